Context: an optimization exercise on an open-source flow, tuned for small area and few clock cycles. The choices shown serve that exercise and are no tape-out recipe. Where RTL was checked, it was by simulation tests only, not by an equivalence proof against the original. Order is by start time. A run may have started before the one above it ended, and the first run may already hold edits. The series may have gaps, and a smaller design here may also do less where the tests do not look. No functional check of the RTL was part of runs 2 and 3.

$ cat flow/config.mk
export PLATFORM = sky130hd
export DESIGN_NAME = ftdi_frame_codec
export DESIGN_NICKNAME = ftdi_frame_codec
export VERILOG_FILES = /design/flow/design.v
export SDC_FILE = /design/flow/constraint.sdc
export NUM_CORES = 4
export LEC_CHECK = 0
export CAP_MARGIN = 20
export CORE_MARGIN = 2
export CORE_UTILIZATION = 40
export PLACE_DENSITY = 0.6
export SLEW_MARGIN = 20
$ cat flow/constraint.sdc
create_clock -name core_clock -period 10.0 [get_ports {clk}]
set_input_delay 2.0000 -clock core_clock [delete_from_list [all_inputs] [get_ports {clk}]]
set_output_delay 2.0000 -clock core_clock [all_outputs]
set_load 0.01 [all_outputs]
$ cat flow/design.v
module ftdi_frame_codec (
    input  wire        clk,
    input  wire        rst,           
    input  wire        op_valid,
    input  wire [2:0]  op_code,       
    input  wire [15:0] op_arg,        
    output wire        op_ready,
    output wire        tx_valid,
    output reg  [7:0]  tx_data,
    input  wire        tx_ready,
    input  wire        rx_valid,
    input  wire [7:0]  rx_data,
    output wire        rx_ready,
    input  wire [4:0]  rd_idx,
    output wire [15:0] rd_sp,
    output wire [11:0] rd_samp0,
    output wire [11:0] rd_samp1,
    output wire [11:0] rd_samp2,
    output reg  [2:0]  phase,
    output reg  [2:0]  fault,
    output reg  [5:0]  n_count,
    output wire [10:0] wlen,
    output wire [7:0]  erl,
    output reg  [10:0] txcount,
    output reg  [7:0]  rlen,
    output wire [5:0]  nsamp,
    output wire [16:0] stat_sum,
    output wire [5:0]  stat_cnt,
    output wire        stat_valid
);
    localparam [7:0] OP_PREDIV_OFF     = 8'h8A;
    localparam [7:0] OP_SET_DIVISOR    = 8'h86;
    localparam [7:0] OP_ADAPTIVE_OFF   = 8'h97;
    localparam [7:0] OP_MULTIPHASE_OFF = 8'h8D;
    localparam [7:0] OP_GPIO_SET       = 8'h80;
    localparam [7:0] WR_HDR0 = 8'h11, WR_HDR1 = 8'h02, WR_HDR2 = 8'h00;
    localparam [7:0] XFER_HDR0 = 8'h31, XFER_HDR1 = 8'h00, XFER_HDR2 = 8'h00;
    localparam [7:0] RDBITS_CMD0 = 8'h22, RDBITS_CMD1 = 8'h03;
    localparam [7:0] CLK_DIV_LO = 8'h05, CLK_DIV_HI = 8'h00;
    localparam [7:0] IDLE_STATE = 8'h78;
    localparam [7:0] DIRECTION  = 8'h7B;
    localparam [7:0] SEL_DAC = 8'h08, SEL_ADC0 = 8'h10, SEL_ADC1 = 8'h20, SEL_ADC2 = 8'h40;
    localparam [7:0] DAC_CFG0 = 8'hA1, DAC_CFG1 = 8'hA2, DAC_CFG2 = 8'hA3;
    localparam [7:0] DAC_DATA_REG = 8'hD0;
    localparam [7:0] ADC_TRIGGER  = 8'h00;
    localparam [7:0] SW_DAC  = IDLE_STATE & ~SEL_DAC;
    localparam [7:0] SW_ADC0 = IDLE_STATE & ~SEL_ADC0;
    localparam [7:0] SW_ADC1 = IDLE_STATE & ~SEL_ADC1;
    localparam [7:0] SW_ADC2 = IDLE_STATE & ~SEL_ADC2;
    localparam [7:0] IW      = IDLE_STATE;
    localparam [2:0] OPC_PUSH = 3'd1, OPC_COMPILE = 3'd2, OPC_ABORT = 3'd3, OPC_TXDONE = 3'd4,
                     OPC_RXDATA = 3'd5, OPC_DECODE = 3'd6, OPC_CLEAR = 3'd7;
    localparam [2:0] PH_IDLE = 3'd0, PH_COMPILED = 3'd1, PH_SENT = 3'd2,
                     PH_RECEIVED = 3'd3, PH_DONE = 3'd4, PH_FAULT = 3'd5;
    localparam [1:0] SEG_PRE = 2'd0, SEG_FRAME = 2'd1, SEG_TRAIL = 2'd2, SEG_END = 2'd3;
    localparam [4:0] CAP_POS = 5'd25;
    reg  [511:0] spr;
    reg  [4:0]   psp;
    reg  [1151:0] sr;
    reg  [4:0]    ps;
    reg [15:0] rx_left;       
    reg [4:0]  lag;           
    reg [2:0]  rj;            
    reg [5:0]  kf;            
    reg [16:0] acc;           
    reg [1:0]  seg;
    reg [5:0]  seg_pos;
    reg [4:0]  tx_frame;
    reg [11:0] cap;           
    reg        cap_ok;
    wire busy     = (rx_left != 16'd0);
    wire push_en  = (phase == PH_IDLE) && !n_count[5];
    wire push_wait = op_valid && (op_code == OPC_PUSH) && push_en && (n_count != 6'd0) &&
                     (psp != n_count[4:0] - 5'd1);
    assign op_ready = !busy && !push_wait;
    wire in_frames = (kf < n_count);
    assign rx_ready = busy && (!in_frames || (lag == 5'd0));
    wire op_fire = op_valid && op_ready;
    wire rx_fire = rx_valid && rx_ready;
    wire ins     = rx_fire && in_frames;
    wire cap_need = (seg == SEG_FRAME) && (seg_pos == 6'd7 || seg_pos == 6'd8);
    assign tx_valid = (phase == PH_COMPILED) && (seg != SEG_END) && !(cap_need && !cap_ok);
    wire tx_fire = tx_valid && tx_ready;
    wire       compiled = (phase != PH_IDLE) && !fault[0];
    wire [6:0] n3 = {1'b0, n_count} + {n_count, 1'b0};
    assign wlen = compiled ? {n3 + 7'd1, 4'b0101} : 11'd0;
    assign erl  = compiled ? {n3, 1'b0} : 8'd0;
    wire decoded = (phase == PH_DONE) || ((phase == PH_FAULT) && fault[2]);
    assign nsamp      = decoded ? kf : 6'd0;
    assign stat_sum   = decoded ? acc : 17'd0;
    assign stat_cnt   = (decoded && kf != 6'd0) ? kf - 6'd1 : 6'd0;
    assign stat_valid = (phase == PH_DONE) && (kf[5:1] != 5'd0);
    wire [4:0] rp_sp = psp - rd_idx;
    wire [4:0] rp_s  = ps - {rd_idx[2:0], 2'b00} - {rd_idx[3:0], 1'b0} - {4'd0, rd_idx[4]};
    assign rd_sp = spr[16*rp_sp +: 16];
    wire [35:0] srd = sr[36*rp_s +: 36];
    assign rd_samp0 = srd[35:24];
    assign rd_samp1 = srd[23:12];
    assign rd_samp2 = srd[11:0];
    function [7:0] preamble_byte(input [5:0] j);
        case (j)
            6'd0:  preamble_byte = OP_PREDIV_OFF;
            6'd1:  preamble_byte = OP_SET_DIVISOR;
            6'd2:  preamble_byte = CLK_DIV_LO;
            6'd3:  preamble_byte = CLK_DIV_HI;
            6'd4:  preamble_byte = OP_ADAPTIVE_OFF;
            6'd5:  preamble_byte = OP_MULTIPHASE_OFF;
            6'd6:  preamble_byte = OP_GPIO_SET;
            6'd7:  preamble_byte = SW_DAC;
            6'd8:  preamble_byte = DIRECTION;
            6'd9:  preamble_byte = WR_HDR0;
            6'd10: preamble_byte = WR_HDR1;
            6'd11: preamble_byte = WR_HDR2;
            6'd12: preamble_byte = DAC_CFG0;
            6'd13: preamble_byte = DAC_CFG1;
            6'd14: preamble_byte = DAC_CFG2;
            6'd15: preamble_byte = OP_GPIO_SET;
            6'd16: preamble_byte = IW;
            default: preamble_byte = DIRECTION;
        endcase
    endfunction
    function [7:0] adc_byte(input [3:0] k, input [7:0] sel_word);
        case (k)
            4'd0:  adc_byte = OP_GPIO_SET;
            4'd1:  adc_byte = sel_word;
            4'd2:  adc_byte = DIRECTION;
            4'd3:  adc_byte = XFER_HDR0;
            4'd4:  adc_byte = XFER_HDR1;
            4'd5:  adc_byte = XFER_HDR2;
            4'd6:  adc_byte = ADC_TRIGGER;
            4'd7:  adc_byte = RDBITS_CMD0;
            4'd8:  adc_byte = RDBITS_CMD1;
            4'd9:  adc_byte = OP_GPIO_SET;
            4'd10: adc_byte = IW;
            default: adc_byte = DIRECTION;
        endcase
    endfunction
    function [7:0] frame_byte(input [11:0] v, input [5:0] j);
        if (j < 6'd12) begin
            case (j)
                6'd0:  frame_byte = OP_GPIO_SET;
                6'd1:  frame_byte = SW_DAC;
                6'd2:  frame_byte = DIRECTION;
                6'd3:  frame_byte = WR_HDR0;
                6'd4:  frame_byte = WR_HDR1;
                6'd5:  frame_byte = WR_HDR2;
                6'd6:  frame_byte = DAC_DATA_REG;
                6'd7:  frame_byte = v[11:4];
                6'd8:  frame_byte = {v[3:0], 4'h0};
                6'd9:  frame_byte = OP_GPIO_SET;
                6'd10: frame_byte = IW;
                default: frame_byte = DIRECTION;
            endcase
        end else if (j < 6'd24) begin
            frame_byte = adc_byte(j - 6'd12, SW_ADC0);
        end else if (j < 6'd36) begin
            frame_byte = adc_byte(j - 6'd24, SW_ADC1);
        end else begin
            frame_byte = adc_byte(j - 6'd36, SW_ADC2);
        end
    endfunction
    always @(*) begin
        case (seg)
            SEG_PRE:   tx_data = preamble_byte(seg_pos);
            SEG_FRAME: tx_data = frame_byte(cap, seg_pos);
            SEG_TRAIL: begin
                case (seg_pos)
                    6'd0:    tx_data = OP_GPIO_SET;
                    6'd1:    tx_data = IW;
                    default: tx_data = DIRECTION;
                endcase
            end
            default:   tx_data = 8'h00;
        endcase
    end
    wire [7:0]  rlen_next    = (op_arg > 16'd198) ? 8'd198 : op_arg[7:0];
    wire [10:0] txcount_next = (op_arg > 16'd2047) ? 11'd2047 : op_arg[10:0];
    wire        push_fire    = op_fire && (op_code == OPC_PUSH) && push_en;
    wire        rxdata_fire  = op_fire && (op_code == OPC_RXDATA) && (phase == PH_SENT);
    wire        compile_ok   = op_fire && (op_code == OPC_COMPILE) && (phase == PH_IDLE) &&
                               (n_count < 6'd25);
    wire [4:0]  cap_rel      = psp - tx_frame - {4'd0, (seg == SEG_FRAME) && (seg_pos > 6'd8)};
    wire        cap_load     = !cap_ok && (cap_rel == CAP_POS);
    reg [1151:0] sr_next;
    always @(*) begin
        sr_next = {sr[1115:0], sr[1151:1116]};
        if (ins) begin
            case (rj)
                3'd0: sr_next[36*0+28 +: 8] = rx_data;
                3'd1: sr_next[36*1+24 +: 4] = rx_data[3:0];
                3'd2: sr_next[36*2+16 +: 8] = rx_data;
                3'd3: sr_next[36*3+12 +: 4] = rx_data[3:0];
                3'd4: sr_next[36*4+4  +: 8] = rx_data;
                default: sr_next[36*5+0 +: 4] = rx_data[3:0];
            endcase
        end
    end
    always @(posedge clk) begin
        spr <= {spr[495:0], push_fire ? op_arg : spr[511:496]};
        sr  <= sr_next;
        psp <= (push_fire && n_count == 6'd0) ? 5'd0 : psp + 5'd1;
        ps  <= rxdata_fire ? 5'd31 : ps + 5'd1;
        if (rxdata_fire)
            lag <= 5'd0;
        else if (ins)
            lag <= (rj == 3'd5 && kf == 6'd15) ? 5'd31 : 5'd0;
        else
            lag <= lag + 5'd1;
    end
    always @(posedge clk) begin
        if (rxdata_fire) begin
            rj  <= 3'd0;
            kf  <= 6'd0;
            acc <= 17'd0;
        end else if (ins) begin
            if (rj == 3'd5) begin
                rj <= 3'd0;
                kf <= kf + 6'd1;
                if (kf != 6'd0)
                    acc <= acc + {5'd0, sr[36*4+24 +: 12] ^ 12'h800};
            end else begin
                rj <= rj + 3'd1;
            end
        end
    end
    always @(posedge clk) begin
        if (cap_load)
            cap <= spr[16*CAP_POS +: 12];
    end
    always @(posedge clk) begin
        if (rst) begin
            phase      <= PH_IDLE;
            fault      <= 3'b000;
            n_count    <= 6'd0;
            txcount    <= 11'd0;
            rlen       <= 8'd0;
            rx_left    <= 16'd0;
            seg        <= SEG_END;
            seg_pos    <= 6'd0;
            tx_frame   <= 5'd0;
            cap_ok     <= 1'b0;
        end else begin
            if (cap_load)
                cap_ok <= 1'b1;
            else if (tx_fire && seg == SEG_FRAME && seg_pos == 6'd8)
                cap_ok <= 1'b0;
            if (tx_fire) begin
                case (seg)
                    SEG_PRE: begin
                        if (seg_pos == 6'd17) begin
                            seg_pos <= 6'd0;
                            seg     <= (n_count == 6'd0) ? SEG_TRAIL : SEG_FRAME;
                        end else begin
                            seg_pos <= seg_pos + 6'd1;
                        end
                    end
                    SEG_FRAME: begin
                        if (seg_pos == 6'd47) begin
                            seg_pos <= 6'd0;
                            if ({1'b0, tx_frame} == n_count - 6'd1) begin
                                seg <= SEG_TRAIL;
                            end else begin
                                tx_frame <= tx_frame + 5'd1;
                            end
                        end else begin
                            seg_pos <= seg_pos + 6'd1;
                        end
                    end
                    SEG_TRAIL: begin
                        if (seg_pos == 6'd2) begin
                            seg <= SEG_END;
                        end else begin
                            seg_pos <= seg_pos + 6'd1;
                        end
                    end
                    default: ;
                endcase
            end
            if (rx_fire)
                rx_left <= rx_left - 16'd1;
            if (op_fire) begin
                case (op_code)
                    OPC_PUSH: begin
                        if (push_en)
                            n_count <= n_count + 6'd1;
                    end
                    OPC_COMPILE: begin
                        if (phase == PH_IDLE) begin
                            if (n_count >= 6'd25) begin
                                fault[0] <= 1'b1;
                                phase    <= PH_FAULT;
                            end else begin
                                phase    <= PH_COMPILED;
                                seg      <= SEG_PRE;
                                seg_pos  <= 6'd0;
                                tx_frame <= 5'd0;
                                cap_ok   <= 1'b0;
                            end
                        end
                    end
                    OPC_TXDONE: begin
                        if (phase == PH_COMPILED) begin
                            txcount <= txcount_next;
                            seg     <= SEG_END;
                            if (op_arg != {5'd0, wlen}) begin
                                fault[1] <= 1'b1;
                                phase    <= PH_FAULT;
                            end else begin
                                phase    <= PH_SENT;
                            end
                        end
                    end
                    OPC_RXDATA: begin
                        if (phase == PH_SENT) begin
                            rlen    <= rlen_next;
                            rx_left <= op_arg;
                            phase   <= PH_RECEIVED;
                        end
                    end
                    OPC_DECODE: begin
                        if (phase == PH_RECEIVED) begin
                            if (rlen != erl) begin
                                fault[2] <= 1'b1;
                                phase    <= PH_FAULT;
                            end else begin
                                phase    <= PH_DONE;
                            end
                        end
                    end
                    OPC_ABORT, OPC_CLEAR: begin
                        if ((op_code == OPC_ABORT && (phase == PH_IDLE || phase == PH_COMPILED)) ||
                            (op_code == OPC_CLEAR && (phase == PH_DONE || phase == PH_FAULT))) begin
                            phase      <= PH_IDLE;
                            fault      <= 3'b000;
                            n_count    <= 6'd0;
                            txcount    <= 11'd0;
                            rlen       <= 8'd0;
                            seg        <= SEG_END;
                        end
                    end
                    default: ;
                endcase
            end
        end
    end
endmodule
$ cat flow/run.sh
#!/bin/bash
# synth_recipe.tcl (not shown) runs the flow's synth.tcl, then flattens the netlist and writes it again
# the make line also repeats each setting of config.mk as NAME=value (left out here)
make -C /OpenROAD-flow-scripts/flow DESIGN_CONFIG=/design/flow/config.mk WORK_HOME=/design/flow/orfs CLKGATE_MAP_FILE= SYNTH_SCRIPT=/design/flow/synth_recipe.tcl finish
==> reports/metrics.yaml, run 1 <==
outcome: "no timing/DRC/antenna violations"
dpl_worst_slack_ns: 1.46
synth-seq-cells: 1786
portBuffers: 176
wl_per_cell_um: 19.5
hp-class: "register to register"
clock_path_buffers: 3
cts_resized: 0
htree_num_levels: 4
cpPeakStageDelay_ns: 1.15
final_max_slew_viol_count: 0
cts_hold_buffers: 0
skew_ns: 0.0766
root_buffer: "clkbuf_16"
drive_gt1_share_pct: 24.9
synth-edff-count: 12
synth_cells: 3573
worstPathRequired_ns: 8.00
hold_violations: 0
fin_nets: 3902
antenna_found_initial: 13
max_freq_mhz: 119
clk_pin_slew_worst_paths_ns: 0.06
max_cap_viol_count: 0
min_period_ns: 8.43
core_area_um2: 139000
die_w_um: 378
syn_avg_cell_area_um2: 15.7
grt_pass1_vias: 30700
synthTopCellsByCount: "dfxtp_1 (1,774), mux4_2 (520), clkbuf_1 (121)"
grt_pass1_wl_mm: 179
crit_type: "primary input to primary output"
slew_headroom_pct: 28.7
synth_ff_type: "dfxtp_1"
ys_async_sr_fraction_pct: 0
syn_area_um2: 56000
cp_slowest_cell: "fa_4"
cts_tree: "done"
setup_ws_ns: 1.57
rsz0062_at_grt: "no"
yosysUniqueCellTypes: 87
postCtsSetupBuffers: 0
post_dp_cell_area_um2: 60000
via_count: 29200
synth_top_area_share_pct: 63.4
dieArea_um2: 143000
clk_latency_ns: 0.81
grtUsageTotal_pct: 16.0
cp_data_arrival_time_ns: 6.43
fp-row-count: 137
utilization_pct: 47.4
ant_nets: 0
die_y_um: 378
dp_hpwl_mm: 71.6
cp_cell_sequence: "clkdlybuf4s50_1 -> o21ai_0 -> fa_4 -> buf_4 -> mux4_2 -> mux4_2 -> mux2_2 -> clkdlybuf4s50_1"
area_delta_synth_final_pct: 17.9
yosys_warnings: 1
critPathCaptureType: "primary output"
cts_made_buffers: 174
yosysMostFrequentCell: "dfxtp_1"
synth_area_leader_cell: "dfxtp_1"
drt_iter0_markers: 1709
synth_seq_area_share_pct: 64.1
vias_per_cell: 5.02
worstMarginPinSlew_ns: 1.07
clock_sinks: 1786
synth.area.top_cells: "dfxtp_1 (63%), mux4_2 (21%), mux2_2 (2.1%)"
ioPinCount: 180
drt-pass1-iter-count: 5
fin_crit_sh_pct: 84.3
routed_wl_mm: 113
overflow: 0
setup.worst_path.start_class: "primary input"
postLayoutCellArea_um2: 66000
setup_tns_ns: 0
initial_core_util_pct: 40.2
grt_max_degree: 111
n_antenna_cell: 0
drc: 0
worstPathMaxFanout: 34
finalSetupViolCount: 0
routabilityCongestion: 0.844
[critical path: cells and delay by family]
| kind | cells | cell delay (ns) |
|---|---|---|
| multiplexers | 3 | 1.34 |
| adder cells (fa/ha/maj) | 1 | 1.15 |
| buffers and inverters | 3 | 1.69 |
| AO/OA/AOI/OAI | 1 | 0.20 |
[per-stage QoR]
stage | hold slack (ns) | instances
final | 0.305 | 5808
after CTS | 0.296 | 5808
after global placement | 0.327 | 5487
after global routing | 0.306 | 5808
after floorplan | 0.326 | 3575
after detailed placement | 0.331 | 5487
[area by class of cell]
class / count / area, um2
clock inverter: 70 / 1010
multi-input combinational: 1536 / 19200
tap: 1876 / 2350
clock buffer: 251 / 5000
fill: 12000 / 73200
sequential: 1786 / 35900
timing repair buffer: 221 / 2270
inverter: 68 / 255
[routing by layer]
metal	vias up	wire length, um	global-route usage [%]
li1	13600	-	-
met1	14800	54100	22.7
met2	523	51700	24.7
met3	182	4590	3.32
met4	8	2490	4.89
met5	-	56	0
[registers in the layout, summed over array words and instances, names as in the netlist, 8 cells and up, named ones only]
name,count
spr,512
rlen,8
txcount,11
rx_left,16
acc,17
sr,1152
cap,12
[placed cells by master (no fill, tap or decap), drive strengths merged, types with 10 or more instances in the layout]
master / n
bufinv: 13
nor2: 110
nand2b: 20
nand3: 38
inv: 72
clkbuf: 251
and2: 32
buf: 45
ha: 71
a21oi: 86
clkinv: 47
mux2: 105
mux2i: 14
o21a: 11
o211ai: 17
edfxtp: 12
nand4: 14
nor2b: 15
o21ai: 59
xnor2: 52
a211oi: 28
xor2: 39
mux4: 520
nor4: 11
nor3: 40
dfxtp: 1774
and3: 10
nand2: 88
clkdlybuf4s50: 176
[logic make-up after synthesis]
| group | synth area share (%) |
|---|---|
| compound gates | 3.51 |
| xor+xnor | 1.50 |
| fa+ha+maj | 1.84 |
| buf+inv | 1.85 |
| flops | 64.1 |
| mux | 23.3 |
| other cells | 0.00670 |
| simple gates | 3.95 |
[path summary, 6_finish.rpt]
kind | startpoint | endpoint | slack [ns] | cells after the start
max | rd_idx[4] | rd_samp1[8] | 1.57 | 8
min reg2reg | spr[441] | spr[457] | 0.30 | 0
max reg2reg | seg_pos[2] | cap[5] | 5.38 | 13
min | spr[441] | spr[457] | 0.30 | 0
Testbench counts, summed over its fixed seeds: cycles 23,357.
Power of run 1 is not shown: the default activity estimate is doubtful for this run.
==> run 2, diff against run 1 <==
--- a/flow/design.v
+++ b/flow/design.v
@@ -58,3 +58,3 @@
     reg  [4:0]   psp;
-    reg  [1151:0] sr;
+    reg  [899:0] sr;
     reg  [4:0]    ps;
@@ -93,5 +93,28 @@
     wire [4:0] rp_sp = psp - rd_idx;
-    wire [4:0] rp_s  = ps - {rd_idx[2:0], 2'b00} - {rd_idx[3:0], 1'b0} - {4'd0, rd_idx[4]};
-    assign rd_sp = spr[16*rp_sp +: 16];
-    wire [35:0] srd = sr[36*rp_s +: 36];
+    reg [4:0] neg6;
+    always @(*) begin
+        case (rd_idx)
+            5'd0:  neg6 = 5'd0;   5'd1:  neg6 = 5'd19;  5'd2:  neg6 = 5'd13;  5'd3:  neg6 = 5'd7;
+            5'd4:  neg6 = 5'd1;   5'd5:  neg6 = 5'd20;  5'd6:  neg6 = 5'd14;  5'd7:  neg6 = 5'd8;
+            5'd8:  neg6 = 5'd2;   5'd9:  neg6 = 5'd21;  5'd10: neg6 = 5'd15;  5'd11: neg6 = 5'd9;
+            5'd12: neg6 = 5'd3;   5'd13: neg6 = 5'd22;  5'd14: neg6 = 5'd16;  5'd15: neg6 = 5'd10;
+            5'd16: neg6 = 5'd4;   5'd17: neg6 = 5'd23;  5'd18: neg6 = 5'd17;  5'd19: neg6 = 5'd11;
+            5'd20: neg6 = 5'd5;   5'd21: neg6 = 5'd24;  5'd22: neg6 = 5'd18;  5'd23: neg6 = 5'd12;
+            default: neg6 = 5'd0;
+        endcase
+    end
+    wire [5:0] rp_sum = {1'b0, ps} + {1'b0, neg6};
+    wire [4:0] rp_s   = (rp_sum >= 6'd25) ? rp_sum[4:0] - 5'd25 : rp_sum[4:0];
+    reg [15:0] sprd;
+    reg [35:0] srd;
+    integer p;
+    always @(*) begin
+        sprd = 16'd0;
+        srd  = 36'd0;
+        for (p = 0; p < 32; p = p + 1)
+            sprd = sprd | (spr[16*p +: 16] & {16{rp_sp == p[4:0]}});
+        for (p = 0; p < 25; p = p + 1)
+            srd  = srd  | (sr[36*p +: 36]  & {36{rp_s  == p[4:0]}});
+    end
+    assign rd_sp = sprd;
     assign rd_samp0 = srd[35:24];
@@ -183,5 +206,5 @@
     wire        cap_load     = !cap_ok && (cap_rel == CAP_POS);
-    reg [1151:0] sr_next;
+    reg [899:0] sr_next;
     always @(*) begin
-        sr_next = {sr[1115:0], sr[1151:1116]};
+        sr_next = {sr[863:0], sr[899:864]};
         if (ins) begin
@@ -201,9 +224,7 @@
         psp <= (push_fire && n_count == 6'd0) ? 5'd0 : psp + 5'd1;
-        ps  <= rxdata_fire ? 5'd31 : ps + 5'd1;
-        if (rxdata_fire)
+        ps  <= rxdata_fire ? 5'd24 : (ps == 5'd24) ? 5'd0 : ps + 5'd1;
+        if (rxdata_fire || ins)
             lag <= 5'd0;
-        else if (ins)
-            lag <= (rj == 3'd5 && kf == 6'd15) ? 5'd31 : 5'd0;
         else
-            lag <= lag + 5'd1;
+            lag <= (lag == 5'd24) ? 5'd0 : lag + 5'd1;
     end
--- a/flow/config.mk
+++ b/flow/config.mk
@@ -10,2 +10,3 @@
 export CORE_UTILIZATION = 40
+export CTS_BUF_LIST = sky130_fd_sc_hd__clkbuf_8
 export PLACE_DENSITY = 0.6
==> run 2 against run 1 <==
Net effect: still clean on timing, DRC and antenna; count of clock-buffer cells in the layout increased by 36; first-iteration DRC count is 130% higher; via count up 21%; synthesized cell count increased by 12%; non-clock buffer count grew 154; flip-flop and latch count decreased by 252; cell count up 5.8%.
==> reports/metrics.yaml, run 2 <==
outcome: "no timing/DRC/antenna violations"
fp-row-count: 126  # -8.0%
area_delta_synth_final_pct: 20.2
worstPathMaxFanout: 23  # -32%
core_area_um2: 118000  # -15%
grt_pass1_wl_mm: 227  # +27%
largest_reg_flops: 900  # -22%
htree_num_levels: 4  # unchanged
cp_data_arrival_time_ns: 7.81  # +1.38 ns
reg.largest.list: "sr (900), spr (512), acc (17)"
ant_nets: 0  # unchanged
worstMarginPinSlew_ns: 1.15  # +0.0807 ns
nFillCells: 10500  # -13%
drt-pass1-iter-count: 7  # +2
final_cell_count_no_fill: 6143  # +5.8%
cts_hold_buffers: 0  # unchanged
yosysMostFrequentCell: "dfxtp_1"
synth_top_area_share_pct: 63.9  # +0.51 points
multi_input_area_um2: 16000  # -17%
grt_pass1_vias: 34500  # +12%
synth_seq_area_share_pct: 64.7  # +0.62 points
placed_cells: 5707  # +4.0%
max_cap_viol_count: 0  # unchanged
synthTopCellsByCount: "dfxtp_1 (1,522), a22oi_1 (356), nand2_1 (243)"
routabilityCongestion: 0.947  # +12%
grt_max_degree: 43  # -61%
reg2regPathDepth: 12  # -1
rsz0062_at_grt: "no"
cts_tree: "done"
die_y_um: 349  # -7.7%
regArea_um2: 30800  # -14%
holdPathStages: 0  # unchanged
regMostFlops: "sr"
setup_tns_ns: 0  # unchanged
fin_nets: 4537  # +16%
r2r-start: "seg_pos[2]"
finalSetupViolCount: 0  # unchanged
yosysUniqueCellTypes: 107  # +23%
timing.hold.ws_ns: 0.292  # -0.0126 ns
min_period_ns: 9.81  # +1.38 ns
synth_area_leader_cell: "dfxtp_1"
cts_made_buffers: 228  # +31%
dp_hpwl_mm: 103  # +44%
via_count: 35300  # +21%
final_max_slew_viol_count: 0  # unchanged
root_buffer: "clkbuf_8"
portBuffers: 176  # unchanged
clk_latency_ns: 0.93  # +0.12 ns
antenna_found_initial: 12  # -1
clock_sinks: 1534  # -14%
crit_top_cell: "buf_4"
ys_async_sr_fraction_pct: 0  # unchanged
wl_per_cell_um: 25.7  # +32%
cpPeakStageDelay_ns: 0.64  # -0.51 ns
synth_cells: 4014  # +12%
yosys_warnings: 1  # unchanged
slew_headroom_pct: 23.1  # -5.6 points
postLayoutCellArea_um2: 57300  # -13%
hp-class: "register to register"
routed_wl_mm: 158  # +40%
drive_gt1_share_pct: 14.9  # -10 points
ioPinCount: 180  # unchanged
drc: 0  # unchanged
layout_commonest_cell: "dfxtp_1"
syn_avg_cell_area_um2: 11.9  # -24%
reg2reg_slack_ns: 5.14  # -0.24 ns
worstPathRequired_ns: 8.00  # about the same
synth-seq-cells: 1534  # -14%
max_freq_mhz: 102  # -14%
dieArea_um2: 122000  # -15%
synth-edff-count: 12  # unchanged
critPathCaptureType: "primary output"
synth_ff_type: "dfxtp_1"
fin_crit_sh_pct: 98.1  # +14 points
die_w_um: 349  # -7.7%
vias_per_cell: 5.75  # +15%
crit_type: "primary input to primary output"
post_dp_cell_area_um2: 52200  # -13%
cp_slowest_cell: "clkdlybuf4s50_1"
drt_iter0_markers: 3988  # +130%
clock_path_buffers: 3  # unchanged
skew_ns: 0.0599  # -0.0166 ns
cp_cell_sequence: "clkdlybuf4s50_1 -> inv_1 -> ha_1 -> o311ai_0 -> o21ai_0 -> fa_1 -> buf_4 -> nor2_1 -> a31oi_1 -> o21ai_0 -> a32oi_2 -> buf_4 -> buf_4 -> a211oi_4 -> buf_12 -> a22oi_1 -> and3_1 -> nand4_1 -> clkdlybuf4s50_1"
final_cell_mix: "dfxtp_1 (1,522), a22oi_1 (356), clkbuf_8 (287), nand2_1 (242), buf_4 (186)"
grtUsageTotal_pct: 25.0  # +9.0 points
setup.worst_path.start_class: "primary input"
cp-startpoint: "rd_idx[0]"
synth.area.top_cells: "dfxtp_1 (64%), a22oi_1 (5.6%), ha_1 (2.1%)"
clk_pin_slew_worst_paths_ns: 0.06  # about the same
hold_violations: 0  # unchanged
overflow: 0  # unchanged
initial_core_util_pct: 40.4  # +0.13 points
syn_area_um2: 47700  # -15%
endpoint: "rd_samp1[4]"
## run 2: how the worst min path moves through the flow
stage	start	end	slack, ns
after floorplan	sr[443]	sr[479]	0.32
after global placement	sr[782]	sr[818]	0.33
after detailed placement	sr[782]	sr[818]	0.33
after CTS	sr[16]	sr[52]	0.31
after global routing	sr[658]	sr[694]	0.32
final	sr[16]	sr[52]	0.29
## run 2: area by class of cell
| cell class | count | area share, % |
|---|---|---|
| clock inverter | 130 | 1.59 |
| clock buffer | 287 | 6.90 |
| tap | 1536 | 3.36 |
| inverter | 62 | 0.406 |
| antenna | 7 | 0.0306 |
| multi-input combinational | 2212 | 27.9 |
| timing repair buffer | 375 | 5.97 |
| sequential | 1534 | 53.8 |
## run 2: logic make-up (layout without fill, tap and decap cells)
group	after synthesis	after routing	share of synthesized area, %
AO/OA/AOI/OAI	1052	1052	16.9
other	1	10	0.00787
XOR/XNOR	88	88	1.65
adder cells (fa/ha/maj)	87	87	2.38
multiplexers	109	109	2.45
AND/OR/NAND/NOR	871	873	9.46
buffers and inverters	272	854	2.47
flip-flops	1534	1534	64.7
## run 2: per-layer routing
metal / routed length [um] / vias to the layer above / track usage [%]
met5: 68 / - / 0
met4: 4970 / 10 / 9.17
met3: 13800 / 351 / 5.74
met2: 69800 / 1769 / 38.3
met1: 69100 / 17300 / 34.5
li1: - / 15900 / -
## run 2: critical path: cells and delay by family
family | cells | cell delay, ns
compound gates | 7 | 1.90
fa+ha+maj | 2 | 0.74
buf+inv | 7 | 2.26
simple gates | 3 | 0.87
## run 2: timing repair
action                     in CTS  in global routing
setup endpoints to repair       0                 36
gates resized for setup         0                  8
setup buffers                   0                 10
## run 2: metrics by stage
| step | worst slack (ns) | utilization (%) |
|---|---|---|
| detailed placement | 0.0101 | 44.2 |
| floorplan | 1.83 | - |
| global placement | 0.0438 | 44.2 |
| finish | 0.192 | 48.5 |
| CTS | 0.00595 | 48.3 |
| global route | 0.00213 | 48.5 |
Power of run 2 is not shown: the default activity estimate is doubtful for this run.
==> run 3, diff against run 2 <==
--- a/flow/config.mk
+++ b/flow/config.mk
@@ -10,3 +10,3 @@
 export CORE_UTILIZATION = 40
-export CTS_BUF_LIST = sky130_fd_sc_hd__clkbuf_8
+export CTS_BUF_LIST = sky130_fd_sc_hd__clkbuf_4
 export PLACE_DENSITY = 0.6
==> run 3 against run 2 <==
Net effect: count of clock-buffer cells in the layout rose by 261; utilization shrank 0.24 points; non-clock buffer count decreased by 1; maximum frequency shrank 0.33%; first-iteration DRC count grew 8.6%; hold slack got worse by 0.027 ns; die area unchanged; synthesized cell count unchanged; clock skew is 0.10 ns higher.
==> reports/metrics.yaml, run 3 <==
drive_gt1_share_pct: 18.9  # +4.0 points
synth-seq-cells: 1534  # unchanged
syn_area_um2: 47700  # unchanged
cp_slowest_cell: "clkdlybuf4s50_1"
min_period_ns: 9.84  # +0.0323 ns
drt-pass1-iter-count: 9  # +2
fin_nets: 4691  # +3.4%
routed_wl_mm: 160  # +1.1%
grt_pass1_wl_mm: 230  # +1.4%
outcome: "no timing/DRC/antenna violations"
grt_pass1_vias: 35900  # +4.0%
dieArea_um2: 122000  # unchanged
cpPeakStageDelay_ns: 0.66  # +0.02 ns
cts_tree: "done"
ioPinCount: 180  # unchanged
clock_path_buffers: 4  # +1
core_area_um2: 118000  # unchanged
finalSetupViolCount: 0  # unchanged
yosysMostFrequentCell: "dfxtp_1"
synth_ff_type: "dfxtp_1"
wl_per_cell_um: 25.1  # -2.3%
reg.largest.list: "sr (900), spr (512), acc (17)"
via_count: 36400  # +2.9%
clock_sinks: 1534  # unchanged
wl_met2_mm: 70.7  # +1.2%
cp_data_arrival_time_ns: 7.84  # +0.03 ns
synth_top_area_share_pct: 63.9  # unchanged
synth-edff-count: 12  # unchanged
crit_buf_inv: 5  # -2
topRoutingLayerUsed: "met5"
syn_avg_cell_area_um2: 11.9  # unchanged
max_cap_viol_count: 0  # unchanged
worstMarginPinSlew_ns: 1.18  # +0.0290 ns
slew_headroom_pct: 21.2  # -1.9 points
worstPathRequired_ns: 8.00  # about the same
initial_core_util_pct: 40.4  # unchanged
setup_tns_ns: 0  # unchanged
die_y_um: 349  # unchanged
antenna_found_initial: 12  # unchanged
crit_family: "compound AO/OA/AOI/OAI gates"
die_w_um: 349  # unchanged
crit_type: "primary input to primary output"
final_cell_mix: "dfxtp_1 (1,522), clkbuf_4 (548), a22oi_1 (356), nand2_1 (242), buf_4 (183)"
vias_per_cell: 5.72  # -0.56%
portBuffers: 176  # unchanged
yosysUniqueCellTypes: 107  # unchanged
cts_made_buffers: 383  # +68%
setup.worst_path.start_class: "primary input"
final_max_slew_viol_count: 0  # unchanged
largest_reg_flops: 900  # unchanged
grtUsageTotal_pct: 25.3  # +0.28 points
rsz0062_at_grt: "no"
yosys_warnings: 1  # unchanged
fp-row-count: 126  # unchanged
fin_crit_sh_pct: 98.4  # +0.32 points
ys_async_sr_fraction_pct: 0  # unchanged
dp_hpwl_mm: 103  # unchanged
overflow: 0  # unchanged
cts_hold_buffers: 0  # unchanged
synth.area.top_cells: "dfxtp_1 (64%), a22oi_1 (5.6%), ha_1 (2.1%)"
layout_commonest_cell: "dfxtp_1"
worstPathMaxFanout: 15  # -35%
drc: 0  # unchanged
critPathCaptureType: "primary output"
grt_max_degree: 43  # unchanged
clk_latency_ns: 1.29  # +0.36 ns
htree_num_levels: 5  # +1
drt_iter0_markers: 4332  # +8.6%
routabilityCongestion: 0.947  # unchanged
met3_length_mm: 14.9  # +7.4%
timing.hold.ws_ns: 0.265  # -0.0267 ns
area_delta_synth_final_pct: 19.6
synth_cells: 4014  # unchanged
clk_pin_slew_worst_paths_ns: 0.07  # about the same
synth_seq_area_share_pct: 64.7  # unchanged
regMostFlops: "sr"
drt-met1-wl_mm: 68.9  # -0.31%
hp-class: "register to register"
synthTopCellsByCount: "dfxtp_1 (1,522), a22oi_1 (356), nand2_1 (243)"
synth_area_leader_cell: "dfxtp_1"
skew_ns: 0.159  # +0.0995 ns
ant_nets: 0  # unchanged
max_freq_mhz: 102  # -0.33%
hold_violations: 0  # unchanged
cp_cell_sequence: "clkdlybuf4s50_1 -> inv_1 -> ha_1 -> mux2_2 -> a21oi_1 -> o22ai_1 -> ha_1 -> a211oi_1 -> a22oi_2 -> a211oi_2 -> buf_4 -> nor2_2 -> a41o_1 -> and2_1 -> buf_4 -> a22oi_1 -> nand4_1 -> or4_1 -> clkdlybuf4s50_1"
root_buffer: "clkbuf_4"
==> run 3: cell counts after synthesis <==
Identical to the previous run, type by type.
==> run 3: final cells by class <==
type / instances / area [um2]
sequential: 1534 / 30800
clock inverter: 83 / 454
multi-input combinational: 2212 / 16000
fill: 10700 / 61100
clock buffer: 548 / 4110
antenna: 9 / 22.5
inverter: 62 / 233
timing repair buffer: 374 / 3420
tap: 1536 / 1920
==> run 3: final timing paths <==
path | endpoint | from | slack, ns | cells past startpoint
hold reg to reg | sr[608] | sr[572] | 0.27 | 0
setup / recovery | rd_samp1[7] | rd_idx[0] | 0.16 | 19
setup reg to reg | register | seg_pos[2] | 5.17 | 12
hold / removal | sr[608] | sr[572] | 0.27 | 0
==> run 3: cells by family after synthesis <==
logic type / after synthesis / share of synthesized area (%)
adder cells (fa/ha/maj): 87 / 2.38
other: 1 / 0.00787
buffers and inverters: 272 / 2.47
flip-flops: 1534 / 64.7
AND/OR/NAND/NOR: 871 / 9.46
AO/OA/AOI/OAI: 1052 / 16.9
XOR/XNOR: 88 / 1.65
multiplexers: 109 / 2.45
==> run 3: per-layer routing <==
metal  track usage, %  up-vias
met5                0        -
met4             10.3       10
met3             6.38      362
met2             38.4     1927
met1             34.4    17800
li1                 -    16300
==> run 3: repair_timing <==
action	4_1_cts	5_1_grt
setup endpoints to repair	0	36
setup buffers	0	9
gates resized for setup	0	11
==> run 3: per-stage QoR <==
step                util [%]  cells  cell area [um2]  worst slack (ns)
finish                  48.3   6358            57000             0.159
global route            48.3   6353            57000           0.00472
CTS                     48.1   6338            56800           0.00595
detailed placement      44.2   5707            52200            0.0101
global placement        44.2   5707            52200            0.0438
floorplan                  -   4016            47700              1.83
Power of run 3 is not shown: the default activity estimate is doubtful for this run.
==> run 4, diff against run 3 <==
==> flow/design.v (replaced) <==
module ftdi_frame_codec (
    input  wire        clk,
    input  wire        rst,           
    input  wire        op_valid,
    input  wire [2:0]  op_code,       
    input  wire [15:0] op_arg,        
    output wire        op_ready,
    output wire        tx_valid,
    output reg  [7:0]  tx_data,
    input  wire        tx_ready,
    input  wire        rx_valid,
    input  wire [7:0]  rx_data,
    output wire        rx_ready,
    input  wire [4:0]  rd_idx,
    output wire [15:0] rd_sp,
    output wire [11:0] rd_samp0,
    output wire [11:0] rd_samp1,
    output wire [11:0] rd_samp2,
    output reg  [2:0]  phase,
    output reg  [2:0]  fault,
    output reg  [5:0]  n_count,
    output wire [10:0] wlen,
    output wire [7:0]  erl,
    output reg  [10:0] txcount,
    output reg  [7:0]  rlen,
    output wire [5:0]  nsamp,
    output wire [16:0] stat_sum,
    output wire [5:0]  stat_cnt,
    output wire        stat_valid
);
    localparam [7:0] OP_PREDIV_OFF     = 8'h8A;
    localparam [7:0] OP_SET_DIVISOR    = 8'h86;
    localparam [7:0] OP_ADAPTIVE_OFF   = 8'h97;
    localparam [7:0] OP_MULTIPHASE_OFF = 8'h8D;
    localparam [7:0] OP_GPIO_SET       = 8'h80;
    localparam [7:0] WR_HDR0 = 8'h11, WR_HDR1 = 8'h02, WR_HDR2 = 8'h00;
    localparam [7:0] XFER_HDR0 = 8'h31, XFER_HDR1 = 8'h00, XFER_HDR2 = 8'h00;
    localparam [7:0] RDBITS_CMD0 = 8'h22, RDBITS_CMD1 = 8'h03;
    localparam [7:0] CLK_DIV_LO = 8'h05, CLK_DIV_HI = 8'h00;
    localparam [7:0] IDLE_STATE = 8'h78;
    localparam [7:0] DIRECTION  = 8'h7B;
    localparam [7:0] SEL_DAC = 8'h08, SEL_ADC0 = 8'h10, SEL_ADC1 = 8'h20, SEL_ADC2 = 8'h40;
    localparam [7:0] DAC_CFG0 = 8'hA1, DAC_CFG1 = 8'hA2, DAC_CFG2 = 8'hA3;
    localparam [7:0] DAC_DATA_REG = 8'hD0;
    localparam [7:0] ADC_TRIGGER  = 8'h00;
    localparam [7:0] SW_DAC  = IDLE_STATE & ~SEL_DAC;
    localparam [7:0] SW_ADC0 = IDLE_STATE & ~SEL_ADC0;
    localparam [7:0] SW_ADC1 = IDLE_STATE & ~SEL_ADC1;
    localparam [7:0] SW_ADC2 = IDLE_STATE & ~SEL_ADC2;
    localparam [7:0] IW      = IDLE_STATE;
    localparam [2:0] OPC_PUSH = 3'd1, OPC_COMPILE = 3'd2, OPC_ABORT = 3'd3, OPC_TXDONE = 3'd4,
                     OPC_RXDATA = 3'd5, OPC_DECODE = 3'd6, OPC_CLEAR = 3'd7;
    localparam [2:0] PH_IDLE = 3'd0, PH_COMPILED = 3'd1, PH_SENT = 3'd2,
                     PH_RECEIVED = 3'd3, PH_DONE = 3'd4, PH_FAULT = 3'd5;
    localparam [1:0] TS_PRE = 2'd0, TS_BLK = 2'd1, TS_TRL = 2'd2, TS_END = 2'd3;
    localparam [4:0] CAP_POS = 5'd25;
    reg  [511:0] spr;
    reg  [4:0]   psp;
    reg  [899:0] sr;
    reg  [4:0]   ps;
    reg [15:0] rx_left;       
    reg [4:0]  lag;           
    reg [2:0]  rj;            
    reg [5:0]  kf;            
    reg [16:0] acc;           
    reg [1:0]  ts;            
    reg [3:0]  sub;           
    reg [1:0]  part;          
    reg        hdr;           
    reg [4:0]  tx_frame;
    reg [11:0] cap;           
    reg        cap_ok;
    wire busy      = (rx_left != 16'd0);
    wire push_en   = (phase == PH_IDLE) && !n_count[5];
    wire push_wait = op_valid && (op_code == OPC_PUSH) && push_en && (n_count != 6'd0) &&
                     (psp != n_count[4:0] - 5'd1);
    assign op_ready = !busy && !push_wait;
    wire in_frames = (kf < n_count);
    assign rx_ready = busy && (!in_frames || (lag == 5'd0));
    wire op_fire = op_valid && op_ready;
    wire rx_fire = rx_valid && rx_ready;
    wire ins     = rx_fire && in_frames;
    wire dac_blk  = (ts == TS_BLK) && !hdr && (part == 2'd0);
    wire cap_need = dac_blk && (sub == 4'd7 || sub == 4'd8);
    assign tx_valid = (phase == PH_COMPILED) && (ts != TS_END) && !(cap_need && !cap_ok);
    wire tx_fire = tx_valid && tx_ready;
    wire [6:0]  n3       = {1'b0, n_count} + {n_count, 1'b0};
    wire [10:0] wlen_c   = {n3 + 7'd1, 4'b0101};      
    wire [7:0]  erl_c    = {n3, 1'b0};                
    wire        compiled = (phase != PH_IDLE) && !fault[0];
    assign wlen = compiled ? wlen_c : 11'd0;
    assign erl  = compiled ? erl_c : 8'd0;
    wire decoded = (phase == PH_DONE) || ((phase == PH_FAULT) && fault[2]);
    assign nsamp      = decoded ? kf : 6'd0;
    assign stat_sum   = decoded ? acc : 17'd0;
    assign stat_cnt   = (decoded && kf != 6'd0) ? kf - 6'd1 : 6'd0;
    assign stat_valid = (phase == PH_DONE) && (kf[5:1] != 5'd0);
    wire [4:0] rp_sp = psp - rd_idx;
    reg [4:0] neg6;
    always @(*) begin
        case (rd_idx)
            5'd0:  neg6 = 5'd0;   5'd1:  neg6 = 5'd19;  5'd2:  neg6 = 5'd13;  5'd3:  neg6 = 5'd7;
            5'd4:  neg6 = 5'd1;   5'd5:  neg6 = 5'd20;  5'd6:  neg6 = 5'd14;  5'd7:  neg6 = 5'd8;
            5'd8:  neg6 = 5'd2;   5'd9:  neg6 = 5'd21;  5'd10: neg6 = 5'd15;  5'd11: neg6 = 5'd9;
            5'd12: neg6 = 5'd3;   5'd13: neg6 = 5'd22;  5'd14: neg6 = 5'd16;  5'd15: neg6 = 5'd10;
            5'd16: neg6 = 5'd4;   5'd17: neg6 = 5'd23;  5'd18: neg6 = 5'd17;  5'd19: neg6 = 5'd11;
            5'd20: neg6 = 5'd5;   5'd21: neg6 = 5'd24;  5'd22: neg6 = 5'd18;  5'd23: neg6 = 5'd12;
            default: neg6 = 5'd0;
        endcase
    end
    wire [5:0] rp_sum = {1'b0, ps} + {1'b0, neg6};
    wire [4:0] rp_s   = (rp_sum >= 6'd25) ? rp_sum[4:0] - 5'd25 : rp_sum[4:0];
    wire [35:0] srd;
    ring_read #(.W(16), .N(32)) u_rd_sp (.d(spr), .sel(32'd1 << rp_sp), .q(rd_sp));
    ring_read #(.W(36), .N(25)) u_rd_s  (.d(sr),  .sel(25'd1 << rp_s),  .q(srd));
    assign rd_samp0 = srd[35:24];
    assign rd_samp1 = srd[23:12];
    assign rd_samp2 = srd[11:0];
    reg [7:0] sel_word;
    always @(*) begin
        case (part)
            2'd0:    sel_word = SW_DAC;
            2'd1:    sel_word = SW_ADC0;
            2'd2:    sel_word = SW_ADC1;
            default: sel_word = SW_ADC2;
        endcase
    end
    always @(*) begin
        if (ts == TS_PRE) begin
            case (sub[2:0])
                3'd0:    tx_data = OP_PREDIV_OFF;
                3'd1:    tx_data = OP_SET_DIVISOR;
                3'd2:    tx_data = CLK_DIV_LO;
                3'd3:    tx_data = CLK_DIV_HI;
                3'd4:    tx_data = OP_ADAPTIVE_OFF;
                default: tx_data = OP_MULTIPHASE_OFF;
            endcase
        end else begin
            case (sub)
                4'd0:  tx_data = OP_GPIO_SET;
                4'd1:  tx_data = sel_word;
                4'd2:  tx_data = DIRECTION;
                4'd3:  tx_data = (part == 2'd0) ? WR_HDR0 : XFER_HDR0;
                4'd4:  tx_data = (part == 2'd0) ? WR_HDR1 : XFER_HDR1;
                4'd5:  tx_data = (part == 2'd0) ? WR_HDR2 : XFER_HDR2;
                4'd6:  tx_data = (part != 2'd0) ? ADC_TRIGGER : hdr ? DAC_CFG0 : DAC_DATA_REG;
                4'd7:  tx_data = (part != 2'd0) ? RDBITS_CMD0 : hdr ? DAC_CFG1 : cap[11:4];
                4'd8:  tx_data = (part != 2'd0) ? RDBITS_CMD1 : hdr ? DAC_CFG2 : {cap[3:0], 4'h0};
                4'd9:  tx_data = OP_GPIO_SET;
                4'd10: tx_data = IW;
                default: tx_data = DIRECTION;
            endcase
        end
    end
    wire [7:0]  rlen_next    = ((op_arg[15:8] != 8'd0) || (op_arg[7:0] > 8'd198)) ? 8'd198 : op_arg[7:0];
    wire [10:0] txcount_next = op_arg[10:0] | {11{op_arg[15:11] != 5'd0}};
    wire        push_fire    = op_fire && (op_code == OPC_PUSH) && push_en;
    wire        rxdata_fire  = op_fire && (op_code == OPC_RXDATA) && (phase == PH_SENT);
    wire        compile_fire = op_fire && (op_code == OPC_COMPILE) && (phase == PH_IDLE);
    wire        cap_past     = (ts == TS_BLK) && !hdr && ((part != 2'd0) || (sub > 4'd8));
    wire [4:0]  cap_rel      = psp - tx_frame - {4'd0, cap_past};
    wire        cap_load     = !cap_ok && (cap_rel == CAP_POS);
    reg [899:0] sr_next;
    always @(*) begin
        sr_next = {sr[863:0], sr[899:864]};
        if (ins) begin
            case (rj)
                3'd0: sr_next[36*0+28 +: 8] = rx_data;
                3'd1: sr_next[36*1+24 +: 4] = rx_data[3:0];
                3'd2: sr_next[36*2+16 +: 8] = rx_data;
                3'd3: sr_next[36*3+12 +: 4] = rx_data[3:0];
                3'd4: sr_next[36*4+4  +: 8] = rx_data;
                default: sr_next[36*5+0 +: 4] = rx_data[3:0];
            endcase
        end
    end
    always @(posedge clk) begin
        spr <= {spr[495:0], push_fire ? op_arg : spr[511:496]};
        sr  <= sr_next;
        psp <= (push_fire && n_count == 6'd0) ? 5'd0 : psp + 5'd1;
        ps  <= rxdata_fire ? 5'd24 : (ps == 5'd24) ? 5'd0 : ps + 5'd1;
        if (rxdata_fire || ins)
            lag <= 5'd0;
        else
            lag <= (lag == 5'd24) ? 5'd0 : lag + 5'd1;
    end
    always @(posedge clk) begin
        if (rxdata_fire) begin
            rj  <= 3'd0;
            kf  <= 6'd0;
            acc <= 17'd0;
        end else if (ins) begin
            if (rj == 3'd5) begin
                rj <= 3'd0;
                kf <= kf + 6'd1;
                if (kf != 6'd0)
                    acc <= acc + {5'd0, sr[36*4+24 +: 12] ^ 12'h800};
            end else begin
                rj <= rj + 3'd1;
            end
        end
    end
    always @(posedge clk) begin
        if (cap_load)
            cap <= spr[16*CAP_POS +: 12];
        if (compile_fire) begin
            ts       <= TS_PRE;
            sub      <= 4'd0;
            part     <= 2'd0;
            hdr      <= 1'b1;
            tx_frame <= 5'd0;
            cap_ok   <= 1'b0;
        end else begin
            if (cap_load)
                cap_ok <= 1'b1;
            else if (tx_fire && dac_blk && sub == 4'd8)
                cap_ok <= 1'b0;
            if (tx_fire) begin
                case (ts)
                    TS_PRE: begin
                        if (sub == 4'd5) begin
                            ts  <= TS_BLK;
                            sub <= 4'd0;
                        end else begin
                            sub <= sub + 4'd1;
                        end
                    end
                    TS_BLK: begin
                        if (sub == 4'd11) begin
                            sub <= 4'd0;
                            if (hdr) begin
                                hdr <= 1'b0;
                                if (n_count == 6'd0) begin
                                    ts  <= TS_TRL;
                                    sub <= 4'd9;
                                end
                            end else if (part == 2'd3) begin
                                part <= 2'd0;
                                if ({1'b0, tx_frame} == n_count - 6'd1) begin
                                    ts  <= TS_TRL;
                                    sub <= 4'd9;
                                end else begin
                                    tx_frame <= tx_frame + 5'd1;
                                end
                            end else begin
                                part <= part + 2'd1;
                            end
                        end else begin
                            sub <= sub + 4'd1;
                        end
                    end
                    TS_TRL: begin
                        if (sub == 4'd11)
                            ts <= TS_END;
                        else
                            sub <= sub + 4'd1;
                    end
                    default: ;
                endcase
            end
        end
    end
    always @(posedge clk) begin
        if (rst) begin
            phase   <= PH_IDLE;
            fault   <= 3'b000;
            n_count <= 6'd0;
            txcount <= 11'd0;
            rlen    <= 8'd0;
            rx_left <= 16'd0;
        end else begin
            if (rx_fire)
                rx_left <= rx_left - 16'd1;
            if (op_fire) begin
                case (op_code)
                    OPC_PUSH: begin
                        if (push_en)
                            n_count <= n_count + 6'd1;
                    end
                    OPC_COMPILE: begin
                        if (phase == PH_IDLE) begin
                            if (n_count >= 6'd25) begin    
                                fault[0] <= 1'b1;
                                phase    <= PH_FAULT;
                            end else begin
                                phase    <= PH_COMPILED;
                            end
                        end
                    end
                    OPC_TXDONE: begin
                        if (phase == PH_COMPILED) begin
                            txcount <= txcount_next;
                            if (op_arg != {5'd0, wlen_c}) begin
                                fault[1] <= 1'b1;
                                phase    <= PH_FAULT;
                            end else begin
                                phase    <= PH_SENT;
                            end
                        end
                    end
                    OPC_RXDATA: begin
                        if (phase == PH_SENT) begin
                            rlen    <= rlen_next;
                            rx_left <= op_arg;
                            phase   <= PH_RECEIVED;
                        end
                    end
                    OPC_DECODE: begin
                        if (phase == PH_RECEIVED) begin
                            if (rlen != erl_c) begin
                                fault[2] <= 1'b1;
                                phase    <= PH_FAULT;
                            end else begin
                                phase    <= PH_DONE;
                            end
                        end
                    end
                    OPC_ABORT, OPC_CLEAR: begin
                        if ((op_code == OPC_ABORT && (phase == PH_IDLE || phase == PH_COMPILED)) ||
                            (op_code == OPC_CLEAR && (phase == PH_DONE || phase == PH_FAULT))) begin
                            phase   <= PH_IDLE;
                            fault   <= 3'b000;
                            n_count <= 6'd0;
                            txcount <= 11'd0;
                            rlen    <= 8'd0;
                        end
                    end
                    default: ;
                endcase
            end
        end
    end
endmodule
module ring_read #(parameter integer W = 16, parameter integer N = 32) (
    input  wire [W*N-1:0] d,
    input  wire [N-1:0]   sel,
    output wire [W-1:0]   q
);
    localparam integer G3 = N / 3;           
    localparam integer R  = N - 3 * G3;      
    localparam integer G  = G3 + (R != 0);
    genvar b, g;
    generate
        for (b = 0; b < W; b = b + 1) begin : bit_
            wire [G-1:0] gn;
            for (g = 0; g < G3; g = g + 1) begin : grp
                aoi3 u (.a0(d[W*(3*g)+b]), .a1(d[W*(3*g+1)+b]), .a2(d[W*(3*g+2)+b]),
                        .s0(sel[3*g]), .s1(sel[3*g+1]), .s2(sel[3*g+2]), .y(gn[g]));
            end
            if (R == 2) begin : last2
                aoi2 u (.a0(d[W*(3*G3)+b]), .a1(d[W*(3*G3+1)+b]),
                        .s0(sel[3*G3]), .s1(sel[3*G3+1]), .y(gn[G3]));
            end else if (R == 1) begin : last1
                assign gn[G3] = ~(d[W*(3*G3)+b] & sel[3*G3]);
            end
            assign q[b] = ~&gn;
        end
    endgenerate
endmodule
module aoi3 (
    input  wire a0, a1, a2, s0, s1, s2,
    output wire y
);
    assign y = ~((a0 & s0) | (a1 & s1) | (a2 & s2));
endmodule
module aoi2 (
    input  wire a0, a1, s0, s1,
    output wire y
);
    assign y = ~((a0 & s0) | (a1 & s1));
endmodule
==> flow/flow/run.sh (new file) <==
#!/bin/bash
# Standard ORFS layout with a leaner clock tree (no dummy loads, larger
# sink clusters) and the smallest buffer on each port.
set -euo pipefail
export CTS_ARGS="-sink_clustering_enable -repair_clock_nets -buf_list sky130_fd_sc_hd__clkbuf_16 -sink_clustering_size 30 -sink_clustering_max_diameter 80 -dont_use_dummy_load"
export BUFFER_PORTS_ARGS="-buffer_cell sky130_fd_sc_hd__buf_1"
bash standard.sh > standard.log 2>&1
==> flow/standard.sh (new file) <==
#!/bin/bash
# synth_recipe.tcl (not shown) runs the flow's synth.tcl, then flattens the netlist and writes it again
# the make line also repeats each setting of config.mk as NAME=value (left out here)
make -C /OpenROAD-flow-scripts/flow DESIGN_CONFIG=/design/flow/config.mk WORK_HOME=/design/flow/orfs CLKGATE_MAP_FILE= SYNTH_SCRIPT=/design/flow/synth_recipe.tcl "${@:-finish}"
--- a/flow/config.mk
+++ b/flow/config.mk
@@ -10,4 +10,4 @@
 export CORE_UTILIZATION = 40
-export CTS_BUF_LIST = sky130_fd_sc_hd__clkbuf_4
 export PLACE_DENSITY = 0.6
 export SLEW_MARGIN = 20
+export SYNTH_HIERARCHICAL = 1
removed: flow/run.sh
==> run 4 against run 3 <==
Net effect: still clean; wire length down 26%; register-to-register slack improved by 0.99 ns; non-clock buffer count decreased by 114; synthesized cell count is 17% lower; setup slack improved by 0.29 ns; critical path type unchanged.
==> reports/metrics.yaml, run 4 <==
max_cap_viol_count: 0  # unchanged
cpPeakStageDelay_ns: 0.97  # +0.31 ns
skew_ns: 0.0899  # -0.0696 ns
met3_length_mm: 7.55  # -49%
worstMarginPinSlew_ns: 1.20  # +0.0208 ns
slew_headroom_pct: 19.9  # -1.3 points
reg.largest.list: "sr (900), spr (512), acc (17)"
dieArea_um2: 114000  # -6.5%
synth-edff-count: 12  # unchanged
hp-class: "register to register"
largest_reg_flops: 900  # unchanged
topRoutingLayerUsed: "met5"
crit_family: "compound AO/OA/AOI/OAI gates"
wl_per_cell_um: 23.1  # -7.9%
min_period_ns: 9.55  # -0.287 ns
yosys_warnings: 7  # +6
ioPinCount: 180  # unchanged
grt_max_degree: 40  # -7.0%
nFillCells: 10100  # -5.6%
drt_iter0_markers: 3889  # -10%
synth_cells: 3346  # -17%
drive_gt1_share_pct: 8.13  # -11 points
layout_commonest_cell: "dfxtp_1"
synth_ff_type: "dfxtp_1"
synth_area_leader_cell: "dfxtp_1"
worstPathMaxFanout: 27  # +12
initial_core_util_pct: 40.3  # -0.059 points
yosysUniqueCellTypes: 102  # -4.7%
yosysMostFrequentCell: "dfxtp_1"
regMostFlops: "sr"
ys_async_sr_fraction_pct: 0  # unchanged
drt-met1-wl_mm: 54.1  # -21%
post_dp_cell_area_um2: 47700  # -8.7%
cts_made_buffers: 67  # -83%
setup.worst_path.start_class: "primary input"
ant_nets: 0  # unchanged
max_freq_mhz: 105  # +3.0%
routabilityCongestion: 0.840  # -11%
rsz0062_at_grt: "no"
synth-seq-cells: 1527  # -0.46%
dp_hpwl_mm: 77.8  # -24%
synthTopCellsByCount: "dfxtp_1 (1,515), a222oi_1 (448), nor2_1 (145)"
synth_top_area_share_pct: 68.1  # +4.2 points
outcome: "no timing/DRC/antenna violations"
cp_data_arrival_time_ns: 7.55  # -0.29 ns
die_w_um: 338  # -3.3%
overflow: 0  # unchanged
via_count: 29000  # -20%
fin_nets: 3731  # -20%
die_y_um: 338  # -3.3%
routed_wl_mm: 118  # -26%
clock_path_buffers: 3  # -1
setup_tns_ns: 0  # unchanged
synth_seq_area_share_pct: 68.9  # +4.2 points
drc: 0  # unchanged
syn_avg_cell_area_um2: 13.3  # +12%
syn_area_um2: 44500  # -6.5%
final_max_slew_viol_count: 0  # unchanged
portBuffers: 176  # unchanged
crit_buf_inv: 4  # -1
postCtsSetupBuffers: 0  # unchanged
wl_met2_mm: 52.8  # -25%
htree_num_levels: 3  # -2
critPathCaptureType: "primary output"
grt_pass1_wl_mm: 174  # -24%
drt-pass1-iter-count: 12  # +3
grtUsageTotal_pct: 19.9  # -5.4 points
cp_slowest_cell: "nor2_4"
antenna_found_initial: 6  # -6
postLayoutCellArea_um2: 49400  # -13%
cp_cell_sequence: "buf_1 -> inv_1 -> ha_1 -> o311ai_0 -> o21ai_0 -> fa_1 -> a21o_1 -> a21oi_2 -> xor2_2 -> a21boi_0 -> a21o_1 -> a22oi_1 -> nor2_4 -> buf_4 -> a222oi_1 -> nand4_1 -> a211o_1 -> buf_1"
synth.area.top_cells: "dfxtp_1 (68%), a222oi_1 (10%), ha_1 (2.3%)"
clk_pin_slew_worst_paths_ns: 0.10  # +0.03 ns
core_area_um2: 111000  # -6.4%
root_buffer: "clkbuf_16"
clock_sinks: 1527  # -0.46%
hold_violations: 0  # unchanged
area_delta_synth_final_pct: 11.0
cts_tree: "done"
finalSetupViolCount: 0  # unchanged
worstPathRequired_ns: 8.00  # about the same
crit_type: "primary input to primary output"
vias_per_cell: 5.70  # -0.34%
fp-row-count: 122  # -3.2%
fin_crit_sh_pct: 95.5  # -2.9 points
clk_latency_ns: 0.68  # -0.61 ns
grt_pass1_vias: 27800  # -23%
final_cell_mix: "dfxtp_1 (1,515), a222oi_1 (448), buf_1 (175), nor2_1 (123), nand4_1 (118)"
==> run 4: final cells by class <==
class	instances	area (um2)	share of cell area (%)
diodes	1	2.50	0.00506
clock buffers	67	1680	3.39
inverters	64	240	0.486
multi-input cells	1686	13500	27.3
flip-flops and latches	1527	30700	62.1
well taps	1488	1860	3.77
repair buffers	260	1450	2.93
==> run 4: Yosys stat by module, one instance, submodules excluded, excerpt <==
module	flip-flops and latches	copies in the design
aoi3	0	448
ftdi_frame_codec	1527	1
aoi2	0	16
==> run 4: kinds of logic (layout without fill, tap and decap cells) <==
kind of cell	Yosys count	after routing	synth area share, %
xor gates and xnor gates	98	98	2.15
AOI/OAI and AO/OA	772	772	15.3
adders and majority gates	88	88	2.57
DFF	1527	1527	68.9
muxes	66	66	1.63
buffers and inverters	135	391	1.38
other	1	4	0.00842
and+or+nand+nor	659	659	8.05
==> run 4: worst paths after layout <==
path | slack [ns] | start | end | cells past startpoint
worst min register to register | 0.26 | sr[864] | sr[0] | 0
worst max-delay path | 0.45 | rd_idx[0] | rd_samp2[0] | 18
worst min-delay path | 0.26 | sr[864] | sr[0] | 0
worst max register to register | 6.16 | sub[0] | cap[5] | 15
==> run 4: per-stage QoR <==
| step | setup slack, ns | hold WS, ns | cells | utilization (%) |
|---|---|---|---|---|
| 4_1_cts | 0.333 | 0.269 | 5091 | 44.7 |
| 3_5_place_dp | 0.340 | 0.335 | 5024 | 43.2 |
| 5_1_grt | 0.110 | 0.275 | 5092 | 44.7 |
| 3_3_place_gp | 0.341 | 0.333 | 5019 | 43.1 |
| 6_report | 0.447 | 0.264 | 5093 | 44.7 |
| 2_1_floorplan | 1.45 | 0.330 | 3348 | - |
==> run 4: layer usage <==
| layer | track usage [%] | vias to the layer above |
|---|---|---|
| li1 | - | 13500 |
| met1 | 28.3 | 14400 |
| met2 | 31.3 | 931 |
| met3 | 3.10 | 161 |
| met4 | 6.04 | 8 |
| met5 | 0 | - |
==> run 4: timing repair <==
item                                    CTS  global route
hold buffers                              0             0
hold endpoints to repair                  0             0
endpoints found under the setup margin    0             9
gates resized for setup                   0             4
Testbench counts for the RTL of run 4, summed over its fixed seeds: cycles 23,344.
Power of run 4 is not shown: the default activity estimate is doubtful for this run.
==> run 5, diff against run 4 <==
==> flow/flow/run.sh (replaced) <==
#!/bin/bash
# Standard ORFS layout with a leaner clock tree (no dummy loads, larger
# sink clusters) and the smallest buffer on each port.
set -euo pipefail
export CTS_ARGS="-sink_clustering_enable -repair_clock_nets -buf_list sky130_fd_sc_hd__clkbuf_8 -sink_clustering_size 18 -sink_clustering_max_diameter 60 -dont_use_dummy_load"
export BUFFER_PORTS_ARGS="-buffer_cell sky130_fd_sc_hd__buf_1"
bash standard.sh > standard.log 2>&1
==> run 5 against run 4 <==
Net effect: register-to-register slack gained 0.07 ns; clock skew grew 0.037 ns; via count grew 0.47%; critical path depth is the same; hold slack lost 0.0075 ns; sequential share of layout area grew 0.28 points; non-clock buffer count is the same; global-route usage grew 0.081 points; setup slack gained 0.055 ns; wire length grew 0.20%; utilization shrank 0.20 points; critical path type unchanged.
==> reports/metrics.yaml, run 5 <==
outcome: "no timing/DRC/antenna violations"
routed_wl_mm: 118  # +0.20%
min-delay-start: "sr[260]"
critPathCaptureType: "primary output"
yosysUniqueCellTypes: 102  # unchanged
crit_type: "primary input to primary output"
cts_tree: "done"
portBuffers: 176  # unchanged
synth-edff-count: 12  # unchanged
root_buffer: "clkbuf_8"
via_count: 29200  # +0.47%
postCtsSetupBuffers: 0  # unchanged
worstPathRequired_ns: 8.00  # about the same
clk_latency_ns: 0.79  # +0.11 ns
drt_iter0_markers: 3797  # -2.4%
grt_pass1_vias: 28200  # +1.7%
r2r-end: "sr[152]"
max_freq_mhz: 105  # +0.58%
r2r-start: "n_count[5]"
skew_ns: 0.127  # +0.0371 ns
drt-pass1-iter-count: 8  # -4
dp_hpwl_mm: 77.8  # unchanged
largest_reg_flops: 900  # unchanged
final_max_slew_viol_count: 0  # unchanged
min_period_ns: 9.50  # -0.0554 ns
dieArea_um2: 114000  # unchanged
overflow: 0  # unchanged
area_delta_synth_final_pct: 10.5
ys_async_sr_fraction_pct: 0  # unchanged
cp_cell_sequence: "buf_1 -> inv_1 -> ha_1 -> o311ai_0 -> o21ai_0 -> fa_1 -> a21o_1 -> a21oi_2 -> xor2_2 -> a21boi_0 -> a21o_1 -> a22oi_1 -> nor2_4 -> buf_4 -> a222oi_1 -> nand4_1 -> a211o_1 -> buf_1"
hp-class: "register to register"
yosys_warnings: 7  # unchanged
timing.hold.ws_ns: 0.257  # -0.00755 ns
hold_violations: 0  # unchanged
initial_core_util_pct: 40.3  # unchanged
syn_avg_cell_area_um2: 13.3  # unchanged
fp-row-count: 122  # unchanged
drive_gt1_share_pct: 9.09  # +0.96 points
rsz0062_at_grt: "no"
fin_nets: 3769  # +1.0%
reg.largest.list: "sr (900), spr (512), acc (17)"
cpPeakStageDelay_ns: 0.95  # -0.02 ns
synth_seq_area_share_pct: 68.9  # unchanged
ant_nets: 0  # unchanged
synth.area.top_cells: "dfxtp_1 (68%), a222oi_1 (10%), ha_1 (2.3%)"
synth_top_area_share_pct: 68.1  # unchanged
grtUsageTotal_pct: 20.0  # +0.081 points
reg2reg_slack_ns: 6.23  # +0.07 ns
clock_path_buffers: 3  # unchanged
drc: 0  # unchanged
cp-startpoint: "rd_idx[0]"
worstMarginPinSlew_ns: 1.20  # -0.00180 ns
clk_pin_slew_worst_paths_ns: 0.10  # about the same
worstPathMaxFanout: 27  # unchanged
grt_max_degree: 40  # unchanged
clock_sinks: 1527  # unchanged
endpoint: "rd_samp2[0]"
synth_cells: 3346  # unchanged
setup.worst_path.start_class: "primary input"
layout_commonest_cell: "dfxtp_1"
dpl_worst_slack_ns: 0.340  # unchanged
cp_data_arrival_time_ns: 7.50  # -0.05 ns
antenna_found_initial: 7  # +1
synth_area_leader_cell: "dfxtp_1"
die_y_um: 338  # unchanged
routabilityCongestion: 0.840  # unchanged
finalSetupViolCount: 0  # unchanged
syn_area_um2: 44500  # unchanged
fin_crit_sh_pct: 95.0  # -0.55 points
max_cap_viol_count: 0  # unchanged
slew_headroom_pct: 20.0  # +0.12 points
ioPinCount: 180  # unchanged
regMostFlops: "sr"
yosysMostFrequentCell: "dfxtp_1"
grt_pass1_wl_mm: 175  # +0.59%
setup_ws_ns: 0.502  # +0.0554 ns
htree_num_levels: 3  # unchanged
setup_tns_ns: 0  # unchanged
final_cell_mix: "dfxtp_1 (1,515), a222oi_1 (448), buf_1 (175), nor2_1 (123), nand4_1 (118)"
wl_per_cell_um: 23.0  # -0.60%
core_area_um2: 111000  # unchanged
vias_per_cell: 5.68  # -0.33%
cp_slowest_cell: "nor2_4"
cts_made_buffers: 105  # +57%
synthTopCellsByCount: "dfxtp_1 (1,515), a222oi_1 (448), nor2_1 (145)"
reg2regPathDepth: 7  # -8
die_w_um: 338  # unchanged
synth-seq-cells: 1527  # unchanged
synth_ff_type: "dfxtp_1"
==> run 5: modules after synthesis, one instance, submodules excluded, a selection <==
module            cells inside  area [um2]
aoi2                         1        12.5
ftdi_frame_codec          2706       38600
aoi3                         1        10.0
==> run 5: logic make-up after synthesis <==
group,share of synthesized area [%]
fa+ha+maj,2.57
flops,68.9
simple gates,8.05
buf+inv,1.38
mux,1.63
xor+xnor,2.15
other cells,0.00842
compound gates,15.3
==> run 5: per-stage QoR <==
stage          instances  instance area, um2  utilization [%]
3_3_place_gp        5019               47600             43.1
2_1_floorplan       3348               44500                -
3_5_place_dp        5024               47700             43.2
4_1_cts             5129               49100             44.5
5_1_grt             5132               49200             44.5
6_report            5134               49200             44.5
==> run 5: final cells by class <==
cell class	instances	area, um2
fillers	10100	61300
repair buffers	260	1450
well taps	1488	1860
inverters	64	240
multi-input cells	1686	13500
clock buffers	105	1450
flip-flops and latches	1527	30700
diodes	4	10.0
==> run 5: worst min path at each step <==
stage                           to  slack (ns)  cells past startpoint
after floorplan           spr[112]        0.33                      0
after detailed placement    sr[42]        0.33                      0
after CTS                    sr[1]        0.25                      0
final                      sr[296]        0.26                      0
after global routing         sr[1]        0.27                      0
after global placement    spr[104]        0.33                      0
==> run 5: what timing repair did <==
action | in CTS | in global routing
setup endpoints to repair | 0 | 10
hold buffers | 0 | 0
gates resized for setup | 0 | 4
==> run 5: metal layers <==
layer | GRT usage [%] | routed length, um
met4 | 5.87 | 2970
met1 | 28.5 | 54900
met3 | 3.25 | 7080
met5 | 0 | 56
met2 | 31.3 | 52900
==> run 5: worst max-delay path, delay by kind of cell <==
kind | cells | cell delay (ns)
adder cells (fa/ha/maj) | 2 | 0.73
AO/OA/AOI/OAI | 9 | 2.31
buffers and inverters | 4 | 0.94
XOR/XNOR | 1 | 0.42
AND/OR/NAND/NOR | 2 | 1.09
Power of run 5 is not shown: the default activity estimate is doubtful for this run.
==> run 6, diff against run 5 <==
==> flow/flow/run.sh (replaced) <==
#!/bin/bash
# Standard ORFS layout, with
#  - an area-oriented re-mapping of the combinational logic of the standard
#    synthesis (registers, their names and cell types are kept as they are;
#    the read multiplexers' three-way AND-OR-invert cells are kept too),
#  - a leaner clock tree (no dummy loads, larger sink clusters),
#  - the smallest buffer on each port.
set -euo pipefail
here=$(pwd)
res=$here/orfs/results/$FLOW_PLATFORM/ftdi_frame_codec/base
lib=$FLOW_HOME/platforms/$FLOW_PLATFORM/lib/sky130_fd_sc_hd__tt_025C_1v80.lib

export CTS_ARGS="-sink_clustering_enable -repair_clock_nets -buf_list {sky130_fd_sc_hd__clkbuf_4 sky130_fd_sc_hd__clkbuf_8} -sink_clustering_size 18 -sink_clustering_max_diameter 60 -dont_use_dummy_load"
export BUFFER_PORTS_ARGS="-buffer_cell sky130_fd_sc_hd__buf_1"

# 1. standard synthesis
bash standard.sh synth > standard_synth.log 2>&1

# 2. re-map the combinational logic for area
seq=$(python3 flow/combmap.py "$lib")
yosys -q -l combmap.log -p "read_liberty -ignore_miss_func $lib; delete $seq sky130_fd_sc_hd__conb_1; write_verilog -noattr $here/combmap.v" > /dev/null 2>&1 || true
dontuse=$(grep -o -- "-dont_use [^ ]*" "$here/orfs/logs/$FLOW_PLATFORM/ftdi_frame_codec/base/1_2_yosys.log" | sort -u | tr '\n' ' ')
cp "$res/1_2_yosys.v" "$here/1_2_yosys_standard.v"
yosys -l post_synth.log -p "
read_liberty -lib $lib
read_verilog $here/1_2_yosys_standard.v
hierarchy -top $FLOW_TOP
select -set regs $FLOW_TOP/t:sky130_fd_sc_hd__df* $FLOW_TOP/t:sky130_fd_sc_hd__edf*
tee -o $here/regs_before.txt select -list @regs
techmap -map $here/combmap.v $FLOW_TOP/* $FLOW_TOP/t:sky130_fd_sc_hd__a222oi_1 %d
techmap
opt_expr
opt_clean -purge
abc -liberty $lib $dontuse -script $here/flow/area.abc
rename -hide $FLOW_TOP/w:*.*
opt_clean -purge
hilomap -singleton -hicell sky130_fd_sc_hd__conb_1 HI -locell sky130_fd_sc_hd__conb_1 LO
splitnets
opt_clean -purge
insbuf -buf sky130_fd_sc_hd__buf_4 A X
select -set regs2 $FLOW_TOP/t:sky130_fd_sc_hd__df* $FLOW_TOP/t:sky130_fd_sc_hd__edf*
tee -o $here/regs_after.txt select -list @regs2
stat -liberty $lib
write_verilog -noattr -nohex -nodec $here/1_2_yosys_area.v
" > /dev/null
# keep the standard netlist unless the registers are exactly the same
if cmp -s <(sort regs_before.txt) <(sort regs_after.txt); then
  cp "$here/1_2_yosys_area.v" "$res/1_2_yosys.v"
  rm -f "$res/1_synth.odb" "$res/1_synth.sdc"
  echo "post-synthesis re-mapping used" > post_synth_status.txt
else
  echo "registers differ; standard netlist kept" > post_synth_status.txt
fi

# 3. the rest of the layout
bash standard.sh > standard_finish.log 2>&1
==> flow/flow/area.abc (new file) <==
&get -n
&st
&dch
&nf -a
&st
&dch
&nf -a
&put
==> flow/flow/combmap.py (new file) <==
# Writes the list of sequential cells (flip-flops, latches) of a liberty file,
# one per line, so the post-synthesis pass can leave them untouched.
import re, sys
lib = open(sys.argv[1]).read()
seq = []
for part in re.split(r'\n\s*cell\s*\(', lib)[1:]:
    name = part[:part.index(')')].strip().strip('"')
    if re.search(r'\b(ff|ff_bank|latch|latch_bank|statetable)\s*\(', part):
        seq.append(name)
print(' '.join(seq))
==> run 6 against run 5 <==
Net effect: still clean; global-route usage rose by 1.3 points; flip-flop and latch count did not move; sequential share of layout area rose by 2.9 points; highest routed layer is now met4.
==> reports/metrics.yaml, run 6 <==
critPathCaptureType: "primary output"
routabilityCongestion: 0.879  # +4.6%
worstPathMaxFanout: 24  # -11%
endpoint: "rd_samp0[5]"
worstPathRequired_ns: 8.00  # about the same
clock_path_buffers: 3  # unchanged
grt_pass1_vias: 27400  # -2.8%
grtUsageTotal_pct: 21.4  # +1.3 points
syn_area_um2: 42300  # -4.9%
wl_per_cell_um: 24.1  # +4.8%
slew_headroom_pct: 18.9  # -1.1 points
max_cap_viol_count: 0  # unchanged
hold_violations: 0  # unchanged
r2r-end: "acc[16]"
dp_hpwl_mm: 72.0  # -7.5%
core_area_um2: 105000  # -4.9%
routed_wl_mm: 119  # +1.1%
fin_crit_sh_pct: 92.6  # -2.4 points
outcome: "no timing/DRC/antenna violations"
skew_ns: 0.152  # +0.0250 ns
cts_made_buffers: 104  # -0.95%
htree_num_levels: 3  # unchanged
root_buffer: "clkbuf_8"
crit_type: "primary input to primary output"
drt_iter0_markers: 4224  # +11%
cts_tree: "done"
fp-row-count: 119  # -2.5%
dieArea_um2: 108000  # -4.9%
regArea_um2: 30700  # unchanged
min_period_ns: 9.26  # -0.237 ns
setup_tns_ns: 0  # unchanged
grt_max_degree: 37  # -7.5%
reg2reg_slack_ns: 5.67  # -0.56 ns
clk_latency_ns: 0.83  # +0.04 ns
clock_sinks: 1527  # unchanged
antenna_found_initial: 5  # -2
synth_cells: 3202  # -4.3%
postCtsSetupBuffers: 0  # unchanged
via_count: 28600  # -1.9%
cts_resized: 0  # unchanged
hp-class: "register to register"
ant_nets: 0  # unchanged
regMostFlops: "sr"
die_w_um: 329  # -2.5%
timing.hold.ws_ns: 0.198  # -0.0583 ns
cts_hold_buffers: 0  # unchanged
rsz0062_at_grt: "no"
worstMarginPinSlew_ns: 1.21  # +0.0151 ns
largest_reg_flops: 900  # unchanged
syn_avg_cell_area_um2: 13.2  # -0.64%
vias_per_cell: 5.77  # +1.6%
drive_gt1_share_pct: 6.13  # -3.0 points
yosys_warnings: 7  # unchanged
initial_core_util_pct: 40.3  # about the same
drc: 0  # unchanged
multi_input_area_um2: 11600  # -14%
utilization_pct: 44.7  # +0.22 points
area_delta_synth_final_pct: 11.0
clk_pin_slew_worst_paths_ns: 0.10  # about the same
final_max_slew_viol_count: 0  # unchanged
r2r-start: "n_count[0]"
die_y_um: 329  # -2.5%
max_freq_mhz: 108  # +2.6%
portBuffers: 176  # unchanged
grt_pass1_wl_mm: 176  # +0.17%
setup.worst_path.start_class: "primary input"
fin_nets: 3596  # -4.6%
layout_commonest_cell: "dfxtp_1"
nFillCells: 9751  # -3.6%
cp_data_arrival_time_ns: 7.26  # -0.24 ns
finalSetupViolCount: 0  # unchanged
final_cell_mix: "dfxtp_1 (1,515), a222oi_1 (448), nor2_1 (206), buf_1 (176), nand2_1 (128)"
reg.largest.list: "sr (900), spr (512), acc (17)"
drt-pass1-iter-count: 13  # +5
cp-startpoint: "rd_idx[2]"
ioPinCount: 180  # unchanged
overflow: 0  # unchanged
reg2regPathDepth: 13  # +6
[run 6: worst min path at each step]
| stage | start | endpoint | slack [ns] | depth (start not counted) |
|---|---|---|---|---|
| after global routing | sr[211] | sr[247] | 0.22 | 0 |
| final | sr[211] | sr[247] | 0.20 | 0 |
| after detailed placement | spr[107] | spr[123] | 0.34 | 0 |
| after floorplan | spr[485] | spr[501] | 0.33 | 0 |
| after global placement | sr[791] | sr[827] | 0.33 | 0 |
| after CTS | sr[211] | sr[247] | 0.21 | 0 |
[run 6: cell type report]
| type | count | share of cell area [%] |
|---|---|---|
| sequential | 1527 | 65.3 |
| multi-input combinational | 1601 | 24.6 |
| tap | 1391 | 3.70 |
| clock buffer | 104 | 3.04 |
| timing repair buffer | 257 | 2.78 |
| inverter | 68 | 0.543 |
| antenna | 7 | 0.0372 |
[run 6: critical path: stages]
cell	delay (ns)
buf_1	0.31
nor2b_1	0.11
o21bai_1	0.18
and3_1	0.28
maj3_1	0.41
maj3_1	0.40
maj3_1	0.42
xnor2_1	0.48
o21ai_0	0.21
or2_0	0.44
a21oi_4	0.93
buf_4	0.41
a222oi_1	0.14
nand4_1	0.11
nor2_1	0.05
o31ai_1	0.14
buf_1	0.20
[run 6: routing by layer]
| metal | track usage [%] | wire, um |
|---|---|---|
| met1 | 29.8 | 53100 |
| met2 | 33.2 | 53500 |
| met3 | 4.11 | 9220 |
| met4 | 7.27 | 3430 |
| met5 | 0 | 0 |
[run 6: per-stage QoR]
| stage | instance area [um2] | instances | setup WS (ns) |
|---|---|---|---|
| after floorplan | 42400 | 3204 | 0.141 |
| after global placement | 45600 | 4844 | 0.854 |
| after detailed placement | 45600 | 4844 | 0.789 |
| after CTS | 47000 | 4948 | 0.781 |
| after global routing | 47000 | 4954 | 0.352 |
| final | 47000 | 4955 | 0.739 |
Power of run 6 is not shown: the default activity estimate is doubtful for this run.
==> run 7, diff against run 6 <==
--- a/flow/flow/run.sh
+++ b/flow/flow/run.sh
@@ -12,3 +12,3 @@
 
-export CTS_ARGS="-sink_clustering_enable -repair_clock_nets -buf_list {sky130_fd_sc_hd__clkbuf_4 sky130_fd_sc_hd__clkbuf_8} -sink_clustering_size 18 -sink_clustering_max_diameter 60 -dont_use_dummy_load"
+export CTS_ARGS="-sink_clustering_enable -repair_clock_nets -buf_list sky130_fd_sc_hd__clkbuf_8 -sink_clustering_size 18 -sink_clustering_max_diameter 60 -dont_use_dummy_load"
 export BUFFER_PORTS_ARGS="-buffer_cell sky130_fd_sc_hd__buf_1"
==> run 7 against run 6 <==
Net effect: cell count unchanged; still clean on timing, DRC and antenna; clock skew unchanged; design area unchanged; critical path type unchanged; synthesized area unchanged; die area unchanged; non-clock buffer count unchanged; via count unchanged.
==> reports/metrics.yaml, run 7 <==
min_period_ns: 9.26  # unchanged
finalSetupViolCount: 0  # unchanged
skew_ns: 0.152  # unchanged
vias_per_cell: 5.77  # unchanged
die_y_um: 329  # unchanged
multi_input_area_um2: 11600  # unchanged
grtUsageTotal_pct: 21.4  # unchanged
outcome: "no timing/DRC/antenna violations"
layout_commonest_cell: "dfxtp_1"
drt_iter0_markers: 4224  # unchanged
max_cap_viol_count: 0  # unchanged
drt-pass1-iter-count: 13  # unchanged
routed_wl_mm: 119  # unchanged
nFillCells: 9751  # unchanged
worstPathRequired_ns: 8.00  # about the same
drive_gt1_share_pct: 6.13  # unchanged
portBuffers: 176  # unchanged
fin_nets: 3596  # unchanged
syn_area_um2: 42300  # unchanged
dieArea_um2: 108000  # unchanged
fp-row-count: 119  # unchanged
wl_per_cell_um: 24.1  # unchanged
yosys_warnings: 7  # unchanged
via_count: 28600  # unchanged
setup_tns_ns: 0  # unchanged
cts_hold_buffers: 0  # unchanged
regArea_um2: 30700  # unchanged
antenna_found_initial: 5  # unchanged
routabilityCongestion: 0.879  # unchanged
reg.largest.list: "sr (900), spr (512), acc (17)"
cts_made_buffers: 104  # unchanged
ioPinCount: 180  # unchanged
grt_pass1_wl_mm: 176  # unchanged
grt_max_degree: 37  # unchanged
rsz0062_at_grt: "no"
slew_headroom_pct: 18.9  # unchanged
htree_num_levels: 3  # unchanged
max_freq_mhz: 108  # unchanged
cpPeakStageDelay_ns: 0.93  # about the same
syn_avg_cell_area_um2: 13.2  # unchanged
initial_core_util_pct: 40.3  # unchanged
area_delta_synth_final_pct: 11.0  # unchanged
crit_buf_inv: 3  # unchanged
final_cell_mix: "dfxtp_1 (1,515), a222oi_1 (448), nor2_1 (206), buf_1 (176), nand2_1 (128)"
synth_cells: 3202  # unchanged
cp_data_arrival_time_ns: 7.26  # about the same
clock_sinks: 1527  # unchanged
clk_latency_ns: 0.83  # about the same
cp_slowest_cell: "a21oi_4"
cp_cell_sequence: "buf_1 -> nor2b_1 -> o21bai_1 -> and3_1 -> maj3_1 -> maj3_1 -> maj3_1 -> xnor2_1 -> o21ai_0 -> or2_0 -> a21oi_4 -> buf_4 -> a222oi_1 -> nand4_1 -> nor2_1 -> o31ai_1 -> buf_1"
final_max_slew_viol_count: 0  # unchanged
overflow: 0  # unchanged
root_buffer: "clkbuf_8"
regMostFlops: "sr"
grt_pass1_vias: 27400  # unchanged
dp_hpwl_mm: 72.0  # unchanged
crit_type: "primary input to primary output"
hold_violations: 0  # unchanged
worstPathMaxFanout: 24  # unchanged
crit_family: "compound AO/OA/AOI/OAI gates"
clk_pin_slew_worst_paths_ns: 0.10  # about the same
fin_crit_sh_pct: 92.6  # unchanged
die_w_um: 329  # unchanged
setup.worst_path.start_class: "primary input"
cts_resized: 0  # unchanged
ant_nets: 0  # unchanged
critPathCaptureType: "primary output"
largest_reg_flops: 900  # unchanged
postCtsSetupBuffers: 0  # unchanged
worstMarginPinSlew_ns: 1.21  # unchanged
drc: 0  # unchanged
cts_tree: "done"
core_area_um2: 105000  # unchanged
clock_path_buffers: 3  # unchanged
hp-class: "register to register"
crit_top_cell: "maj3_1"
timing.hold.ws_ns: 0.198  # unchanged
-- run 7: cell counts in the layout (fill, tap and decap cells not counted) --
No cell type changed its count.
-- run 7: final cells by class --
| cell class | count | share of cell area, % |
|---|---|---|
| tap | 1391 | 3.70 |
| antenna | 7 | 0.0372 |
| clock buffer | 104 | 3.04 |
| timing repair buffer | 257 | 2.78 |
| sequential | 1527 | 65.3 |
| inverter | 68 | 0.543 |
| multi-input combinational | 1601 | 24.6 |
-- run 7: metrics by stage --
step	area, um2	instances	util (%)	setup WS, ns
floorplan	42400	3204	-	0.141
global placement	45600	4844	43.4	0.854
detailed placement	45600	4844	43.4	0.789
CTS	47000	4948	44.7	0.781
global route	47000	4954	44.7	0.352
finish	47000	4955	44.7	0.739
-- run 7: worst paths after layout --
path	startpoint	end	slack (ns)	cells past startpoint
max	rd_idx[2]	rd_samp0[5]	0.74	17
min	sr[211]	sr[247]	0.20	0
max reg2reg	n_count[0]	acc[16]	5.67	13
min reg2reg	sr[211]	sr[247]	0.20	0
-- run 7: metal layers --
metal | up-vias | routed length [um] | GRT usage (%)
li1 | 13200 | - | -
met5 | - | 0 | 0
met4 | 0 | 3430 | 7.27
met1 | 14100 | 53100 | 29.8
met2 | 1135 | 53500 | 33.2
met3 | 184 | 9220 | 4.11
Power of run 7 is not shown: the default activity estimate is doubtful for this run.
==> run 8, diff against run 7 <==
--- a/flow/config.mk
+++ b/flow/config.mk
@@ -9,4 +9,4 @@
 export CORE_MARGIN = 2
-export CORE_UTILIZATION = 40
-export PLACE_DENSITY = 0.6
+export CORE_UTILIZATION = 55
+export PLACE_DENSITY = 0.7
 export SLEW_MARGIN = 20
==> run 8 against run 7 <==
Net effect: still clean; flip-flop and latch count did not move; design area fell by 1.1%; utilization rose by 16 points; setup slack got worse by 0.033 ns; die area fell by 27%; clock skew fell by 0.025 ns; maximum frequency fell by 0.36%; count of clock-buffer cells in the layout fell by 3; first-iteration DRC count rose by 9.6%; register-to-register slack got worse by 0.77 ns; synthesized area did not move; via count rose by 4.8%; critical endpoint is now rd_samp0[1].
==> reports/metrics.yaml, run 8 <==
grt_pass1_wl_mm: 178  # +1.6%
min_period_ns: 9.29  # +0.0332 ns
final_cell_mix: "dfxtp_1 (1,515), a222oi_1 (448), nor2_1 (178), buf_1 (176), nand2_1 (128)"
worstPathMaxFanout: 22  # -8.3%
cp_data_arrival_time_ns: 7.29  # +0.03 ns
syn_avg_cell_area_um2: 13.2  # unchanged
grt_pass1_vias: 29700  # +8.2%
max_freq_mhz: 108  # -0.36%
hold_violations: 0  # unchanged
skew_ns: 0.127  # -0.0250 ns
worstPathRequired_ns: 8.00  # about the same
drt-pass1-iter-count: 13  # unchanged
grtUsageTotal_pct: 29.4  # +8.1 points
fin_crit_sh_pct: 92.9  # +0.33 points
htree_num_levels: 3  # unchanged
fin_nets: 3561  # -0.97%
portBuffers: 176  # unchanged
ioPinCount: 180  # unchanged
crit_type: "primary input to primary output"
via_count: 30000  # +4.8%
rsz0062_at_grt: "no"
antenna_found_initial: 13  # +8
clock_path_buffers: 3  # unchanged
die_w_um: 281  # -15%
vias_per_cell: 6.57  # +14%
outcome: "no timing/DRC/antenna violations"
drc: 0  # unchanged
worstMarginPinSlew_ns: 1.29  # +0.0816 ns
dieArea_um2: 79200  # -27%
setup.worst_path.start_class: "primary input"
slew_headroom_pct: 13.6  # -5.2 points
clock_sinks: 1527  # unchanged
reg.largest.list: "sr (900), spr (512), acc (17)"
drt_iter0_markers: 4629  # +9.6%
die_y_um: 281  # -15%
dp_hpwl_mm: 70.9  # -1.6%
finalSetupViolCount: 0  # unchanged
final_max_slew_viol_count: 0  # unchanged
largest_reg_flops: 900  # unchanged
regMostFlops: "sr"
yosys_warnings: 7  # unchanged
cts_hold_buffers: 0  # unchanged
routabilityCongestion: 0.901  # +2.5%
utilization_pct: 61.1  # +16 points
cts_resized: 0  # unchanged
grt_max_degree: 37  # unchanged
core_area_um2: 76100  # -28%
fp-row-count: 101  # -15%
synth_cells: 3202  # unchanged
ant_nets: 0  # unchanged
drive_gt1_share_pct: 5.99  # -0.14 points
syn_area_um2: 42300  # unchanged
setup_tns_ns: 0  # unchanged
postCtsSetupBuffers: 0  # unchanged
hp-class: "register to register"
root_buffer: "clkbuf_8"
max_cap_viol_count: 0  # unchanged
routed_wl_mm: 120  # +0.89%
critPathCaptureType: "primary output"
nFillCells: 5969  # -39%
cts_tree: "done"
initial_core_util_pct: 55.7  # +15 points
clk_pin_slew_worst_paths_ns: 0.10  # about the same
clk_latency_ns: 0.78  # -0.05 ns
wl_per_cell_um: 26.4  # +9.7%
overflow: 0  # unchanged
layout_commonest_cell: "dfxtp_1"
cts_made_buffers: 101  # -2.9%
area_delta_synth_final_pct: 9.83
## run 8: cell types whose count changed in the layout (fill, tap and decap cells not counted), moves of 3 or more
| cell | change |
|---|---|
| nor2_2 | +13 |
| clkbuf_8 | -3 |
| buf_8 | +6 |
| nor2_1 | -28 |
| nor2_4 | +15 |
| buf_4 | -40 |
## run 8: final cells by class
class	instances	area, um2	share of cell area, %
sequential	1527	30700	66.0
multi-input combinational	1601	11700	25.2
clock buffer	101	1390	2.99
tap	1030	1290	2.77
timing repair buffer	225	1140	2.44
inverter	68	255	0.549
antenna	6	15.0	0.0323
## run 8: final timing paths
kind / depth (start not counted) / end / startpoint / slack (ns)
setup / recovery: 18 / rd_samp0[1] / rd_idx[0] / 0.71
hold / removal: 0 / sr[636] / sr[600] / 0.23
setup reg to reg: 10 / acc[16] / n_count[0] / 4.90
hold reg to reg: 0 / sr[636] / sr[600] / 0.23
## run 8: critical path, cell delays in order
cell,delay [ns]
buf_1,0.36
xnor2_1,0.21
o21bai_1,0.10
and3_1,0.29
maj3_1,0.42
maj3_1,0.40
maj3_1,0.42
xnor2_1,0.50
o21ai_0,0.25
or2_0,0.26
buf_4,0.20
nor2_4,0.72
buf_4,0.43
a222oi_1,0.14
nand4_1,0.15
nor2_1,0.05
o31ai_1,0.06
buf_1,0.29
## run 8: routing by layer
| metal | share of wire [%] | track usage, % |
|---|---|---|
| met1 | 41 | 40.2 |
| met2 | 45 | 46.2 |
| met3 | 9.4 | 5.52 |
| met4 | 3.9 | 12.2 |
| met5 | 0.010 | 0 |
## run 8: metrics by stage
step	hold WS, ns	worst slack [ns]	cell area [um2]	std cells
6_report	0.225	0.706	46500	4558
3_3_place_gp	0.333	0.953	44900	4444
3_5_place_dp	0.334	0.746	45000	4450
4_1_cts	0.240	0.724	46400	4551
2_1_floorplan	0.327	0.141	42400	3204
5_1_grt	0.232	0.484	46500	4558
Power of run 8 is not shown: the default activity estimate is doubtful for this run.
==> run 9, diff against run 8 <==
--- a/flow/design.v
+++ b/flow/design.v
@@ -59,3 +59,3 @@
     reg  [899:0] sr;
-    reg  [4:0]   ps;
+    reg  [4:0]   q;             
     reg [15:0] rx_left;       
@@ -98,19 +98,13 @@
     wire [4:0] rp_sp = psp - rd_idx;
-    reg [4:0] neg6;
+    wire [5:0] rp_dif = {1'b0, q} - {1'b0, rd_idx};
+    wire [4:0] rp_s   = rp_dif[5] ? rp_dif[4:0] + 5'd25 : rp_dif[4:0];
+    reg  [899:0] sr_lab;
+    integer l;
     always @(*) begin
-        case (rd_idx)
-            5'd0:  neg6 = 5'd0;   5'd1:  neg6 = 5'd19;  5'd2:  neg6 = 5'd13;  5'd3:  neg6 = 5'd7;
-            5'd4:  neg6 = 5'd1;   5'd5:  neg6 = 5'd20;  5'd6:  neg6 = 5'd14;  5'd7:  neg6 = 5'd8;
-            5'd8:  neg6 = 5'd2;   5'd9:  neg6 = 5'd21;  5'd10: neg6 = 5'd15;  5'd11: neg6 = 5'd9;
-            5'd12: neg6 = 5'd3;   5'd13: neg6 = 5'd22;  5'd14: neg6 = 5'd16;  5'd15: neg6 = 5'd10;
-            5'd16: neg6 = 5'd4;   5'd17: neg6 = 5'd23;  5'd18: neg6 = 5'd17;  5'd19: neg6 = 5'd11;
-            5'd20: neg6 = 5'd5;   5'd21: neg6 = 5'd24;  5'd22: neg6 = 5'd18;  5'd23: neg6 = 5'd12;
-            default: neg6 = 5'd0;
-        endcase
+        for (l = 0; l < 25; l = l + 1)
+            sr_lab[36*l +: 36] = sr[36*((6*l) % 25) +: 36];
     end
-    wire [5:0] rp_sum = {1'b0, ps} + {1'b0, neg6};
-    wire [4:0] rp_s   = (rp_sum >= 6'd25) ? rp_sum[4:0] - 5'd25 : rp_sum[4:0];
     wire [35:0] srd;
     ring_read #(.W(16), .N(32)) u_rd_sp (.d(spr), .sel(32'd1 << rp_sp), .q(rd_sp));
-    ring_read #(.W(36), .N(25)) u_rd_s  (.d(sr),  .sel(25'd1 << rp_s),  .q(srd));
+    ring_read #(.W(36), .N(25)) u_rd_s  (.d(sr_lab), .sel(25'd1 << rp_s), .q(srd));
     assign rd_samp0 = srd[35:24];
@@ -180,3 +174,3 @@
         psp <= (push_fire && n_count == 6'd0) ? 5'd0 : psp + 5'd1;
-        ps  <= rxdata_fire ? 5'd24 : (ps == 5'd24) ? 5'd0 : ps + 5'd1;
+        q   <= rxdata_fire ? 5'd4 : (q >= 5'd4) ? q - 5'd4 : q + 5'd21;
         if (rxdata_fire || ins)
--- a/flow/flow/run.sh
+++ b/flow/flow/run.sh
@@ -12,3 +12,3 @@
 
-export CTS_ARGS="-sink_clustering_enable -repair_clock_nets -buf_list sky130_fd_sc_hd__clkbuf_8 -sink_clustering_size 18 -sink_clustering_max_diameter 60 -dont_use_dummy_load"
+export CTS_ARGS="-sink_clustering_enable -repair_clock_nets -buf_list sky130_fd_sc_hd__clkbuf_8 -sink_clustering_size 20 -sink_clustering_max_diameter 50 -dont_use_dummy_load"
 export BUFFER_PORTS_ARGS="-buffer_cell sky130_fd_sc_hd__buf_1"
==> flow/flow/area.abc (replaced) <==
&get -n
&st
&deepsyn -T 120
&dch
&nf -a
&st
&dch
&nf -a
&put
==> run 9 against run 8 <==
Net effect: register-to-register slack gained 0.55 ns; still clean; design area shrank 1.8%; critical path type unchanged; maximum frequency grew 0.57%.
==> reports/metrics.yaml, run 9 <==
worstPathMaxFanout: 19  # -14%
routed_wl_mm: 119  # -0.82%
routabilityCongestion: 0.898  # -0.36%
area_delta_synth_final_pct: 10.0
layout_commonest_cell: "dfxtp_1"
nFillCells: 5745  # -3.8%
grtUsageTotal_pct: 29.7  # +0.31 points
setup_tns_ns: 0  # unchanged
clk_latency_ns: 0.78  # about the same
fin_nets: 3422  # -3.9%
regMostFlops: "sr"
clk_pin_slew_worst_paths_ns: 0.10  # about the same
clock_path_buffers: 3  # unchanged
drive_gt1_share_pct: 6.71  # +0.72 points
largest_reg_flops: 900  # unchanged
die_y_um: 279  # -0.98%
outcome: "no timing/DRC/antenna violations"
critPathCaptureType: "primary output"
worstPathRequired_ns: 8.00  # about the same
wl_per_cell_um: 27.4  # +3.8%
fin_crit_sh_pct: 92.4  # -0.53 points
cts_tree: "done"
antenna_found_initial: 6  # -7
skew_ns: 0.123  # -0.00429 ns
reg.largest.list: "sr (900), spr (512), acc (17)"
placed_cells: 4240  # -4.7%
synth_cells: 3047  # -4.8%
final_cell_count_no_fill: 4357  # -4.4%
worstMarginPinSlew_ns: 1.33  # +0.0398 ns
multi_input_area_um2: 11000  # -6.1%
grt_max_degree: 37  # unchanged
overflow: 0  # unchanged
cts_made_buffers: 110  # +8.9%
cts_hold_buffers: 0  # unchanged
final_max_slew_viol_count: 0  # unchanged
cp_data_arrival_time_ns: 7.24  # -0.05 ns
dieArea_um2: 77700  # -2.0%
hp-class: "register to register"
hold_violations: 0  # unchanged
min_period_ns: 9.24  # -0.0526 ns
portBuffers: 176  # unchanged
crit_top_cell: "buf_1"
regArea_um2: 30700  # unchanged
final_cell_mix: "dfxtp_1 (1,515), a222oi_1 (448), buf_1 (176), nor2_1 (133), nand2_1 (120)"
drt-pass1-iter-count: 13  # unchanged
vias_per_cell: 6.62  # +0.64%
crit_type: "primary input to primary output"
syn_avg_cell_area_um2: 13.6  # +3.0%
crit_family: "simple AND/OR/NAND/NOR gates"
cp_cell_sequence: "buf_1 -> nand2b_1 -> a21boi_0 -> o21ba_1 -> o21bai_1 -> a21oi_1 -> nor2_1 -> nor2b_1 -> a22oi_1 -> and3_1 -> o21ai_0 -> nand3_1 -> nor2_4 -> buf_4 -> a222oi_1 -> nand4_1 -> a211o_1 -> buf_1"
syn_area_um2: 41500  # -2.0%
dp_hpwl_mm: 73.3  # +3.4%
fp-row-count: 100  # -0.99%
rsz0062_at_grt: "no"
yosys_warnings: 7  # unchanged
die_w_um: 279  # -0.98%
htree_num_levels: 3  # unchanged
drt_iter0_markers: 4957  # +7.1%
cp_slowest_cell: "nor2_4"
setup.worst_path.start_class: "primary input"
max_freq_mhz: 108  # +0.57%
clock_sinks: 1527  # unchanged
core_area_um2: 74600  # -2.0%
ant_nets: 0  # unchanged
slew_headroom_pct: 11.0  # -2.7 points
initial_core_util_pct: 55.7  # about the same
ioPinCount: 180  # unchanged
cpPeakStageDelay_ns: 0.87  # +0.15 ns
finalSetupViolCount: 0  # unchanged
crit_buf_inv: 3  # -1
via_count: 28800  # -3.8%
cts_resized: 0  # unchanged
postCtsSetupBuffers: 0  # unchanged
grt_pass1_vias: 29000  # -2.3%
drc: 0  # unchanged
grt_pass1_wl_mm: 176  # -1.1%
max_cap_viol_count: 0  # unchanged
root_buffer: "clkbuf_8"
## run 9: through the flow
step	util, %	hold WS (ns)	instance area, um2	worst slack (ns)
after floorplan	-	0.330	41500	1.49
after global placement	59.0	0.331	44000	1.11
after detailed placement	59.1	0.336	44100	0.994
after CTS	61.1	0.234	45600	0.991
after global routing	61.2	0.246	45700	0.489
final	61.2	0.240	45700	0.759
## run 9: cell type report
cell class	instances	area share, %
Sequential cell	1527	67.2
Multi-Input combinational cell	1488	24.1
Clock buffer	110	3.31
Tap cell	969	2.65
Timing Repair Buffer	232	2.47
Inverter	26	0.214
Antenna cell	5	0.0274
## run 9: path summary, 6_finish.rpt
check	cells after the start	endpoint	slack [ns]	from
worst max-delay path	18	rd_samp0[2]	0.76	rd_idx[1]
worst min-delay path	0	spr[239]	0.24	spr[223]
worst max register to register	15	acc[15]	5.45	sr[168]
worst min register to register	0	spr[239]	0.24	spr[223]
## run 9: layer usage
metal	global-route usage [%]	wire length (um)	vias to the layer above	share of wire [%]
met5	0	0	-	0
met1	39.1	47800	14200	40
met4	13.0	4500	0	3.8
li1	-	-	12600	-
met3	5.71	11400	296	9.6
met2	48.1	55600	1662	47
Testbench counts for the RTL of run 9, summed over its fixed seeds: cycles 23,344.
Power of run 9 is not shown: the default activity estimate is doubtful for this run.
==> run 10, diff against run 9 <==
--- a/flow/flow/run.sh
+++ b/flow/flow/run.sh
@@ -12,3 +12,3 @@
 
-export CTS_ARGS="-sink_clustering_enable -repair_clock_nets -buf_list sky130_fd_sc_hd__clkbuf_8 -sink_clustering_size 20 -sink_clustering_max_diameter 50 -dont_use_dummy_load"
+export CTS_ARGS="-sink_clustering_enable -repair_clock_nets -buf_list sky130_fd_sc_hd__clkbuf_8 -sink_clustering_size 18 -sink_clustering_max_diameter 60 -dont_use_dummy_load"
 export BUFFER_PORTS_ARGS="-buffer_cell sky130_fd_sc_hd__buf_1"
--- a/flow/config.mk
+++ b/flow/config.mk
@@ -9,4 +9,4 @@
 export CORE_MARGIN = 2
-export CORE_UTILIZATION = 55
-export PLACE_DENSITY = 0.7
+export CORE_UTILIZATION = 40
+export PLACE_DENSITY = 0.6
 export SLEW_MARGIN = 20
==> run 10 against run 9 <==
Net effect: die area grew 37%; register-to-register slack improved by 0.05 ns; sequential share of layout area is 0.64 points lower; non-clock buffer count up 18; still clean; count of clock-buffer cells in the layout is 7 lower; setup slack improved by 0.080 ns.
==> reports/metrics.yaml, run 10 <==
yosys_warnings: 7  # unchanged
placed_cells: 4671  # +10%
htree_num_levels: 3  # unchanged
synth_cells: 3047  # unchanged
holdPathStages: 0  # unchanged
largest_reg_flops: 900  # unchanged
clock_path_buffers: 3  # unchanged
clk_pin_slew_worst_paths_ns: 0.11  # about the same
grt_pass1_vias: 27500  # -5.0%
dpl_worst_slack_ns: 0.849  # -0.145 ns
finalSetupViolCount: 0  # unchanged
setup_tns_ns: 0  # unchanged
rsz0062_at_grt: "no"
cp_data_arrival_time_ns: 7.16  # -0.08 ns
routed_wl_mm: 123  # +3.3%
drive_gt1_share_pct: 6.19  # -0.52 points
worstPathMaxFanout: 24  # +5
reg2regPathDepth: 15  # unchanged
fin_crit_sh_pct: 91.6  # -0.80 points
wl_per_cell_um: 25.8  # -5.8%
worstPathRequired_ns: 8.00  # about the same
area_delta_synth_final_pct: 11.1
final_max_slew_viol_count: 0  # unchanged
cts_hold_buffers: 0  # unchanged
syn_avg_cell_area_um2: 13.6  # unchanged
die_y_um: 326  # +17%
r2r-start: "sr[168]"
drt-pass1-iter-count: 11  # -2
ant_nets: 0  # unchanged
core_area_um2: 103000  # +38%
syn_area_um2: 41500  # unchanged
hold_violations: 0  # unchanged
grtUsageTotal_pct: 22.3  # -7.5 points
drt_iter0_markers: 4688  # -5.4%
whs_endpoint: "sr[673]"
outcome: "no timing/DRC/antenna violations"
min_period_ns: 9.16  # -0.0796 ns
die_w_um: 326  # +17%
hp-class: "register to register"
fp-row-count: 118  # +18%
cts_made_buffers: 103  # -6.4%
dieArea_um2: 106000  # +37%
layout_commonest_cell: "dfxtp_1"
skew_ns: 0.141  # +0.0179 ns
via_count: 28200  # -2.1%
reg.largest.list: "sr (900), spr (512), acc (17)"
final_cell_mix: "dfxtp_1 (1,515), a222oi_1 (448), buf_1 (176), nor2_1 (163), nand2_1 (120)"
final_cell_count_no_fill: 4779  # +9.7%
slew_headroom_pct: 21.6  # +11 points
grt_pass1_wl_mm: 179  # +1.5%
reg2reg_slack_ns: 5.50  # +0.05 ns
portBuffers: 176  # unchanged
ioPinCount: 180  # unchanged
setup.worst_path.start_class: "primary input"
clk_latency_ns: 0.79  # about the same
vias_per_cell: 5.91  # -11%
clock_sinks: 1527  # unchanged
root_buffer: "clkbuf_8"
overflow: 0  # unchanged
antenna_found_initial: 8  # +2
dp_hpwl_mm: 75.1  # +2.6%
initial_core_util_pct: 40.2  # -15 points
r2r-end: "acc[16]"
max_freq_mhz: 109  # +0.87%
grt_max_degree: 37  # unchanged
regMostFlops: "sr"
cts_resized: 0  # unchanged
critPathCaptureType: "primary output"
max_cap_viol_count: 0  # unchanged
worstMarginPinSlew_ns: 1.17  # -0.161 ns
routabilityCongestion: 0.850  # -5.3%
cts_tree: "done"
min-delay-start: "sr[637]"
drc: 0  # unchanged
postCtsSetupBuffers: 0  # unchanged
fin_nets: 3433  # +0.32%
setup_ws_ns: 0.838  # +0.0796 ns
crit_type: "primary input to primary output"
## run 10: layout make-up
class	count	area [um2]
inverters	26	97.6
multi-input cells	1488	10900
fillers	9384	57100
diodes	5	12.5
repair buffers	250	1270
clock buffers	103	1420
well taps	1380	1730
flip-flops and latches	1527	30700
## run 10: worst max-delay path by stage
stage	from	endpoint	cells after the start
3_5_place_dp	rd_idx[1]	rd_samp1[7]	19
5_1_grt	rd_idx[1]	rd_samp1[7]	19
2_1_floorplan	rd_idx[1]	rd_samp0[0]	14
4_1_cts	rd_idx[1]	rd_samp1[7]	19
3_3_place_gp	rd_idx[1]	rd_samp1[7]	19
6_report	rd_idx[1]	rd_samp1[7]	19
## run 10: stage by stage
| stage | util (%) | instance area (um2) | hold WS (ns) |
|---|---|---|---|
| global route | 44.7 | 46100 | 0.199 |
| global placement | 43.3 | 44700 | 0.332 |
| finish | 44.7 | 46100 | 0.198 |
| detailed placement | 43.3 | 44700 | 0.336 |
| floorplan | - | 41500 | 0.330 |
| CTS | 44.7 | 46100 | 0.191 |
## run 10: metal layers
metal  up-vias  global-route usage [%]  part of all wire, %
met1     14000                    30.1                   42
met2      1316                    36.0                   47
met4         2                    7.90                  2.8
li1      12700                       -                    -
met3       219                    3.89                  8.3
met5         -                       0                0.016
## run 10: critical path, stage by stage
cell and delay [ns]:
buf_1 0.15, nand2b_1 0.18, a21boi_0 0.20, o21ba_1 0.19, o21bai_1 0.08, a21oi_1 0.31
nor2_1 0.16, nor2b_1 0.26, a22oi_1 0.13, buf_4 0.20, and3_1 0.19, o21ai_0 0.27
nand3_1 0.65, nor2_4 1.11, buf_4 0.41, a222oi_1 0.10, nand4_1 0.12, a211o_1 0.22
buf_1 0.18
Power of run 10 is not shown: the default activity estimate is doubtful for this run.
==> run 11, diff against run 10 <==
--- a/flow/config.mk
+++ b/flow/config.mk
@@ -7,3 +7,3 @@
 export LEC_CHECK = 0
-export CAP_MARGIN = 20
+export CAP_MARGIN = 5
 export CORE_MARGIN = 2
@@ -11,3 +11,3 @@
 export PLACE_DENSITY = 0.6
-export SLEW_MARGIN = 20
+export SLEW_MARGIN = 5
 export SYNTH_HIERARCHICAL = 1
==> run 11 against run 10 <==
Net effect: critical path type unchanged; synthesized area unchanged; flip-flop and latch count unchanged; critical endpoint unchanged; sequential share of layout area about the same; register-to-register slack better by 0.02 ns; largest cell class unchanged; still clean.
==> reports/metrics.yaml, run 11 <==
wl_per_cell_um: 25.8  # +0.22%
slew_headroom_pct: 23.3  # +1.7 points
clk_latency_ns: 0.80  # about the same
cts_resized: 0  # unchanged
layout_commonest_cell: "dfxtp_1"
overflow: 0  # unchanged
die_y_um: 326  # unchanged
cts_hold_buffers: 0  # unchanged
initial_core_util_pct: 40.2  # unchanged
drt_iter0_markers: 4571  # -2.5%
ant_nets: 0  # unchanged
reg2reg_slack_ns: 5.52  # +0.02 ns
max_freq_mhz: 109  # about the same
grt_pass1_vias: 27500  # unchanged
outcome: "no timing/DRC/antenna violations"
crit_type: "primary input to primary output"
core_area_um2: 103000  # unchanged
fin_crit_sh_pct: 91.5  # about the same
clock_sinks: 1527  # unchanged
reg.largest.list: "sr (900), spr (512), acc (17)"
worstPathMaxFanout: 24  # unchanged
syn_avg_cell_area_um2: 13.6  # unchanged
htree_num_levels: 3  # unchanged
synth_cells: 3047  # unchanged
ioPinCount: 180  # unchanged
syn_area_um2: 41500  # unchanged
drc: 0  # unchanged
drive_gt1_share_pct: 6.19  # unchanged
drt-pass1-iter-count: 11  # unchanged
skew_ns: 0.140  # -0.000435 ns
routabilityCongestion: 0.850  # unchanged
cp-startpoint: "rd_idx[1]"
finalSetupViolCount: 0  # unchanged
worstPathRequired_ns: 8.00  # about the same
rsz0062_at_grt: "no"
final_max_slew_viol_count: 0  # unchanged
vias_per_cell: 5.93  # +0.47%
setup.worst_path.start_class: "primary input"
worstMarginPinSlew_ns: 1.15  # -0.0256 ns
critPathCaptureType: "primary output"
setup_tns_ns: 0  # unchanged
largest_reg_flops: 900  # unchanged
dieArea_um2: 106000  # unchanged
routed_wl_mm: 124  # +0.26%
clk_pin_slew_worst_paths_ns: 0.10  # about the same
antenna_found_initial: 8  # unchanged
final_cell_mix: "dfxtp_1 (1,515), a222oi_1 (448), buf_1 (176), nor2_1 (163), nand2_1 (120)"
reg2regPathDepth: 15  # unchanged
cts_made_buffers: 103  # unchanged
cts_tree: "done"
fp-row-count: 118  # unchanged
endpoint: "rd_samp1[7]"
root_buffer: "clkbuf_8"
min_period_ns: 9.15  # -0.00723 ns
portBuffers: 176  # unchanged
fin_nets: 3433  # unchanged
grt_max_degree: 37  # unchanged
grtUsageTotal_pct: 22.3  # unchanged
via_count: 28400  # +0.51%
grt_pass1_wl_mm: 179  # unchanged
r2r-end: "acc[16]"
die_w_um: 326  # unchanged
r2r-start: "sr[168]"
regMostFlops: "sr"
cp_data_arrival_time_ns: 7.15  # about the same
hp-class: "register to register"
yosys_warnings: 7  # unchanged
hold_violations: 0  # unchanged
postCtsSetupBuffers: 0  # unchanged
final_cell_count_no_fill: 4781  # +0.042%
placed_cells: 4671  # unchanged
dp_hpwl_mm: 75.1  # unchanged
clock_path_buffers: 3  # unchanged
nFillCells: 9383  # -0.011%
max_cap_viol_count: 0  # unchanged
area_delta_synth_final_pct: 11.1  # about the same
[run 11: final cells by class]
class	count	area, um2	share of cell area (%)
timing repair buffer	250	1270	2.75
tap	1380	1730	3.74
inverter	26	97.6	0.212
sequential	1527	30700	66.6
clock buffer	103	1420	3.07
multi-input combinational	1488	10900	23.6
antenna	7	17.5	0.0380
[run 11: how the worst min path moves through the flow]
| stage | start | endpoint | slack (ns) | cells past startpoint |
|---|---|---|---|---|
| finish | sr[637] | sr[673] | 0.20 | 0 |
| global route | sr[637] | sr[673] | 0.20 | 0 |
| CTS | sr[637] | sr[673] | 0.19 | 0 |
| detailed placement | sr[7] | sr[43] | 0.34 | 0 |
| global placement | spr[483] | spr[499] | 0.33 | 0 |
| floorplan | spr[96] | spr[112] | 0.33 | 0 |
[run 11: metal layers]
layer / GRT usage (%) / vias to the layer above / wire length, um
li1: - / 12700 / -
met1: 30.1 / 14100 / 52100
met2: 36.0 / 1352 / 57600
met3: 3.89 / 238 / 10400
met4: 7.90 / 2 / 3530
met5: 0 / - / 20
[run 11: metrics by stage]
stage	area (um2)	utilization (%)	hold slack, ns	worst slack (ns)
6_report	46100	44.7	0.203	0.846
5_1_grt	46100	44.7	0.199	0.464
4_1_cts	46100	44.7	0.191	0.830
3_5_place_dp	44700	43.3	0.336	0.849
3_3_place_gp	44700	43.3	0.332	1.02
2_1_floorplan	41500	-	0.330	1.49
[run 11: worst max-delay path, cell delays in order]
cell and delay [ns]:
buf_1 0.15, nand2b_1 0.18, a21boi_0 0.20, o21ba_1 0.19, o21bai_1 0.08, a21oi_1 0.31
nor2_1 0.16, nor2b_1 0.27, a22oi_1 0.13, buf_4 0.20, and3_1 0.19, o21ai_0 0.27
nand3_1 0.65, nor2_4 1.09, buf_4 0.41, a222oi_1 0.12, nand4_1 0.13, a211o_1 0.21
buf_1 0.17
Power of run 11 is not shown: the default activity estimate is doubtful for this run.
==> run 12, diff against run 11 <==
--- a/flow/design.v
+++ b/flow/design.v
@@ -55,3 +55,2 @@
     localparam [1:0] TS_PRE = 2'd0, TS_BLK = 2'd1, TS_TRL = 2'd2, TS_END = 2'd3;
-    localparam [4:0] CAP_POS = 5'd25;
     reg  [511:0] spr;
@@ -70,4 +69,2 @@
     reg [4:0]  tx_frame;
-    reg [11:0] cap;           
-    reg        cap_ok;
     wire busy      = (rx_left != 16'd0);
@@ -76,3 +73,6 @@
                      (psp != n_count[4:0] - 5'd1);
-    assign op_ready = !busy && !push_wait;
+    wire dac_blk   = (ts == TS_BLK) && !hdr && (part == 2'd0);
+    wire val_byte  = (phase == PH_COMPILED) && dac_blk && (sub == 4'd7 || sub == 4'd8);
+    wire port_tx   = val_byte && tx_ready && !op_valid;
+    assign op_ready = !busy && !push_wait && !port_tx;
     wire in_frames = (kf < n_count);
@@ -82,5 +82,3 @@
     wire ins     = rx_fire && in_frames;
-    wire dac_blk  = (ts == TS_BLK) && !hdr && (part == 2'd0);
-    wire cap_need = dac_blk && (sub == 4'd7 || sub == 4'd8);
-    assign tx_valid = (phase == PH_COMPILED) && (ts != TS_END) && !(cap_need && !cap_ok);
+    assign tx_valid = (phase == PH_COMPILED) && (ts != TS_END) && !(val_byte && op_valid);
     wire tx_fire = tx_valid && tx_ready;
@@ -97,3 +95,3 @@
     assign stat_valid = (phase == PH_DONE) && (kf[5:1] != 5'd0);
-    wire [4:0] rp_sp = psp - rd_idx;
+    wire [4:0] rp_sp = psp - (port_tx ? tx_frame : rd_idx);
     wire [5:0] rp_dif = {1'b0, q} - {1'b0, rd_idx};
@@ -140,4 +138,4 @@
                 4'd6:  tx_data = (part != 2'd0) ? ADC_TRIGGER : hdr ? DAC_CFG0 : DAC_DATA_REG;
-                4'd7:  tx_data = (part != 2'd0) ? RDBITS_CMD0 : hdr ? DAC_CFG1 : cap[11:4];
-                4'd8:  tx_data = (part != 2'd0) ? RDBITS_CMD1 : hdr ? DAC_CFG2 : {cap[3:0], 4'h0};
+                4'd7:  tx_data = (part != 2'd0) ? RDBITS_CMD0 : hdr ? DAC_CFG1 : rd_sp[11:4];
+                4'd8:  tx_data = (part != 2'd0) ? RDBITS_CMD1 : hdr ? DAC_CFG2 : {rd_sp[3:0], 4'h0};
                 4'd9:  tx_data = OP_GPIO_SET;
@@ -153,5 +151,2 @@
     wire        compile_fire = op_fire && (op_code == OPC_COMPILE) && (phase == PH_IDLE);
-    wire        cap_past     = (ts == TS_BLK) && !hdr && ((part != 2'd0) || (sub > 4'd8));
-    wire [4:0]  cap_rel      = psp - tx_frame - {4'd0, cap_past};
-    wire        cap_load     = !cap_ok && (cap_rel == CAP_POS);
     reg [899:0] sr_next;
@@ -197,4 +192,2 @@
     always @(posedge clk) begin
-        if (cap_load)
-            cap <= spr[16*CAP_POS +: 12];
         if (compile_fire) begin
@@ -205,8 +198,3 @@
             tx_frame <= 5'd0;
-            cap_ok   <= 1'b0;
         end else begin
-            if (cap_load)
-                cap_ok <= 1'b1;
-            else if (tx_fire && dac_blk && sub == 4'd8)
-                cap_ok <= 1'b0;
             if (tx_fire) begin
--- a/flow/flow/run.sh
+++ b/flow/flow/run.sh
@@ -12,3 +12,3 @@
 
-export CTS_ARGS="-sink_clustering_enable -repair_clock_nets -buf_list sky130_fd_sc_hd__clkbuf_8 -sink_clustering_size 18 -sink_clustering_max_diameter 60 -dont_use_dummy_load"
+export CTS_ARGS="-sink_clustering_enable -repair_clock_nets -buf_list sky130_fd_sc_hd__clkbuf_8 -sink_clustering_size 20 -sink_clustering_max_diameter 60 -dont_use_dummy_load"
 export BUFFER_PORTS_ARGS="-buffer_cell sky130_fd_sc_hd__buf_1"
--- a/flow/config.mk
+++ b/flow/config.mk
@@ -7,3 +7,3 @@
 export LEC_CHECK = 0
-export CAP_MARGIN = 5
+export CAP_MARGIN = 20
 export CORE_MARGIN = 2
@@ -11,3 +11,3 @@
 export PLACE_DENSITY = 0.6
-export SLEW_MARGIN = 5
+export SLEW_MARGIN = 20
 export SYNTH_HIERARCHICAL = 1
==> run 12 against run 11 <==
Net effect: still clean; critical path depth stayed put; count of clock-buffer cells in the layout is 2 lower; via count is 0.20% lower; first-iteration DRC count is 1.5% higher; flip-flop and latch count is 13 lower; wire length is 0.84% lower; non-clock buffer count is 6 lower; setup slack worse by 0.50 ns; design area is 0.87% lower; largest cell class unchanged.
==> reports/metrics.yaml, run 12 <==
setup.worst_path.start_class: "register"
clk_latency_ns: 0.80  # about the same
drive_gt1_share_pct: 6.26  # +0.072 points
yosys_warnings: 7  # unchanged
worstMarginPinSlew_ns: 1.13  # -0.0124 ns
worstPathMaxFanout: 16  # -33%
crit_top_cell: "nand2_1"
outcome: "no timing/DRC/antenna violations"
ioPinCount: 180  # unchanged
drt-pass1-iter-count: 11  # unchanged
grt_pass1_wl_mm: 178  # -0.67%
clk_pin_slew_worst_paths_ns: 0.10  # about the same
cp-startpoint: "part[1]"
syn_area_um2: 41200  # -0.73%
vias_per_cell: 5.95  # +0.22%
reg2regPathDepth: 15  # unchanged
skew_ns: 0.103  # -0.0369 ns
overflow: 0  # unchanged
crit_type: "register to primary output"
cts_hold_buffers: 0  # unchanged
clock_sinks: 1514  # -0.85%
grt_pass1_vias: 27100  # -1.6%
cts_made_buffers: 101  # -1.9%
dp_hpwl_mm: 77.9  # +3.6%
syn_avg_cell_area_um2: 13.5  # -0.77%
largest_reg_flops: 900  # unchanged
drt_iter0_markers: 4640  # +1.5%
clock_path_buffers: 3  # unchanged
post_dp_cell_area_um2: 44300  # -0.88%
reg.largest.list: "sr (900), spr (512), acc (17)"
grtUsageTotal_pct: 22.3  # -0.036 points
ant_nets: 0  # unchanged
holdPathStages: 0  # unchanged
wl_per_cell_um: 25.7  # -0.42%
area_delta_synth_final_pct: 10.9
via_count: 28300  # -0.20%
critPathCaptureType: "primary output"
regMostFlops: "sr"
setup_ws_ns: 0.347  # -0.499 ns
fp-row-count: 117  # -0.85%
fin_nets: 3426  # -0.20%
cpPeakStageDelay_ns: 0.73  # -0.36 ns
hp-class: "register to register"
drc: 0  # unchanged
placed_cells: 4654  # -0.36%
htree_num_levels: 3  # unchanged
core_area_um2: 102000  # -1.1%
final_cell_count_no_fill: 4761  # -0.42%
portBuffers: 176  # unchanged
root_buffer: "clkbuf_8"
postCtsSetupBuffers: 0  # unchanged
postLayoutCellArea_um2: 45700  # -0.87%
cts_tree: "done"
cp_cell_sequence: "nor3_1 -> nand2_1 -> a21boi_0 -> and4_1 -> mux2_1 -> xor2_1 -> mux2i_1 -> or3_1 -> a41oi_1 -> xnor2_1 -> nand2_1 -> nor2_2 -> a222oi_1 -> nand4_1 -> a2111oi_0 -> nand2_1 -> a211oi_1 -> a31oi_1 -> buf_1"
finalSetupViolCount: 0  # unchanged
die_w_um: 325  # -0.36%
cp_data_arrival_time_ns: 7.65  # +0.50 ns
antenna_found_initial: 9  # +1
initial_core_util_pct: 40.4  # +0.16 points
min_period_ns: 9.65  # +0.499 ns
synth_cells: 3048  # +0.033%
layout_commonest_cell: "dfxtp_1"
dieArea_um2: 106000  # -0.72%
slew_headroom_pct: 23.5  # +0.21 points
worstPathRequired_ns: 8.00  # about the same
final_max_slew_viol_count: 0  # unchanged
fin_crit_sh_pct: 96.5  # +5.0 points
die_y_um: 325  # -0.36%
routed_wl_mm: 123  # -0.84%
max_cap_viol_count: 0  # unchanged
cts_resized: 0  # unchanged
max_freq_mhz: 104  # -5.2%
routabilityCongestion: 0.904  # +6.4%
cp_slowest_cell: "a2111oi_0"
setup_tns_ns: 0  # unchanged
dpl_worst_slack_ns: 0.824  # -0.0257 ns
final_cell_mix: "dfxtp_1 (1,514), a222oi_1 (448), buf_1 (176), nor2_1 (150), nand2_1 (136)"
grt_max_degree: 37  # unchanged
r2r-start: "n_count[2]"
min-delay-start: "sr[457]"
hold_violations: 0  # unchanged
run 12: cell count changes in the layout (fill, tap and decap cells not counted), sizes merged, moves of 12 or more:
cell and change:
a21oi -26, a22oi -17, edfxtp -12, nand2b -17
nand2 +16
run 12: metal layers:
| layer | vias up | global-route usage, % | wire (um) |
|---|---|---|---|
| met1 | 13900 | 31.4 | 52500 |
| met2 | 1508 | 34.4 | 54400 |
| met3 | 240 | 3.96 | 11700 |
| li1 | 12600 | - | - |
| met4 | 4 | 7.50 | 3910 |
| met5 | - | 0 | 23 |
run 12: layout make-up:
| type | count | area (um2) |
|---|---|---|
| antenna | 6 | 15.0 |
| clock buffer | 101 | 1390 |
| fill | 9373 | 56300 |
| inverter | 34 | 128 |
| multi-input combinational | 1494 | 11000 |
| sequential | 1514 | 30300 |
| tap | 1368 | 1710 |
| timing repair buffer | 244 | 1200 |
run 12: through the flow:
stage | utilization [%] | hold WS, ns
floorplan | - | 0.330
global placement | 43.4 | 0.332
detailed placement | 43.4 | 0.334
CTS | 44.8 | 0.281
global route | 44.8 | 0.285
finish | 44.8 | 0.276
run 12: critical path, delay by kind of cell, from the launching register on:
kind,cells,cell delay (ns)
compound gates,6,2.68
xor+xnor,2,0.56
buf+inv,1,0.16
flops,1,0.47
mux,2,0.56
simple gates,8,2.46
run 12: final timing paths:
check	slack (ns)	endpoint
max	0.35	tx_data[4]
min	0.28	sr[493]
max reg2reg	5.24	rx_left[15]
min reg2reg	0.28	sr[493]
Testbench counts for the RTL of run 12, summed over its fixed seeds: cycles 23,344.
Power of run 12 is not shown: the default activity estimate is doubtful for this run.
==> run 13, diff against run 12 <==
--- a/flow/flow/run.sh
+++ b/flow/flow/run.sh
@@ -12,3 +12,3 @@
 
-export CTS_ARGS="-sink_clustering_enable -repair_clock_nets -buf_list sky130_fd_sc_hd__clkbuf_8 -sink_clustering_size 20 -sink_clustering_max_diameter 60 -dont_use_dummy_load"
+export CTS_ARGS="-sink_clustering_enable -repair_clock_nets -buf_list sky130_fd_sc_hd__clkbuf_8 -sink_clustering_size 18 -sink_clustering_max_diameter 60 -dont_use_dummy_load"
 export BUFFER_PORTS_ARGS="-buffer_cell sky130_fd_sc_hd__buf_1"
==> run 13 against run 12 <==
Net effect: count of clock-buffer cells in the layout increased by 4; critical path depth increased by 1; register-to-register slack about the same; utilization increased by 0.054 points; cell count about the same; hold slack improved by 0.011 ns; wire length about the same; sequential share of layout area decreased by 0.080 points; non-clock buffer count unchanged; maximum frequency increased by 0.36%; via count decreased by 0.50%; flip-flop and latch count unchanged; critical path type unchanged.
==> reports/metrics.yaml, run 13 <==
endpoint: "tx_data[6]"
met3_length_mm: 11.7  # -0.41%
min_period_ns: 9.62  # -0.0345 ns
ant_nets: 0  # unchanged
max_freq_mhz: 104  # +0.36%
drt-met1-wl_mm: 52.5  # +0.12%
hp-class: "register to register"
hold_violations: 0  # unchanged
antenna_found_initial: 9  # unchanged
via_count: 28200  # -0.50%
outcome: "no timing/DRC/antenna violations"
drt-pass1-iter-count: 13  # +2
wl_met2_mm: 54.7  # +0.37%
cpPeakStageDelay_ns: 0.72  # about the same
cts_resized: 0  # unchanged
largest_reg_flops: 900  # unchanged
timing.hold.ws_ns: 0.286  # +0.0106 ns
die_w_um: 325  # unchanged
critPathCaptureType: "primary output"
final_max_slew_viol_count: 0  # unchanged
cts_made_buffers: 105  # +4.0%
reg.largest.list: "sr (900), spr (512), acc (17)"
cp_data_arrival_time_ns: 7.62  # -0.03 ns
postCtsSetupBuffers: 0  # unchanged
drt_iter0_markers: 4935  # +6.4%
dieArea_um2: 106000  # unchanged
drc: 0  # unchanged
crit_family: "simple AND/OR/NAND/NOR gates"
syn_avg_cell_area_um2: 13.5  # unchanged
worstMarginPinSlew_ns: 1.11  # -0.0202 ns
drive_gt1_share_pct: 6.37  # +0.11 points
vias_per_cell: 5.91  # -0.59%
routed_wl_mm: 122  # about the same
max_cap_viol_count: 0  # unchanged
r2r-end: "rx_left[15]"
syn_area_um2: 41200  # unchanged
dpl_worst_slack_ns: 0.824  # unchanged
portBuffers: 176  # unchanged
skew_ns: 0.111  # +0.00741 ns
grt_pass1_vias: 27200  # +0.26%
regArea_um2: 30300  # unchanged
overflow: 0  # unchanged
clock_sinks: 1514  # unchanged
final_cell_mix: "dfxtp_1 (1,514), a222oi_1 (448), buf_1 (176), nor2_1 (150), nand2_1 (136)"
nFillCells: 9327  # -0.49%
fin_crit_sh_pct: 96.2  # -0.34 points
clk_pin_slew_worst_paths_ns: 0.10  # about the same
finalSetupViolCount: 0  # unchanged
reg2reg_slack_ns: 5.24  # about the same
synth_cells: 3048  # unchanged
regMostFlops: "sr"
routabilityCongestion: 0.904  # unchanged
fin_nets: 3430  # +0.12%
slew_headroom_pct: 24.9  # +1.4 points
cp_cell_sequence: "nor3_1 -> nand2_1 -> a21boi_0 -> and4_1 -> mux2_1 -> xor2_1 -> mux2i_1 -> or3_1 -> a41oi_1 -> xnor2_1 -> nand2_1 -> nor2_1 -> buf_6 -> a222oi_1 -> nand4_1 -> a2111oi_0 -> nand2_1 -> a21oi_1 -> a31oi_1 -> buf_1"
setup_ws_ns: 0.381  # +0.0345 ns
clock_path_buffers: 3  # unchanged
grt_pass1_wl_mm: 178  # -0.11%
root_buffer: "clkbuf_8"
ioPinCount: 180  # unchanged
min-delay-start: "sr[457]"
cp_slowest_cell: "a2111oi_0"
clk_latency_ns: 0.81  # about the same
setup.worst_path.start_class: "register"
multi_input_area_um2: 11000  # unchanged
crit_buf_inv: 2  # +1
htree_num_levels: 3  # unchanged
dp_hpwl_mm: 77.9  # unchanged
cp.depth: 20  # +1
reg2regPathDepth: 15  # unchanged
cp-startpoint: "part[1]"
core_area_um2: 102000  # unchanged
fp-row-count: 117  # unchanged
yosys_warnings: 7  # unchanged
final_cell_count_no_fill: 4765  # +0.084%
layout_commonest_cell: "dfxtp_1"
cts_hold_buffers: 0  # unchanged
r2r-start: "n_count[2]"
topRoutingLayerUsed: "met5"
utilization_pct: 44.9  # +0.054 points
cts_tree: "done"
grtUsageTotal_pct: 22.2  # -0.038 points
crit_type: "register to primary output"
placed_cells: 4654  # unchanged
wl_per_cell_um: 25.7  # -0.15%
worstPathRequired_ns: 8.00  # about the same
die_y_um: 325  # unchanged
grt_max_degree: 37  # unchanged
crit_top_cell: "nand2_1"
worstPathMaxFanout: 14  # -2
area_delta_synth_final_pct: 11.1
initial_core_util_pct: 40.4  # unchanged
==> run 13: area by class of cell <==
class                   instances  share of cell area, %
multi-input cells            1494                   23.9
inverters                      34                  0.279
well taps                    1368                   3.74
clock buffers                 105                   3.16
diodes                          6                 0.0328
repair buffers                244                   2.62
flip-flops and latches       1514                   66.2
==> run 13: worst min path at each step <==
stage                          end  slack (ns)  depth (start not counted)
after global placement     sr[583]        0.33                          0
after detailed placement  spr[213]        0.33                          0
after global routing       spr[72]        0.30                          0
after floorplan           spr[112]        0.33                          0
final                      sr[493]        0.29                          0
after CTS                  sr[493]        0.29                          0
==> run 13: per-layer routing <==
metal,up-vias,track usage [%]
met3,217,4.47
met2,1443,34.4
met1,13900,31.1
met4,6,7.23
met5,-,0
li1,12600,-
==> run 13: per-stage QoR <==
stage / area, um2 / TNS (ns)
3_5_place_dp: 44300 / 0
5_1_grt: 45800 / -0.00463
2_1_floorplan: 41200 / 0
4_1_cts: 45700 / 0
6_report: 45800 / 0
3_3_place_gp: 44200 / 0
==> run 13: worst reg2reg max path, cell delays in order, from the launching register on <==
cell       delay (ns)
dfxtp_1          0.47
clkinv_1         0.26
o22ai_1          0.12
o221ai_1         0.17
o221ai_1         0.14
o2bb2ai_1        0.19
a21oi_1          0.22
nand2_1          0.13
or4_1            0.50
or4_1            0.48
or2_0            0.31
or4_1            0.51
or3_1            0.42
or4_1            0.45
a22oi_1          0.20
nor2_1           0.05
Power of run 13 is not shown: the default activity estimate is doubtful for this run.
==> run 14, diff against run 13 <==
--- a/flow/flow/run.sh
+++ b/flow/flow/run.sh
@@ -12,3 +12,3 @@
 
-export CTS_ARGS="-sink_clustering_enable -repair_clock_nets -buf_list sky130_fd_sc_hd__clkbuf_8 -sink_clustering_size 18 -sink_clustering_max_diameter 60 -dont_use_dummy_load"
+export CTS_ARGS="-sink_clustering_enable -repair_clock_nets -buf_list sky130_fd_sc_hd__clkbuf_8 -sink_clustering_size 18 -sink_clustering_max_diameter 90 -dont_use_dummy_load"
 export BUFFER_PORTS_ARGS="-buffer_cell sky130_fd_sc_hd__buf_1"
==> run 14 against run 13 <==
Net effect: count of clock-buffer cells in the layout shrank 10; flip-flop and latch count is the same; maximum frequency grew 0.15%; non-clock buffer count is the same; utilization shrank 0.14 points; setup slack gained 0.015 ns; critical endpoint is now tx_data[3]; largest cell class unchanged.
==> reports/metrics.yaml, run 14 <==
drc: 0  # unchanged
final_max_slew_viol_count: 0  # unchanged
layout_commonest_cell: "dfxtp_1"
vias_per_cell: 5.93  # +0.34%
cts_made_buffers: 95  # -9.5%
die_w_um: 325  # unchanged
cts_hold_buffers: 0  # unchanged
dp_hpwl_mm: 77.9  # unchanged
hold_violations: 0  # unchanged
antenna_found_initial: 7  # -2
max_freq_mhz: 104  # +0.15%
postCtsSetupBuffers: 0  # unchanged
dpl_worst_slack_ns: 0.824  # unchanged
crit_type: "register to primary output"
holdPathStages: 0  # unchanged
final_cell_mix: "dfxtp_1 (1,514), a222oi_1 (448), buf_1 (176), nor2_1 (150), nand2_1 (136)"
worstPathRequired_ns: 8.00  # about the same
ant_nets: 0  # unchanged
whs_endpoint: "spr[249]"
overflow: 0  # unchanged
via_count: 28200  # +0.11%
htree_num_levels: 3  # unchanged
crit_top_cell: "nor3_1"
drive_gt1_share_pct: 6.09  # -0.28 points
ioPinCount: 180  # unchanged
postLayoutCellArea_um2: 45600  # -0.31%
min_period_ns: 9.60  # -0.0149 ns
routed_wl_mm: 123  # +0.15%
portBuffers: 176  # unchanged
grtUsageTotal_pct: 22.3  # +0.057 points
reg.largest.list: "sr (900), spr (512), acc (17)"
reg2reg_slack_ns: 5.30  # +0.06 ns
fp-row-count: 117  # unchanged
syn_area_um2: 41200  # unchanged
outcome: "no timing/DRC/antenna violations"
cts_resized: 0  # unchanged
yosys_warnings: 7  # unchanged
die_y_um: 325  # unchanged
post_dp_cell_area_um2: 44300  # unchanged
setup_tns_ns: 0  # unchanged
min-delay-start: "spr[233]"
slew_headroom_pct: 24.0  # -0.91 points
hp-class: "register to register"
cpPeakStageDelay_ns: 0.68  # -0.04 ns
fin_nets: 3420  # -0.29%
crit_family: "simple AND/OR/NAND/NOR gates"
syn_avg_cell_area_um2: 13.5  # unchanged
dieArea_um2: 106000  # unchanged
wl_per_cell_um: 25.8  # +0.38%
clock_path_buffers: 3  # unchanged
setup_ws_ns: 0.396  # +0.0149 ns
r2r-end: "rx_left[15]"
drt-pass1-iter-count: 13  # unchanged
routabilityCongestion: 0.904  # unchanged
reg2regPathDepth: 15  # unchanged
worstPathMaxFanout: 16  # +2
clock_sinks: 1514  # unchanged
clk_pin_slew_worst_paths_ns: 0.10  # about the same
cp_cell_sequence: "nor3_1 -> nand2_1 -> a21boi_0 -> and4_1 -> mux2_1 -> xor2_1 -> mux2i_1 -> or3_1 -> a41oi_1 -> xnor2_1 -> nand2_1 -> nor2_2 -> a222oi_1 -> nand4_1 -> nor3_1 -> a31oi_1 -> nor3_1 -> o21ai_0 -> buf_1"
synth_cells: 3048  # unchanged
rsz0062_at_grt: "no"
worstMarginPinSlew_ns: 1.13  # +0.0134 ns
largest_reg_flops: 900  # unchanged
cp_data_arrival_time_ns: 7.60  # -0.02 ns
cts_tree: "done"
root_buffer: "clkbuf_8"
cp.depth: 19  # -5.0%
cp-startpoint: "part[1]"
initial_core_util_pct: 40.4  # unchanged
r2r-start: "n_count[2]"
critPathCaptureType: "primary output"
cp_slowest_cell: "nor3_1"
core_area_um2: 102000  # unchanged
fin_crit_sh_pct: 96.0  # -0.15 points
drt_iter0_markers: 5089  # +3.1%
grt_pass1_vias: 27100  # -0.20%
max_cap_viol_count: 0  # unchanged
area_delta_synth_final_pct: 10.7
clk_latency_ns: 0.78  # -0.03 ns
regMostFlops: "sr"
finalSetupViolCount: 0  # unchanged
grt_pass1_wl_mm: 178  # +0.29%
crit_buf_inv: 1  # -1
setup.worst_path.start_class: "register"
skew_ns: 0.0963  # -0.0145 ns
grt_max_degree: 37  # unchanged
[run 14: final cells by class]
cell class | count | area (um2)
antenna | 5 | 12.5
clock buffer | 95 | 1310
fill | 9361 | 56400
inverter | 34 | 128
multi-input combinational | 1494 | 11000
sequential | 1514 | 30300
tap | 1368 | 1710
timing repair buffer | 244 | 1200
[run 14: per-layer routing]
| layer | routed length, um | global-route usage [%] | vias to the layer above |
|---|---|---|---|
| li1 | - | - | 12600 |
| met1 | 53000 | 31.5 | 13900 |
| met2 | 54800 | 34.6 | 1455 |
| met3 | 11500 | 3.98 | 206 |
| met4 | 3360 | 6.95 | 2 |
| met5 | 12 | 0 | - |
[run 14: how the worst max path moves through the flow]
stage	endpoint	slack (ns)
final	tx_data[3]	0.40
after detailed placement	tx_data[6]	0.82
after floorplan	rd_samp0[10]	1.75
after global placement	tx_data[5]	0.77
after CTS	tx_data[6]	0.63
after global routing	tx_data[6]	0.06
[run 14: through the flow]
step                      instances  util, %  hold WS, ns
after floorplan                3050        -        0.330
after global placement         4652     43.4        0.332
after detailed placement       4654     43.4        0.334
after CTS                      4749     44.7        0.303
after global routing           4752     44.7        0.303
final                          4754     44.7        0.299
Power of run 14 is not shown: the default activity estimate is doubtful for this run.
==> run 15, diff against run 14 <==
--- a/flow/design.v
+++ b/flow/design.v
@@ -151,2 +151,19 @@
     wire        compile_fire = op_fire && (op_code == OPC_COMPILE) && (phase == PH_IDLE);
+    wire [5:0]  ins_f = ins ? (6'd1 << rj) : 6'd0;
+    wire [35:0] f_en  = {{8{ins_f[0]}}, {4{ins_f[1]}}, {8{ins_f[2]}},
+                         {4{ins_f[3]}}, {8{ins_f[4]}}, {4{ins_f[5]}}};
+    wire [35:0] f_val = {rx_data, rx_data[3:0], rx_data, rx_data[3:0], rx_data, rx_data[3:0]};
+    wire [35:0] f_old = {sr[36*24+28 +: 8], sr[36*0+24 +: 4], sr[36*1+16 +: 8],
+                         sr[36*2+12 +: 4], sr[36*3+4 +: 8], sr[36*4 +: 4]};
+    wire [35:0] f_new;
+    wire [15:0] sp_new;
+    genvar gi;
+    generate
+        for (gi = 0; gi < 36; gi = gi + 1) begin : fsel
+            sel2 u (.a(f_val[gi]), .s(f_en[gi]), .b(f_old[gi]), .sn(~f_en[gi]), .y(f_new[gi]));
+        end
+        for (gi = 0; gi < 16; gi = gi + 1) begin : psel
+            sel2 u (.a(op_arg[gi]), .s(push_fire), .b(spr[496+gi]), .sn(~push_fire), .y(sp_new[gi]));
+        end
+    endgenerate
     reg [899:0] sr_next;
@@ -154,15 +171,11 @@
         sr_next = {sr[863:0], sr[899:864]};
-        if (ins) begin
-            case (rj)
-                3'd0: sr_next[36*0+28 +: 8] = rx_data;
-                3'd1: sr_next[36*1+24 +: 4] = rx_data[3:0];
-                3'd2: sr_next[36*2+16 +: 8] = rx_data;
-                3'd3: sr_next[36*3+12 +: 4] = rx_data[3:0];
-                3'd4: sr_next[36*4+4  +: 8] = rx_data;
-                default: sr_next[36*5+0 +: 4] = rx_data[3:0];
-            endcase
-        end
+        sr_next[36*0+28 +: 8] = f_new[35:28];
+        sr_next[36*1+24 +: 4] = f_new[27:24];
+        sr_next[36*2+16 +: 8] = f_new[23:16];
+        sr_next[36*3+12 +: 4] = f_new[15:12];
+        sr_next[36*4+4  +: 8] = f_new[11:4];
+        sr_next[36*5+0  +: 4] = f_new[3:0];
     end
     always @(posedge clk) begin
-        spr <= {spr[495:0], push_fire ? op_arg : spr[511:496]};
+        spr <= {spr[495:0], sp_new};
         sr  <= sr_next;
@@ -353 +366,7 @@
 endmodule
+module sel2 (
+    input  wire a, s, b, sn,
+    output wire y
+);
+    assign y = (a & s) | (b & sn);
+endmodule
--- a/flow/flow/run.sh
+++ b/flow/flow/run.sh
@@ -4,3 +4,4 @@
 #    synthesis (registers, their names and cell types are kept as they are;
-#    the read multiplexers' three-way AND-OR-invert cells are kept too),
+#    the read multiplexers' AND-OR-invert cells and the ring write selectors'
+#    AND-OR cells are kept too),
 #  - a leaner clock tree (no dummy loads, larger sink clusters),
@@ -12,3 +13,3 @@
 
-export CTS_ARGS="-sink_clustering_enable -repair_clock_nets -buf_list sky130_fd_sc_hd__clkbuf_8 -sink_clustering_size 18 -sink_clustering_max_diameter 90 -dont_use_dummy_load"
+export CTS_ARGS="-sink_clustering_enable -repair_clock_nets -buf_list sky130_fd_sc_hd__clkbuf_8 -sink_clustering_size 18 -sink_clustering_max_diameter 60 -dont_use_dummy_load"
 export BUFFER_PORTS_ARGS="-buffer_cell sky130_fd_sc_hd__buf_1"
@@ -29,3 +30,3 @@
 tee -o $here/regs_before.txt select -list @regs
-techmap -map $here/combmap.v $FLOW_TOP/* $FLOW_TOP/t:sky130_fd_sc_hd__a222oi_1 %d
+techmap -map $here/combmap.v $FLOW_TOP/* $FLOW_TOP/t:sky130_fd_sc_hd__a222oi_1 %d $FLOW_TOP/t:sky130_fd_sc_hd__a22o_1 %d
 techmap
==> run 15 against run 14 <==
Net effect: sequential share of layout area up 0.14 points; cell count down 0.72%; largest cell class unchanged; via count down 0.82%; die area down 0.53%; maximum frequency about the same; critical path depth unchanged; count of clock-buffer cells in the layout up 10; critical endpoint is now tx_data[6]; wire length up 1.0%; still clean on timing, DRC and antenna; non-clock buffer count down 3.
==> reports/metrics.yaml, run 15 <==
outcome: "no timing/DRC/antenna violations"
clock_path_buffers: 3  # unchanged
grtUsageTotal_pct: 23.0  # +0.68 points
drt_iter0_markers: 4317  # -15%
routabilityCongestion: 0.949  # +4.9%
synth_cells: 3007  # -1.3%
via_count: 28000  # -0.82%
grt_max_degree: 37  # unchanged
postCtsSetupBuffers: 0  # unchanged
reg.largest.list: "sr (900), spr (512), acc (17)"
crit_type: "primary input to primary output"
critPathCaptureType: "primary output"
wl_per_cell_um: 26.2  # +1.7%
reg2reg_slack_ns: 4.52  # -0.78 ns
ant_nets: 0  # unchanged
layout_commonest_cell: "dfxtp_1"
regMostFlops: "sr"
syn_avg_cell_area_um2: 13.6  # +0.82%
top_usage_layer: "met2"
die_w_um: 324  # -0.26%
portBuffers: 176  # unchanged
overflow: 0  # unchanged
cp_data_arrival_time_ns: 7.61  # about the same
root_buffer: "clkbuf_8"
use_met1_pct: 31.2  # -0.25 points
grt_pass1_wl_mm: 179  # +0.71%
setup_tns_ns: 0  # unchanged
dieArea_um2: 105000  # -0.53%
holdPathStages: 0  # unchanged
htree_num_levels: 3  # unchanged
grt_pass1_vias: 27200  # +0.23%
met2_usage_pct: 37.4  # +2.7 points
dp_hpwl_mm: 81.8  # +5.1%
largest_reg_flops: 900  # unchanged
max_freq_mhz: 104  # about the same
cts_resized: 0  # unchanged
gr-usage-met3_pct: 4.10  # +0.13 points
worstPathMaxFanout: 16  # unchanged
syn_area_um2: 41000  # -0.53%
cts_tree: "done"
fin_nets: 3385  # -1.0%
clk_pin_slew_worst_paths_ns: 0.10  # about the same
core_area_um2: 102000  # -0.29%
ioPinCount: 180  # unchanged
fp-row-count: 117  # unchanged
worstMarginPinSlew_ns: 1.22  # +0.0880 ns
drc: 0  # unchanged
cts_made_buffers: 105  # +11%
slew_headroom_pct: 18.7  # -5.3 points
clk_latency_ns: 0.82  # +0.04 ns
min-delay-start: "sr[579]"
cp-startpoint: "tx_ready"
reg2regPathDepth: 15  # unchanged
yosys_warnings: 7  # unchanged
hold_violations: 0  # unchanged
final_max_slew_viol_count: 0  # unchanged
cts_hold_buffers: 0  # unchanged
initial_core_util_pct: 40.3  # -0.099 points
drive_gt1_share_pct: 6.28  # +0.18 points
clock_sinks: 1514  # unchanged
finalSetupViolCount: 0  # unchanged
min_period_ns: 9.61  # +0.00455 ns
routed_wl_mm: 124  # +1.0%
antenna_found_initial: 5  # -2
area_delta_synth_final_pct: 11.1
skew_ns: 0.131  # +0.0345 ns
worstPathRequired_ns: 8.00  # about the same
whs_endpoint: "sr[615]"
final_cell_mix: "dfxtp_1 (1,514), a222oi_1 (448), buf_1 (175), nor2_1 (142), nand2_1 (136)"
die_y_um: 324  # -0.26%
setup.worst_path.start_class: "primary input"
drt-pass1-iter-count: 19  # +6
hp-class: "register to register"
r2r-end: "acc[16]"
rsz0062_at_grt: "no"
vias_per_cell: 5.93  # -0.11%
fin_crit_sh_pct: 96.1  # about the same
max_cap_viol_count: 0  # unchanged
r2r-start: "sr[168]"
run 15: through the flow:
step	utilization, %	worst slack (ns)	hold WS (ns)	cell area [um2]	instances
after floorplan	-	1.50	0.327	41000	3009
after global placement	43.3	0.467	0.331	44000	4608
after detailed placement	43.3	0.408	0.335	44000	4608
after CTS	44.7	0.365	0.229	45500	4713
after global routing	44.7	0.0797	0.221	45500	4718
final	44.8	0.392	0.211	45500	4720
run 15: routing by layer:
metal  up-vias  wire length, um
met2      1346            57600
met5         -               10
li1      12600                -
met1     13900            53200
met4         2             2920
met3       200            10200
run 15: worst max-delay path, stage by stage:
cell and delay, ns:
buf_1 0.13, clkinv_1 0.10, or4_1 0.66, mux2i_1 0.36, xor2_1 0.35, mux2_1 0.40
a31oi_1 0.21, a31oi_1 0.21, xnor2_1 0.23, nand2_1 0.19, nor2_1 0.27, a222oi_1 0.66
nand4_1 0.13, a2111oi_0 0.87, buf_4 0.23, nand2_1 0.07, a221oi_1 0.24, a21oi_1 0.10
buf_1 0.17
run 15: worst max-delay path by stage:
stage	cells past startpoint	endpoint
floorplan	17	rd_samp0[4]
global placement	19	tx_data[6]
detailed placement	19	tx_data[6]
CTS	19	tx_data[6]
global route	19	tx_data[6]
finish	19	tx_data[6]
run 15: cell type report:
| type | instances | area (um2) |
|---|---|---|
| Antenna cell | 6 | 15.0 |
| Clock buffer | 105 | 1450 |
| Fill cell | 9218 | 56200 |
| Inverter | 35 | 131 |
| Multi-Input combinational cell | 1451 | 10700 |
| Sequential cell | 1514 | 30300 |
| Tap cell | 1368 | 1710 |
| Timing Repair Buffer | 241 | 1170 |
Testbench counts for the RTL of run 15, summed over its fixed seeds: cycles 23,344.
Power of run 15 is not shown: the default activity estimate is doubtful for this run.

==> what the ideal ports hide <==
No port has a modelled driver above. Below, the same layouts with a new extraction and two added sets of constraints. Step 1 assumes that a clkbuf_16 drives the clock port and a buf_2 every other input. Step 2 adds t to the input delays and takes it off the output delays; t is the mean of the earliest and latest rising clock arrival at the registers after step 1. Input paths then give back, and output paths get back, about the clock's delay inside the block. Three values: ideal, step 1, step 2; two values: the first two.
run | t, ns | setup slack, ns | worst setup path after step 2 | latest minus earliest clock arrival (ns) | worst slew at a driven data input, ns
run 1 | 0.844 | 1.567 / 1.491 / 1.491 | input to output | 0.080 / 0.080 | 0.14
run 2 | 0.963 | 0.192 / 0.167 / 0.167 | input to output | 0.070 / 0.070 | 0.15
run 3 | 1.272 | 0.159 / 0.135 / 0.135 | input to output | 0.164 / 0.164 | 0.14
run 4 | 0.679 | 0.447 / 0.424 / 0.424 | input to output | 0.141 / 0.141 | 0.12
run 5 | 0.808 | 0.502 / 0.460 / 0.460 | input to output | 0.152 / 0.152 | 0.12
run 6 | 0.814 | 0.739 / 0.639 / 0.639 | input to output | 0.159 / 0.159 | 0.10
run 7 | 0.814 | 0.739 / 0.639 / 0.639 | input to output | 0.159 / 0.159 | 0.10
run 8 | 0.777 | 0.706 / 0.623 / 0.623 | input to output | 0.140 / 0.140 | 0.09
run 9 | 0.777 | 0.759 / 0.690 / 0.690 | input to output | 0.146 / 0.147 | 0.10
run 10 | 0.785 | 0.838 / 0.755 / 0.755 | input to output | 0.145 / 0.145 | 0.10
run 11 | 0.787 | 0.846 / 0.763 / 0.763 | input to output | 0.146 / 0.147 | 0.10
run 12 | 0.805 | 0.347 / 0.283 / 0.558 | input to output | 0.119 / 0.118 | 0.21
run 13 | 0.812 | 0.381 / 0.319 / 0.624 | input to output | 0.115 / 0.115 | 0.18
run 14 | 0.800 | 0.396 / 0.325 / 0.659 | input to output | 0.096 / 0.097 | 0.21
run 15 | 0.807 | 0.392 / 0.350 / 0.350 | input to output | 0.150 / 0.149 | 0.14
After both steps every run listed still meets setup and hold.
